Source: an optimization exercise on an open RTL-to-GDS flow (aim: small area). Production flows keep margins and buffers that such runs may drop. Where RTL was checked, it was by simulation tests only, not by an equivalence proof against the original. Runs are listed by start time; runs that overlapped did not see each other's results, and the first one shown may already differ from the original design. Not every run is shown, and edits may drop behaviour that the tests do not exercise. No functional check of the RTL was part of run 4. No driver is modelled on the clock port, so clocking that relies on it looks cheaper here than on a real chip. Power figures rest on the tool's default switching activity, not on a simulated workload.

==> design.v <==
module es_func_table (
    input  wire [7:0] b,
    output reg        valid,
    output reg  [3:0] code
);
    always @* begin
        valid = 1'b1;
        code  = 4'd0;
        case (b)
            8'h30: code = 4'd3;    
            8'h31: code = 4'd7;    
            8'h32: code = 4'd8;    
            8'h33: code = 4'd5;    
            8'h34: code = 4'd10;   
            8'h35: code = 4'd6;    
            8'h36: code = 4'd9;    
            8'h38: code = 4'd13;   
            8'h39: code = 4'd4;    
            8'h3A: code = 4'd14;   
            8'h3B: code = 4'd0;    
            8'h3C: code = 4'd12;   
            8'h3D: code = 4'd1;    
            8'h3E: code = 4'd11;   
            8'h3F: code = 4'd2;    
            default: valid = 1'b0;
        endcase
    end
endmodule
module es_frame_decode (
    input  wire [3:0]  len,
    input  wire [71:0] frame,
    output reg         is_err,
    output reg  [29:0] payload
);
    wire [7:0] b0 = frame[ 7: 0];
    wire [7:0] b1 = frame[15: 8];
    wire [7:0] b2 = frame[23:16];
    wire [7:0] b3 = frame[31:24];
    wire [7:0] b4 = frame[39:32];
    wire [7:0] b5 = frame[47:40];
    wire [7:0] b6 = frame[55:48];
    wire [7:0] b8 = frame[71:64];
    wire range_ok = (b0 >= 8'h30) && (b0 <= 8'h36);
    wire d0_ok    = (b1 >= 8'h30) && (b1 <= 8'h39);
    wire d1_ok    = (b2 >= 8'h30) && (b2 <= 8'h39);
    wire d2_ok    = (b3 >= 8'h30) && (b3 <= 8'h39);
    wire d3_ok    = (b4 >= 8'h30) && (b4 <= 8'h39);
    wire       func_ok;
    wire [3:0] func_code;
    es_func_table u_func (.b(b5), .valid(func_ok), .code(func_code));
    localparam [1:0] E_LEN = 2'd0, E_RANGE = 2'd1, E_FUNC = 2'd2, E_DIGIT = 2'd3;
    always @* begin
        is_err  = 1'b1;
        payload = 30'd0;
        if (len != 4'd9) begin
            payload[1:0] = E_LEN;
            payload[9:2] = {4'd0, len};
        end else if (!range_ok) begin
            payload[1:0] = E_RANGE;
            payload[9:2] = b0;
        end else if (!d0_ok) begin
            payload[1:0] = E_DIGIT;
            payload[9:2] = b1;
        end else if (!d1_ok) begin
            payload[1:0] = E_DIGIT;
            payload[9:2] = b2;
        end else if (!d2_ok) begin
            payload[1:0] = E_DIGIT;
            payload[9:2] = b3;
        end else if (!d3_ok) begin
            payload[1:0] = E_DIGIT;
            payload[9:2] = b4;
        end else if (!func_ok) begin
            payload[1:0] = E_FUNC;
            payload[9:2] = b5;
        end else begin
            is_err          = 1'b0;
            payload[2:0]    = b0[2:0];            
            payload[6:3]    = b4[3:0];          
            payload[10:7]   = b3[3:0];          
            payload[14:11]  = b2[3:0];          
            payload[18:15]  = b1[3:0];          
            payload[22:19]  = func_code;
            payload[23]     = b6[3];            
            payload[24]     = b6[2];            
            payload[25]     = b6[1];            
            payload[26]     = b6[0];            
            payload[27]     = b8[3];            
            payload[28]     = b8[2];            
            payload[29]     = b8[1];            
        end
    end
endmodule
module es_unit_table (
    input  wire [2:0] range_i,
    input  wire [3:0] func_i,
    output reg        hit,
    output reg  [1:0] place,
    output reg  [2:0] prefix,
    output reg  [2:0] base
);
    localparam P_MEGA = 3'd0, P_KILO = 3'd1, P_NONE = 3'd2, P_MILLI = 3'd3,
               P_MICRO = 3'd4, P_NANO = 3'd5;
    localparam B_A = 3'd0, B_V = 3'd1, B_OHM = 3'd2, B_HZ = 3'd3, B_F = 3'd4;
    task automatic set(input [1:0] p, input [2:0] pre, input [2:0] bs);
        begin
            hit = 1'b1; place = p; prefix = pre; base = bs;
        end
    endtask
    always @* begin
        hit = 1'b0; place = 2'd0; prefix = 3'd0; base = 3'd0;
        case (func_i)
            4'd0: case (range_i)         
                3'd0: set(2'd3, P_NONE,  B_V);
                3'd1: set(2'd2, P_NONE,  B_V);
                3'd2: set(2'd1, P_NONE,  B_V);
                3'd3: set(2'd0, P_NONE,  B_V);
                3'd4: set(2'd1, P_MILLI, B_V);
                default: ;
            endcase
            4'd1: case (range_i)         
                3'd0: set(2'd1, P_MICRO, B_A);
                3'd1: set(2'd0, P_MICRO, B_A);
                default: ;
            endcase
            4'd2: case (range_i)         
                3'd0: set(2'd2, P_MILLI, B_A);
                3'd1: set(2'd1, P_MILLI, B_A);
                default: ;
            endcase
            4'd3, 4'd4: case (range_i)   
                3'd0: set(2'd3, P_NONE, B_A);
                3'd1: set(2'd2, P_NONE, B_A);
                default: ;
            endcase
            4'd5: case (range_i)         
                3'd0: set(2'd1, P_NONE, B_OHM);
                3'd1: set(2'd3, P_KILO, B_OHM);
                3'd2: set(2'd2, P_KILO, B_OHM);
                3'd3: set(2'd1, P_KILO, B_OHM);
                3'd4: set(2'd3, P_MEGA, B_OHM);
                3'd5: set(2'd2, P_MEGA, B_OHM);
                3'd6: set(2'd1, P_MEGA, B_OHM);
                default: ;
            endcase
            4'd8: case (range_i)         
                3'd0: set(2'd2, P_NONE, B_HZ);
                3'd1: set(2'd1, P_NONE, B_HZ);
                3'd2: set(2'd3, P_KILO, B_HZ);
                3'd3: set(2'd2, P_KILO, B_HZ);
                3'd4: set(2'd1, P_KILO, B_HZ);
                3'd5: set(2'd3, P_MEGA, B_HZ);
                3'd6: set(2'd2, P_MEGA, B_HZ);
                default: ;
            endcase
            4'd9: case (range_i)         
                3'd0: set(2'd3, P_NANO,  B_F);
                3'd1: set(2'd2, P_NANO,  B_F);
                3'd2: set(2'd1, P_NANO,  B_F);
                3'd3: set(2'd3, P_MICRO, B_F);
                3'd4: set(2'd2, P_MICRO, B_F);
                3'd5: set(2'd1, P_MICRO, B_F);
                3'd6: set(2'd3, P_MILLI, B_F);
                default: ;
            endcase
            default: ;                   
        endcase
    end
endmodule
module es_format_digits (
    input  wire [1:0]  place,
    input  wire [15:0] digits,    
    output reg  [2:0]  len,
    output reg  [39:0] text
);
    integer   i;
    reg [2:0] n_int;              
    reg       started;
    reg [3:0] d;
    always @* begin
        text    = 40'd0;
        len     = 3'd0;
        started = 1'b0;
        n_int   = 3'd4 - {1'b0, place};
        for (i = 0; i < 4; i = i + 1) begin
            d = digits[15 - 4*i -: 4];
            if (i[2:0] == n_int) begin
                text[8*len +: 8] = 8'h2E;           
                len = len + 3'd1;
            end
            if (started || d != 4'd0 || i[2:0] >= n_int - 3'd1) begin
                started = 1'b1;
                text[8*len +: 8] = {4'h3, d};
                len = len + 3'd1;
            end
        end
    end
endmodule
module es_resolver (
    input  wire [2:0]  range_i,
    input  wire [3:0]  func_i,
    input  wire [15:0] digits,
    output wire        valid,
    output wire [1:0]  place,
    output wire [2:0]  prefix,
    output wire [2:0]  base,
    output wire [2:0]  len,
    output wire [39:0] text
);
    wire       hit;
    wire [1:0] t_place;
    wire [2:0] t_prefix, t_base;
    wire [2:0] f_len;
    wire [39:0] f_text;
    es_unit_table u_table (
        .range_i(range_i), .func_i(func_i),
        .hit(hit), .place(t_place), .prefix(t_prefix), .base(t_base)
    );
    es_format_digits u_fmt (
        .place(t_place), .digits(digits), .len(f_len), .text(f_text)
    );
    assign valid  = hit;
    assign place  = hit ? t_place  : 2'd0;
    assign prefix = hit ? t_prefix : 3'd0;
    assign base   = hit ? t_base   : 3'd0;
    assign len    = hit ? f_len    : 3'd0;
    assign text   = hit ? f_text   : 40'd0;
endmodule
module es51986_decoder (
    input  wire        clk,
    input  wire        rst,           
    input  wire        in_valid,
    input  wire [7:0]  in_byte,
    output reg         out_valid,
    output reg         out_is_err,
    output reg  [29:0] out_payload,
    input  wire [2:0]  q_range,
    input  wire [3:0]  q_func,
    input  wire [15:0] q_digits,      
    output reg         res_valid,
    output reg  [1:0]  res_place,
    output reg  [2:0]  res_prefix,
    output reg  [2:0]  res_base,
    output reg  [2:0]  res_len,
    output reg  [39:0] res_text
);
    localparam [7:0] CR = 8'h0D, LF = 8'h0A;
    localparam       S_IDLE = 1'b0, S_AFTER_CR = 1'b1;
    reg        st;
    reg [3:0]  len;
    reg [7:0]  buf_q [0:8];
    wire is_cr   = (in_byte == CR);
    wire is_lf   = (in_byte == LF);
    wire is_data = !is_cr && !is_lf;
    wire full      = (len == 4'd9);
    wire boundary  = in_valid && (is_cr || (is_lf && st == S_IDLE));
    wire append    = in_valid && is_data;
    wire overflow  = append && full;
    wire [71:0] frame;
    genvar g;
    generate
        for (g = 0; g < 9; g = g + 1) begin : g_frame
            assign frame[8*g +: 8] = buf_q[g];
        end
    endgenerate
    wire        dec_is_err;
    wire [29:0] dec_payload;
    es_frame_decode u_dec (
        .len(len), .frame(frame), .is_err(dec_is_err), .payload(dec_payload)
    );
    integer i;
    always @(posedge clk) begin
        for (i = 0; i < 9; i = i + 1) begin
            if (append) begin
                if (full) begin
                    if (i < 8) buf_q[i] <= buf_q[i+1];
                    else       buf_q[i] <= in_byte;
                end else if (len == i[3:0]) begin
                    buf_q[i] <= in_byte;
                end
            end
        end
    end
    always @(posedge clk) begin
        if (rst) begin
            st          <= S_IDLE;
            len         <= 4'd0;
            out_valid   <= 1'b0;
            out_is_err  <= 1'b0;
            out_payload <= 30'd0;
        end else begin
            out_valid   <= 1'b0;
            out_is_err  <= 1'b0;
            out_payload <= 30'd0;
            if (in_valid) begin
                if (is_cr) begin
                    st <= S_AFTER_CR;
                    len <= 4'd0;
                end else if (is_lf) begin
                    st <= S_IDLE;
                    len <= 4'd0;
                end else begin
                    st <= S_IDLE;
                    if (!full)
                        len <= len + 4'd1;
                end
            end
            if (boundary) begin
                out_valid   <= 1'b1;
                out_is_err  <= dec_is_err;
                out_payload <= dec_payload;
            end else if (overflow) begin
                out_valid   <= 1'b1;
                out_is_err  <= 1'b1;
                out_payload <= {20'd0, 8'd10, 2'd0};    
            end
        end
    end
    wire        r_valid;
    wire [1:0]  r_place;
    wire [2:0]  r_prefix, r_base, r_len;
    wire [39:0] r_text;
    es_resolver u_res (
        .range_i(q_range), .func_i(q_func), .digits(q_digits),
        .valid(r_valid), .place(r_place), .prefix(r_prefix), .base(r_base),
        .len(r_len), .text(r_text)
    );
    always @(posedge clk) begin
        res_valid  <= r_valid;
        res_place  <= r_place;
        res_prefix <= r_prefix;
        res_base   <= r_base;
        res_len    <= r_len;
        res_text   <= r_text;
    end
endmodule
==> run.sh <==
#!/bin/bash
# synth_recipe.tcl (not shown) runs the flow's synth.tcl, then flattens the netlist and writes it again
# the make line also repeats each setting of config.mk as NAME=value (left out here)
make -C /OpenROAD-flow-scripts/flow DESIGN_CONFIG=/design/flow/config.mk WORK_HOME=/design/flow/orfs CLKGATE_MAP_FILE= SYNTH_SCRIPT=/design/flow/synth_recipe.tcl finish
==> config.mk <==
export PLATFORM = sky130hd
export DESIGN_NAME = es51986_decoder
export DESIGN_NICKNAME = es51986_decoder
export VERILOG_FILES = /design/flow/design.v
export SDC_FILE = /design/flow/constraint.sdc
export NUM_CORES = 4
export LEC_CHECK = 0
export CAP_MARGIN = 20
export CORE_MARGIN = 2
export CORE_UTILIZATION = 40
export PLACE_DENSITY = 0.6
export SLEW_MARGIN = 20
==> constraint.sdc <==
create_clock -name core_clock -period 8.5 [get_ports {clk}]
set_input_delay 1.7000 -clock core_clock [delete_from_list [all_inputs] [get_ports {clk}]]
set_output_delay 1.7000 -clock core_clock [all_outputs]
set_load 0.01 [all_outputs]
==> results.txt, run 1 <==
clock latency on the worst-skew pair=0.42 ns; global-route wire length before repair=39.4 mm; Seq cells post-synth=156; postcts setup bufs=0; hold buffer count at cts=0; H-tree depth=4; CP Launch Type=input port; CTS tree=built; minimum clock period=7.92 ns; status=no timing/DRC/antenna violations; Slew Viols, Final=0; Multi-input gate area=0.00440 mm2; TritonCTS Buffers=17; CTS Sinks=156; WL per Instance=19.3 um; Max-Cap Viols=0; grt total ovfl=0; CP max FO=13; I/O Buffers=107; RD Place Congestion=0.962; fin crit share=93.2%; # fillers=2,016; Yosys warnings=6; Die W=152 um; Hold Path Stages=1; # IOs=118; CP Class=input port to register; largest area contributor in the synthesized netlist=edfxtp_1; setup_tns=0 ns; nets@finish=1,071; most frequent cell after synthesis=dfxtp_1; slowest stage delay, CP=0.73 ns; Die ar.=0.0230 mm2; Tot GR Track Use=22.5%; initial antenna violation count=2; top cell type's share of synthesized area=24.8%; FF/Latch Area=0.00384 mm2; deepest clock path buffer count=2; final setup violating endpoints=0; Final Power=0.00204 W; starting density of the core=41.0%; Min-Delay Path Class=register to register; CTS clk-pin slew, worst paths=0.07 ns; Root Buffer=clkbuf_16; drt drc=0; via count=7,311; Mapped Area=0.00871 mm2; Critical Path RT=8.87 ns; drt first pass iters=5; core area=0.0212 mm2; most instantiated cells after synthesis=dfxtp_1, edfxtp_1, a21o_1; R2R Path Start=len[0]$_SDFFE_PP0P_; Worst path slowest cell=clkdlybuf4s50_1; LEAKAGE=4.19 nW; Worst path most repeated cell=ha_1; Max VDD drop=0.122 mV; routed wire length=25.0 mm; Worst R2R Path Depth=10; post-CTS resize count=0; crit end category=register; pwr dens=192 mW/mm2; Syn Area/Cell=9.64 um2; RSZ-0062 raised after global routing=no; First DRT Iteration DRCs=438; fmax=0.126 GHz; post-synthesis cell count=903; placed cells=1,260; Fin Clk Skew=0.00769 ns; sequential fraction of the synthesis area=44.2%; Worst Tran Pin Value=0.862 ns; Hold Path End=out_payload[22]$_SDFF_PP0_; Post-Route Utilization=50.1%; Worst Slack Setup Final=0.581 ns; Final Non-Filler Cells=1,293; Die Y=152 um; async set-reset flop share out of synthesis=0%; synth-to-layout area growth=22.1%; top_reg_cell synth=dfxtp_1; DP HPWL=18.7 mm; remaining antenna violation count=0; drt via density=5.65; Reg2Reg Setup Slack=5.32 ns; vias in the first global route=7,210; share of cells above drive strength 1=9.05%; Hold Fails Final Rpt=0; Slew HR=41.0%; count of different cell masters after synthesis=91; largest net degree at the start of global routing=47; FP Rows=53; crit path DAT=8.29 ns; top cells by area, synth=edfxtp_1, dfxtp_1, a21o_1; number of flops mapped to enable cells by yosys=72; dpl ws=0.189 ns
==> power by group <==
part	switching (W)	internal, W	total [W]
logic	0.000277	0.000187	0.000464
clock network	0.000326	0.000428	0.000754
registers	0.0000127	0.000809	0.000822
==> kinds of logic after synthesis <==
logic type                 count (synthesis)  share of synthesized area (%)
other                                      2                         0.0863
adders and majority gates                 35                           4.97
DFF                                      156                           44.2
xor gates and xnor gates                   9                          0.992
muxes                                     17                           2.30
and+or+nand+nor                          289                           18.5
AOI/OAI and AO/OA                        284                           23.2
buffers and inverters                    111                           5.83
==> worst max-delay path by stage <==
stage                    start  depth (start not counted)  slack (ns)                       to
floorplan           q_range[1]                         29        0.43  res_text[32]$_SDFF_PN0_
global placement     q_func[2]                         29        0.31  res_text[34]$_SDFF_PN0_
detailed placement  q_range[1]                         29        0.19  res_text[34]$_SDFF_PN0_
CTS                 q_range[1]                         29        0.63  res_text[34]$_SDFF_PN0_
global route        q_range[1]                         29        0.09  res_text[33]$_SDFF_PN0_
finish              q_range[1]                         29        0.58  res_text[34]$_SDFF_PN0_
==> layout make-up <==
cell class,count,share of cell area (%)
inverter,49,1.75
antenna,1,0.0235
tap,275,3.24
clock buffer,19,4.27
clock inverter,13,1.22
multi-input combinational,647,41.4
timing repair buffer,133,11.9
sequential,156,36.2
==> through the flow <==
step | hold WS [ns] | area (um2)
after floorplan | 0.406 | 8750
after global placement | 0.410 | 10000
after detailed placement | 0.414 | 10000
after CTS | 0.431 | 10600
after global routing | 0.445 | 10600
final | 0.425 | 10600
==> per-layer routing <==
metal	vias to the layer above	wire [um]	part of all wire (%)	global-route usage, %
met1	3509	10600	42	27.6
met2	228	12600	50	39.3
met5	-	13	0.052	0
met3	38	1200	4.8	4.58
li1	3534	-	-	-
met4	2	586	2.3	7.78
==> flip-flops by register name (all words and copies together), names as in the netlist, named ones only <==
name	flops
buf_q	72
out_is_err	1
st	1
len	4
res_valid	1
res_text	30
res_place	2
out_valid	1
res_len	3
res_prefix	3
out_payload	30
res_base	3
==> worst max-delay path, delay by kind of cell <==
kind                     cells  cell delay [ns]
buffers and inverters        8             1.57
XOR/XNOR                     1             0.13
adder cells (fa/ha/maj)      8             2.34
AO/OA/AOI/OAI                6             1.07
AND/OR/NAND/NOR              6             1.45
==> layout by cell type (no fill, tap or decap), types with 18 or more instances in the layout <==
cell,n
inv_1,44
ha_1,33
clkdlybuf4s50_1,107
nor3_1,24
nand3_1,21
nand2_1,63
o21ai_0,39
buf_4,26
nor2_1,50
a21o_1,65
dfxtp_1,84
and2_1,36
a21oi_1,50
clkbuf_16,18
edfxtp_1,72
==> run 2: changes to the inputs <==
==> design.v (replaced) <==
module es_func_table (
    input  wire [7:0] b,
    output wire       valid,
    output wire [3:0] code
);
    localparam [63:0] T = {4'd2, 4'd11, 4'd1, 4'd12, 4'd0, 4'd14, 4'd4, 4'd13,
                           4'd0, 4'd9,  4'd6, 4'd10, 4'd5, 4'd8,  4'd7, 4'd3};
    assign valid = (b[7:4] == 4'h3) && (b[3:0] != 4'h7);
    assign code  = T[{b[3:0], 2'b00} +: 4];
endmodule
module es_frame_decode (
    input  wire [3:0]  len,
    input  wire [71:0] frame,
    output wire        is_err,
    output wire [29:0] payload
);
    wire [7:0] b0 = frame[ 7: 0];
    wire [7:0] b1 = frame[15: 8];
    wire [7:0] b2 = frame[23:16];
    wire [7:0] b3 = frame[31:24];
    wire [7:0] b4 = frame[39:32];
    wire [7:0] b5 = frame[47:40];
    wire [7:0] b6 = frame[55:48];
    wire [7:0] b8 = frame[71:64];
    wire range_ok = (b0[7:3] == 5'b00110) && (b0[2:0] != 3'd7);
    wire d0_ok    = (b1[7:4] == 4'h3) && (!b1[3] || b1[2:1] == 2'b00);
    wire d1_ok    = (b2[7:4] == 4'h3) && (!b2[3] || b2[2:1] == 2'b00);
    wire d2_ok    = (b3[7:4] == 4'h3) && (!b3[3] || b3[2:1] == 2'b00);
    wire d3_ok    = (b4[7:4] == 4'h3) && (!b4[3] || b4[2:1] == 2'b00);
    wire       func_ok;
    wire [3:0] func_code;
    es_func_table u_func (.b(b5), .valid(func_ok), .code(func_code));
    wire e_len = (len != 4'd9);
    wire e_rng = !e_len && !range_ok;
    wire e_d0  = !e_len && range_ok && !d0_ok;
    wire e_d1  = !e_len && range_ok && d0_ok && !d1_ok;
    wire e_d2  = !e_len && range_ok && d0_ok && d1_ok && !d2_ok;
    wire e_d3  = !e_len && range_ok && d0_ok && d1_ok && d2_ok && !d3_ok;
    wire dig_ok = range_ok && d0_ok && d1_ok && d2_ok && d3_ok;
    wire e_fn  = !e_len && dig_ok && !func_ok;
    wire rec   = !e_len && dig_ok && func_ok;
    wire [7:0] rec_lo = {b3[2:0], b4[3:0], b0[2]};    
    assign is_err = !rec;
    assign payload[0]   = e_rng | e_d0 | e_d1 | e_d2 | e_d3 | rec & b0[0];
    assign payload[1]   = e_fn  | e_d0 | e_d1 | e_d2 | e_d3 | rec & b0[1];
    assign payload[9:2] = ({8{e_len}} & {4'd0, len})
                        | ({8{e_rng}} & b0)
                        | ({8{e_d0}}  & b1)
                        | ({8{e_d1}}  & b2)
                        | ({8{e_d2}}  & b3)
                        | ({8{e_d3}}  & b4)
                        | ({8{e_fn}}  & b5)
                        | ({8{rec}}   & rec_lo);
    assign payload[29:10] = {20{rec}} & {b8[1], b8[2], b8[3],
                                         b6[0], b6[1], b6[2], b6[3],
                                         func_code, b1[3:0], b2[3:0], b3[3]};
endmodule
module es_unit_table (
    input  wire [2:0] range_i,
    input  wire [3:0] func_i,
    output reg        hit,
    output reg  [1:0] place,
    output reg  [2:0] prefix,
    output reg  [2:0] base
);
    localparam P_MEGA = 3'd0, P_KILO = 3'd1, P_NONE = 3'd2, P_MILLI = 3'd3,
               P_MICRO = 3'd4, P_NANO = 3'd5;
    localparam B_A = 3'd0, B_V = 3'd1, B_OHM = 3'd2, B_HZ = 3'd3, B_F = 3'd4;
    task automatic set(input [1:0] p, input [2:0] pre, input [2:0] bs);
        begin
            hit = 1'b1; place = p; prefix = pre; base = bs;
        end
    endtask
    always @* begin
        hit = 1'b0; place = 2'd0; prefix = 3'd0; base = 3'd0;
        case (func_i)
            4'd0: case (range_i)         
                3'd0: set(2'd3, P_NONE,  B_V);
                3'd1: set(2'd2, P_NONE,  B_V);
                3'd2: set(2'd1, P_NONE,  B_V);
                3'd3: set(2'd0, P_NONE,  B_V);
                3'd4: set(2'd1, P_MILLI, B_V);
                default: ;
            endcase
            4'd1: case (range_i)         
                3'd0: set(2'd1, P_MICRO, B_A);
                3'd1: set(2'd0, P_MICRO, B_A);
                default: ;
            endcase
            4'd2: case (range_i)         
                3'd0: set(2'd2, P_MILLI, B_A);
                3'd1: set(2'd1, P_MILLI, B_A);
                default: ;
            endcase
            4'd3, 4'd4: case (range_i)   
                3'd0: set(2'd3, P_NONE, B_A);
                3'd1: set(2'd2, P_NONE, B_A);
                default: ;
            endcase
            4'd5: case (range_i)         
                3'd0: set(2'd1, P_NONE, B_OHM);
                3'd1: set(2'd3, P_KILO, B_OHM);
                3'd2: set(2'd2, P_KILO, B_OHM);
                3'd3: set(2'd1, P_KILO, B_OHM);
                3'd4: set(2'd3, P_MEGA, B_OHM);
                3'd5: set(2'd2, P_MEGA, B_OHM);
                3'd6: set(2'd1, P_MEGA, B_OHM);
                default: ;
            endcase
            4'd8: case (range_i)         
                3'd0: set(2'd2, P_NONE, B_HZ);
                3'd1: set(2'd1, P_NONE, B_HZ);
                3'd2: set(2'd3, P_KILO, B_HZ);
                3'd3: set(2'd2, P_KILO, B_HZ);
                3'd4: set(2'd1, P_KILO, B_HZ);
                3'd5: set(2'd3, P_MEGA, B_HZ);
                3'd6: set(2'd2, P_MEGA, B_HZ);
                default: ;
            endcase
            4'd9: case (range_i)         
                3'd0: set(2'd3, P_NANO,  B_F);
                3'd1: set(2'd2, P_NANO,  B_F);
                3'd2: set(2'd1, P_NANO,  B_F);
                3'd3: set(2'd3, P_MICRO, B_F);
                3'd4: set(2'd2, P_MICRO, B_F);
                3'd5: set(2'd1, P_MICRO, B_F);
                3'd6: set(2'd3, P_MILLI, B_F);
                default: ;
            endcase
            default: ;                   
        endcase
    end
endmodule
module es_format_digits (
    input  wire [1:0]  place,
    input  wire [15:0] digits,    
    output wire [2:0]  len,
    output wire [39:0] text
);
    localparam [7:0] DOT = 8'h2E;
    wire [3:0] d0 = digits[15:12];
    wire [3:0] d1 = digits[11:8];
    wire [3:0] d2 = digits[7:4];
    wire [3:0] d3 = digits[3:0];
    wire z0 = (d0 == 4'd0);
    wire z1 = (d1 == 4'd0);
    wire z2 = (d2 == 4'd0);
    wire k0 = (place == 2'd0);
    wire k1 = (place == 2'd1);
    wire k2 = (place == 2'd2);
    wire k3 = (place == 2'd3);
    wire [7:0] c0 = {4'h3, d0};
    wire [7:0] c1 = {4'h3, d1};
    wire [7:0] c2 = {4'h3, d2};
    wire [7:0] c3 = {4'h3, d3};
    wire [7:0] f0 = c0;
    wire [7:0] f1 = k3 ? DOT : c1;
    wire [7:0] f2 = k3 ? c1 : k2 ? DOT : c2;
    wire [7:0] f3 = place[1] ? c2 : k1 ? DOT : c3;
    wire [7:0] f4 = k0 ? 8'd0 : c3;
    wire s1 = z0 & !k3;
    wire s2 = s1 & z1 & !k2;
    wire s3 = s2 & z2 & !k1;
    wire [1:0] s = s3 ? 2'd3 : s2 ? 2'd2 : s1 ? 2'd1 : 2'd0;
    reg [39:0] t;
    always @* begin
        case (s)
            2'd0: t = {f4, f3, f2, f1, f0};
            2'd1: t = {8'd0, f4, f3, f2, f1};
            2'd2: t = {16'd0, f4, f3, f2};
            default: t = {24'd0, f4, f3};
        endcase
    end
    assign text = t;
    assign len  = (k0 ? 3'd4 : 3'd5) - {1'b0, s};
endmodule
module es_resolver (
    input  wire [2:0]  range_i,
    input  wire [3:0]  func_i,
    input  wire [15:0] digits,
    output wire        valid,
    output wire [1:0]  place,
    output wire [2:0]  prefix,
    output wire [2:0]  base,
    output wire [2:0]  len,
    output wire [39:0] text
);
    wire       hit;
    wire [1:0] t_place;
    wire [2:0] t_prefix, t_base;
    wire [2:0] f_len;
    wire [39:0] f_text;
    es_unit_table u_table (
        .range_i(range_i), .func_i(func_i),
        .hit(hit), .place(t_place), .prefix(t_prefix), .base(t_base)
    );
    es_format_digits u_fmt (
        .place(t_place), .digits(digits), .len(f_len), .text(f_text)
    );
    assign valid  = hit;
    assign place  = hit ? t_place  : 2'd0;
    assign prefix = hit ? t_prefix : 3'd0;
    assign base   = hit ? t_base   : 3'd0;
    assign len    = hit ? f_len    : 3'd0;
    assign text   = hit ? f_text   : 40'd0;
endmodule
module es51986_decoder (
    input  wire        clk,
    input  wire        rst,           
    input  wire        in_valid,
    input  wire [7:0]  in_byte,
    output wire        out_valid,
    output wire        out_is_err,
    output wire [29:0] out_payload,
    input  wire [2:0]  q_range,
    input  wire [3:0]  q_func,
    input  wire [15:0] q_digits,      
    output wire        res_valid,
    output wire [1:0]  res_place,
    output wire [2:0]  res_prefix,
    output wire [2:0]  res_base,
    output wire [2:0]  res_len,
    output wire [39:0] res_text
);
    localparam [7:0] CR = 8'h0D, LF = 8'h0A;
    reg        after_cr;     
    reg        ov;           
    reg [3:0]  olen;         
    reg [71:0] sr;           
    wire is_cr   = (in_byte == CR);
    wire is_lf   = (in_byte == LF);
    wire [3:0] cur_len = ov ? (olen[3] & olen[1] ? 4'd9 : 4'd0) : olen;
    wire       full    = cur_len[3] & cur_len[0];
    wire append = in_valid & !is_cr & !is_lf;
    always @(posedge clk) begin
        if (append)
            sr <= {sr[63:0], in_byte};
    end
    always @(posedge clk) begin
        if (rst) begin
            after_cr <= 1'b0;
            ov       <= 1'b0;
            olen     <= 4'd0;
        end else if (!in_valid) begin
            ov       <= 1'b0;
            olen     <= cur_len;
        end else if (is_cr) begin
            after_cr <= 1'b1;
            ov       <= 1'b1;
            olen     <= cur_len;
        end else if (is_lf) begin
            after_cr <= 1'b0;
            ov       <= !after_cr;
            olen     <= cur_len;
        end else begin
            after_cr <= 1'b0;
            ov       <= full;
            olen     <= full ? 4'd10 : cur_len + 4'd1;
        end
    end
    wire        dec_is_err;
    wire [29:0] dec_payload;
    es_frame_decode u_dec (
        .len(olen & {4{ov}}),
        .frame({sr[7:0], sr[15:8], sr[23:16], sr[31:24], sr[39:32],
                sr[47:40], sr[55:48], sr[63:56], sr[71:64]}),
        .is_err(dec_is_err), .payload(dec_payload)
    );
    assign out_valid   = ov;
    assign out_is_err  = ov & dec_is_err;
    assign out_payload = dec_payload;    
    reg [2:0]  qr;
    reg [3:0]  qf;
    reg [15:0] qd;
    always @(posedge clk) begin
        qr <= q_range;
        qf <= q_func;
        qd <= q_digits;
    end
    es_resolver u_res (
        .range_i(qr), .func_i(qf), .digits(qd),
        .valid(res_valid), .place(res_place), .prefix(res_prefix), .base(res_base),
        .len(res_len), .text(res_text)
    );
endmodule
==> run 2 against run 1 <==
Against the previous run:
- wire length down 47%
- clock-buffer cell count down 10
- sequential power down 28%
- synthesized cell count down 43%
- synthesized area down 40%
- global-route usage down 3.9 points
- design area down 37%
- cell count down 39%
- combinational power down about 70%
==> results.txt, run 2 <==
status=no timing/DRC/antenna violations; CP max FO=22 (+9); Slew HR=30.6% (-10 points); LEAKAGE=2.41 nW (-43%); DP HPWL=9.62 mm (-49%); largest net degree at the start of global routing=55 (+17%); Die ar.=0.0141 mm2 (-39%); Tot GR Track Use=18.6% (-3.9 points); crit end category=primary output; routed wire length=13.2 mm (-47%); I/O Buffers=107 (unchanged); drt via density=5.56 (-1.7%); Final Power=0.00113 W (-45%); Seq cells post-synth=101 (-35%); WL per Instance=16.8 um (-13%); Reg2Reg Setup Slack=6.88 ns (+1.56 ns); deepest clock path buffer count=2 (unchanged); CP Launch Type=register; Worst Tran Pin Value=1.04 ns (+0.176 ns); remaining antenna violation count=0 (unchanged); pwr dens=169 mW/mm2 (-12%); async set-reset flop share out of synthesis=0% (unchanged); Hold Fails Final Rpt=0 (unchanged); P_int=0.000834 W (-41%); Mapped Area=0.00526 mm2 (-40%); top cell type's share of synthesized area=41.1% (+16 points); post-synthesis cell count=517 (-43%); postcts setup bufs=0 (unchanged); initial antenna violation count=1 (-1); CTS clk-pin slew, worst paths=0.07 ns (about the same); Syn Area/Cell=10.2 um2 (+5.6%); most frequent cells in the layout=clkdlybuf4s50_1, edfxtp_1, nor2_1; Multi-input gate area=0.00224 mm2 (-49%); synth-to-layout area growth=27.0%; Min-Delay Path Class=register to register; crit path DAT=4.42 ns (-3.87 ns); setup_tns=0 ns (unchanged); combinational share of power=12.3% (-10 points); final setup violating endpoints=0 (unchanged); Fin Clk Skew=0.00683 ns (-0.000862 ns); starting density of the core=41.4% (+0.35 points); minimum clock period=6.12 ns (-1.79 ns); vias in the first global route=4,098 (-43%); Critical Path RT=6.80 ns (-2.07 ns); core area=0.0127 mm2 (-40%); Max-Cap Viols=0 (unchanged); Yosys warnings=3 (-3); Final Non-Filler Cells=784 (-39%); commonest non-fill, non-tap cell in the layout=clkdlybuf4s50_1; largest area contributor in the synthesized netlist=edfxtp_1; drt drc=0 (unchanged); biggest regs=sr (72), qd (16); top_reg_cell synth=edfxtp_1; FF/Latch Area=0.00274 mm2 (-29%); Max VDD drop=0.121 mV (-1.5%); count of different cell masters after synthesis=70 (-23%); # IOs=118 (unchanged); CTS Sinks=101 (-35%); Die Y=119 um (-22%); First DRT Iteration DRCs=377 (-14%); share of cells above drive strength 1=5.24% (-3.8 points); via count=4,356 (-40%); hold slack=0.420 ns (-0.00562 ns); sequential fraction of the synthesis area=52.1% (+8.0 points); fmax=0.163 GHz (+29%); post-CTS resize count=0 (unchanged); drt first pass iters=5 (unchanged); placed cells=767 (-39%); Sw Ratio=25.9% (-4.2 points); grt total ovfl=0 (unchanged); TritonCTS Buffers=9 (-8); Net Sw Power=0.000292 W (-53%); most instantiated cells after synthesis=edfxtp_1, nor2_1, nand2_1; global-route wire length before repair=20.9 mm (-47%); top cells by area, synth=edfxtp_1, dfxtp_1, nor2_1; # fillers=1,205 (-40%); RD Place Congestion=0.871 (-9.5%); most frequent cell after synthesis=edfxtp_1; H-tree depth=3 (-1); sequential group share of total power=52.6% (+12 points); number of flops mapped to enable cells by yosys=72 (unchanged); Root Buffer=clkbuf_16; Slew Viols, Final=0 (unchanged); CTS tree=built; fin crit share=72.1% (-21 points); Largest register FFs=72 (unchanged); Top reg by flops=sr; FP Rows=41 (-23%); RSZ-0062 raised after global routing=no; CP Class=register to primary output; Die W=119 um (-22%); nets@finish=648 (-39%); hold buffer count at cts=0 (unchanged); Clock power frac=35.1% (-1.9 points); clock latency on the worst-skew pair=0.35 ns (-0.07 ns)
-- run 2: power groups by stage --
stage / registers, W / clock network (W) / logic, W
finish: 0.000592 / 0.000395 / 0.000139
global route: 0.000597 / 0.000430 / 0.000151
CTS: 0.000592 / 0.000408 / 0.000140
detailed placement: 0.000603 / 0 / 0.000139
global placement: 0.000603 / 0 / 0.000138
floorplan: 0.000586 / 0 / 0.0000902
-- run 2: layout make-up --
cell class	count	area share [%]
antenna	1	0.0374
sequential	101	41.0
timing repair buffer	110	16.4
clock buffer	9	3.37
tap	172	3.22
inverter	25	1.40
clock inverter	7	1.01
multi-input combinational	359	33.6
-- run 2: final timing paths --
check | from | endpoint | cells past startpoint
min reg2reg | sr[20]$_DFFE_PP_ | sr[28]$_DFFE_PP_ | 0
min | sr[20]$_DFFE_PP_ | sr[28]$_DFFE_PP_ | 0
max reg2reg | ov$_SDFF_PP0_ | olen[2]$_SDFF_PP0_ | 6
max | qf[3]$_DFF_P_ | res_text[1] | 8
-- run 2: per-stage QoR --
stage	utilization, %	instance area (um2)	setup WS, ns
after floorplan	-	5300	3.64
after global placement	50.2	6390	2.91
after detailed placement	50.2	6390	2.85
after CTS	52.5	6680	2.42
after global routing	52.5	6680	2.06
final	52.5	6680	2.38
-- run 2: routing by layer --
layer / routed length [um] / vias to the layer above / global-route usage, %
met5: 0 / - / 0
met4: 286 / 0 / 7.59
met3: 730 / 21 / 3.72
met2: 6550 / 155 / 30.2
met1: 5620 / 2084 / 24.2
li1: - / 2096 / -
-- run 2: cell families after synthesis --
family,share of synthesized area [%]
flops,52.1
buf+inv,6.20
compound gates,17.8
simple gates,19.4
xor+xnor,0.499
other cells,0.0712
mux,1.81
fa+ha+maj,2.09
-- run 2: worst max-delay path, stage by stage (launching register included) --
cell             delay [ns]
dfxtp_1                0.76
nand4bb_1              0.24
o221ai_1               0.13
o21bai_1               0.19
a21oi_1                0.74
inv_2                  0.32
or4_1                  0.77
a311oi_1               0.33
clkdlybuf4s50_1        0.60
==> run 3: changes to the inputs <==
==> flow/run.sh (new file) <==
#!/bin/bash
# Standard ORFS layout with two changes: the port buffers are the smallest
# buffer cell, and clock tree synthesis adds no dummy loads and uses small
# clock buffers. Each tool's output is kept in orfs/logs; make's own output
# goes to standard.log.
set -euo pipefail
export BUFFER_PORTS_ARGS="-buffer_cell sky130_fd_sc_hd__buf_1"
export CTS_ARGS="-sink_clustering_enable -repair_clock_nets -dont_use_dummy_load -buf_list sky130_fd_sc_hd__clkbuf_8"
bash standard.sh finish > standard.log 2>&1
==> standard.sh (new file) <==
#!/bin/bash
# synth_recipe.tcl (not shown) runs the flow's synth.tcl, then flattens the netlist and writes it again
# the make line also repeats each setting of config.mk as NAME=value (left out here)
make -C /OpenROAD-flow-scripts/flow DESIGN_CONFIG=/design/flow/config.mk WORK_HOME=/design/flow/orfs CLKGATE_MAP_FILE= SYNTH_SCRIPT=/design/flow/synth_recipe.tcl "${@:-finish}"
--- a/config.mk
+++ b/config.mk
@@ -7,6 +7,6 @@
 export LEC_CHECK = 0
 export CAP_MARGIN = 20
 export CORE_MARGIN = 2
-export CORE_UTILIZATION = 40
-export PLACE_DENSITY = 0.6
+export CORE_UTILIZATION = 60
+export PLACE_DENSITY = 0.75
 export SLEW_MARGIN = 20
removed: run.sh
==> run 3 against run 2 <==
Against the previous run:
- sequential share of layout area increased by 6.6 points
- clock skew increased by 0.024 ns
- global-route usage increased by 6.9 points
- highest routed layer unchanged
==> results.txt, run 3 <==
status=no timing/DRC/antenna violations; Ant. Diodes=0 (-1); grt total ovfl=0 (unchanged); nets@finish=649 (+0.15%); TritonCTS Buffers=9 (unchanged); drt drc=0 (unchanged); FP Rows=34 (-17%); setup_tns=0 ns (unchanged); Post-Route Utilization=67.0% (+14 points); number of flops mapped to enable cells by yosys=72 (unchanged); CTS clk-pin slew, worst paths=0.08 ns (about the same); Worst Tran Pin Value=0.940 ns (-0.0985 ns); post-CTS resize count=0 (unchanged); crit path buf inv count=2 (unchanged); postcts setup bufs=0 (unchanged); Adder-Cell Fraction of Synth Area=2.09% (unchanged); post-synthesis cell count=517 (unchanged); Fin Clk Skew=0.0304 ns (+0.0236 ns); crit path DAT=3.98 ns (-0.44 ns); Worst Slack Setup Final=2.82 ns (+0.442 ns); crit end category=primary output; top_reg_cell synth=edfxtp_1; Yosys warnings=3 (unchanged); fmax=0.176 GHz (+7.8%); CTS Sinks=101 (unchanged); drt first pass iters=4 (-1); sequential group share of total power=63.4% (+11 points); CP Launch Type=register; clock latency on the worst-skew pair=0.36 ns (about the same); WL per Instance=16.9 um (+0.39%); Seq cells post-synth=101 (unchanged); Largest register FFs=72 (unchanged); largest family of logic cells by synthesized area=simple AND/OR/NAND/NOR gates; Syn Area/Cell=10.2 um2 (unchanged); hold slack=0.407 ns (-0.0124 ns); drt via density=6.18 (+11%); Mapped Area=0.00526 mm2 (unchanged); most instantiated cells after synthesis=edfxtp_1, nor2_1, nand2_1; routed wire length=12.0 mm (-8.7%); Net Sw Power=0.000239 W (-18%); Sw Ratio=25.6% (-0.38 points); critical path depth=8 (unchanged); via count=4,408 (+1.2%); vias in the first global route=4,158 (+1.5%); starting density of the core=61.3% (+20 points); remaining antenna violation count=0 (unchanged); worst hold start=sr[0]$_DFFE_PP_; Worst R2R Path Depth=7 (+1); hold buffer count at cts=0 (unchanged); Clock power frac=25.0% (-10 points); I/O Buffers=107 (unchanged); # IOs=118 (unchanged); # fillers=730 (-39%); top cells by area, synth=edfxtp_1, dfxtp_1, nor2_1; Max-Cap Viols=0 (unchanged); biggest regs=sr (72), qd (16); largest area contributor in the synthesized netlist=edfxtp_1; most frequent cells in the layout=buf_1, edfxtp_1, nor2_1; count of different cell masters after synthesis=70 (unchanged); Die Y=97.7 um (-18%); dpl ws=3.27 ns (+0.418 ns); P_int=0.000695 W (-17%); XOR/XNOR share of the synthesized area=0.499% (unchanged); Final Power=0.000934 W (-17%); post-synthesis mux area share=1.81% (unchanged); Tot GR Track Use=25.5% (+6.9 points); worst r2r dst=ov$_SDFF_PP0_; share of cells above drive strength 1=3.97% (-1.3 points); most frequent cell after synthesis=edfxtp_1; async set-reset flop share out of synthesis=0% (unchanged); CTS tree=built; Compound-Gate Fraction of Synth Area=17.8% (unchanged); sequential fraction of the synthesis area=52.1% (unchanged); minimum clock period=5.68 ns (-0.442 ns); slowest stage delay, CP=0.77 ns (about the same); Reg2Reg Setup Slack=6.97 ns (+0.09 ns); First DRT Iteration DRCs=299 (-21%); combinational share of power=11.6% (-0.7 points); DP HPWL=8.67 mm (-9.8%); Hold Fails Final Rpt=0 (unchanged); worst path cell trace=nor4b_1, a21oi_1, o21ai_0, a21oi_1, inv_2, or4_1, a311oi_1, buf_1; R2R Path Start=ov$_SDFF_PP0_; global-route wire length before repair=19.9 mm (-4.5%); H-tree depth=3 (unchanged); RSZ-0062 raised after global routing=no; Top reg by flops=sr; largest net degree at the start of global routing=78 (+42%); CP max FO=24 (+9.1%); Worst path most repeated cell=a21oi_1; Max VDD drop=0.133 mV (+10%); Worst path slowest cell=dfxtp_1; commonest non-fill, non-tap cell in the layout=buf_1; RD Place Congestion=1.04 (+19%); post-synthesis simple-gate area fraction=19.4% (unchanged); CP delay by family, top=compound AO/OA/AOI/OAI gates; Die W=97.7 um (-18%); Die ar.=0.00954 mm2 (-32%); Min-Delay Path Class=register to register; CP Class=register to primary output; pwr dens=162 mW/mm2 (-3.8%); deepest clock path buffer count=2 (unchanged); synth-to-layout area growth=9.37%; top cell type's share of synthesized area=41.1% (unchanged); Critical Path RT=6.80 ns (about the same); Root Buffer=clkbuf_8; Slew Viols, Final=0 (unchanged); LEAKAGE=2.07 nW (-14%); Hold Path End=sr[8]$_DFFE_PP_; Hold Path Stages=0 (unchanged); core area=0.00859 mm2 (-32%); fin crit share=66.9% (-5.2 points); Slew HR=37.3% (+6.7 points); initial antenna violation count=0 (-1); final setup violating endpoints=0 (unchanged)
## run 3: cell counts after synthesis
No cell type changed its count.
## run 3: cell type report
class,instances,area [um2],area share [%]
clock buffer,9,124,2.15
inverter,25,93.8,1.63
multi-input combinational,359,2230,38.7
sequential,101,2740,47.6
tap,108,135,2.35
timing repair buffer,111,432,7.50
## run 3: metrics by stage
stage          cell area [um2]  cells
4_1_cts                   5760    713
3_5_place_dp              5630    704
5_1_grt                   5760    713
6_report                  5760    713
3_3_place_gp              5630    704
2_1_floorplan             5300    526
## run 3: worst register-to-register path, stage by stage (launching register included)
cell and delay, ns:
dfxtp_1 0.61, nand2_1 0.09, nand2_1 0.07, nand2_1 0.09
inv_1 0.12, nor2_1 0.06, o221a_2 0.23, nor3b_1 0.18
## run 3: power groups by stage
stage | clock, W | sequential, W | combinational [W]
2_1_floorplan | 0 | 0.000586 | 0.0000902
3_3_place_gp | 0 | 0.000601 | 0.000105
3_5_place_dp | 0 | 0.000602 | 0.000108
4_1_cts | 0.000238 | 0.000591 | 0.000108
5_1_grt | 0.000258 | 0.000597 | 0.000121
6_report | 0.000233 | 0.000592 | 0.000108
## run 3: metal layers
layer / routed length (um) / share of wire (%) / vias up / global-route usage, %
met1: 4890 / 41 / 2060 / 32.8
met4: 306 / 2.5 / 0 / 7.59
met3: 872 / 7.2 / 29 / 4.89
met2: 5980 / 50 / 228 / 43.9
li1: - / - / 2091 / -
met5: 0 / 0 / - / 0
## run 3: kinds of logic (layout without fill, tap and decap cells)
| kind of cell | after synthesis | count (layout) |
|---|---|---|
| and+or+nand+nor | 197 | 197 |
| DFF | 101 | 101 |
| xor gates and xnor gates | 3 | 3 |
| buffers and inverters | 66 | 145 |
| AOI/OAI and AO/OA | 133 | 133 |
| other | 1 | 10 |
| muxes | 7 | 7 |
| adders and majority gates | 9 | 9 |
## run 3: worst max path at each step
stage | startpoint | end | slack [ns]
6_report | qf[0]$_DFF_P_ | res_text[2] | 2.82
2_1_floorplan | in_byte[0] | olen[2]$_SDFF_PP0_ | 3.64
4_1_cts | qf[0]$_DFF_P_ | res_text[2] | 2.87
3_3_place_gp | qf[0]$_DFF_P_ | res_text[2] | 3.33
3_5_place_dp | qf[0]$_DFF_P_ | res_text[2] | 3.27
5_1_grt | qf[0]$_DFF_P_ | res_text[2] | 2.55
==> run 4: changes to the inputs <==
==> design.v (replaced) <==
module g_a21o_1 (input wire A1, input wire A2, input wire B1, output wire X);
    assign X = (A1&A2) | (B1);
endmodule
module g_a221o_1 (input wire A1, input wire A2, input wire B1, input wire B2, input wire C1, output wire X);
    assign X = (B1&B2) | (A1&A2) | (C1);
endmodule
module g_a311oi_1 (input wire A1, input wire A2, input wire A3, input wire B1, input wire C1, output wire Y);
    assign Y = (!A1&!B1&!C1) | (!A2&!B1&!C1) | (!A3&!B1&!C1);
endmodule
module g_a31oi_1 (input wire A1, input wire A2, input wire A3, input wire B1, output wire Y);
    assign Y = (!A1&!B1) | (!A2&!B1) | (!A3&!B1);
endmodule
module g_a32oi_1 (input wire A1, input wire A2, input wire A3, input wire B1, input wire B2, output wire Y);
    assign Y = (!A1&!B1) | (!A1&!B2) | (!A2&!B1) | (!A3&!B1) | (!A2&!B2) | (!A3&!B2);
endmodule
module g_and2_1 (input wire A, input wire B, output wire X);
    assign X = (A&B);
endmodule
module g_and3_1 (input wire A, input wire B, input wire C, output wire X);
    assign X = (A&B&C);
endmodule
module g_and4_1 (input wire A, input wire B, input wire C, input wire D, output wire X);
    assign X = (A&B&C&D);
endmodule
module g_buf_1 (input wire A, output wire X);
    assign X = (A);
endmodule
module g_inv_1 (input wire A, output wire Y);
    assign Y = (!A);
endmodule
module g_nand2_1 (input wire A, input wire B, output wire Y);
    assign Y = (!A) | (!B);
endmodule
module g_nand2b_1 (input wire A_N, input wire B, output wire Y);
    assign Y = (A_N) | (!B);
endmodule
module g_nand3_1 (input wire A, input wire B, input wire C, output wire Y);
    assign Y = (!A) | (!B) | (!C);
endmodule
module g_nand3b_1 (input wire A_N, input wire B, input wire C, output wire Y);
    assign Y = (A_N) | (!B) | (!C);
endmodule
module g_nand4_1 (input wire A, input wire B, input wire C, input wire D, output wire Y);
    assign Y = (!A) | (!B) | (!C) | (!D);
endmodule
module g_nor2_1 (input wire A, input wire B, output wire Y);
    assign Y = (!A&!B);
endmodule
module g_o211a_1 (input wire A1, input wire A2, input wire B1, input wire C1, output wire X);
    assign X = (A1&B1&C1) | (A2&B1&C1);
endmodule
module g_o21ai_1 (input wire A1, input wire A2, input wire B1, output wire Y);
    assign Y = (!A1&!A2) | (!B1);
endmodule
module g_o22a_1 (input wire A1, input wire A2, input wire B1, input wire B2, output wire X);
    assign X = (A1&B1) | (A2&B1) | (A1&B2) | (A2&B2);
endmodule
module g_o22ai_1 (input wire A1, input wire A2, input wire B1, input wire B2, output wire Y);
    assign Y = (!B1&!B2) | (!A1&!A2);
endmodule
module g_o311a_1 (input wire A1, input wire A2, input wire A3, input wire B1, input wire C1, output wire X);
    assign X = (A1&B1&C1) | (A2&B1&C1) | (A3&B1&C1);
endmodule
module g_or2_1 (input wire A, input wire B, output wire X);
    assign X = (A) | (B);
endmodule
module g_or3_1 (input wire A, input wire B, input wire C, output wire X);
    assign X = (A) | (B) | (C);
endmodule
module g_xnor2_1 (input wire A, input wire B, output wire Y);
    assign Y = (!A&!B) | (A&B);
endmodule
module es_frame_decode (
    input  wire [3:0] len,
    input  wire [71:0] frame,
    output wire is_err,
    output wire [29:0] payload
);
    wire n2, n3, n4, n5, n6, n7, n8, n9, n10, n11, n12, n13, n14, n15, n16, n17, n18, n19, n20, n21, n22, n23, n24, n25, n26, n27, n28, n29, n30, n31, n32, n33, n34, n35, n36, n37, n38, n39, n40, n41, n42, n43, n44, n45, n46, n47, n48, n49, n50, n51, n52, n53, n54, n55, n56, n57, n71, n72, n73, n78, n79, n80, n81, n82, n83, n84, n85, n86, n87, n88, n89, n90, n91, n92, n93, n94, n95, n96, n97, n98, n99, n100, n101, n102, n103, n104, n105, n106, n107, n108, n109, n110, n111, n112, n113, n114, n115, n116, n117, n118, n119, n120, n121, n122, n123, n124, n125, n126, n127, n128, n129, n130, n131, n132, n133, n134, n135, n136, n137, n138, n139, n140, n141, n142, n143, n144, n145, n146, n147, n148, n149, n150, n151, n152, n153, n154, n155, n156, n157, n158, n159, n160, n161, n162, n163, n164, n165, n166, n167, n168, n169, n170, n171, n172, n173, n174, n175, n176, n177, n178, n179, n180, n181, n182, n183, n184, n185, n186, n187, n188, n189, n190, n191, n192, n193, n194, n195, n196, n197, n198, n199, n200, n201, n202, n203, n204, n205;
    assign n2 = len[0];
    assign n3 = len[1];
    assign n4 = len[2];
    assign n5 = len[3];
    assign n6 = frame[0];
    assign n7 = frame[1];
    assign n8 = frame[2];
    assign n9 = frame[3];
    assign n10 = frame[4];
    assign n11 = frame[5];
    assign n12 = frame[6];
    assign n13 = frame[7];
    assign n14 = frame[8];
    assign n15 = frame[9];
    assign n16 = frame[10];
    assign n17 = frame[11];
    assign n18 = frame[12];
    assign n19 = frame[13];
    assign n20 = frame[14];
    assign n21 = frame[15];
    assign n22 = frame[16];
    assign n23 = frame[17];
    assign n24 = frame[18];
    assign n25 = frame[19];
    assign n26 = frame[20];
    assign n27 = frame[21];
    assign n28 = frame[22];
    assign n29 = frame[23];
    assign n30 = frame[24];
    assign n31 = frame[25];
    assign n32 = frame[26];
    assign n33 = frame[27];
    assign n34 = frame[28];
    assign n35 = frame[29];
    assign n36 = frame[30];
    assign n37 = frame[31];
    assign n38 = frame[32];
    assign n39 = frame[33];
    assign n40 = frame[34];
    assign n41 = frame[35];
    assign n42 = frame[36];
    assign n43 = frame[37];
    assign n44 = frame[38];
    assign n45 = frame[39];
    assign n46 = frame[40];
    assign n47 = frame[41];
    assign n48 = frame[42];
    assign n49 = frame[43];
    assign n50 = frame[44];
    assign n51 = frame[45];
    assign n52 = frame[46];
    assign n53 = frame[47];
    assign n54 = frame[48];
    assign n55 = frame[49];
    assign n56 = frame[50];
    assign n57 = frame[51];
    assign n58 = frame[52];
    assign n59 = frame[53];
    assign n60 = frame[54];
    assign n61 = frame[55];
    assign n62 = frame[56];
    assign n63 = frame[57];
    assign n64 = frame[58];
    assign n65 = frame[59];
    assign n66 = frame[60];
    assign n67 = frame[61];
    assign n68 = frame[62];
    assign n69 = frame[63];
    assign n70 = frame[64];
    assign n71 = frame[65];
    assign n72 = frame[66];
    assign n73 = frame[67];
    assign n74 = frame[68];
    assign n75 = frame[69];
    assign n76 = frame[70];
    assign n77 = frame[71];
    assign is_err = n78;
    assign payload[0] = n79;
    assign payload[1] = n80;
    assign payload[2] = n81;
    assign payload[3] = n82;
    assign payload[4] = n83;
    assign payload[5] = n84;
    assign payload[6] = n85;
    assign payload[7] = n86;
    assign payload[8] = n87;
    assign payload[9] = n88;
    assign payload[10] = n89;
    assign payload[11] = n90;
    assign payload[12] = n91;
    assign payload[13] = n92;
    assign payload[14] = n93;
    assign payload[15] = n94;
    assign payload[16] = n95;
    assign payload[17] = n96;
    assign payload[18] = n97;
    assign payload[19] = n98;
    assign payload[20] = n99;
    assign payload[21] = n100;
    assign payload[22] = n101;
    assign payload[23] = n102;
    assign payload[24] = n103;
    assign payload[25] = n104;
    assign payload[26] = n105;
    assign payload[27] = n106;
    assign payload[28] = n107;
    assign payload[29] = n108;
    g_inv_1 u0 (.A(n46), .Y(n109));
    g_nor2_1 u1 (.A(n49), .B(n109), .Y(n110));
    g_nor2_1 u2 (.A(n53), .B(n52), .Y(n111));
    g_nand3_1 u3 (.A(n111), .B(n50), .C(n51), .Y(n112));
    g_a31oi_1 u4 (.A1(n110), .A2(n47), .A3(n48), .B1(n112), .Y(n113));
    g_inv_1 u5 (.A(n113), .Y(n114));
    g_o21ai_1 u6 (.A1(n23), .A2(n24), .B1(n25), .Y(n115));
    g_nor2_1 u7 (.A(n29), .B(n28), .Y(n116));
    g_nand4_1 u8 (.A(n115), .B(n26), .C(n27), .D(n116), .Y(n117));
    g_o21ai_1 u9 (.A1(n15), .A2(n16), .B1(n17), .Y(n118));
    g_nor2_1 u10 (.A(n21), .B(n20), .Y(n119));
    g_nand4_1 u11 (.A(n118), .B(n18), .C(n19), .D(n119), .Y(n120));
    g_nor2_1 u12 (.A(n4), .B(n3), .Y(n121));
    g_nand3_1 u13 (.A(n121), .B(n5), .C(n2), .Y(n122));
    g_nor2_1 u14 (.A(n9), .B(n12), .Y(n123));
    g_nand2_1 u15 (.A(n123), .B(n10), .Y(n124));
    g_a31oi_1 u16 (.A1(n6), .A2(n7), .A3(n8), .B1(n13), .Y(n125));
    g_nand2_1 u17 (.A(n125), .B(n11), .Y(n126));
    g_nor2_1 u18 (.A(n124), .B(n126), .Y(n127));
    g_inv_1 u19 (.A(n127), .Y(n128));
    g_nor2_1 u20 (.A(n122), .B(n128), .Y(n129));
    g_inv_1 u21 (.A(n129), .Y(n130));
    g_nor2_1 u22 (.A(n120), .B(n130), .Y(n131));
    g_inv_1 u23 (.A(n131), .Y(n132));
    g_nor2_1 u24 (.A(n117), .B(n132), .Y(n133));
    g_o21ai_1 u25 (.A1(n32), .A2(n31), .B1(n33), .Y(n134));
    g_nor2_1 u26 (.A(n37), .B(n36), .Y(n135));
    g_and4_1 u27 (.A(n134), .B(n34), .C(n135), .D(n35), .X(n136));
    g_nand2_1 u28 (.A(n133), .B(n136), .Y(n137));
    g_inv_1 u29 (.A(n137), .Y(n138));
    g_o21ai_1 u30 (.A1(n39), .A2(n40), .B1(n41), .Y(n139));
    g_nor2_1 u31 (.A(n45), .B(n44), .Y(n140));
    g_nand4_1 u32 (.A(n139), .B(n42), .C(n43), .D(n140), .Y(n141));
    g_inv_1 u33 (.A(n141), .Y(n142));
    g_nand2_1 u34 (.A(n138), .B(n142), .Y(n143));
    g_nor2_1 u35 (.A(n114), .B(n143), .Y(n144));
    g_inv_1 u36 (.A(n144), .Y(n78));
    g_and2_1 u37 (.A(n144), .B(n72), .X(n107));
    g_and2_1 u38 (.A(n144), .B(n73), .X(n106));
    g_and2_1 u39 (.A(n144), .B(n54), .X(n105));
    g_and2_1 u40 (.A(n144), .B(n55), .X(n104));
    g_and2_1 u41 (.A(n144), .B(n56), .X(n103));
    g_and2_1 u42 (.A(n144), .B(n57), .X(n102));
    g_o311a_1 u43 (.A1(n47), .A2(n49), .A3(n48), .B1(n109), .C1(n144), .X(n101));
    g_o21ai_1 u44 (.A1(n47), .A2(n46), .B1(n48), .Y(n145));
    g_nand2_1 u45 (.A(n47), .B(n46), .Y(n146));
    g_a31oi_1 u46 (.A1(n145), .A2(n49), .A3(n146), .B1(n110), .Y(n147));
    g_nor2_1 u47 (.A(n147), .B(n78), .Y(n100));
    g_nor2_1 u48 (.A(n47), .B(n49), .Y(n148));
    g_o211a_1 u49 (.A1(n48), .A2(n109), .B1(n47), .C1(n49), .X(n149));
    g_nor2_1 u50 (.A(n148), .B(n149), .Y(n150));
    g_nor2_1 u51 (.A(n150), .B(n78), .Y(n99));
    g_nand2_1 u52 (.A(n146), .B(n48), .Y(n151));
    g_nor2_1 u53 (.A(n47), .B(n46), .Y(n152));
    g_nor2_1 u54 (.A(n152), .B(n110), .Y(n153));
    g_xnor2_1 u55 (.A(n151), .B(n153), .Y(n154));
    g_nor2_1 u56 (.A(n154), .B(n78), .Y(n98));
    g_and2_1 u57 (.A(n144), .B(n17), .X(n97));
    g_and2_1 u58 (.A(n144), .B(n16), .X(n96));
    g_and2_1 u59 (.A(n144), .B(n15), .X(n95));
    g_and2_1 u60 (.A(n144), .B(n14), .X(n94));
    g_and2_1 u61 (.A(n144), .B(n25), .X(n93));
    g_and2_1 u62 (.A(n144), .B(n24), .X(n92));
    g_and2_1 u63 (.A(n144), .B(n23), .X(n91));
    g_and2_1 u64 (.A(n144), .B(n22), .X(n90));
    g_inv_1 u65 (.A(n33), .Y(n155));
    g_nor2_1 u66 (.A(n155), .B(n78), .Y(n89));
    g_nor2_1 u67 (.A(n113), .B(n143), .Y(n156));
    g_inv_1 u68 (.A(n122), .Y(n157));
    g_a32oi_1 u69 (.A1(n133), .A2(n44), .A3(n136), .B1(n12), .B2(n157), .Y(n158));
    g_nand2_1 u70 (.A(n129), .B(n20), .Y(n159));
    g_inv_1 u71 (.A(n120), .Y(n160));
    g_a32oi_1 u72 (.A1(n28), .A2(n160), .A3(n129), .B1(n133), .B2(n36), .Y(n161));
    g_nand3_1 u73 (.A(n158), .B(n159), .C(n161), .Y(n162));
    g_a221o_1 u74 (.A1(n144), .A2(n31), .B1(n156), .B2(n52), .C1(n162), .X(n87));
    g_nand2b_1 u75 (.A_N(n136), .B(n133), .Y(n163));
    g_inv_1 u76 (.A(n163), .Y(n164));
    g_nor2_1 u77 (.A(n142), .B(n137), .Y(n165));
    g_nor2_1 u78 (.A(n160), .B(n130), .Y(n166));
    g_nand2_1 u79 (.A(n166), .B(n19), .Y(n167));
    g_and3_1 u80 (.A(n129), .B(n117), .C(n160), .X(n168));
    g_nand2_1 u81 (.A(n168), .B(n27), .Y(n169));
    g_nor2_1 u82 (.A(n122), .B(n127), .Y(n170));
    g_nand2_1 u83 (.A(n170), .B(n11), .Y(n171));
    g_nand3_1 u84 (.A(n167), .B(n169), .C(n171), .Y(n172));
    g_a221o_1 u85 (.A1(n164), .A2(n35), .B1(n165), .B2(n43), .C1(n172), .X(n173));
    g_a221o_1 u86 (.A1(n144), .A2(n30), .B1(n156), .B2(n51), .C1(n173), .X(n86));
    g_nand2_1 u87 (.A(n165), .B(n42), .Y(n174));
    g_nand2_1 u88 (.A(n164), .B(n34), .Y(n175));
    g_nand2_1 u89 (.A(n168), .B(n26), .Y(n176));
    g_a32oi_1 u90 (.A1(n129), .A2(n18), .A3(n120), .B1(n10), .B2(n170), .Y(n177));
    g_nand4_1 u91 (.A(n174), .B(n175), .C(n176), .D(n177), .Y(n178));
    g_a221o_1 u92 (.A1(n144), .A2(n41), .B1(n156), .B2(n50), .C1(n178), .X(n85));
    g_nand2_1 u93 (.A(n166), .B(n17), .Y(n179));
    g_nand2_1 u94 (.A(n168), .B(n25), .Y(n180));
    g_nand2_1 u95 (.A(n122), .B(n5), .Y(n181));
    g_nand2_1 u96 (.A(n170), .B(n9), .Y(n182));
    g_nand4_1 u97 (.A(n179), .B(n180), .C(n181), .D(n182), .Y(n183));
    g_a221o_1 u98 (.A1(n164), .A2(n33), .B1(n165), .B2(n41), .C1(n183), .X(n184));
    g_a221o_1 u99 (.A1(n40), .A2(n144), .B1(n49), .B2(n156), .C1(n184), .X(n84));
    g_a21o_1 u100 (.A1(n170), .A2(n8), .B1(n4), .X(n185));
    g_a221o_1 u101 (.A1(n168), .A2(n24), .B1(n166), .B2(n16), .C1(n185), .X(n186));
    g_a221o_1 u102 (.A1(n164), .A2(n32), .B1(n165), .B2(n40), .C1(n186), .X(n187));
    g_a221o_1 u103 (.A1(n39), .A2(n144), .B1(n48), .B2(n156), .C1(n187), .X(n83));
    g_a21o_1 u104 (.A1(n170), .A2(n7), .B1(n3), .X(n188));
    g_a221o_1 u105 (.A1(n168), .A2(n23), .B1(n166), .B2(n15), .C1(n188), .X(n189));
    g_a221o_1 u106 (.A1(n164), .A2(n31), .B1(n165), .B2(n39), .C1(n189), .X(n190));
    g_a221o_1 u107 (.A1(n47), .A2(n156), .B1(n38), .B2(n144), .C1(n190), .X(n82));
    g_nand2_1 u108 (.A(n166), .B(n14), .Y(n191));
    g_nand2_1 u109 (.A(n168), .B(n22), .Y(n192));
    g_nand2_1 u110 (.A(n170), .B(n6), .Y(n193));
    g_nand2_1 u111 (.A(n122), .B(n2), .Y(n194));
    g_nand4_1 u112 (.A(n191), .B(n192), .C(n193), .D(n194), .Y(n195));
    g_a221o_1 u113 (.A1(n164), .A2(n30), .B1(n165), .B2(n38), .C1(n195), .X(n196));
    g_a221o_1 u114 (.A1(n8), .A2(n144), .B1(n46), .B2(n156), .C1(n196), .X(n81));
    g_or3_1 u115 (.A(n168), .B(n166), .C(n164), .X(n197));
    g_nor2_1 u116 (.A(n165), .B(n197), .Y(n198));
    g_a31oi_1 u117 (.A1(n7), .A2(n136), .A3(n133), .B1(n156), .Y(n199));
    g_nand2_1 u118 (.A(n198), .B(n199), .Y(n80));
    g_nand2_1 u119 (.A(n144), .B(n6), .Y(n200));
    g_nand3b_1 u120 (.A_N(n170), .B(n198), .C(n200), .Y(n79));
    g_and2_1 u121 (.A(n144), .B(n71), .X(n108));
    g_nand2_1 u122 (.A(n165), .B(n45), .Y(n201));
    g_nand2_1 u123 (.A(n164), .B(n37), .Y(n202));
    g_nand2_1 u124 (.A(n168), .B(n29), .Y(n203));
    g_a32oi_1 u125 (.A1(n129), .A2(n21), .A3(n120), .B1(n13), .B2(n170), .Y(n204));
    g_nand4_1 u126 (.A(n201), .B(n202), .C(n203), .D(n204), .Y(n205));
    g_a221o_1 u127 (.A1(n144), .A2(n32), .B1(n156), .B2(n53), .C1(n205), .X(n88));
endmodule
module es_resolver (
    input  wire [2:0] range_i,
    input  wire [3:0] func_i,
    input  wire [15:0] digits,
    output wire valid,
    output wire [1:0] place,
    output wire [2:0] prefix,
    output wire [2:0] base,
    output wire [2:0] len,
    output wire [39:0] text
);
    wire n2, n3, n4, n5, n6, n7, n8, n9, n10, n11, n12, n13, n14, n15, n16, n17, n18, n19, n20, n21, n22, n23, n24, n25, n26, n27, n28, n29, n30, n31, n32, n33, n34, n35, n36, n37, n38, n39, n40, n41, n42, n43, n44, n45, n46, n47, n48, n49, n50, n51, n52, n53, n54, n55, n56, n57, n58, n59, n60, n61, n62, n63, n64, n65, n66, n67, n68, n69, n70, n71, n72, n73, n74, n75, n76, n77, n78, n79, n80, n81, n82, n83, n84, n85, n86, n87, n88, n89, n90, n91, n92, n93, n94, n95, n96, n97, n98, n99, n100, n101, n102, n103, n104, n105, n106, n107, n108, n109, n110, n111, n112, n113, n114, n115, n116, n117, n118, n119, n120, n121, n122, n123, n124, n125, n126, n127, n128, n129, n130, n131, n132, n133, n134, n135, n136, n137, n138, n139, n140, n141, n142, n143, n144, n145, n146, n147, n148, n149, n150, n151, n152, n153, n154, n155, n156, n157, n158, n159, n160, n161, n162, n163, n164, n165, n166, n167, n168, n169, n170, n171, n172, n173, n174, n175, n176, n177, n178, n179, n180, n181, n182, n183, n184, n185, n186, n187;
    assign n2 = range_i[0];
    assign n3 = range_i[1];
    assign n4 = range_i[2];
    assign n5 = func_i[0];
    assign n6 = func_i[1];
    assign n7 = func_i[2];
    assign n8 = func_i[3];
    assign n9 = digits[0];
    assign n10 = digits[1];
    assign n11 = digits[2];
    assign n12 = digits[3];
    assign n13 = digits[4];
    assign n14 = digits[5];
    assign n15 = digits[6];
    assign n16 = digits[7];
    assign n17 = digits[8];
    assign n18 = digits[9];
    assign n19 = digits[10];
    assign n20 = digits[11];
    assign n21 = digits[12];
    assign n22 = digits[13];
    assign n23 = digits[14];
    assign n24 = digits[15];
    assign valid = n25;
    assign place[0] = n26;
    assign place[1] = n27;
    assign prefix[0] = n28;
    assign prefix[1] = n29;
    assign prefix[2] = n30;
    assign base[0] = n31;
    assign base[1] = n32;
    assign base[2] = n33;
    assign len[0] = n34;
    assign len[1] = n35;
    assign len[2] = n36;
    assign text[0] = n37;
    assign text[1] = n38;
    assign text[2] = n39;
    assign text[3] = n40;
    assign text[4] = n25;
    assign text[5] = n25;
    assign text[6] = 1'b0;
    assign text[7] = 1'b0;
    assign text[8] = n41;
    assign text[9] = n42;
    assign text[10] = n43;
    assign text[11] = n44;
    assign text[12] = n45;
    assign text[13] = n46;
    assign text[14] = 1'b0;
    assign text[15] = 1'b0;
    assign text[16] = n47;
    assign text[17] = n48;
    assign text[18] = n49;
    assign text[19] = n50;
    assign text[20] = n51;
    assign text[21] = n52;
    assign text[22] = 1'b0;
    assign text[23] = 1'b0;
    assign text[24] = n53;
    assign text[25] = n54;
    assign text[26] = n55;
    assign text[27] = n56;
    assign text[28] = n57;
    assign text[29] = n58;
    assign text[30] = 1'b0;
    assign text[31] = 1'b0;
    assign text[32] = n59;
    assign text[33] = n60;
    assign text[34] = n61;
    assign text[35] = n62;
    assign text[36] = n63;
    assign text[37] = n63;
    assign text[38] = 1'b0;
    assign text[39] = 1'b0;
    g_inv_1 u0 (.A(n8), .Y(n64));
    g_inv_1 u1 (.A(n5), .Y(n65));
    g_nor2_1 u2 (.A(n6), .B(n65), .Y(n66));
    g_inv_1 u3 (.A(n66), .Y(n67));
    g_nor2_1 u4 (.A(n7), .B(n67), .Y(n68));
    g_inv_1 u5 (.A(n68), .Y(n69));
    g_nor2_1 u6 (.A(n64), .B(n69), .Y(n33));
    g_nor2_1 u7 (.A(n4), .B(n2), .Y(n70));
    g_nand2_1 u8 (.A(n4), .B(n2), .Y(n71));
    g_inv_1 u9 (.A(n3), .Y(n72));
    g_nand2_1 u10 (.A(n71), .B(n72), .Y(n73));
    g_or2_1 u11 (.A(n70), .B(n73), .X(n74));
    g_nand2_1 u12 (.A(n33), .B(n74), .Y(n75));
    g_nor2_1 u13 (.A(n4), .B(n3), .Y(n76));
    g_inv_1 u14 (.A(n76), .Y(n77));
    g_nor2_1 u15 (.A(n8), .B(n77), .Y(n78));
    g_nor2_1 u16 (.A(n7), .B(n5), .Y(n79));
    g_nand3_1 u17 (.A(n78), .B(n6), .C(n79), .Y(n80));
    g_nand2b_1 u18 (.A_N(n6), .B(n79), .Y(n81));
    g_inv_1 u19 (.A(n81), .Y(n82));
    g_nand2_1 u20 (.A(n82), .B(n8), .Y(n83));
    g_nand2_1 u21 (.A(n80), .B(n83), .Y(n84));
    g_o21ai_1 u22 (.A1(n72), .A2(n70), .B1(n73), .Y(n85));
    g_nand3_1 u23 (.A(n74), .B(n71), .C(n85), .Y(n86));
    g_nand2_1 u24 (.A(n84), .B(n86), .Y(n87));
    g_nand3_1 u25 (.A(n66), .B(n64), .C(n7), .Y(n88));
    g_inv_1 u26 (.A(n88), .Y(n89));
    g_nand2_1 u27 (.A(n89), .B(n85), .Y(n90));
    g_nand3_1 u28 (.A(n75), .B(n87), .C(n90), .Y(n91));
    g_nor2_1 u29 (.A(n3), .B(n2), .Y(n92));
    g_inv_1 u30 (.A(n92), .Y(n93));
    g_a31oi_1 u31 (.A1(n93), .A2(n64), .A3(n4), .B1(n81), .Y(n31));
    g_nand2_1 u32 (.A(n31), .B(n64), .Y(n94));
    g_o21ai_1 u33 (.A1(n7), .A2(n65), .B1(n6), .Y(n95));
    g_nand3_1 u34 (.A(n78), .B(n67), .C(n95), .Y(n96));
    g_nand2_1 u35 (.A(n94), .B(n96), .Y(n97));
    g_inv_1 u36 (.A(n97), .Y(n98));
    g_o21ai_1 u37 (.A1(n69), .A2(n77), .B1(n98), .Y(n99));
    g_inv_1 u38 (.A(n2), .Y(n100));
    g_and2_1 u39 (.A(n99), .B(n100), .X(n101));
    g_nor2_1 u40 (.A(n91), .B(n101), .Y(n102));
    g_inv_1 u41 (.A(n102), .Y(n26));
    g_nand2_1 u42 (.A(n33), .B(n85), .Y(n103));
    g_nand2_1 u43 (.A(n84), .B(n74), .Y(n104));
    g_and3_1 u44 (.A(n103), .B(n96), .C(n104), .X(n105));
    g_nand2_1 u45 (.A(n86), .B(n89), .Y(n106));
    g_nand2_1 u46 (.A(n105), .B(n106), .Y(n27));
    g_nor2_1 u47 (.A(n27), .B(n26), .Y(n107));
    g_inv_1 u48 (.A(n107), .Y(n108));
    g_nor2_1 u49 (.A(n99), .B(n108), .Y(n109));
    g_inv_1 u50 (.A(n109), .Y(n25));
    g_inv_1 u51 (.A(n9), .Y(n110));
    g_nor2_1 u52 (.A(n22), .B(n21), .Y(n111));
    g_inv_1 u53 (.A(n24), .Y(n112));
    g_inv_1 u54 (.A(n23), .Y(n113));
    g_nand3_1 u55 (.A(n111), .B(n112), .C(n113), .Y(n114));
    g_inv_1 u56 (.A(n27), .Y(n115));
    g_nor2_1 u57 (.A(n115), .B(n102), .Y(n116));
    g_nor2_1 u58 (.A(n114), .B(n116), .Y(n117));
    g_nor2_1 u59 (.A(n117), .B(n109), .Y(n118));
    g_nor2_1 u60 (.A(n115), .B(n117), .Y(n119));
    g_inv_1 u61 (.A(n119), .Y(n120));
    g_o21ai_1 u62 (.A1(n27), .A2(n118), .B1(n120), .Y(n121));
    g_inv_1 u63 (.A(n116), .Y(n122));
    g_and2_1 u64 (.A(n121), .B(n122), .X(n123));
    g_inv_1 u65 (.A(n17), .Y(n124));
    g_inv_1 u66 (.A(n18), .Y(n125));
    g_inv_1 u67 (.A(n20), .Y(n126));
    g_inv_1 u68 (.A(n19), .Y(n127));
    g_nand4_1 u69 (.A(n124), .B(n125), .C(n126), .D(n127), .Y(n128));
    g_nor2_1 u70 (.A(n128), .B(n114), .Y(n129));
    g_inv_1 u71 (.A(n129), .Y(n130));
    g_nor2_1 u72 (.A(n130), .B(n27), .Y(n131));
    g_inv_1 u73 (.A(n131), .Y(n132));
    g_nor2_1 u74 (.A(n26), .B(n132), .Y(n133));
    g_nor2_1 u75 (.A(n133), .B(n109), .Y(n52));
    g_nor2_1 u76 (.A(n129), .B(n107), .Y(n134));
    g_inv_1 u77 (.A(n134), .Y(n135));
    g_nand3_1 u78 (.A(n123), .B(n52), .C(n135), .Y(n136));
    g_inv_1 u79 (.A(n13), .Y(n137));
    g_o22a_1 u80 (.A1(n124), .A2(n122), .B1(n137), .B2(n121), .X(n138));
    g_o21ai_1 u81 (.A1(n110), .A2(n136), .B1(n138), .Y(n47));
    g_nand2_1 u82 (.A(n123), .B(n135), .Y(n58));
    g_nor2_1 u83 (.A(n107), .B(n117), .Y(n63));
    g_inv_1 u84 (.A(n63), .Y(n139));
    g_nand2_1 u85 (.A(n58), .B(n139), .Y(n140));
    g_o22ai_1 u86 (.A1(n137), .A2(n120), .B1(n110), .B2(n140), .Y(n53));
    g_inv_1 u87 (.A(n11), .Y(n141));
    g_nor2_1 u88 (.A(n141), .B(n139), .Y(n61));
    g_inv_1 u89 (.A(n10), .Y(n142));
    g_nor2_1 u90 (.A(n142), .B(n139), .Y(n60));
    g_nor2_1 u91 (.A(n110), .B(n139), .Y(n59));
    g_inv_1 u92 (.A(n15), .Y(n143));
    g_nor2_1 u93 (.A(n14), .B(n16), .Y(n144));
    g_and4_1 u94 (.A(n133), .B(n137), .C(n143), .D(n144), .X(n145));
    g_nor2_1 u95 (.A(n109), .B(n145), .Y(n46));
    g_nand2_1 u96 (.A(n46), .B(n133), .Y(n146));
    g_nand2_1 u97 (.A(n136), .B(n146), .Y(n35));
    g_nand2_1 u98 (.A(n145), .B(n99), .Y(n147));
    g_nand3_1 u99 (.A(n136), .B(n139), .C(n147), .Y(n34));
    g_nor2_1 u100 (.A(n143), .B(n132), .Y(n148));
    g_inv_1 u101 (.A(n117), .Y(n149));
    g_o21ai_1 u102 (.A1(n127), .A2(n149), .B1(n113), .Y(n150));
    g_o21ai_1 u103 (.A1(n148), .A2(n150), .B1(n25), .Y(n151));
    g_o21ai_1 u104 (.A1(n141), .A2(n147), .B1(n151), .Y(n39));
    g_a21o_1 u105 (.A1(n131), .A2(n14), .B1(n22), .X(n152));
    g_nor2_1 u106 (.A(n125), .B(n149), .Y(n153));
    g_o21ai_1 u107 (.A1(n152), .A2(n153), .B1(n25), .Y(n154));
    g_o21ai_1 u108 (.A1(n142), .A2(n147), .B1(n154), .Y(n38));
    g_nand2_1 u109 (.A(n145), .B(n9), .Y(n155));
    g_a31oi_1 u110 (.A1(n115), .A2(n13), .A3(n129), .B1(n21), .Y(n156));
    g_nand2_1 u111 (.A(n117), .B(n17), .Y(n157));
    g_a31oi_1 u112 (.A1(n155), .A2(n156), .A3(n157), .B1(n109), .Y(n37));
    g_nand4_1 u113 (.A(n25), .B(n115), .C(n130), .D(n117), .Y(n158));
    g_nand2_1 u114 (.A(n118), .B(n122), .Y(n159));
    g_o22a_1 u115 (.A1(n137), .A2(n158), .B1(n124), .B2(n159), .X(n160));
    g_o21ai_1 u116 (.A1(n110), .A2(n146), .B1(n160), .Y(n41));
    g_o21ai_1 u117 (.A1(n15), .A2(n115), .B1(n63), .Y(n161));
    g_o21ai_1 u118 (.A1(n141), .A2(n140), .B1(n161), .Y(n55));
    g_o21ai_1 u119 (.A1(n14), .A2(n115), .B1(n63), .Y(n162));
    g_o21ai_1 u120 (.A1(n142), .A2(n140), .B1(n162), .Y(n54));
    g_inv_1 u121 (.A(n136), .Y(n163));
    g_o22ai_1 u122 (.A1(n127), .A2(n122), .B1(n143), .B2(n121), .Y(n164));
    g_a221o_1 u123 (.A1(n134), .A2(n123), .B1(n163), .B2(n11), .C1(n164), .X(n49));
    g_inv_1 u124 (.A(n14), .Y(n165));
    g_o22ai_1 u125 (.A1(n125), .A2(n122), .B1(n165), .B2(n121), .Y(n166));
    g_a221o_1 u126 (.A1(n134), .A2(n123), .B1(n163), .B2(n10), .C1(n166), .X(n48));
    g_nor2_1 u127 (.A(n127), .B(n159), .Y(n167));
    g_o22ai_1 u128 (.A1(n143), .A2(n158), .B1(n141), .B2(n146), .Y(n168));
    g_and3_1 u129 (.A(n159), .B(n158), .C(n108), .X(n169));
    g_or3_1 u130 (.A(n167), .B(n168), .C(n169), .X(n43));
    g_nor2_1 u131 (.A(n142), .B(n146), .Y(n170));
    g_o22ai_1 u132 (.A1(n165), .A2(n158), .B1(n125), .B2(n159), .Y(n171));
    g_or3_1 u133 (.A(n170), .B(n171), .C(n169), .X(n42));
    g_inv_1 u134 (.A(n12), .Y(n172));
    g_inv_1 u135 (.A(n16), .Y(n173));
    g_nor2_1 u136 (.A(n173), .B(n132), .Y(n174));
    g_o21ai_1 u137 (.A1(n126), .A2(n149), .B1(n112), .Y(n175));
    g_o21ai_1 u138 (.A1(n174), .A2(n175), .B1(n25), .Y(n176));
    g_o21ai_1 u139 (.A1(n172), .A2(n147), .B1(n176), .Y(n40));
    g_nor2_1 u140 (.A(n126), .B(n159), .Y(n177));
    g_o22ai_1 u141 (.A1(n173), .A2(n158), .B1(n172), .B2(n146), .Y(n178));
    g_or3_1 u142 (.A(n177), .B(n178), .C(n169), .X(n44));
    g_o22ai_1 u143 (.A1(n126), .A2(n122), .B1(n173), .B2(n121), .Y(n179));
    g_a221o_1 u144 (.A1(n134), .A2(n123), .B1(n163), .B2(n12), .C1(n179), .X(n50));
    g_o21ai_1 u145 (.A1(n16), .A2(n115), .B1(n63), .Y(n180));
    g_o21ai_1 u146 (.A1(n172), .A2(n140), .B1(n180), .Y(n56));
    g_nor2_1 u147 (.A(n172), .B(n139), .Y(n62));
    g_nand3_1 u148 (.A(n146), .B(n159), .C(n158), .Y(n45));
    g_nand2_1 u149 (.A(n136), .B(n123), .Y(n51));
    g_nand2_1 u150 (.A(n140), .B(n115), .Y(n57));
    g_buf_1 u151 (.A(n58), .X(n36));
    g_nand2_1 u152 (.A(n83), .B(n88), .Y(n32));
    g_a311oi_1 u153 (.A1(n4), .A2(n3), .A3(n100), .B1(n69), .C1(n109), .Y(n30));
    g_nor2_1 u154 (.A(n2), .B(n72), .Y(n181));
    g_nand3_1 u155 (.A(n33), .B(n4), .C(n181), .Y(n182));
    g_nor2_1 u156 (.A(n2), .B(n88), .Y(n183));
    g_o21ai_1 u157 (.A1(n183), .A2(n84), .B1(n76), .Y(n184));
    g_nand3_1 u158 (.A(n182), .B(n184), .C(n98), .Y(n29));
    g_nand3b_1 u159 (.A_N(n4), .B(n184), .C(n32), .Y(n185));
    g_o21ai_1 u160 (.A1(n76), .A2(n181), .B1(n33), .Y(n186));
    g_nand3_1 u161 (.A(n82), .B(n4), .C(n92), .Y(n187));
    g_nand4_1 u162 (.A(n185), .B(n80), .C(n186), .D(n187), .Y(n28));
endmodule
module es51986_decoder (
    input  wire        clk,
    input  wire        rst,           
    input  wire        in_valid,
    input  wire [7:0]  in_byte,
    output wire        out_valid,
    output wire        out_is_err,
    output wire [29:0] out_payload,
    input  wire [2:0]  q_range,
    input  wire [3:0]  q_func,
    input  wire [15:0] q_digits,      
    output wire        res_valid,
    output wire [1:0]  res_place,
    output wire [2:0]  res_prefix,
    output wire [2:0]  res_base,
    output wire [2:0]  res_len,
    output wire [39:0] res_text
);
    localparam [7:0] CR = 8'h0D, LF = 8'h0A;
    reg        after_cr;     
    reg        ov;           
    reg [3:0]  olen;         
    reg [71:0] sr;           
    wire is_cr   = (in_byte == CR);
    wire is_lf   = (in_byte == LF);
    wire [3:0] cur_len = ov ? (olen[3] & olen[1] ? 4'd9 : 4'd0) : olen;
    wire       full    = cur_len[3] & cur_len[0];
    wire append = in_valid & !is_cr & !is_lf;
    always @(posedge clk) begin
        if (append)
            sr <= {sr[63:0], in_byte};
    end
    always @(posedge clk) begin
        if (rst) begin
            after_cr <= 1'b0;
            ov       <= 1'b0;
            olen     <= 4'd0;
        end else if (!in_valid) begin
            ov       <= 1'b0;
            olen     <= cur_len;
        end else if (is_cr) begin
            after_cr <= 1'b1;
            ov       <= 1'b1;
            olen     <= cur_len;
        end else if (is_lf) begin
            after_cr <= 1'b0;
            ov       <= !after_cr;
            olen     <= cur_len;
        end else begin
            after_cr <= 1'b0;
            ov       <= full;
            olen     <= full ? 4'd10 : cur_len + 4'd1;
        end
    end
    wire        dec_is_err;
    wire [29:0] dec_payload;
    es_frame_decode u_dec (
        .len(olen & {4{ov}}),
        .frame({sr[7:0], sr[15:8], sr[23:16], sr[31:24], sr[39:32],
                sr[47:40], sr[55:48], sr[63:56], sr[71:64]}),
        .is_err(dec_is_err), .payload(dec_payload)
    );
    assign out_valid   = ov;
    assign out_is_err  = ov & dec_is_err;
    assign out_payload = dec_payload;    
    reg [2:0]  qr;
    reg [3:0]  qf;
    reg [15:0] qd;
    always @(posedge clk) begin
        qr <= q_range;
        qf <= q_func;
        qd <= q_digits;
    end
    es_resolver u_res (
        .range_i(qr), .func_i(qf), .digits(qd),
        .valid(res_valid), .place(res_place), .prefix(res_prefix), .base(res_base),
        .len(res_len), .text(res_text)
    );
endmodule
--- a/config.mk
+++ b/config.mk
@@ -10,3 +10,5 @@
 export CORE_UTILIZATION = 60
 export PLACE_DENSITY = 0.75
 export SLEW_MARGIN = 20
+export SYNTH_HIERARCHICAL = 1
+export SYNTH_MINIMUM_KEEP_SIZE = 0
==> run 4 against run 3 <==
Against the previous run:
- sequential power shrank 2%
- non-clock buffer count shrank 2
- via count shrank 15%
- clock-buffer cell count is the same
- clock power is essentially flat
- hold slack gained 0.021 ns
- maximum frequency grew 2.4%
- global-route usage shrank 3.1 points
- sequential share of layout area grew 5.2 points
- cell count shrank 7.3%
- flip-flop and latch count is the same
- critical path depth grew 12
- largest cell class unchanged
==> results.txt, run 4 <==
Max VDD drop=0.101 mV (-24%); Die ar.=0.00925 mm2 (-3.1%); CP max FO=8 (-67%); Critical Path RT=6.80 ns (about the same); CTS Sinks=101 (unchanged); Hold Fails Final Rpt=0 (unchanged); initial antenna violation count=0 (unchanged); biggest regs=sr (72), qd (16); Max-Cap Viols=0 (unchanged); I/O Buffers=107 (unchanged); Mapped Area=0.00510 mm2 (-3.2%); number of flops mapped to enable cells by yosys=72 (unchanged); Yosys warnings=24 (+21); Tot GR Track Use=22.4% (-3.1 points); First DRT Iteration DRCs=335 (+12%); CP Class=register to primary output; via count=3,747 (-15%); top cell type's share of synthesized area=42.4% (+1.4 points); share of cells above drive strength 1=2.88% (-1.1 points); Adder-Cell Fraction of Synth Area=0% (-2.1 points); Ant. Diodes=0 (unchanged); starting density of the core=62.0% (+0.77 points); H-tree depth=3 (unchanged); Slew HR=48.6% (+11 points); synth-to-layout area growth=1.79%; postcts setup bufs=0 (unchanged); grt total ovfl=0 (unchanged); post-synthesis simple-gate area fraction=18.0% (-1.4 points); status=no timing/DRC/antenna violations; CP Launch Type=register; most frequent cell after synthesis=buf_4; final setup violating endpoints=0 (unchanged); met2 Usage GRT=35.7% (-8.2 points); largest area contributor in the synthesized netlist=edfxtp_1; most instantiated cells after synthesis=buf_4, edfxtp_1, nor2_1; setup_tns=0 ns (unchanged); deepest clock path buffer count=2 (unchanged); Die W=96.2 um (-1.5%); CTS tree=built; TritonCTS Buffers=9 (unchanged); LEAKAGE=2.04 nW (-1.6%); Seq cells post-synth=101 (unchanged); top cells by area, synth=edfxtp_1, buf_4, dfxtp_1; drt via density=5.67 (-8.3%); CTS clk-pin slew, worst paths=0.11 ns (+0.03 ns); routed wire length=10.5 mm (-13%); sequential fraction of the synthesis area=53.8% (+1.7 points); drt drc=0 (unchanged); crit path DAT=3.85 ns (-0.13 ns); clock latency on the worst-skew pair=0.36 ns (about the same); drt first pass iters=5 (+1); top_reg_cell synth=edfxtp_1; post-CTS resize count=0 (unchanged); most frequent cells in the layout=buf_1, edfxtp_1, nor2_1; XOR/XNOR share of the synthesized area=0.172% (-0.33 points); Fin Clk Skew=0.0300 ns (-0.000440 ns); largest family of logic cells by synthesized area=simple AND/OR/NAND/NOR gates; async set-reset flop share out of synthesis=0% (unchanged); Compound-Gate Fraction of Synth Area=12.2% (-5.6 points); count of different cell masters after synthesis=42 (-40%); Post-Route Utilization=63.1% (-3.9 points); Die Y=96.2 um (-1.5%); Worst Tran Pin Value=0.771 ns (-0.169 ns); RD Place Congestion=0.898 (-14%); GRT busiest layer=met2; Top reg by flops=sr; met1 usage=30.8% (-2.0 points); global-route wire length before repair=15.9 mm (-20%); crit end category=primary output; remaining antenna violation count=0 (unchanged); commonest non-fill, non-tap cell in the layout=buf_1; FP Rows=33 (-2.9%); WL per Instance=15.9 um (-5.9%); pwr dens=181 mW/mm2 (+12%); Final Power=0.000941 W (+0.79%); Syn Area/Cell=9.97 um2 (-2.0%); fmax=0.180 GHz (+2.4%); largest net degree at the start of global routing=40 (-49%); vias in the first global route=3,411 (-18%); fin crit share=65.3% (-1.5 points); GRT met3 Usage=4.39% (-0.51 points); Slew Viols, Final=0 (unchanged); hold buffer count at cts=0 (unchanged); nets@finish=592 (-8.8%); post-synthesis cell count=511 (-1.2%); core area=0.00822 mm2 (-4.4%); DP HPWL=7.82 mm (-9.8%); minimum clock period=5.55 ns (-0.131 ns); Root Buffer=clkbuf_8; # IOs=118 (unchanged); post-synthesis mux area share=0% (-1.8 points); Largest register FFs=72 (unchanged); Min-Delay Path Class=register to register; RSZ-0062 raised after global routing=no
==> run 4: cell count changes in the layout (fill, tap and decap cells not counted), moves of 7 or more <==
cell / delta
o21ai_0: -22
a221oi_1: -7
a221o_1: +18
nor2_1: +15
o21ai_1: +24
ha_1: -8
nor3_1: -8
nor2b_1: -11
inv_1: +28
o211ai_1: -7
a21oi_1: -25
==> run 4: logic make-up after synthesis <==
| kind of cell | count (synthesis) |
|---|---|
| other cells | 1 |
| simple gates | 192 |
| compound gates | 84 |
| xor+xnor | 1 |
| buf+inv | 132 |
| flops | 101 |
==> run 4: metrics by stage <==
stage	setup slack [ns]	area, um2	hold slack, ns	std cells
2_1_floorplan	3.97	5130	0.400	520
3_3_place_gp	3.59	5060	0.400	652
3_5_place_dp	3.45	5060	0.405	652
4_1_cts	3.01	5190	0.428	661
5_1_grt	2.47	5190	0.431	661
6_report	2.95	5190	0.429	661
==> run 4: Yosys stat by module, one instance, submodules excluded, excerpt <==
module	cell area, um2	flops+latches
es_resolver	387	0
g_a31oi_1	6.26	0
g_nand2b_1	6.26	0
g_nand3_1	5.00	0
g_o21ai_1	5.00	0
g_o22a_1	8.76	0
g_o22ai_1	6.26	0
g_o311a_1	10.0	0
==> run 4: area by class of cell <==
| class | instances | area, um2 |
|---|---|---|
| Fill cell | 685 | 3030 |
| Inverter | 50 | 188 |
| Tap cell | 105 | 131 |
| Clock buffer | 9 | 124 |
| Multi-Input combinational cell | 287 | 1590 |
| Timing Repair Buffer | 109 | 417 |
| Sequential cell | 101 | 2740 |
==> run 4: critical path, stage by stage, from the launching register on <==
cell	delay, ns
dfxtp_1	0.46
nor2_1	0.10
inv_1	0.08
nor2_1	0.06
nand3_1	0.10
nand2_1	0.05
inv_1	0.07
o21ai_1	0.12
and2_1	0.18
nor2_1	0.15
inv_1	0.10
nor2_1	0.19
inv_1	0.08
nor2_1	0.35
nor2_1	0.12
o21ai_1	0.36
and2_1	0.29
nand3_1	0.20
inv_1	0.14
a221o_1	0.15
buf_1	0.15
==> run 4: worst paths after layout <==
check	startpoint	endpoint	slack, ns	depth (start not counted)
setup / recovery	qr[2]$_DFF_P_	res_text[18]	2.95	20
hold / removal	sr[5]$_DFFE_PP_	sr[13]$_DFFE_PP_	0.43	0
setup reg to reg	ov$_SDFF_PP0_	olen[2]$_SDFF_PP0_	6.89	4
hold reg to reg	sr[5]$_DFFE_PP_	sr[13]$_DFFE_PP_	0.43	0
==> run 4: metal layers <==
layer  vias to the layer above  wire length, um  share of wire [%]
li1                       1787                -                  -
met1                      1775             4450                 42
met2                       170             5190                 49
met3                        15              744                7.1
met4                         0              121                1.2
met5                         -                0                  0
==> run 4: where the power goes <==
group	switching (W)	internal [W]
Combinational	0.0000879	0.0000419
Sequential	0.0000195	0.000560
Clock	0.000137	0.0000954
==> run 5: changes to the inputs <==
--- a/design.v
+++ b/design.v
@@ -1,3 +1,6 @@
+module g_a211o_1 (input wire A1, input wire A2, input wire B1, input wire C1, output wire X);
+    assign X = (A1&A2) | (B1) | (C1);
+endmodule
 module g_a21o_1 (input wire A1, input wire A2, input wire B1, output wire X);
     assign X = (A1&A2) | (B1);
 endmodule
@@ -67,251 +70,351 @@
 module g_or3_1 (input wire A, input wire B, input wire C, output wire X);
     assign X = (A) | (B) | (C);
 endmodule
+module g_or4_1 (input wire A, input wire B, input wire C, input wire D, output wire X);
+    assign X = (A) | (B) | (C) | (D);
+endmodule
 module g_xnor2_1 (input wire A, input wire B, output wire Y);
     assign Y = (!A&!B) | (A&B);
 endmodule
 module es_frame_decode (
-    input  wire [3:0] len,
+    input  wire ov,
+    input  wire [3:0] olen,
     input  wire [71:0] frame,
     output wire is_err,
     output wire [29:0] payload
 );
-    wire n2, n3, n4, n5, n6, n7, n8, n9, n10, n11, n12, n13, n14, n15, n16, n17, n18, n19, n20, n21, n22, n23, n24, n25, n26, n27, n28, n29, n30, n31, n32, n33, n34, n35, n36, n37, n38, n39, n40, n41, n42, n43, n44, n45, n46, n47, n48, n49, n50, n51, n52, n53, n54, n55, n56, n57, n71, n72, n73, n78, n79, n80, n81, n82, n83, n84, n85, n86, n87, n88, n89, n90, n91, n92, n93, n94, n95, n96, n97, n98, n99, n100, n101, n102, n103, n104, n105, n106, n107, n108, n109, n110, n111, n112, n113, n114, n115, n116, n117, n118, n119, n120, n121, n122, n123, n124, n125, n126, n127, n128, n129, n130, n131, n132, n133, n134, n135, n136, n137, n138, n139, n140, n141, n142, n143, n144, n145, n146, n147, n148, n149, n150, n151, n152, n153, n154, n155, n156, n157, n158, n159, n160, n161, n162, n163, n164, n165, n166, n167, n168, n169, n170, n171, n172, n173, n174, n175, n176, n177, n178, n179, n180, n181, n182, n183, n184, n185, n186, n187, n188, n189, n190, n191, n192, n193, n194, n195, n196, n197, n198, n199, n200, n201, n202, n203, n204, n205;
-    assign n2 = len[0];
-    assign n3 = len[1];
-    assign n4 = len[2];
-    assign n5 = len[3];
-    assign n6 = frame[0];
-    assign n7 = frame[1];
-    assign n8 = frame[2];
-    assign n9 = frame[3];
-    assign n10 = frame[4];
-    assign n11 = frame[5];
-    assign n12 = frame[6];
-    assign n13 = frame[7];
-    assign n14 = frame[8];
-    assign n15 = frame[9];
-    assign n16 = frame[10];
-    assign n17 = frame[11];
-    assign n18 = frame[12];
-    assign n19 = frame[13];
-    assign n20 = frame[14];
-    assign n21 = frame[15];
-    assign n22 = frame[16];
-    assign n23 = frame[17];
-    assign n24 = frame[18];
-    assign n25 = frame[19];
-    assign n26 = frame[20];
-    assign n27 = frame[21];
-    assign n28 = frame[22];
-    assign n29 = frame[23];
-    assign n30 = frame[24];
-    assign n31 = frame[25];
-    assign n32 = frame[26];
-    assign n33 = frame[27];
-    assign n34 = frame[28];
-    assign n35 = frame[29];
-    assign n36 = frame[30];
-    assign n37 = frame[31];
-    assign n38 = frame[32];
-    assign n39 = frame[33];
-    assign n40 = frame[34];
-    assign n41 = frame[35];
-    assign n42 = frame[36];
-    assign n43 = frame[37];
-    assign n44 = frame[38];
-    assign n45 = frame[39];
-    assign n46 = frame[40];
-    assign n47 = frame[41];
-    assign n48 = frame[42];
-    assign n49 = frame[43];
-    assign n50 = frame[44];
-    assign n51 = frame[45];
-    assign n52 = frame[46];
-    assign n53 = frame[47];
-    assign n54 = frame[48];
-    assign n55 = frame[49];
-    assign n56 = frame[50];
-    assign n57 = frame[51];
-    assign n58 = frame[52];
-    assign n59 = frame[53];
-    assign n60 = frame[54];
-    assign n61 = frame[55];
-    assign n62 = frame[56];
-    assign n63 = frame[57];
-    assign n64 = frame[58];
-    assign n65 = frame[59];
-    assign n66 = frame[60];
-    assign n67 = frame[61];
-    assign n68 = frame[62];
-    assign n69 = frame[63];
-    assign n70 = frame[64];
-    assign n71 = frame[65];
-    assign n72 = frame[66];
-    assign n73 = frame[67];
-    assign n74 = frame[68];
-    assign n75 = frame[69];
-    assign n76 = frame[70];
-    assign n77 = frame[71];
-    assign is_err = n78;
-    assign payload[0] = n79;
-    assign payload[1] = n80;
-    assign payload[2] = n81;
-    assign payload[3] = n82;
-    assign payload[4] = n83;
-    assign payload[5] = n84;
-    assign payload[6] = n85;
-    assign payload[7] = n86;
-    assign payload[8] = n87;
-    assign payload[9] = n88;
-    assign payload[10] = n89;
-    assign payload[11] = n90;
-    assign payload[12] = n91;
-    assign payload[13] = n92;
-    assign payload[14] = n93;
-    assign payload[15] = n94;
-    assign payload[16] = n95;
-    assign payload[17] = n96;
-    assign payload[18] = n97;
-    assign payload[19] = n98;
-    assign payload[20] = n99;
-    assign payload[21] = n100;
-    assign payload[22] = n101;
-    assign payload[23] = n102;
-    assign payload[24] = n103;
-    assign payload[25] = n104;
-    assign payload[26] = n105;
-    assign payload[27] = n106;
-    assign payload[28] = n107;
-    assign payload[29] = n108;
-    g_inv_1 u0 (.A(n46), .Y(n109));
-    g_nor2_1 u1 (.A(n49), .B(n109), .Y(n110));
-    g_nor2_1 u2 (.A(n53), .B(n52), .Y(n111));
-    g_nand3_1 u3 (.A(n111), .B(n50), .C(n51), .Y(n112));
-    g_a31oi_1 u4 (.A1(n110), .A2(n47), .A3(n48), .B1(n112), .Y(n113));
-    g_inv_1 u5 (.A(n113), .Y(n114));
-    g_o21ai_1 u6 (.A1(n23), .A2(n24), .B1(n25), .Y(n115));
-    g_nor2_1 u7 (.A(n29), .B(n28), .Y(n116));
-    g_nand4_1 u8 (.A(n115), .B(n26), .C(n27), .D(n116), .Y(n117));
-    g_o21ai_1 u9 (.A1(n15), .A2(n16), .B1(n17), .Y(n118));
-    g_nor2_1 u10 (.A(n21), .B(n20), .Y(n119));
-    g_nand4_1 u11 (.A(n118), .B(n18), .C(n19), .D(n119), .Y(n120));
-    g_nor2_1 u12 (.A(n4), .B(n3), .Y(n121));
-    g_nand3_1 u13 (.A(n121), .B(n5), .C(n2), .Y(n122));
-    g_nor2_1 u14 (.A(n9), .B(n12), .Y(n123));
-    g_nand2_1 u15 (.A(n123), .B(n10), .Y(n124));
-    g_a31oi_1 u16 (.A1(n6), .A2(n7), .A3(n8), .B1(n13), .Y(n125));
-    g_nand2_1 u17 (.A(n125), .B(n11), .Y(n126));
-    g_nor2_1 u18 (.A(n124), .B(n126), .Y(n127));
-    g_inv_1 u19 (.A(n127), .Y(n128));
-    g_nor2_1 u20 (.A(n122), .B(n128), .Y(n129));
-    g_inv_1 u21 (.A(n129), .Y(n130));
-    g_nor2_1 u22 (.A(n120), .B(n130), .Y(n131));
-    g_inv_1 u23 (.A(n131), .Y(n132));
-    g_nor2_1 u24 (.A(n117), .B(n132), .Y(n133));
-    g_o21ai_1 u25 (.A1(n32), .A2(n31), .B1(n33), .Y(n134));
-    g_nor2_1 u26 (.A(n37), .B(n36), .Y(n135));
-    g_and4_1 u27 (.A(n134), .B(n34), .C(n135), .D(n35), .X(n136));
-    g_nand2_1 u28 (.A(n133), .B(n136), .Y(n137));
-    g_inv_1 u29 (.A(n137), .Y(n138));
-    g_o21ai_1 u30 (.A1(n39), .A2(n40), .B1(n41), .Y(n139));
-    g_nor2_1 u31 (.A(n45), .B(n44), .Y(n140));
-    g_nand4_1 u32 (.A(n139), .B(n42), .C(n43), .D(n140), .Y(n141));
-    g_inv_1 u33 (.A(n141), .Y(n142));
-    g_nand2_1 u34 (.A(n138), .B(n142), .Y(n143));
-    g_nor2_1 u35 (.A(n114), .B(n143), .Y(n144));
-    g_inv_1 u36 (.A(n144), .Y(n78));
-    g_and2_1 u37 (.A(n144), .B(n72), .X(n107));
-    g_and2_1 u38 (.A(n144), .B(n73), .X(n106));
-    g_and2_1 u39 (.A(n144), .B(n54), .X(n105));
-    g_and2_1 u40 (.A(n144), .B(n55), .X(n104));
-    g_and2_1 u41 (.A(n144), .B(n56), .X(n103));
-    g_and2_1 u42 (.A(n144), .B(n57), .X(n102));
-    g_o311a_1 u43 (.A1(n47), .A2(n49), .A3(n48), .B1(n109), .C1(n144), .X(n101));
-    g_o21ai_1 u44 (.A1(n47), .A2(n46), .B1(n48), .Y(n145));
-    g_nand2_1 u45 (.A(n47), .B(n46), .Y(n146));
-    g_a31oi_1 u46 (.A1(n145), .A2(n49), .A3(n146), .B1(n110), .Y(n147));
-    g_nor2_1 u47 (.A(n147), .B(n78), .Y(n100));
-    g_nor2_1 u48 (.A(n47), .B(n49), .Y(n148));
-    g_o211a_1 u49 (.A1(n48), .A2(n109), .B1(n47), .C1(n49), .X(n149));
-    g_nor2_1 u50 (.A(n148), .B(n149), .Y(n150));
-    g_nor2_1 u51 (.A(n150), .B(n78), .Y(n99));
-    g_nand2_1 u52 (.A(n146), .B(n48), .Y(n151));
-    g_nor2_1 u53 (.A(n47), .B(n46), .Y(n152));
-    g_nor2_1 u54 (.A(n152), .B(n110), .Y(n153));
-    g_xnor2_1 u55 (.A(n151), .B(n153), .Y(n154));
-    g_nor2_1 u56 (.A(n154), .B(n78), .Y(n98));
-    g_and2_1 u57 (.A(n144), .B(n17), .X(n97));
-    g_and2_1 u58 (.A(n144), .B(n16), .X(n96));
-    g_and2_1 u59 (.A(n144), .B(n15), .X(n95));
-    g_and2_1 u60 (.A(n144), .B(n14), .X(n94));
-    g_and2_1 u61 (.A(n144), .B(n25), .X(n93));
-    g_and2_1 u62 (.A(n144), .B(n24), .X(n92));
-    g_and2_1 u63 (.A(n144), .B(n23), .X(n91));
-    g_and2_1 u64 (.A(n144), .B(n22), .X(n90));
-    g_inv_1 u65 (.A(n33), .Y(n155));
-    g_nor2_1 u66 (.A(n155), .B(n78), .Y(n89));
-    g_nor2_1 u67 (.A(n113), .B(n143), .Y(n156));
-    g_inv_1 u68 (.A(n122), .Y(n157));
-    g_a32oi_1 u69 (.A1(n133), .A2(n44), .A3(n136), .B1(n12), .B2(n157), .Y(n158));
-    g_nand2_1 u70 (.A(n129), .B(n20), .Y(n159));
-    g_inv_1 u71 (.A(n120), .Y(n160));
-    g_a32oi_1 u72 (.A1(n28), .A2(n160), .A3(n129), .B1(n133), .B2(n36), .Y(n161));
-    g_nand3_1 u73 (.A(n158), .B(n159), .C(n161), .Y(n162));
-    g_a221o_1 u74 (.A1(n144), .A2(n31), .B1(n156), .B2(n52), .C1(n162), .X(n87));
-    g_nand2b_1 u75 (.A_N(n136), .B(n133), .Y(n163));
-    g_inv_1 u76 (.A(n163), .Y(n164));
-    g_nor2_1 u77 (.A(n142), .B(n137), .Y(n165));
-    g_nor2_1 u78 (.A(n160), .B(n130), .Y(n166));
-    g_nand2_1 u79 (.A(n166), .B(n19), .Y(n167));
-    g_and3_1 u80 (.A(n129), .B(n117), .C(n160), .X(n168));
-    g_nand2_1 u81 (.A(n168), .B(n27), .Y(n169));
-    g_nor2_1 u82 (.A(n122), .B(n127), .Y(n170));
-    g_nand2_1 u83 (.A(n170), .B(n11), .Y(n171));
-    g_nand3_1 u84 (.A(n167), .B(n169), .C(n171), .Y(n172));
-    g_a221o_1 u85 (.A1(n164), .A2(n35), .B1(n165), .B2(n43), .C1(n172), .X(n173));
-    g_a221o_1 u86 (.A1(n144), .A2(n30), .B1(n156), .B2(n51), .C1(n173), .X(n86));
-    g_nand2_1 u87 (.A(n165), .B(n42), .Y(n174));
-    g_nand2_1 u88 (.A(n164), .B(n34), .Y(n175));
-    g_nand2_1 u89 (.A(n168), .B(n26), .Y(n176));
-    g_a32oi_1 u90 (.A1(n129), .A2(n18), .A3(n120), .B1(n10), .B2(n170), .Y(n177));
-    g_nand4_1 u91 (.A(n174), .B(n175), .C(n176), .D(n177), .Y(n178));
-    g_a221o_1 u92 (.A1(n144), .A2(n41), .B1(n156), .B2(n50), .C1(n178), .X(n85));
-    g_nand2_1 u93 (.A(n166), .B(n17), .Y(n179));
-    g_nand2_1 u94 (.A(n168), .B(n25), .Y(n180));
-    g_nand2_1 u95 (.A(n122), .B(n5), .Y(n181));
-    g_nand2_1 u96 (.A(n170), .B(n9), .Y(n182));
-    g_nand4_1 u97 (.A(n179), .B(n180), .C(n181), .D(n182), .Y(n183));
-    g_a221o_1 u98 (.A1(n164), .A2(n33), .B1(n165), .B2(n41), .C1(n183), .X(n184));
-    g_a221o_1 u99 (.A1(n40), .A2(n144), .B1(n49), .B2(n156), .C1(n184), .X(n84));
-    g_a21o_1 u100 (.A1(n170), .A2(n8), .B1(n4), .X(n185));
-    g_a221o_1 u101 (.A1(n168), .A2(n24), .B1(n166), .B2(n16), .C1(n185), .X(n186));
-    g_a221o_1 u102 (.A1(n164), .A2(n32), .B1(n165), .B2(n40), .C1(n186), .X(n187));
-    g_a221o_1 u103 (.A1(n39), .A2(n144), .B1(n48), .B2(n156), .C1(n187), .X(n83));
-    g_a21o_1 u104 (.A1(n170), .A2(n7), .B1(n3), .X(n188));
-    g_a221o_1 u105 (.A1(n168), .A2(n23), .B1(n166), .B2(n15), .C1(n188), .X(n189));
-    g_a221o_1 u106 (.A1(n164), .A2(n31), .B1(n165), .B2(n39), .C1(n189), .X(n190));
-    g_a221o_1 u107 (.A1(n47), .A2(n156), .B1(n38), .B2(n144), .C1(n190), .X(n82));
-    g_nand2_1 u108 (.A(n166), .B(n14), .Y(n191));
-    g_nand2_1 u109 (.A(n168), .B(n22), .Y(n192));
-    g_nand2_1 u110 (.A(n170), .B(n6), .Y(n193));
-    g_nand2_1 u111 (.A(n122), .B(n2), .Y(n194));
-    g_nand4_1 u112 (.A(n191), .B(n192), .C(n193), .D(n194), .Y(n195));
-    g_a221o_1 u113 (.A1(n164), .A2(n30), .B1(n165), .B2(n38), .C1(n195), .X(n196));
-    g_a221o_1 u114 (.A1(n8), .A2(n144), .B1(n46), .B2(n156), .C1(n196), .X(n81));
-    g_or3_1 u115 (.A(n168), .B(n166), .C(n164), .X(n197));
-    g_nor2_1 u116 (.A(n165), .B(n197), .Y(n198));
-    g_a31oi_1 u117 (.A1(n7), .A2(n136), .A3(n133), .B1(n156), .Y(n199));
-    g_nand2_1 u118 (.A(n198), .B(n199), .Y(n80));
-    g_nand2_1 u119 (.A(n144), .B(n6), .Y(n200));
-    g_nand3b_1 u120 (.A_N(n170), .B(n198), .C(n200), .Y(n79));
-    g_and2_1 u121 (.A(n144), .B(n71), .X(n108));
-    g_nand2_1 u122 (.A(n165), .B(n45), .Y(n201));
-    g_nand2_1 u123 (.A(n164), .B(n37), .Y(n202));
-    g_nand2_1 u124 (.A(n168), .B(n29), .Y(n203));
-    g_a32oi_1 u125 (.A1(n129), .A2(n21), .A3(n120), .B1(n13), .B2(n170), .Y(n204));
-    g_nand4_1 u126 (.A(n201), .B(n202), .C(n203), .D(n204), .Y(n205));
-    g_a221o_1 u127 (.A1(n144), .A2(n32), .B1(n156), .B2(n53), .C1(n205), .X(n88));
+    wire n2, n3, n4, n5, n6, n7, n8, n9, n10, n11, n12, n13, n14, n15, n16, n17, n18, n19, n20, n21, n22, n23, n24, n25, n26, n27, n28, n29, n30, n31, n32, n33, n34, n35, n36, n37, n38, n39, n40, n41, n42, n43, n44, n45, n46, n47, n48, n49, n50, n51, n52, n53, n54, n55, n56, n57, n58, n72, n73, n74, n79, n80, n81, n82, n83, n84, n85, n86, n87, n88, n89, n90, n91, n92, n93, n94, n95, n96, n97, n98, n99, n100, n101, n102, n103, n104, n105, n106, n107, n108, n109, n110, n111, n112, n113, n114, n115, n116, n117, n118, n119, n120, n121, n122, n123, n124, n125, n126, n127, n128, n129, n130, n131, n132, n133, n134, n135, n136, n137, n138, n139, n140, n141, n142, n143, n144, n145, n146, n147, n148, n149, n150, n151, n152, n153, n154, n155, n156, n157, n158, n159, n160, n161, n162, n163, n164, n165, n166, n167, n168, n169, n170, n171, n172, n173, n174, n175, n176, n177, n178, n179, n180, n181, n182, n183, n184, n185, n186, n187, n188, n189, n190, n191, n192, n193, n194, n195, n196, n197, n198, n199, n200, n201, n202, n203, n204, n205, n206, n207, n208, n209, n210, n211, n212, n213, n214, n215, n216, n217, n218, n219, n220, n221, n222, n223, n224;
+    assign n2 = ov;
+    assign n3 = olen[0];
+    assign n4 = olen[1];
+    assign n5 = olen[2];
+    assign n6 = olen[3];
+    assign n7 = frame[0];
+    assign n8 = frame[1];
+    assign n9 = frame[2];
+    assign n10 = frame[3];
+    assign n11 = frame[4];
+    assign n12 = frame[5];
+    assign n13 = frame[6];
+    assign n14 = frame[7];
+    assign n15 = frame[8];
+    assign n16 = frame[9];
+    assign n17 = frame[10];
+    assign n18 = frame[11];
+    assign n19 = frame[12];
+    assign n20 = frame[13];
+    assign n21 = frame[14];
+    assign n22 = frame[15];
+    assign n23 = frame[16];
+    assign n24 = frame[17];
+    assign n25 = frame[18];
+    assign n26 = frame[19];
+    assign n27 = frame[20];
+    assign n28 = frame[21];
+    assign n29 = frame[22];
+    assign n30 = frame[23];
+    assign n31 = frame[24];
+    assign n32 = frame[25];
+    assign n33 = frame[26];
+    assign n34 = frame[27];
+    assign n35 = frame[28];
+    assign n36 = frame[29];
+    assign n37 = frame[30];
+    assign n38 = frame[31];
+    assign n39 = frame[32];
+    assign n40 = frame[33];
+    assign n41 = frame[34];
+    assign n42 = frame[35];
+    assign n43 = frame[36];
+    assign n44 = frame[37];
+    assign n45 = frame[38];
+    assign n46 = frame[39];
+    assign n47 = frame[40];
+    assign n48 = frame[41];
+    assign n49 = frame[42];
+    assign n50 = frame[43];
+    assign n51 = frame[44];
+    assign n52 = frame[45];
+    assign n53 = frame[46];
+    assign n54 = frame[47];
+    assign n55 = frame[48];
+    assign n56 = frame[49];
+    assign n57 = frame[50];
+    assign n58 = frame[51];
+    assign n59 = frame[52];
+    assign n60 = frame[53];
+    assign n61 = frame[54];
+    assign n62 = frame[55];
+    assign n63 = frame[56];
+    assign n64 = frame[57];
+    assign n65 = frame[58];
+    assign n66 = frame[59];
+    assign n67 = frame[60];
+    assign n68 = frame[61];
+    assign n69 = frame[62];
+    assign n70 = frame[63];
+    assign n71 = frame[64];
+    assign n72 = frame[65];
+    assign n73 = frame[66];
+    assign n74 = frame[67];
+    assign n75 = frame[68];
+    assign n76 = frame[69];
+    assign n77 = frame[70];
+    assign n78 = frame[71];
+    assign is_err = n79;
+    assign payload[0] = n80;
+    assign payload[1] = n81;
+    assign payload[2] = n82;
+    assign payload[3] = n83;
+    assign payload[4] = n84;
+    assign payload[5] = n85;
+    assign payload[6] = n86;
+    assign payload[7] = n87;
+    assign payload[8] = n88;
+    assign payload[9] = n89;
+    assign payload[10] = n90;
+    assign payload[11] = n91;
+    assign payload[12] = n92;
+    assign payload[13] = n93;
+    assign payload[14] = n94;
+    assign payload[15] = n95;
+    assign payload[16] = n96;
+    assign payload[17] = n97;
+    assign payload[18] = n98;
+    assign payload[19] = n99;
+    assign payload[20] = n100;
+    assign payload[21] = n101;
+    assign payload[22] = n102;
+    assign payload[23] = n103;
+    assign payload[24] = n104;
+    assign payload[25] = n105;
+    assign payload[26] = n106;
+    assign payload[27] = n107;
+    assign payload[28] = n108;
+    assign payload[29] = n109;
+    g_o21ai_1 u0 (.A1(n33), .A2(n32), .B1(n34), .Y(n110));
+    g_nor2_1 u1 (.A(n38), .B(n37), .Y(n111));
+    g_nand4_1 u2 (.A(n110), .B(n35), .C(n36), .D(n111), .Y(n112));
+    g_o21ai_1 u3 (.A1(n24), .A2(n25), .B1(n26), .Y(n113));
+    g_nor2_1 u4 (.A(n30), .B(n29), .Y(n114));
+    g_nand4_1 u5 (.A(n113), .B(n27), .C(n28), .D(n114), .Y(n115));
+    g_o21ai_1 u6 (.A1(n16), .A2(n17), .B1(n18), .Y(n116));
+    g_nor2_1 u7 (.A(n22), .B(n21), .Y(n117));
+    g_nand4_1 u8 (.A(n116), .B(n19), .C(n20), .D(n117), .Y(n118));
+    g_nand2_1 u9 (.A(n6), .B(n2), .Y(n119));
+    g_nor2_1 u10 (.A(n5), .B(n4), .Y(n120));
+    g_nand2_1 u11 (.A(n120), .B(n3), .Y(n121));
+    g_nor2_1 u12 (.A(n119), .B(n121), .Y(n122));
+    g_inv_1 u13 (.A(n122), .Y(n123));
+    g_nand2b_1 u14 (.A_N(n10), .B(n11), .Y(n124));
+    g_a31oi_1 u15 (.A1(n7), .A2(n8), .A3(n9), .B1(n14), .Y(n125));
+    g_inv_1 u16 (.A(n13), .Y(n126));
+    g_nand3_1 u17 (.A(n125), .B(n126), .C(n12), .Y(n127));
+    g_nor2_1 u18 (.A(n124), .B(n127), .Y(n128));
+    g_inv_1 u19 (.A(n128), .Y(n129));
+    g_nor2_1 u20 (.A(n123), .B(n129), .Y(n130));
+    g_inv_1 u21 (.A(n130), .Y(n131));
+    g_nor2_1 u22 (.A(n118), .B(n131), .Y(n132));
+    g_inv_1 u23 (.A(n132), .Y(n133));
+    g_nor2_1 u24 (.A(n115), .B(n133), .Y(n134));
+    g_inv_1 u25 (.A(n134), .Y(n135));
+    g_nor2_1 u26 (.A(n112), .B(n135), .Y(n136));
+    g_inv_1 u27 (.A(n47), .Y(n137));
+    g_nor2_1 u28 (.A(n50), .B(n137), .Y(n138));
+    g_nor2_1 u29 (.A(n54), .B(n53), .Y(n139));
+    g_nand3_1 u30 (.A(n139), .B(n51), .C(n52), .Y(n140));
+    g_a31oi_1 u31 (.A1(n138), .A2(n48), .A3(n49), .B1(n140), .Y(n141));
+    g_o21ai_1 u32 (.A1(n40), .A2(n41), .B1(n42), .Y(n142));
+    g_nor2_1 u33 (.A(n46), .B(n45), .Y(n143));
+    g_nand4_1 u34 (.A(n142), .B(n43), .C(n44), .D(n143), .Y(n144));
+    g_inv_1 u35 (.A(n144), .Y(n145));
+    g_nand3_1 u36 (.A(n136), .B(n141), .C(n145), .Y(n146));
+    g_inv_1 u37 (.A(n146), .Y(n147));
+    g_and2_1 u38 (.A(n147), .B(n73), .X(n108));
+    g_and2_1 u39 (.A(n147), .B(n74), .X(n107));
+    g_and2_1 u40 (.A(n147), .B(n55), .X(n106));
+    g_and2_1 u41 (.A(n147), .B(n56), .X(n105));
+    g_and2_1 u42 (.A(n147), .B(n57), .X(n104));
+    g_and2_1 u43 (.A(n147), .B(n58), .X(n103));
+    g_o311a_1 u44 (.A1(n48), .A2(n50), .A3(n49), .B1(n137), .C1(n147), .X(n102));
+    g_o21ai_1 u45 (.A1(n48), .A2(n47), .B1(n49), .Y(n148));
+    g_nand2_1 u46 (.A(n48), .B(n47), .Y(n149));
+    g_a31oi_1 u47 (.A1(n148), .A2(n50), .A3(n149), .B1(n138), .Y(n150));
+    g_nor2_1 u48 (.A(n150), .B(n146), .Y(n101));
+    g_nor2_1 u49 (.A(n48), .B(n50), .Y(n151));
+    g_o211a_1 u50 (.A1(n49), .A2(n137), .B1(n48), .C1(n50), .X(n152));
+    g_nor2_1 u51 (.A(n151), .B(n152), .Y(n153));
+    g_nor2_1 u52 (.A(n153), .B(n146), .Y(n100));
+    g_nand2_1 u53 (.A(n149), .B(n49), .Y(n154));
+    g_nor2_1 u54 (.A(n48), .B(n47), .Y(n155));
+    g_nor2_1 u55 (.A(n155), .B(n138), .Y(n156));
+    g_xnor2_1 u56 (.A(n154), .B(n156), .Y(n157));
+    g_nor2_1 u57 (.A(n157), .B(n146), .Y(n99));
+    g_and2_1 u58 (.A(n147), .B(n18), .X(n98));
+    g_and2_1 u59 (.A(n147), .B(n17), .X(n97));
+    g_and2_1 u60 (.A(n147), .B(n16), .X(n96));
+    g_inv_1 u61 (.A(n15), .Y(n158));
+    g_nor2_1 u62 (.A(n158), .B(n146), .Y(n95));
+    g_and2_1 u63 (.A(n147), .B(n26), .X(n94));
+    g_and2_1 u64 (.A(n147), .B(n25), .X(n93));
+    g_and2_1 u65 (.A(n147), .B(n24), .X(n92));
+    g_inv_1 u66 (.A(n23), .Y(n159));
+    g_nor2_1 u67 (.A(n159), .B(n146), .Y(n91));
+    g_and2_1 u68 (.A(n147), .B(n34), .X(n90));
+    g_nand2_1 u69 (.A(n136), .B(n145), .Y(n160));
+    g_nor2_1 u70 (.A(n141), .B(n160), .Y(n161));
+    g_nand2_1 u71 (.A(n136), .B(n45), .Y(n162));
+    g_nand2_1 u72 (.A(n134), .B(n37), .Y(n163));
+    g_nand2_1 u73 (.A(n132), .B(n29), .Y(n164));
+    g_nand3_1 u74 (.A(n162), .B(n163), .C(n164), .Y(n165));
+    g_a221o_1 u75 (.A1(n13), .A2(n122), .B1(n21), .B2(n130), .C1(n165), .X(n166));
+    g_a221o_1 u76 (.A1(n147), .A2(n32), .B1(n161), .B2(n53), .C1(n166), .X(n88));
+    g_nand2_1 u77 (.A(n136), .B(n144), .Y(n167));
+    g_inv_1 u78 (.A(n167), .Y(n168));
+    g_nand2_1 u79 (.A(n134), .B(n112), .Y(n169));
+    g_inv_1 u80 (.A(n169), .Y(n170));
+    g_nand2_1 u81 (.A(n170), .B(n36), .Y(n171));
+    g_nand2_1 u82 (.A(n132), .B(n115), .Y(n172));
+    g_inv_1 u83 (.A(n172), .Y(n173));
+    g_nand2_1 u84 (.A(n173), .B(n28), .Y(n174));
+    g_nor2_1 u85 (.A(n123), .B(n128), .Y(n175));
+    g_nand2_1 u86 (.A(n175), .B(n12), .Y(n176));
+    g_inv_1 u87 (.A(n118), .Y(n177));
+    g_nor2_1 u88 (.A(n177), .B(n131), .Y(n178));
+    g_nand2_1 u89 (.A(n178), .B(n20), .Y(n179));
+    g_nand4_1 u90 (.A(n171), .B(n174), .C(n176), .D(n179), .Y(n180));
+    g_a21o_1 u91 (.A1(n168), .A2(n44), .B1(n180), .X(n181));
+    g_a221o_1 u92 (.A1(n52), .A2(n161), .B1(n31), .B2(n147), .C1(n181), .X(n87));
+    g_nand2_1 u93 (.A(n170), .B(n35), .Y(n182));
+    g_nand2_1 u94 (.A(n173), .B(n27), .Y(n183));
+    g_nand2_1 u95 (.A(n175), .B(n11), .Y(n184));
+    g_nand2_1 u96 (.A(n178), .B(n19), .Y(n185));
+    g_nand4_1 u97 (.A(n182), .B(n183), .C(n184), .D(n185), .Y(n186));
+    g_a21o_1 u98 (.A1(n168), .A2(n43), .B1(n186), .X(n187));
+    g_a221o_1 u99 (.A1(n42), .A2(n147), .B1(n51), .B2(n161), .C1(n187), .X(n86));
+    g_nand2_1 u100 (.A(n168), .B(n42), .Y(n188));
+    g_nand2_1 u101 (.A(n170), .B(n34), .Y(n189));
+    g_nor2_1 u102 (.A(n10), .B(n121), .Y(n190));
+    g_nor2_1 u103 (.A(n119), .B(n190), .Y(n191));
+    g_a31oi_1 u104 (.A1(n130), .A2(n18), .A3(n118), .B1(n191), .Y(n192));
+    g_nand2_1 u105 (.A(n173), .B(n26), .Y(n193));
+    g_nand4_1 u106 (.A(n188), .B(n189), .C(n192), .D(n193), .Y(n194));
+    g_a221o_1 u107 (.A1(n41), .A2(n147), .B1(n50), .B2(n161), .C1(n194), .X(n85));
+    g_nand2_1 u108 (.A(n161), .B(n49), .Y(n195));
+    g_nand2_1 u109 (.A(n147), .B(n40), .Y(n196));
+    g_nand2_1 u110 (.A(n173), .B(n25), .Y(n197));
+    g_nand2_1 u111 (.A(n178), .B(n17), .Y(n198));
+    g_nand2_1 u112 (.A(n2), .B(n5), .Y(n199));
+    g_nand2_1 u113 (.A(n175), .B(n9), .Y(n200));
+    g_nand4_1 u114 (.A(n197), .B(n198), .C(n199), .D(n200), .Y(n201));
+    g_a31oi_1 u115 (.A1(n33), .A2(n112), .A3(n134), .B1(n201), .Y(n202));
+    g_nand2_1 u116 (.A(n168), .B(n41), .Y(n203));
+    g_nand4_1 u117 (.A(n195), .B(n196), .C(n202), .D(n203), .Y(n84));
+    g_nand2_1 u118 (.A(n161), .B(n48), .Y(n204));
+    g_nand2_1 u119 (.A(n147), .B(n39), .Y(n205));
+    g_nand2_1 u120 (.A(n173), .B(n24), .Y(n206));
+    g_nand2_1 u121 (.A(n178), .B(n16), .Y(n207));
+    g_nand2_1 u122 (.A(n2), .B(n4), .Y(n208));
+    g_nand2_1 u123 (.A(n175), .B(n8), .Y(n209));
+    g_nand4_1 u124 (.A(n206), .B(n207), .C(n208), .D(n209), .Y(n210));
+    g_a31oi_1 u125 (.A1(n32), .A2(n112), .A3(n134), .B1(n210), .Y(n211));
+    g_nand2_1 u126 (.A(n168), .B(n40), .Y(n212));
+    g_nand4_1 u127 (.A(n204), .B(n205), .C(n211), .D(n212), .Y(n83));
+    g_nand2_1 u128 (.A(n173), .B(n23), .Y(n213));
+    g_nand2b_1 u129 (.A_N(n7), .B(n122), .Y(n214));
+    g_nand4_1 u130 (.A(n131), .B(n2), .C(n3), .D(n214), .Y(n215));
+    g_nand2_1 u131 (.A(n178), .B(n15), .Y(n216));
+    g_nand3_1 u132 (.A(n213), .B(n215), .C(n216), .Y(n217));
+    g_a221o_1 u133 (.A1(n31), .A2(n170), .B1(n168), .B2(n39), .C1(n217), .X(n218));
+    g_a221o_1 u134 (.A1(n9), .A2(n147), .B1(n47), .B2(n161), .C1(n218), .X(n82));
+    g_or4_1 u135 (.A(n173), .B(n178), .C(n170), .D(n168), .X(n219));
+    g_a211o_1 u136 (.A1(n8), .A2(n136), .B1(n161), .C1(n219), .X(n81));
+    g_a211o_1 u137 (.A1(n147), .A2(n7), .B1(n175), .C1(n219), .X(n80));
+    g_and2_1 u138 (.A(n146), .B(n2), .X(n79));
+    g_and2_1 u139 (.A(n147), .B(n72), .X(n109));
+    g_nand2_1 u140 (.A(n168), .B(n46), .Y(n220));
+    g_nand2_1 u141 (.A(n130), .B(n22), .Y(n221));
+    g_a32oi_1 u142 (.A1(n132), .A2(n30), .A3(n115), .B1(n14), .B2(n175), .Y(n222));
+    g_nand2_1 u143 (.A(n170), .B(n38), .Y(n223));
+    g_nand4_1 u144 (.A(n220), .B(n221), .C(n222), .D(n223), .Y(n224));
+    g_a221o_1 u145 (.A1(n33), .A2(n147), .B1(n54), .B2(n161), .C1(n224), .X(n89));
+endmodule
+module es_framer_next (
+    input  wire rst,
+    input  wire in_valid,
+    input  wire [7:0] in_byte,
+    input  wire after_cr,
+    input  wire ov,
+    input  wire [3:0] olen,
+    output wire n_after_cr,
+    output wire n_ov,
+    output wire [3:0] n_olen,
+    output wire append
+);
+    wire n2, n3, n4, n5, n6, n7, n8, n9, n10, n11, n12, n13, n14, n15, n16, n17, n18, n19, n20, n21, n22, n23, n24, n25, n26, n27, n28, n29, n30, n31, n32, n33, n34, n35, n36, n37, n38, n39, n40, n41, n42, n43, n44, n45, n46, n47, n48, n49, n50, n51, n52, n53, n54, n55, n56, n57;
+    assign n2 = rst;
+    assign n3 = in_valid;
+    assign n4 = in_byte[0];
+    assign n5 = in_byte[1];
+    assign n6 = in_byte[2];
+    assign n7 = in_byte[3];
+    assign n8 = in_byte[4];
+    assign n9 = in_byte[5];
+    assign n10 = in_byte[6];
+    assign n11 = in_byte[7];
+    assign n12 = after_cr;
+    assign n13 = ov;
+    assign n14 = olen[0];
+    assign n15 = olen[1];
+    assign n16 = olen[2];
+    assign n17 = olen[3];
+    assign n_after_cr = n18;
+    assign n_ov = n19;
+    assign n_olen[0] = n20;
+    assign n_olen[1] = n21;
+    assign n_olen[2] = n22;
+    assign n_olen[3] = n23;
+    assign append = n24;
+    g_nor2_1 u0 (.A(n4), .B(n6), .Y(n25));
+    g_nand3_1 u1 (.A(n25), .B(n5), .C(n7), .Y(n26));
+    g_or4_1 u2 (.A(n9), .B(n8), .C(n11), .D(n10), .X(n27));
+    g_nor2_1 u3 (.A(n26), .B(n27), .Y(n28));
+    g_inv_1 u4 (.A(n13), .Y(n29));
+    g_o21ai_1 u5 (.A1(n15), .A2(n29), .B1(n17), .Y(n30));
+    g_inv_1 u6 (.A(n30), .Y(n31));
+    g_nand2_1 u7 (.A(n29), .B(n14), .Y(n32));
+    g_nand3_1 u8 (.A(n13), .B(n15), .C(n17), .Y(n33));
+    g_nand2_1 u9 (.A(n32), .B(n33), .Y(n34));
+    g_nand3b_1 u10 (.A_N(n28), .B(n31), .C(n34), .Y(n35));
+    g_inv_1 u11 (.A(n4), .Y(n36));
+    g_nand2_1 u12 (.A(n7), .B(n6), .Y(n37));
+    g_or4_1 u13 (.A(n5), .B(n36), .C(n37), .D(n27), .X(n38));
+    g_nand2_1 u14 (.A(n38), .B(n3), .Y(n39));
+    g_inv_1 u15 (.A(n2), .Y(n40));
+    g_o21ai_1 u16 (.A1(n35), .A2(n39), .B1(n40), .Y(n41));
+    g_inv_1 u17 (.A(n16), .Y(n42));
+    g_nor2_1 u18 (.A(n28), .B(n39), .Y(n24));
+    g_inv_1 u19 (.A(n32), .Y(n43));
+    g_nand3_1 u20 (.A(n24), .B(n15), .C(n43), .Y(n44));
+    g_o21ai_1 u21 (.A1(n42), .A2(n13), .B1(n44), .Y(n45));
+    g_o21ai_1 u22 (.A1(n42), .A2(n44), .B1(n45), .Y(n46));
+    g_nor2_1 u23 (.A(n41), .B(n46), .Y(n22));
+    g_nor2_1 u24 (.A(n34), .B(n24), .Y(n47));
+    g_nand2_1 u25 (.A(n24), .B(n34), .Y(n48));
+    g_nand2_1 u26 (.A(n48), .B(n40), .Y(n49));
+    g_nor2_1 u27 (.A(n47), .B(n49), .Y(n20));
+    g_nand2_1 u28 (.A(n29), .B(n15), .Y(n50));
+    g_nand2_1 u29 (.A(n48), .B(n50), .Y(n51));
+    g_nand4_1 u30 (.A(n24), .B(n15), .C(n43), .D(n35), .Y(n52));
+    g_and3_1 u31 (.A(n51), .B(n40), .C(n52), .X(n21));
+    g_o21ai_1 u32 (.A1(n3), .A2(n12), .B1(n39), .Y(n53));
+    g_nor2_1 u33 (.A(n2), .B(n53), .Y(n18));
+    g_nor2_1 u34 (.A(n42), .B(n44), .Y(n54));
+    g_nor2_1 u35 (.A(n31), .B(n54), .Y(n55));
+    g_nor2_1 u36 (.A(n2), .B(n55), .Y(n23));
+    g_or3_1 u37 (.A(n12), .B(n26), .C(n27), .X(n56));
+    g_nand2_1 u38 (.A(n40), .B(n3), .Y(n57));
+    g_a31oi_1 u39 (.A1(n38), .A2(n56), .A3(n35), .B1(n57), .Y(n19));
 endmodule
 module es_resolver (
     input  wire [2:0] range_i,
@@ -582,53 +685,33 @@
     output wire [2:0]  res_len,
     output wire [39:0] res_text
 );
-    localparam [7:0] CR = 8'h0D, LF = 8'h0A;
     reg        after_cr;     
     reg        ov;           
     reg [3:0]  olen;         
     reg [71:0] sr;           
-    wire is_cr   = (in_byte == CR);
-    wire is_lf   = (in_byte == LF);
-    wire [3:0] cur_len = ov ? (olen[3] & olen[1] ? 4'd9 : 4'd0) : olen;
-    wire       full    = cur_len[3] & cur_len[0];
-    wire append = in_valid & !is_cr & !is_lf;
+    wire       n_after_cr, n_ov, append;
+    wire [3:0] n_olen;
+    es_framer_next u_next (
+        .rst(rst), .in_valid(in_valid), .in_byte(in_byte),
+        .after_cr(after_cr), .ov(ov), .olen(olen),
+        .n_after_cr(n_after_cr), .n_ov(n_ov), .n_olen(n_olen), .append(append)
+    );
     always @(posedge clk) begin
-        if (append)
-            sr <= {sr[63:0], in_byte};
+        after_cr <= n_after_cr;
+        ov       <= n_ov;
+        olen     <= n_olen;
     end
     always @(posedge clk) begin
-        if (rst) begin
-            after_cr <= 1'b0;
-            ov       <= 1'b0;
-            olen     <= 4'd0;
-        end else if (!in_valid) begin
-            ov       <= 1'b0;
-            olen     <= cur_len;
-        end else if (is_cr) begin
-            after_cr <= 1'b1;
-            ov       <= 1'b1;
-            olen     <= cur_len;
-        end else if (is_lf) begin
-            after_cr <= 1'b0;
-            ov       <= !after_cr;
-            olen     <= cur_len;
-        end else begin
-            after_cr <= 1'b0;
-            ov       <= full;
-            olen     <= full ? 4'd10 : cur_len + 4'd1;
-        end
+        if (append)
+            sr <= {sr[63:0], in_byte};
     end
-    wire        dec_is_err;
-    wire [29:0] dec_payload;
     es_frame_decode u_dec (
-        .len(olen & {4{ov}}),
+        .ov(ov), .olen(olen),
         .frame({sr[7:0], sr[15:8], sr[23:16], sr[31:24], sr[39:32],
                 sr[47:40], sr[55:48], sr[63:56], sr[71:64]}),
-        .is_err(dec_is_err), .payload(dec_payload)
+        .is_err(out_is_err), .payload(out_payload)
     );
-    assign out_valid   = ov;
-    assign out_is_err  = ov & dec_is_err;
-    assign out_payload = dec_payload;    
+    assign out_valid = ov;
     reg [2:0]  qr;
     reg [3:0]  qf;
     reg [15:0] qd;
==> run 5 against run 4 <==
Against the previous run:
- synthesized area fell by 0.52%
- critical path type unchanged
- clock skew fell by 0.0071 ns
- non-clock buffer count shrank 1
- design area fell by 1.1%
- setup slack got worse by 0.056 ns
- register-to-register slack better by 0.25 ns
- power hardly changed
- sequential share of layout area rose by 0.59 points
- hold slack worse by 0.016 ns
- clock power barely moved
==> results.txt, run 5 <==
sequential fraction of the synthesis area=54.1% (+0.28 points); postcts setup bufs=0 (unchanged); top cells by area, synth=edfxtp_1, buf_4, dfxtp_1; WL per Instance=15.3 um (-3.5%); status=no timing/DRC/antenna violations; TritonCTS Buffers=9 (unchanged); Net Sw Power=0.000244 W (-0.14%); Worst setup endpoint=res_text[19]; Top reg by flops=sr; sequential group share of total power=61.8% (+0.2 points); crit path buf inv count=6 (unchanged); most frequent cell after synthesis=buf_4; Seq cells post-synth=101 (unchanged); drt via density=5.42 (-4.4%); Clock power frac=24.5% (about the same); grt total ovfl=0 (unchanged); First DRT Iteration DRCs=355 (+6.0%); Post-Route Utilization=62.4% (-0.70 points); RD Place Congestion=1.04 (+15%); most instantiated cells after synthesis=buf_4, nand2_1, nor2_1; post-synthesis cell count=536 (+4.9%); global-route wire length before repair=15.8 mm (-0.35%); top cell type's share of synthesized area=42.6% (+0.22 points); largest net degree at the start of global routing=41 (+2.5%); biggest regs=sr (72), qd (16); count of different cell masters after synthesis=29 (-31%); Die W=95.9 um (-0.25%); Worst path most repeated cell=nor2_1; LEAKAGE=2.07 nW (+1.5%); slowest stage delay, CP=0.46 ns (about the same); final setup violating endpoints=0 (unchanged); CTS Sinks=101 (unchanged); Ant. Diodes=0 (unchanged); Min-Delay Path Class=register to register; Root Buffer=clkbuf_8; Fin Clk Skew=0.0228 ns (-0.00713 ns); async set-reset flop share out of synthesis=0% (unchanged); Max-Cap Viols=0 (unchanged); top_reg_cell synth=edfxtp_1; minimum clock period=5.61 ns (+0.0562 ns); Sw Ratio=25.9% (about the same); CTS clk-pin slew, worst paths=0.10 ns (about the same); Mapped Area=0.00507 mm2 (-0.52%); Worst R2R Path Depth=6 (+2); Die ar.=0.00920 mm2 (-0.50%); Worst Setup SP=qr[2]$_DFF_P_; pwr dens=183 mW/mm2 (+1.0%); combinational share of power=13.6% (-0.2 points); Hold Fails Final Rpt=0 (unchanged); DP HPWL=8.04 mm (+2.8%); Critical Path RT=6.80 ns (about the same); CTS tree=built; RSZ-0062 raised after global routing=no; # IOs=118 (unchanged); dpl ws=3.36 ns (-0.0908 ns); fmax=0.178 GHz (-1.0%); Worst Slack Setup Final=2.89 ns (-0.0562 ns); vias in the first global route=3,255 (-4.6%); post-CTS resize count=0 (unchanged); initial antenna violation count=0 (unchanged); remaining antenna violation count=0 (unchanged); hold buffer count at cts=0 (unchanged); P_int=0.000697 W (about the same); R2R Path Start=ov$_DFF_P_; crit path DAT=3.91 ns (+0.06 ns); Tot GR Track Use=22.8% (+0.41 points); CP delay by family, top=simple AND/OR/NAND/NOR gates; critical path depth=20 (unchanged); FP Rows=33 (unchanged); synth-to-layout area growth=1.18%; routed wire length=10.4 mm (-0.59%); most frequent cells in the layout=buf_1, nand2_1, nor2_1, edfxtp_1, inv_1; CP max FO=8 (unchanged); starting density of the core=61.7% (-0.32 points); H-tree depth=3 (unchanged); Die Y=95.9 um (-0.25%); nets@finish=612 (+3.4%); clock latency on the worst-skew pair=0.36 ns (about the same); CP Launch Type=register; deepest clock path buffer count=2 (unchanged); largest area contributor in the synthesized netlist=edfxtp_1; worst r2r dst=olen[1]$_DFF_P_; Yosys warnings=24 (unchanged); Syn Area/Cell=9.46 um2 (-5.2%); core area=0.00822 mm2 (unchanged); Largest register FFs=72 (unchanged); commonest non-fill, non-tap cell in the layout=buf_1; Worst Tran Pin Value=0.993 ns (+0.222 ns); Slew Viols, Final=0 (unchanged); worst path cell trace=nor2_1, inv_1, nor2_1, nand3_1, nand2_1, inv_1, o21ai_1, and2_1, nor2_1, inv_1, nor2_1, inv_1, nor2_1, nor2_1, o21ai_1, and2_1, nand3_1, inv_1, a221o_1, buf_1; number of flops mapped to enable cells by yosys=72 (unchanged); drt drc=0 (unchanged); crit end category=primary output; Max VDD drop=0.112 mV (+11%); CP Class=register to primary output; via count=3,691 (-1.5%); fin crit share=66.0% (+0.66 points); share of cells above drive strength 1=1.91% (-0.97 points); Worst path slowest cell=dfxtp_1; I/O Buffers=107 (unchanged); setup_tns=0 ns (unchanged); Reg2Reg Setup Slack=7.14 ns (+0.25 ns); Slew HR=33.6% (-15 points); drt first pass iters=5 (unchanged)
[run 5: cell types whose count changed after synthesis, sizes merged, moves of 3 or more]
| cell | delta |
|---|---|
| nand2 | +23 |
| inv | +8 |
| nor2 | +8 |
| a221o | -7 |
| nand4 | +7 |
| and2 | -6 |
| buf | +4 |
| a32oi | -3 |
| o21ai | +3 |
| or4 | +3 |
[run 5: worst min-delay path by stage]
stage	start	slack (ns)	cells past startpoint	endpoint
after detailed placement	sr[9]$_DFFE_PP_	0.40	0	sr[17]$_DFFE_PP_
after CTS	sr[12]$_DFFE_PP_	0.42	0	sr[20]$_DFFE_PP_
after floorplan	sr[4]$_DFFE_PP_	0.40	0	sr[12]$_DFFE_PP_
after global routing	sr[7]$_DFFE_PP_	0.43	0	sr[15]$_DFFE_PP_
after global placement	sr[11]$_DFFE_PP_	0.40	0	sr[19]$_DFFE_PP_
final	sr[12]$_DFFE_PP_	0.41	0	sr[20]$_DFFE_PP_
[run 5: final cells by class]
type	instances	area, um2
timing repair buffer	108	409
clock buffer	9	124
fill	726	3090
multi-input combinational	300	1510
inverter	58	218
tap	105	131
sequential	101	2740
[run 5: power groups by stage]
stage	combinational, W	clock (W)	sequential (W)
6_report	0.000128	0.000231	0.000582
5_1_grt	0.000145	0.000257	0.000585
4_1_cts	0.000129	0.000240	0.000582
3_5_place_dp	0.000128	0	0.000593
3_3_place_gp	0.000128	0	0.000591
2_1_floorplan	0.000130	0	0.000585
[run 5: worst register-to-register path, cell delays in order, from the launching register on]
cell      delay (ns)
dfxtp_1         0.48
inv_1           0.12
o21ai_1         0.15
inv_1           0.07
nand3b_1        0.13
nand4_1         0.10
and3_1          0.21
[run 5: kinds of logic after synthesis]
family / after synthesis / synth area share, %
other: 1 / 0.0740
AOI/OAI and AO/OA: 71 / 9.30
DFF: 101 / 54.1
xor gates and xnor gates: 1 / 0.173
buffers and inverters: 144 / 17.0
and+or+nand+nor: 218 / 19.3
[run 5: through the flow]
stage	hold WS (ns)	cells	power (W)	area (um2)
after global placement	0.400	672	0.000719	5010
after CTS	0.419	681	0.000951	5130
after floorplan	0.400	545	0.000715	5100
after global routing	0.433	681	0.000988	5130
final	0.412	681	0.000940	5130
after detailed placement	0.405	672	0.000721	5010
[run 5: layer usage]
metal	share of wire, %	up-vias	global-route usage (%)
li1	-	1811	-
met1	43	1702	33.3
met2	48	168	34.3
met3	8.1	10	5.87
met4	1.1	0	5.71
met5	0	-	0
[run 5: per-module statistics from Yosys (local to each module, per instance), a selection]
module,times used,flip-flops and latches
g_o22ai_1,7,0
g_nand3_1,20,0
es_framer_next,1,0
g_and3_1,3,0
g_nand2b_1,3,0
g_a221o_1,11,0
g_nand4_1,17,0
g_buf_1,1,0
g_and2_1,17,0
g_or2_1,1,0
es51986_decoder,1,101
==> run 6: changes to the inputs <==
==> design.v (replaced) <==
module g_a21o_1 (input wire A1, input wire A2, input wire B1, output wire X);
    assign X = (A1&A2) | (B1);
endmodule
module g_a221o_1 (input wire A1, input wire A2, input wire B1, input wire B2, input wire C1, output wire X);
    assign X = (B1&B2) | (A1&A2) | (C1);
endmodule
module g_a22o_1 (input wire A1, input wire A2, input wire B1, input wire B2, output wire X);
    assign X = (B1&B2) | (A1&A2);
endmodule
module g_a31oi_1 (input wire A1, input wire A2, input wire A3, input wire B1, output wire Y);
    assign Y = (!A1&!B1) | (!A2&!B1) | (!A3&!B1);
endmodule
module g_a32oi_1 (input wire A1, input wire A2, input wire A3, input wire B1, input wire B2, output wire Y);
    assign Y = (!A1&!B1) | (!A1&!B2) | (!A2&!B1) | (!A3&!B1) | (!A2&!B2) | (!A3&!B2);
endmodule
module g_and2_1 (input wire A, input wire B, output wire X);
    assign X = (A&B);
endmodule
module g_and3_1 (input wire A, input wire B, input wire C, output wire X);
    assign X = (A&B&C);
endmodule
module g_buf_1 (input wire A, output wire X);
    assign X = (A);
endmodule
module g_inv_1 (input wire A, output wire Y);
    assign Y = (!A);
endmodule
module g_nand2_1 (input wire A, input wire B, output wire Y);
    assign Y = (!A) | (!B);
endmodule
module g_nand2b_1 (input wire A_N, input wire B, output wire Y);
    assign Y = (A_N) | (!B);
endmodule
module g_nand3_1 (input wire A, input wire B, input wire C, output wire Y);
    assign Y = (!A) | (!B) | (!C);
endmodule
module g_nand3b_1 (input wire A_N, input wire B, input wire C, output wire Y);
    assign Y = (A_N) | (!B) | (!C);
endmodule
module g_nand4_1 (input wire A, input wire B, input wire C, input wire D, output wire Y);
    assign Y = (!A) | (!B) | (!C) | (!D);
endmodule
module g_nor2_1 (input wire A, input wire B, output wire Y);
    assign Y = (!A&!B);
endmodule
module g_o21a_1 (input wire A1, input wire A2, input wire B1, output wire X);
    assign X = (A1&B1) | (A2&B1);
endmodule
module g_o21ai_1 (input wire A1, input wire A2, input wire B1, output wire Y);
    assign Y = (!A1&!A2) | (!B1);
endmodule
module g_o22a_1 (input wire A1, input wire A2, input wire B1, input wire B2, output wire X);
    assign X = (A1&B1) | (A2&B1) | (A1&B2) | (A2&B2);
endmodule
module g_o22ai_1 (input wire A1, input wire A2, input wire B1, input wire B2, output wire Y);
    assign Y = (!B1&!B2) | (!A1&!A2);
endmodule
module g_o311a_1 (input wire A1, input wire A2, input wire A3, input wire B1, input wire C1, output wire X);
    assign X = (A1&B1&C1) | (A2&B1&C1) | (A3&B1&C1);
endmodule
module g_o311ai_1 (input wire A1, input wire A2, input wire A3, input wire B1, input wire C1, output wire Y);
    assign Y = (!A1&!A2&!A3) | (!B1) | (!C1);
endmodule
module g_or4_1 (input wire A, input wire B, input wire C, input wire D, output wire X);
    assign X = (A) | (B) | (C) | (D);
endmodule
module es_frame_decode (
    input  wire ov,
    input  wire [3:0] olen,
    input  wire [71:0] frame,
    output wire is_err,
    output wire [29:0] payload
);
    wire n2, n3, n4, n5, n6, n7, n8, n9, n10, n11, n12, n13, n14, n15, n16, n17, n18, n19, n20, n21, n22, n23, n24, n25, n26, n27, n28, n29, n30, n31, n32, n33, n34, n35, n36, n37, n38, n39, n40, n41, n42, n43, n44, n45, n46, n47, n48, n49, n50, n51, n52, n53, n54, n55, n56, n57, n58, n72, n73, n74, n79, n80, n81, n82, n83, n84, n85, n86, n87, n88, n89, n90, n91, n92, n93, n94, n95, n96, n97, n98, n99, n100, n101, n102, n103, n104, n105, n106, n107, n108, n109, n110, n111, n112, n113, n114, n115, n116, n117, n118, n119, n120, n121, n122, n123, n124, n125, n126, n127, n128, n129, n130, n131, n132, n133, n134, n135, n136, n137, n138, n139, n140, n141, n142, n143, n144, n145, n146, n147, n148, n149, n150, n151, n152, n153, n154, n155, n156, n157, n158, n159, n160, n161, n162, n163, n164, n165, n166, n167, n168, n169, n170, n171, n172, n173, n174, n175, n176, n177, n178, n179, n180, n181, n182, n183, n184, n185, n186, n187, n188, n189, n190, n191, n192, n193, n194, n195, n196, n197, n198, n199, n200, n201, n202, n203, n204, n205, n206, n207, n208, n209, n210, n211, n212, n213, n214, n215, n216, n217;
    assign n2 = ov;
    assign n3 = olen[0];
    assign n4 = olen[1];
    assign n5 = olen[2];
    assign n6 = olen[3];
    assign n7 = frame[0];
    assign n8 = frame[1];
    assign n9 = frame[2];
    assign n10 = frame[3];
    assign n11 = frame[4];
    assign n12 = frame[5];
    assign n13 = frame[6];
    assign n14 = frame[7];
    assign n15 = frame[8];
    assign n16 = frame[9];
    assign n17 = frame[10];
    assign n18 = frame[11];
    assign n19 = frame[12];
    assign n20 = frame[13];
    assign n21 = frame[14];
    assign n22 = frame[15];
    assign n23 = frame[16];
    assign n24 = frame[17];
    assign n25 = frame[18];
    assign n26 = frame[19];
    assign n27 = frame[20];
    assign n28 = frame[21];
    assign n29 = frame[22];
    assign n30 = frame[23];
    assign n31 = frame[24];
    assign n32 = frame[25];
    assign n33 = frame[26];
    assign n34 = frame[27];
    assign n35 = frame[28];
    assign n36 = frame[29];
    assign n37 = frame[30];
    assign n38 = frame[31];
    assign n39 = frame[32];
    assign n40 = frame[33];
    assign n41 = frame[34];
    assign n42 = frame[35];
    assign n43 = frame[36];
    assign n44 = frame[37];
    assign n45 = frame[38];
    assign n46 = frame[39];
    assign n47 = frame[40];
    assign n48 = frame[41];
    assign n49 = frame[42];
    assign n50 = frame[43];
    assign n51 = frame[44];
    assign n52 = frame[45];
    assign n53 = frame[46];
    assign n54 = frame[47];
    assign n55 = frame[48];
    assign n56 = frame[49];
    assign n57 = frame[50];
    assign n58 = frame[51];
    assign n59 = frame[52];
    assign n60 = frame[53];
    assign n61 = frame[54];
    assign n62 = frame[55];
    assign n63 = frame[56];
    assign n64 = frame[57];
    assign n65 = frame[58];
    assign n66 = frame[59];
    assign n67 = frame[60];
    assign n68 = frame[61];
    assign n69 = frame[62];
    assign n70 = frame[63];
    assign n71 = frame[64];
    assign n72 = frame[65];
    assign n73 = frame[66];
    assign n74 = frame[67];
    assign n75 = frame[68];
    assign n76 = frame[69];
    assign n77 = frame[70];
    assign n78 = frame[71];
    assign is_err = n79;
    assign payload[0] = n80;
    assign payload[1] = n81;
    assign payload[2] = n82;
    assign payload[3] = n83;
    assign payload[4] = n84;
    assign payload[5] = n85;
    assign payload[6] = n86;
    assign payload[7] = n87;
    assign payload[8] = n88;
    assign payload[9] = n89;
    assign payload[10] = n90;
    assign payload[11] = n91;
    assign payload[12] = n92;
    assign payload[13] = n93;
    assign payload[14] = n94;
    assign payload[15] = n95;
    assign payload[16] = n96;
    assign payload[17] = n97;
    assign payload[18] = n98;
    assign payload[19] = n99;
    assign payload[20] = n100;
    assign payload[21] = n101;
    assign payload[22] = n102;
    assign payload[23] = n103;
    assign payload[24] = n104;
    assign payload[25] = n105;
    assign payload[26] = n106;
    assign payload[27] = n107;
    assign payload[28] = n108;
    assign payload[29] = n109;
    g_and2_1 u0 (.A(n6), .B(n2), .X(n110));
    g_nor2_1 u1 (.A(n5), .B(n4), .Y(n111));
    g_nand3_1 u2 (.A(n110), .B(n3), .C(n111), .Y(n112));
    g_o21ai_1 u3 (.A1(n33), .A2(n32), .B1(n34), .Y(n113));
    g_nor2_1 u4 (.A(n38), .B(n37), .Y(n114));
    g_nand4_1 u5 (.A(n113), .B(n35), .C(n36), .D(n114), .Y(n115));
    g_o21ai_1 u6 (.A1(n24), .A2(n25), .B1(n26), .Y(n116));
    g_nor2_1 u7 (.A(n30), .B(n29), .Y(n117));
    g_nand4_1 u8 (.A(n116), .B(n27), .C(n28), .D(n117), .Y(n118));
    g_o21ai_1 u9 (.A1(n16), .A2(n17), .B1(n18), .Y(n119));
    g_nor2_1 u10 (.A(n22), .B(n21), .Y(n120));
    g_nand4_1 u11 (.A(n119), .B(n19), .C(n20), .D(n120), .Y(n121));
    g_inv_1 u12 (.A(n12), .Y(n122));
    g_nor2_1 u13 (.A(n14), .B(n122), .Y(n123));
    g_nand3_1 u14 (.A(n7), .B(n8), .C(n9), .Y(n124));
    g_nor2_1 u15 (.A(n10), .B(n13), .Y(n125));
    g_nand4_1 u16 (.A(n123), .B(n11), .C(n124), .D(n125), .Y(n126));
    g_nor2_1 u17 (.A(n112), .B(n126), .Y(n127));
    g_inv_1 u18 (.A(n127), .Y(n128));
    g_nor2_1 u19 (.A(n121), .B(n128), .Y(n129));
    g_inv_1 u20 (.A(n129), .Y(n130));
    g_nor2_1 u21 (.A(n118), .B(n130), .Y(n131));
    g_inv_1 u22 (.A(n131), .Y(n132));
    g_nor2_1 u23 (.A(n115), .B(n132), .Y(n133));
    g_nor2_1 u24 (.A(n112), .B(n133), .Y(n134));
    g_o21ai_1 u25 (.A1(n40), .A2(n41), .B1(n42), .Y(n135));
    g_nor2_1 u26 (.A(n46), .B(n45), .Y(n136));
    g_nand4_1 u27 (.A(n135), .B(n43), .C(n44), .D(n136), .Y(n137));
    g_nand2_1 u28 (.A(n133), .B(n137), .Y(n138));
    g_inv_1 u29 (.A(n138), .Y(n139));
    g_nor2_1 u30 (.A(n134), .B(n139), .Y(n140));
    g_inv_1 u31 (.A(n112), .Y(n141));
    g_inv_1 u32 (.A(n47), .Y(n142));
    g_nor2_1 u33 (.A(n50), .B(n142), .Y(n143));
    g_nor2_1 u34 (.A(n54), .B(n53), .Y(n144));
    g_nand3_1 u35 (.A(n144), .B(n51), .C(n52), .Y(n145));
    g_a31oi_1 u36 (.A1(n143), .A2(n48), .A3(n49), .B1(n145), .Y(n146));
    g_nand3_1 u37 (.A(n140), .B(n141), .C(n146), .Y(n147));
    g_inv_1 u38 (.A(n147), .Y(n148));
    g_and2_1 u39 (.A(n148), .B(n73), .X(n108));
    g_and2_1 u40 (.A(n148), .B(n74), .X(n107));
    g_and2_1 u41 (.A(n148), .B(n55), .X(n106));
    g_and2_1 u42 (.A(n148), .B(n56), .X(n105));
    g_and2_1 u43 (.A(n148), .B(n57), .X(n104));
    g_and2_1 u44 (.A(n148), .B(n58), .X(n103));
    g_inv_1 u45 (.A(n50), .Y(n149));
    g_nand2b_1 u46 (.A_N(n48), .B(n149), .Y(n150));
    g_o21ai_1 u47 (.A1(n49), .A2(n150), .B1(n142), .Y(n151));
    g_nor2_1 u48 (.A(n151), .B(n147), .Y(n102));
    g_nor2_1 u49 (.A(n48), .B(n47), .Y(n152));
    g_nor2_1 u50 (.A(n152), .B(n143), .Y(n153));
    g_nand2_1 u51 (.A(n48), .B(n47), .Y(n154));
    g_nand3_1 u52 (.A(n153), .B(n49), .C(n154), .Y(n155));
    g_a31oi_1 u53 (.A1(n155), .A2(n50), .A3(n154), .B1(n143), .Y(n156));
    g_nor2_1 u54 (.A(n156), .B(n147), .Y(n101));
    g_o21ai_1 u55 (.A1(n49), .A2(n142), .B1(n48), .Y(n157));
    g_o21a_1 u56 (.A1(n149), .A2(n157), .B1(n150), .X(n158));
    g_nor2_1 u57 (.A(n158), .B(n147), .Y(n100));
    g_o21a_1 u58 (.A1(n49), .A2(n153), .B1(n155), .X(n159));
    g_nor2_1 u59 (.A(n159), .B(n147), .Y(n99));
    g_inv_1 u60 (.A(n18), .Y(n160));
    g_nor2_1 u61 (.A(n160), .B(n147), .Y(n98));
    g_and2_1 u62 (.A(n148), .B(n17), .X(n97));
    g_and2_1 u63 (.A(n148), .B(n16), .X(n96));
    g_and2_1 u64 (.A(n148), .B(n15), .X(n95));
    g_and2_1 u65 (.A(n148), .B(n26), .X(n94));
    g_and2_1 u66 (.A(n148), .B(n25), .X(n93));
    g_and2_1 u67 (.A(n148), .B(n24), .X(n92));
    g_and2_1 u68 (.A(n148), .B(n23), .X(n91));
    g_and2_1 u69 (.A(n148), .B(n34), .X(n90));
    g_nand2_1 u70 (.A(n140), .B(n141), .Y(n161));
    g_nor2_1 u71 (.A(n146), .B(n161), .Y(n162));
    g_nand2_1 u72 (.A(n129), .B(n29), .Y(n163));
    g_nand2_1 u73 (.A(n141), .B(n13), .Y(n164));
    g_nand2_1 u74 (.A(n127), .B(n21), .Y(n165));
    g_nand3_1 u75 (.A(n163), .B(n164), .C(n165), .Y(n166));
    g_a221o_1 u76 (.A1(n37), .A2(n131), .B1(n133), .B2(n45), .C1(n166), .X(n167));
    g_a221o_1 u77 (.A1(n148), .A2(n32), .B1(n162), .B2(n53), .C1(n167), .X(n88));
    g_nand2_1 u78 (.A(n139), .B(n44), .Y(n168));
    g_nand2_1 u79 (.A(n141), .B(n126), .Y(n169));
    g_nand2_1 u80 (.A(n127), .B(n121), .Y(n170));
    g_inv_1 u81 (.A(n170), .Y(n171));
    g_nand2_1 u82 (.A(n171), .B(n20), .Y(n172));
    g_o21ai_1 u83 (.A1(n122), .A2(n169), .B1(n172), .Y(n173));
    g_a31oi_1 u84 (.A1(n28), .A2(n118), .A3(n129), .B1(n173), .Y(n174));
    g_and2_1 u85 (.A(n131), .B(n115), .X(n175));
    g_nand2_1 u86 (.A(n175), .B(n36), .Y(n176));
    g_nand3_1 u87 (.A(n168), .B(n174), .C(n176), .Y(n177));
    g_a221o_1 u88 (.A1(n148), .A2(n31), .B1(n162), .B2(n52), .C1(n177), .X(n87));
    g_nand2_1 u89 (.A(n139), .B(n43), .Y(n178));
    g_nand2_1 u90 (.A(n175), .B(n35), .Y(n179));
    g_inv_1 u91 (.A(n169), .Y(n180));
    g_nand2_1 u92 (.A(n180), .B(n11), .Y(n181));
    g_a32oi_1 u93 (.A1(n129), .A2(n27), .A3(n118), .B1(n19), .B2(n171), .Y(n182));
    g_nand4_1 u94 (.A(n178), .B(n179), .C(n181), .D(n182), .Y(n183));
    g_a221o_1 u95 (.A1(n148), .A2(n42), .B1(n162), .B2(n51), .C1(n183), .X(n86));
    g_nand2_1 u96 (.A(n139), .B(n42), .Y(n184));
    g_nand2_1 u97 (.A(n175), .B(n34), .Y(n185));
    g_o21ai_1 u98 (.A1(n10), .A2(n112), .B1(n110), .Y(n186));
    g_o21ai_1 u99 (.A1(n160), .A2(n170), .B1(n186), .Y(n187));
    g_a31oi_1 u100 (.A1(n26), .A2(n118), .A3(n129), .B1(n187), .Y(n188));
    g_nand3_1 u101 (.A(n184), .B(n185), .C(n188), .Y(n189));
    g_a221o_1 u102 (.A1(n148), .A2(n41), .B1(n162), .B2(n50), .C1(n189), .X(n85));
    g_nand2_1 u103 (.A(n175), .B(n33), .Y(n190));
    g_nand2_1 u104 (.A(n171), .B(n17), .Y(n191));
    g_nand2_1 u105 (.A(n2), .B(n5), .Y(n192));
    g_nand3_1 u106 (.A(n129), .B(n25), .C(n118), .Y(n193));
    g_nand4_1 u107 (.A(n190), .B(n191), .C(n192), .D(n193), .Y(n194));
    g_a221o_1 u108 (.A1(n9), .A2(n180), .B1(n139), .B2(n41), .C1(n194), .X(n195));
    g_a221o_1 u109 (.A1(n148), .A2(n40), .B1(n162), .B2(n49), .C1(n195), .X(n84));
    g_nand2_1 u110 (.A(n175), .B(n32), .Y(n196));
    g_nand2_1 u111 (.A(n171), .B(n16), .Y(n197));
    g_nand2_1 u112 (.A(n2), .B(n4), .Y(n198));
    g_nand3_1 u113 (.A(n129), .B(n24), .C(n118), .Y(n199));
    g_nand4_1 u114 (.A(n196), .B(n197), .C(n198), .D(n199), .Y(n200));
    g_a221o_1 u115 (.A1(n8), .A2(n180), .B1(n139), .B2(n40), .C1(n200), .X(n201));
    g_a221o_1 u116 (.A1(n148), .A2(n39), .B1(n162), .B2(n48), .C1(n201), .X(n83));
    g_nand2_1 u117 (.A(n139), .B(n39), .Y(n202));
    g_and3_1 u118 (.A(n112), .B(n2), .C(n3), .X(n203));
    g_a221o_1 u119 (.A1(n7), .A2(n180), .B1(n171), .B2(n15), .C1(n203), .X(n204));
    g_a31oi_1 u120 (.A1(n23), .A2(n118), .A3(n129), .B1(n204), .Y(n205));
    g_nand2_1 u121 (.A(n175), .B(n31), .Y(n206));
    g_nand3_1 u122 (.A(n202), .B(n205), .C(n206), .Y(n207));
    g_a221o_1 u123 (.A1(n148), .A2(n9), .B1(n162), .B2(n47), .C1(n207), .X(n82));
    g_nor2_1 u124 (.A(n8), .B(n147), .Y(n208));
    g_nor2_1 u125 (.A(n128), .B(n208), .Y(n81));
    g_nand2_1 u126 (.A(n148), .B(n7), .Y(n209));
    g_nand2_1 u127 (.A(n209), .B(n140), .Y(n80));
    g_and2_1 u128 (.A(n147), .B(n2), .X(n79));
    g_and2_1 u129 (.A(n148), .B(n72), .X(n109));
    g_nand2_1 u130 (.A(n148), .B(n33), .Y(n210));
    g_nand2_1 u131 (.A(n131), .B(n38), .Y(n211));
    g_nand2_1 u132 (.A(n129), .B(n30), .Y(n212));
    g_nand2_1 u133 (.A(n180), .B(n14), .Y(n213));
    g_nand3_1 u134 (.A(n211), .B(n212), .C(n213), .Y(n214));
    g_a22o_1 u135 (.A1(n22), .A2(n127), .B1(n133), .B2(n46), .X(n215));
    g_nor2_1 u136 (.A(n214), .B(n215), .Y(n216));
    g_nand3_1 u137 (.A(n140), .B(n54), .C(n141), .Y(n217));
    g_nand3_1 u138 (.A(n210), .B(n216), .C(n217), .Y(n89));
endmodule
module es_framer_next (
    input  wire rst,
    input  wire in_valid,
    input  wire [7:0] in_byte,
    input  wire after_cr,
    input  wire ov,
    input  wire [3:0] olen,
    output wire n_after_cr,
    output wire n_ov,
    output wire [3:0] n_olen,
    output wire append
);
    wire n2, n3, n4, n5, n6, n7, n8, n9, n10, n11, n12, n13, n14, n15, n16, n17, n18, n19, n20, n21, n22, n23, n24, n25, n26, n27, n28, n29, n30, n31, n32, n33, n34, n35, n36, n37, n38, n39, n40, n41, n42, n43, n44, n45, n46, n47, n48, n49, n50, n51, n52;
    assign n2 = rst;
    assign n3 = in_valid;
    assign n4 = in_byte[0];
    assign n5 = in_byte[1];
    assign n6 = in_byte[2];
    assign n7 = in_byte[3];
    assign n8 = in_byte[4];
    assign n9 = in_byte[5];
    assign n10 = in_byte[6];
    assign n11 = in_byte[7];
    assign n12 = after_cr;
    assign n13 = ov;
    assign n14 = olen[0];
    assign n15 = olen[1];
    assign n16 = olen[2];
    assign n17 = olen[3];
    assign n_after_cr = n18;
    assign n_ov = n19;
    assign n_olen[0] = n20;
    assign n_olen[1] = n21;
    assign n_olen[2] = n22;
    assign n_olen[3] = n23;
    assign append = n24;
    g_inv_1 u0 (.A(n16), .Y(n25));
    g_inv_1 u1 (.A(n15), .Y(n26));
    g_inv_1 u2 (.A(n4), .Y(n27));
    g_inv_1 u3 (.A(n6), .Y(n28));
    g_nand3_1 u4 (.A(n27), .B(n28), .C(n5), .Y(n29));
    g_nor2_1 u5 (.A(n9), .B(n8), .Y(n30));
    g_nor2_1 u6 (.A(n11), .B(n10), .Y(n31));
    g_nand3_1 u7 (.A(n30), .B(n31), .C(n7), .Y(n32));
    g_nor2_1 u8 (.A(n29), .B(n32), .Y(n33));
    g_or4_1 u9 (.A(n5), .B(n27), .C(n28), .D(n32), .X(n34));
    g_nand2_1 u10 (.A(n34), .B(n3), .Y(n35));
    g_nor2_1 u11 (.A(n33), .B(n35), .Y(n24));
    g_inv_1 u12 (.A(n13), .Y(n36));
    g_o21ai_1 u13 (.A1(n15), .A2(n36), .B1(n17), .Y(n37));
    g_nand2_1 u14 (.A(n36), .B(n14), .Y(n38));
    g_o21ai_1 u15 (.A1(n36), .A2(n37), .B1(n38), .Y(n39));
    g_nand2_1 u16 (.A(n24), .B(n39), .Y(n40));
    g_nor2_1 u17 (.A(n26), .B(n40), .Y(n41));
    g_inv_1 u18 (.A(n41), .Y(n42));
    g_o21ai_1 u19 (.A1(n25), .A2(n42), .B1(n37), .Y(n43));
    g_nor2_1 u20 (.A(n13), .B(n25), .Y(n44));
    g_inv_1 u21 (.A(n2), .Y(n45));
    g_o21ai_1 u22 (.A1(n44), .A2(n41), .B1(n45), .Y(n46));
    g_a31oi_1 u23 (.A1(n43), .A2(n24), .A3(n39), .B1(n46), .Y(n22));
    g_nor2_1 u24 (.A(n39), .B(n24), .Y(n47));
    g_nand2_1 u25 (.A(n40), .B(n45), .Y(n48));
    g_nor2_1 u26 (.A(n47), .B(n48), .Y(n20));
    g_o21ai_1 u27 (.A1(n13), .A2(n26), .B1(n40), .Y(n49));
    g_o311a_1 u28 (.A1(n26), .A2(n17), .A3(n40), .B1(n45), .C1(n49), .X(n21));
    g_o21ai_1 u29 (.A1(n3), .A2(n12), .B1(n35), .Y(n50));
    g_nor2_1 u30 (.A(n2), .B(n50), .Y(n18));
    g_and2_1 u31 (.A(n43), .B(n45), .X(n23));
    g_nand3b_1 u32 (.A_N(n33), .B(n17), .C(n39), .Y(n51));
    g_o311ai_1 u33 (.A1(n12), .A2(n32), .A3(n29), .B1(n51), .C1(n34), .Y(n52));
    g_and3_1 u34 (.A(n52), .B(n3), .C(n45), .X(n19));
endmodule
module es_resolver (
    input  wire [2:0] range_i,
    input  wire [3:0] func_i,
    input  wire [15:0] digits,
    output wire valid,
    output wire [1:0] place,
    output wire [2:0] prefix,
    output wire [2:0] base,
    output wire [2:0] len,
    output wire [39:0] text
);
    wire n2, n3, n4, n5, n6, n7, n8, n9, n10, n11, n12, n13, n14, n15, n16, n17, n18, n19, n20, n21, n22, n23, n24, n25, n26, n27, n28, n29, n30, n31, n32, n33, n34, n35, n36, n37, n38, n39, n40, n41, n42, n43, n44, n45, n46, n47, n48, n49, n50, n51, n52, n53, n54, n55, n56, n57, n58, n59, n60, n61, n62, n63, n64, n65, n66, n67, n68, n69, n70, n71, n72, n73, n74, n75, n76, n77, n78, n79, n80, n81, n82, n83, n84, n85, n86, n87, n88, n89, n90, n91, n92, n93, n94, n95, n96, n97, n98, n99, n100, n101, n102, n103, n104, n105, n106, n107, n108, n109, n110, n111, n112, n113, n114, n115, n116, n117, n118, n119, n120, n121, n122, n123, n124, n125, n126, n127, n128, n129, n130, n131, n132, n133, n134, n135, n136, n137, n138, n139, n140, n141, n142, n143, n144, n145, n146, n147, n148, n149, n150, n151, n152, n153, n154, n155, n156, n157, n158, n159, n160, n161, n162, n163, n164, n165, n166, n167, n168, n169, n170, n171, n172, n173, n174, n175, n176, n177, n178, n179, n180, n181, n182, n183;
    assign n2 = range_i[0];
    assign n3 = range_i[1];
    assign n4 = range_i[2];
    assign n5 = func_i[0];
    assign n6 = func_i[1];
    assign n7 = func_i[2];
    assign n8 = func_i[3];
    assign n9 = digits[0];
    assign n10 = digits[1];
    assign n11 = digits[2];
    assign n12 = digits[3];
    assign n13 = digits[4];
    assign n14 = digits[5];
    assign n15 = digits[6];
    assign n16 = digits[7];
    assign n17 = digits[8];
    assign n18 = digits[9];
    assign n19 = digits[10];
    assign n20 = digits[11];
    assign n21 = digits[12];
    assign n22 = digits[13];
    assign n23 = digits[14];
    assign n24 = digits[15];
    assign valid = n25;
    assign place[0] = n26;
    assign place[1] = n27;
    assign prefix[0] = n28;
    assign prefix[1] = n29;
    assign prefix[2] = n30;
    assign base[0] = n31;
    assign base[1] = n32;
    assign base[2] = n33;
    assign len[0] = n34;
    assign len[1] = n35;
    assign len[2] = n36;
    assign text[0] = n37;
    assign text[1] = n38;
    assign text[2] = n39;
    assign text[3] = n40;
    assign text[4] = n25;
    assign text[5] = n25;
    assign text[6] = 1'b0;
    assign text[7] = 1'b0;
    assign text[8] = n41;
    assign text[9] = n42;
    assign text[10] = n43;
    assign text[11] = n44;
    assign text[12] = n45;
    assign text[13] = n46;
    assign text[14] = 1'b0;
    assign text[15] = 1'b0;
    assign text[16] = n47;
    assign text[17] = n48;
    assign text[18] = n49;
    assign text[19] = n50;
    assign text[20] = n51;
    assign text[21] = n52;
    assign text[22] = 1'b0;
    assign text[23] = 1'b0;
    assign text[24] = n53;
    assign text[25] = n54;
    assign text[26] = n55;
    assign text[27] = n56;
    assign text[28] = n57;
    assign text[29] = n58;
    assign text[30] = 1'b0;
    assign text[31] = 1'b0;
    assign text[32] = n59;
    assign text[33] = n60;
    assign text[34] = n61;
    assign text[35] = n62;
    assign text[36] = n63;
    assign text[37] = n63;
    assign text[38] = 1'b0;
    assign text[39] = 1'b0;
    g_nor2_1 u0 (.A(n7), .B(n6), .Y(n64));
    g_nand3_1 u1 (.A(n64), .B(n8), .C(n5), .Y(n65));
    g_inv_1 u2 (.A(n65), .Y(n33));
    g_nor2_1 u3 (.A(n8), .B(n64), .Y(n66));
    g_nor2_1 u4 (.A(n4), .B(n3), .Y(n67));
    g_inv_1 u5 (.A(n67), .Y(n68));
    g_nor2_1 u6 (.A(n7), .B(n68), .Y(n69));
    g_inv_1 u7 (.A(n8), .Y(n70));
    g_inv_1 u8 (.A(n5), .Y(n71));
    g_nand2_1 u9 (.A(n64), .B(n71), .Y(n72));
    g_inv_1 u10 (.A(n6), .Y(n73));
    g_nand3_1 u11 (.A(n66), .B(n73), .C(n5), .Y(n74));
    g_o21ai_1 u12 (.A1(n70), .A2(n72), .B1(n74), .Y(n32));
    g_a21o_1 u13 (.A1(n66), .A2(n69), .B1(n32), .X(n75));
    g_inv_1 u14 (.A(n3), .Y(n76));
    g_inv_1 u15 (.A(n2), .Y(n77));
    g_nand2_1 u16 (.A(n76), .B(n77), .Y(n78));
    g_nand2_1 u17 (.A(n76), .B(n71), .Y(n79));
    g_nand2_1 u18 (.A(n3), .B(n5), .Y(n80));
    g_nand2_1 u19 (.A(n79), .B(n80), .Y(n81));
    g_nand2_1 u20 (.A(n81), .B(n2), .Y(n82));
    g_o21ai_1 u21 (.A1(n71), .A2(n78), .B1(n82), .Y(n83));
    g_nand2_1 u22 (.A(n75), .B(n83), .Y(n84));
    g_nor2_1 u23 (.A(n4), .B(n77), .Y(n85));
    g_inv_1 u24 (.A(n4), .Y(n86));
    g_nor2_1 u25 (.A(n2), .B(n86), .Y(n87));
    g_nor2_1 u26 (.A(n85), .B(n87), .Y(n88));
    g_nand3_1 u27 (.A(n67), .B(n70), .C(n73), .Y(n89));
    g_nand2_1 u28 (.A(n65), .B(n89), .Y(n90));
    g_o21ai_1 u29 (.A1(n3), .A2(n88), .B1(n90), .Y(n91));
    g_inv_1 u30 (.A(n88), .Y(n92));
    g_nand2b_1 u31 (.A_N(n74), .B(n92), .Y(n93));
    g_a31oi_1 u32 (.A1(n78), .A2(n70), .A3(n4), .B1(n72), .Y(n31));
    g_nor2_1 u33 (.A(n67), .B(n85), .Y(n94));
    g_nor2_1 u34 (.A(n2), .B(n76), .Y(n95));
    g_nand2_1 u35 (.A(n95), .B(n4), .Y(n96));
    g_nand3_1 u36 (.A(n31), .B(n94), .C(n96), .Y(n97));
    g_nand4_1 u37 (.A(n84), .B(n91), .C(n93), .D(n97), .Y(n26));
    g_nor2_1 u38 (.A(n92), .B(n83), .Y(n98));
    g_o22a_1 u39 (.A1(n5), .A2(n89), .B1(n65), .B2(n98), .X(n99));
    g_nand2_1 u40 (.A(n92), .B(n81), .Y(n100));
    g_nand3_1 u41 (.A(n75), .B(n91), .C(n100), .Y(n101));
    g_nand2_1 u42 (.A(n99), .B(n101), .Y(n27));
    g_nor2_1 u43 (.A(n26), .B(n27), .Y(n102));
    g_nand3_1 u44 (.A(n64), .B(n86), .C(n80), .Y(n103));
    g_nand2_1 u45 (.A(n102), .B(n103), .Y(n25));
    g_inv_1 u46 (.A(n13), .Y(n104));
    g_nor2_1 u47 (.A(n22), .B(n21), .Y(n105));
    g_nor2_1 u48 (.A(n24), .B(n23), .Y(n106));
    g_nand2_1 u49 (.A(n105), .B(n106), .Y(n107));
    g_nor2_1 u50 (.A(n107), .B(n27), .Y(n108));
    g_inv_1 u51 (.A(n108), .Y(n109));
    g_o21ai_1 u52 (.A1(n107), .A2(n26), .B1(n27), .Y(n110));
    g_nand3_1 u53 (.A(n25), .B(n109), .C(n110), .Y(n111));
    g_inv_1 u54 (.A(n25), .Y(n112));
    g_or4_1 u55 (.A(n17), .B(n18), .C(n20), .D(n19), .X(n113));
    g_nor2_1 u56 (.A(n113), .B(n109), .Y(n114));
    g_nor2_1 u57 (.A(n112), .B(n114), .Y(n115));
    g_inv_1 u58 (.A(n115), .Y(n116));
    g_nor2_1 u59 (.A(n109), .B(n116), .Y(n117));
    g_inv_1 u60 (.A(n117), .Y(n118));
    g_nor2_1 u61 (.A(n26), .B(n118), .Y(n119));
    g_inv_1 u62 (.A(n119), .Y(n120));
    g_nand2_1 u63 (.A(n114), .B(n26), .Y(n121));
    g_nand2_1 u64 (.A(n120), .B(n121), .Y(n122));
    g_a32oi_1 u65 (.A1(n17), .A2(n26), .A3(n27), .B1(n122), .B2(n9), .Y(n123));
    g_o21ai_1 u66 (.A1(n104), .A2(n111), .B1(n123), .Y(n47));
    g_inv_1 u67 (.A(n9), .Y(n124));
    g_nor2_1 u68 (.A(n116), .B(n119), .Y(n58));
    g_inv_1 u69 (.A(n26), .Y(n125));
    g_inv_1 u70 (.A(n27), .Y(n126));
    g_nor2_1 u71 (.A(n125), .B(n126), .Y(n127));
    g_nor2_1 u72 (.A(n107), .B(n127), .Y(n128));
    g_nor2_1 u73 (.A(n102), .B(n128), .Y(n63));
    g_inv_1 u74 (.A(n63), .Y(n129));
    g_nand2_1 u75 (.A(n58), .B(n129), .Y(n130));
    g_o22ai_1 u76 (.A1(n104), .A2(n110), .B1(n124), .B2(n130), .Y(n53));
    g_inv_1 u77 (.A(n11), .Y(n131));
    g_nor2_1 u78 (.A(n131), .B(n129), .Y(n61));
    g_inv_1 u79 (.A(n10), .Y(n132));
    g_nor2_1 u80 (.A(n132), .B(n129), .Y(n60));
    g_nor2_1 u81 (.A(n124), .B(n129), .Y(n59));
    g_nor2_1 u82 (.A(n127), .B(n122), .Y(n133));
    g_nand2_1 u83 (.A(n133), .B(n111), .Y(n51));
    g_nor2_1 u84 (.A(n115), .B(n51), .Y(n134));
    g_inv_1 u85 (.A(n15), .Y(n135));
    g_nor2_1 u86 (.A(n14), .B(n16), .Y(n136));
    g_a31oi_1 u87 (.A1(n104), .A2(n135), .A3(n136), .B1(n103), .Y(n137));
    g_nand2_1 u88 (.A(n134), .B(n137), .Y(n138));
    g_nand3_1 u89 (.A(n138), .B(n120), .C(n121), .Y(n35));
    g_and3_1 u90 (.A(n138), .B(n25), .C(n130), .X(n34));
    g_nand2_1 u91 (.A(n34), .B(n134), .Y(n139));
    g_a22o_1 u92 (.A1(n114), .A2(n15), .B1(n19), .B2(n128), .X(n140));
    g_o21ai_1 u93 (.A1(n23), .A2(n140), .B1(n25), .Y(n141));
    g_o21ai_1 u94 (.A1(n131), .A2(n139), .B1(n141), .Y(n39));
    g_a22o_1 u95 (.A1(n114), .A2(n14), .B1(n18), .B2(n128), .X(n142));
    g_o21ai_1 u96 (.A1(n22), .A2(n142), .B1(n25), .Y(n143));
    g_o21ai_1 u97 (.A1(n132), .A2(n139), .B1(n143), .Y(n38));
    g_a22o_1 u98 (.A1(n114), .A2(n13), .B1(n17), .B2(n128), .X(n144));
    g_o21ai_1 u99 (.A1(n21), .A2(n144), .B1(n25), .Y(n145));
    g_o21ai_1 u100 (.A1(n124), .A2(n139), .B1(n145), .Y(n37));
    g_inv_1 u101 (.A(n127), .Y(n146));
    g_nand3_1 u102 (.A(n146), .B(n25), .C(n107), .Y(n147));
    g_inv_1 u103 (.A(n147), .Y(n148));
    g_a32oi_1 u104 (.A1(n115), .A2(n13), .A3(n108), .B1(n148), .B2(n17), .Y(n149));
    g_o21ai_1 u105 (.A1(n124), .A2(n138), .B1(n149), .Y(n41));
    g_o21ai_1 u106 (.A1(n15), .A2(n126), .B1(n63), .Y(n150));
    g_o21ai_1 u107 (.A1(n131), .A2(n130), .B1(n150), .Y(n55));
    g_o21ai_1 u108 (.A1(n14), .A2(n126), .B1(n63), .Y(n151));
    g_o21ai_1 u109 (.A1(n132), .A2(n130), .B1(n151), .Y(n54));
    g_nand3_1 u110 (.A(n133), .B(n115), .C(n111), .Y(n152));
    g_nand2_1 u111 (.A(n122), .B(n11), .Y(n153));
    g_nand2_1 u112 (.A(n127), .B(n19), .Y(n154));
    g_inv_1 u113 (.A(n111), .Y(n155));
    g_nand2_1 u114 (.A(n155), .B(n15), .Y(n156));
    g_nand4_1 u115 (.A(n152), .B(n153), .C(n154), .D(n156), .Y(n49));
    g_nand2_1 u116 (.A(n122), .B(n10), .Y(n157));
    g_nand2_1 u117 (.A(n155), .B(n14), .Y(n158));
    g_nand2_1 u118 (.A(n127), .B(n18), .Y(n159));
    g_nand4_1 u119 (.A(n152), .B(n157), .C(n158), .D(n159), .Y(n48));
    g_nand3_1 u120 (.A(n134), .B(n11), .C(n137), .Y(n160));
    g_nor2_1 u121 (.A(n148), .B(n117), .Y(n161));
    g_nand2_1 u122 (.A(n51), .B(n161), .Y(n162));
    g_nand2_1 u123 (.A(n117), .B(n15), .Y(n163));
    g_nand2_1 u124 (.A(n148), .B(n19), .Y(n164));
    g_nand4_1 u125 (.A(n160), .B(n162), .C(n163), .D(n164), .Y(n43));
    g_a22o_1 u126 (.A1(n18), .A2(n148), .B1(n117), .B2(n14), .X(n165));
    g_inv_1 u127 (.A(n162), .Y(n166));
    g_nor2_1 u128 (.A(n165), .B(n166), .Y(n167));
    g_o21ai_1 u129 (.A1(n132), .A2(n138), .B1(n167), .Y(n42));
    g_inv_1 u130 (.A(n12), .Y(n168));
    g_a22o_1 u131 (.A1(n114), .A2(n16), .B1(n20), .B2(n128), .X(n169));
    g_o21ai_1 u132 (.A1(n24), .A2(n169), .B1(n25), .Y(n170));
    g_o21ai_1 u133 (.A1(n168), .A2(n139), .B1(n170), .Y(n40));
    g_a22o_1 u134 (.A1(n20), .A2(n148), .B1(n117), .B2(n16), .X(n171));
    g_nor2_1 u135 (.A(n171), .B(n166), .Y(n172));
    g_o21ai_1 u136 (.A1(n168), .A2(n138), .B1(n172), .Y(n44));
    g_nand2_1 u137 (.A(n122), .B(n12), .Y(n173));
    g_nand2_1 u138 (.A(n127), .B(n20), .Y(n174));
    g_nand2_1 u139 (.A(n155), .B(n16), .Y(n175));
    g_nand4_1 u140 (.A(n152), .B(n173), .C(n174), .D(n175), .Y(n50));
    g_o21ai_1 u141 (.A1(n16), .A2(n126), .B1(n63), .Y(n176));
    g_o21ai_1 u142 (.A1(n168), .A2(n130), .B1(n176), .Y(n56));
    g_nor2_1 u143 (.A(n168), .B(n129), .Y(n62));
    g_nand2_1 u144 (.A(n138), .B(n161), .Y(n45));
    g_nand3_1 u145 (.A(n138), .B(n102), .C(n161), .Y(n46));
    g_inv_1 u146 (.A(n134), .Y(n52));
    g_nand2_1 u147 (.A(n130), .B(n126), .Y(n57));
    g_buf_1 u148 (.A(n58), .X(n36));
    g_nand3_1 u149 (.A(n96), .B(n5), .C(n64), .Y(n177));
    g_nor2_1 u150 (.A(n177), .B(n112), .Y(n30));
    g_o21ai_1 u151 (.A1(n68), .A2(n127), .B1(n32), .Y(n178));
    g_and3_1 u152 (.A(n178), .B(n25), .C(n177), .X(n29));
    g_o21ai_1 u153 (.A1(n67), .A2(n95), .B1(n8), .Y(n179));
    g_o21ai_1 u154 (.A1(n6), .A2(n87), .B1(n179), .Y(n180));
    g_nor2_1 u155 (.A(n5), .B(n180), .Y(n181));
    g_nor2_1 u156 (.A(n71), .B(n179), .Y(n182));
    g_o21ai_1 u157 (.A1(n181), .A2(n182), .B1(n25), .Y(n183));
    g_o21ai_1 u158 (.A1(n4), .A2(n178), .B1(n183), .Y(n28));
endmodule
module es51986_decoder (
    input  wire        clk,
    input  wire        rst,           
    input  wire        in_valid,
    input  wire [7:0]  in_byte,
    output wire        out_valid,
    output wire        out_is_err,
    output wire [29:0] out_payload,
    input  wire [2:0]  q_range,
    input  wire [3:0]  q_func,
    input  wire [15:0] q_digits,      
    output wire        res_valid,
    output wire [1:0]  res_place,
    output wire [2:0]  res_prefix,
    output wire [2:0]  res_base,
    output wire [2:0]  res_len,
    output wire [39:0] res_text
);
    reg        after_cr;     
    reg        ov;           
    reg [3:0]  olen;         
    reg [71:0] sr;           
    wire       n_after_cr, n_ov, append;
    wire [3:0] n_olen;
    es_framer_next u_next (
        .rst(rst), .in_valid(in_valid), .in_byte(in_byte),
        .after_cr(after_cr), .ov(ov), .olen(olen),
        .n_after_cr(n_after_cr), .n_ov(n_ov), .n_olen(n_olen), .append(append)
    );
    always @(posedge clk) begin
        after_cr <= n_after_cr;
        ov       <= n_ov;
        olen     <= n_olen;
    end
    always @(posedge clk) begin
        if (append)
            sr <= {sr[63:0], in_byte};
    end
    es_frame_decode u_dec (
        .ov(ov), .olen(olen),
        .frame({sr[7:0], sr[15:8], sr[23:16], sr[31:24], sr[39:32],
                sr[47:40], sr[55:48], sr[63:56], sr[71:64]}),
        .is_err(out_is_err), .payload(out_payload)
    );
    assign out_valid = ov;
    reg [2:0]  qr;
    reg [3:0]  qf;
    reg [15:0] qd;
    always @(posedge clk) begin
        qr <= q_range;
        qf <= q_func;
        qd <= q_digits;
    end
    es_resolver u_res (
        .range_i(qr), .func_i(qf), .digits(qd),
        .valid(res_valid), .place(res_place), .prefix(res_prefix), .base(res_base),
        .len(res_len), .text(res_text)
    );
endmodule
==> run 6 against run 5 <==
Against the previous run:
- still clean on timing, DRC and antenna
- sequential power is essentially flat
- maximum frequency is 17% lower
- synthesized area decreased by 1.3%
- clock power is essentially flat
- register-to-register slack got worse by 0.31 ns
- global-route usage is 1.3 points higher
- setup slack worse by 1.2 ns
- via count increased by 3.5%
==> results.txt, run 6 <==
fin crit share=80.0% (+14 points); RSZ-0062 raised after global routing=no; CTS Sinks=101 (unchanged); CTS tree=built; # fillers=693 (-4.5%); CP Class=register to primary output; top cell type's share of synthesized area=43.2% (+0.58 points); Ant. Diodes=0 (unchanged); post-CTS resize count=0 (unchanged); Final Power=0.000946 W (+0.57%); Top reg by flops=sr; Seq cells post-synth=101 (unchanged); Root Buffer=clkbuf_8; global-route wire length before repair=16.5 mm (+4.5%); Slew HR=42.0% (+8.3 points); FF/Latch Area=0.00274 mm2 (unchanged); H-tree depth=3 (unchanged); final setup violating endpoints=0 (unchanged); crit end category=primary output; FP Rows=33 (unchanged); Die W=95.3 um (-0.64%); status=no timing/DRC/antenna violations; sequential fraction of the synthesis area=54.8% (+0.73 points); drt via density=5.74 (+6.0%); minimum clock period=6.80 ns (+1.19 ns); Max VDD drop=0.132 mV (+17%); deepest clock path buffer count=2 (unchanged); initial antenna violation count=0 (unchanged); Hold Fails Final Rpt=0 (unchanged); # IOs=118 (unchanged); count of different cell masters after synthesis=25 (-14%); Worst Tran Pin Value=0.870 ns (-0.123 ns); share of cells above drive strength 1=1.96% (+0.055 points); clock latency on the worst-skew pair=0.35 ns (about the same); WL per Instance=16.2 um (+5.7%); routed wire length=10.8 mm (+3.3%); drt first pass iters=5 (unchanged); largest area contributor in the synthesized netlist=edfxtp_1; DP HPWL=8.07 mm (+0.46%); Largest register FFs=72 (unchanged); largest net degree at the start of global routing=75 (+83%); post-synthesis cell count=520 (-3.0%); remaining antenna violation count=0 (unchanged); most frequent cell after synthesis=buf_4; CTS clk-pin slew, worst paths=0.08 ns (-0.02 ns); biggest regs=sr (72), qd (16); core area=0.00813 mm2 (-1.0%); Hold Path Stages=0 (unchanged); CP Launch Type=register; Fin Clk Skew=0.0179 ns (-0.00499 ns); postcts setup bufs=0 (unchanged); Critical Path RT=6.80 ns (about the same); Max-Cap Viols=0 (unchanged); crit path DAT=5.10 ns (+1.19 ns); Yosys warnings=24 (unchanged); Post-Route Utilization=62.2% (-0.20 points); async set-reset flop share out of synthesis=0% (unchanged); setup_tns=0 ns (unchanged); starting density of the core=61.5% (-0.20 points); hold buffer count at cts=0 (unchanged); Multi-input gate area=0.00148 mm2 (-1.7%); CP max FO=13 (+5); vias in the first global route=3,396 (+4.3%); Die ar.=0.00908 mm2 (-1.3%); I/O Buffers=107 (unchanged); RD Place Congestion=0.983 (-5.2%); most frequent cells in the layout=buf_1, edfxtp_1, nor2_1; TritonCTS Buffers=9 (unchanged); synth-to-layout area growth=1.20% (about the same); Die Y=95.3 um (-0.64%); LEAKAGE=1.97 nW (-4.8%); top cells by area, synth=edfxtp_1, buf_4, dfxtp_1; Min-Delay Path Class=register to register; fmax=0.147 GHz (-17%); Reg2Reg Setup Slack=6.83 ns (-0.31 ns); number of flops mapped to enable cells by yosys=72 (unchanged); Slew Viols, Final=0 (unchanged); via count=3,819 (+3.5%); Mapped Area=0.00500 mm2 (-1.3%); drt drc=0 (unchanged); Worst R2R Path Depth=8 (+2); First DRT Iteration DRCs=339 (-4.5%); top_reg_cell synth=edfxtp_1; Tot GR Track Use=24.2% (+1.3 points); Syn Area/Cell=9.62 um2 (+1.7%); nets@finish=596 (-2.6%); commonest non-fill, non-tap cell in the layout=buf_1; pwr dens=187 mW/mm2 (+1.9%); most instantiated cells after synthesis=buf_4, edfxtp_1, nor2_1; grt total ovfl=0 (unchanged)
==> run 6: final timing paths <==
| kind | startpoint | to |
|---|---|---|
| max | qf[1]$_DFF_P_ | res_text[0] |
| min | sr[13]$_DFFE_PP_ | sr[21]$_DFFE_PP_ |
| max reg2reg | ov$_DFF_P_ | olen[2]$_DFF_P_ |
| min reg2reg | sr[13]$_DFFE_PP_ | sr[21]$_DFFE_PP_ |
==> run 6: cells by family after synthesis <==
logic type | synth area share (%)
simple gates | 18.4
buf+inv | 16.4
flops | 54.8
compound gates | 10.3
other cells | 0.0750
==> run 6: per-layer routing <==
layer  part of all wire [%]  up-vias  GRT usage [%]
met4                    2.3        0           9.06
met2                     47      222           37.0
met1                     42     1790           34.4
met3                    9.1       31           4.66
met5                      0        -              0
li1                       -     1776              -
==> run 6: stage by stage <==
stage | area, um2 | setup WS, ns | cells | hold WS (ns)
floorplan | 5040 | 2.03 | 529 | 0.400
global placement | 4940 | 2.32 | 656 | 0.401
detailed placement | 4940 | 2.37 | 656 | 0.405
CTS | 5060 | 1.96 | 665 | 0.422
global route | 5060 | 1.31 | 665 | 0.426
finish | 5060 | 1.70 | 665 | 0.420
==> run 6: power by group <==
group	leakage [nW]	switching [W]	internal, W
Clock	0.0647	0.000136	0.0000952
Sequential	0.947	0.0000230	0.000560
Combinational	0.956	0.0000913	0.0000398
Total	1.97	0.000250	0.000695
==> run 6: per-module statistics from Yosys, one instance, submodules excluded, a selection <==
module	times used	flops+latches	cells inside
es_resolver	1	0	52
es_framer_next	1	0	4
g_a221o_1	11	0	1
g_o311a_1	1	0	1
g_o311ai_1	1	0	1
g_a22o_1	7	0	1
g_buf_1	1	0	1
g_nand3b_1	1	0	1
g_nand4_1	13	0	1
g_o22ai_1	1	0	1
g_nand2b_1	2	0	1
g_a31oi_1	8	0	1
g_and3_1	4	0	1
g_nand2_1	67	0	1
g_nor2_1	70	0	1
g_inv_1	47	0	1
==> run 6: worst max-delay path: stages, from the launching register on <==
cell and delay [ns]:
dfxtp_1 0.33, nor2_1 0.34, nand2_1 0.15, o21ai_1 0.25, a21o_1 0.15, nand2_1 0.06, nand4_1 0.28, nor2_1 0.15
nand2_1 0.35, inv_1 0.12, nor2_1 0.37, inv_1 0.11, nor2_1 0.27, inv_1 0.07, nor2_1 0.15, inv_1 0.09
nand2_1 0.21, nor2_1 0.10, nand2_1 0.15, nor2_1 0.11, nand2_1 0.25, and3_1 0.22, nand2_1 0.12, o21ai_1 0.19
buf_1 0.16
==> run 6: layout make-up <==
class                      count  area share, %
multi-input combinational    295           29.2
clock buffer                   9           2.45
inverter                      47           3.48
sequential                   101           54.2
tap                          105           2.60
timing repair buffer         108           8.08
==> run 7: changes to the inputs <==
--- a/flow/run.sh
+++ b/flow/run.sh
@@ -5,5 +5,5 @@
 # goes to standard.log.
 set -euo pipefail
 export BUFFER_PORTS_ARGS="-buffer_cell sky130_fd_sc_hd__buf_1"
-export CTS_ARGS="-sink_clustering_enable -repair_clock_nets -dont_use_dummy_load -buf_list sky130_fd_sc_hd__clkbuf_8"
+export CTS_ARGS="-sink_clustering_enable -repair_clock_nets -dont_use_dummy_load -buf_list {sky130_fd_sc_hd__clkbuf_4 sky130_fd_sc_hd__clkbuf_8}"
 bash standard.sh finish > standard.log 2>&1
==> run 7 against run 6 <==
Against the previous run:
- sequential share of layout area unchanged
- clock skew unchanged
- non-clock buffer count unchanged
- clock power about the same
- combinational power about the same
- synthesized area unchanged
- largest cell class unchanged
- highest routed layer unchanged
==> results.txt, run 7 <==
status=no timing/DRC/antenna violations; Slew HR=42.0% (unchanged); hold buffer count at cts=0 (unchanged); biggest regs=sr (72), qd (16); dpl ws=2.37 ns (unchanged); Worst Tran Pin Value=0.870 ns (unchanged); global-route wire length before repair=16.5 mm (unchanged); Fin Clk Skew=0.0179 ns (unchanged); CTS tree=built; top cell type's share of synthesized area=43.2% (unchanged); crit path buf inv count=5 (unchanged); most instantiated cells after synthesis=buf_4, edfxtp_1, nor2_1; synth-to-layout area growth=1.20% (unchanged); Reg2Reg Setup Slack=6.83 ns (about the same); # fillers=693 (unchanged); R2R Path Start=ov$_DFF_P_; top cells by area, synth=edfxtp_1, buf_4, dfxtp_1; clock latency on the worst-skew pair=0.35 ns (about the same); Yosys warnings=24 (unchanged); LEAKAGE=1.97 nW (unchanged); Tot GR Track Use=24.2% (unchanged); CTS clk-pin slew, worst paths=0.08 ns (about the same); worst hold start=sr[13]$_DFFE_PP_; Hold Path End=sr[21]$_DFFE_PP_; largest net degree at the start of global routing=75 (unchanged); H-tree depth=3 (unchanged); slowest stage delay, CP=0.37 ns (about the same); via count=3,819 (unchanged); I/O Buffers=107 (unchanged); Max-Cap Viols=0 (unchanged); count of different cell masters after synthesis=25 (unchanged); placed cells=656 (unchanged); CTS Sinks=101 (unchanged); share of cells above drive strength 1=1.96% (unchanged); largest area contributor in the synthesized netlist=edfxtp_1; post-synthesis cell count=520 (unchanged); Max Used Layer=met4; Worst path slowest cell=nor2_1; # IOs=118 (unchanged); initial antenna violation count=0 (unchanged); Seq cells post-synth=101 (unchanged); Worst Slack Setup Final=1.70 ns (unchanged); CP max FO=13 (unchanged); CP delay by family, top=simple AND/OR/NAND/NOR gates; RSZ-0062 raised after global routing=no; top_reg_cell synth=edfxtp_1; drt first pass iters=5 (unchanged); postcts setup bufs=0 (unchanged); Hold Fails Final Rpt=0 (unchanged); Die Y=95.3 um (unchanged); deepest clock path buffer count=2 (unchanged); Hold Path Stages=0 (unchanged); wire length on met3=976 um (unchanged); fmax=0.147 GHz (unchanged); CP Launch Type=register; FP Rows=33 (unchanged); Die W=95.3 um (unchanged); starting density of the core=61.5% (unchanged); Slew Viols, Final=0 (unchanged); DP HPWL=8.07 mm (unchanged); Top reg by flops=sr; TritonCTS Buffers=9 (unchanged); drt drc=0 (unchanged); async set-reset flop share out of synthesis=0% (unchanged); RD Place Congestion=0.983 (unchanged); crit end category=primary output; core area=0.00813 mm2 (unchanged); worst r2r dst=olen[2]$_DFF_P_; Critical Path RT=6.80 ns (about the same); pwr dens=187 mW/mm2 (unchanged); minimum clock period=6.80 ns (unchanged); Largest register FFs=72 (unchanged); Syn Area/Cell=9.62 um2 (unchanged); First DRT Iteration DRCs=339 (unchanged); number of flops mapped to enable cells by yosys=72 (unchanged); remaining antenna violation count=0 (unchanged); Worst R2R Path Depth=8 (unchanged); Final Non-Filler Cells=665 (unchanged); critical path depth=24 (unchanged); crit path DAT=5.10 ns (about the same); nets@finish=596 (unchanged); vias in the first global route=3,396 (unchanged); sequential fraction of the synthesis area=54.8% (unchanged); final setup violating endpoints=0 (unchanged); Max VDD drop=0.132 mV (unchanged); Ant. Diodes=0 (unchanged); post-CTS resize count=0 (unchanged); worst path cell trace=nor2_1, nand2_1, o21ai_1, a21o_1, nand2_1, nand4_1, nor2_1, nand2_1, inv_1, nor2_1, inv_1, nor2_1, inv_1, nor2_1, inv_1, nand2_1, nor2_1, nand2_1, nor2_1, nand2_1, and3_1, nand2_1, o21ai_1, buf_1; WL per Instance=16.2 um (unchanged); CP Class=register to primary output; Min-Delay Path Class=register to register; routed wire length=10.8 mm (unchanged); most frequent cell after synthesis=buf_4; drt via density=5.74 (unchanged); most frequent cells in the layout=buf_1, edfxtp_1, nor2_1; Mapped Area=0.00500 mm2 (unchanged); fin crit share=80.0% (unchanged); setup_tns=0 ns (unchanged); Root Buffer=clkbuf_8; grt total ovfl=0 (unchanged); wire length on met2=5.05 mm (unchanged); Die ar.=0.00908 mm2 (unchanged); Multi-input gate area=0.00148 mm2 (unchanged); routed length on met1=4.51 mm (unchanged); FF/Latch Area=0.00274 mm2 (unchanged); commonest non-fill, non-tap cell in the layout=buf_1
-- run 7: cell counts in the layout (fill, tap and decap cells not counted) --
Identical to the previous run, type by type.
-- run 7: cell type report --
cell class              instances  area share [%]
clock buffers                   9            2.45
repair buffers                108            8.08
inverters                      47            3.48
well taps                     105            2.60
flip-flops and latches        101            54.2
multi-input cells             295            29.2
-- run 7: logic make-up after synthesis --
logic type | share of synthesized area, %
buf+inv | 16.4
other cells | 0.0750
simple gates | 18.4
compound gates | 10.3
flops | 54.8
-- run 7: how the worst max path moves through the flow --
stage | from | endpoint | slack (ns)
floorplan | in_byte[4] | olen[2]$_DFF_P_ | 2.03
global placement | qf[1]$_DFF_P_ | res_text[0] | 2.32
detailed placement | qf[1]$_DFF_P_ | res_text[0] | 2.37
CTS | qf[1]$_DFF_P_ | res_text[0] | 1.96
global route | qf[1]$_DFF_P_ | res_text[0] | 1.31
finish | qf[1]$_DFF_P_ | res_text[0] | 1.70
-- run 7: metal layers --
metal  track usage, %  vias up
met3             4.66       31
met4             9.06        0
met2             37.0      222
met5                0        -
li1                 -     1776
met1             34.4     1790
-- run 7: through the flow --
step	power (W)	util [%]	hold WS, ns	cell area, um2
final	0.000946	62.2	0.420	5060
after global placement	0.000722	60.7	0.401	4940
after global routing	0.000986	62.2	0.426	5060
after floorplan	0.000717	-	0.400	5040
after CTS	0.000950	62.2	0.422	5060
after detailed placement	0.000723	60.7	0.405	4940
-- run 7: Yosys stat by module, one instance, submodules excluded, a selection --
module           flip-flops and latches  area, um2
es51986_decoder                     101       2740
es_resolver                           0        387
es_frame_decode                       0        225
g_o22a_1                              0       8.76
g_o311ai_1                            0       8.76
g_nand2b_1                            0       6.26
g_and3_1                              0       6.26
g_a31oi_1                             0       6.26
g_nor2_1                              0       3.75
g_nand2_1                             0       3.75
g_inv_1                               0       3.75
-- run 7: where the power goes --
part	internal, W	leakage (nW)	total (W)	switching, W
clock	0.0000952	0.0647	0.000231	0.000136
sequential	0.000560	0.947	0.000583	0.0000230
combinational	0.0000398	0.956	0.000131	0.0000913
total	0.000695	1.97	0.000946	0.000250
==> run 8: changes to the inputs <==
==> flow/run.sh (replaced) <==
#!/bin/bash
set -euo pipefail
export BUFFER_PORTS_ARGS="-buffer_cell sky130_fd_sc_hd__buf_1"
export CTS_ARGS="-sink_clustering_enable -repair_clock_nets -dont_use_dummy_load -buf_list sky130_fd_sc_hd__clkbuf_8"
bash standard.sh cts > standard_cts.log 2>&1
R=orfs/results/$FLOW_PLATFORM/es51986_decoder/base
IN_ODB=$R/4_cts.odb IN_SDC=$R/4_cts.sdc OUT_ODB=$R/4_cts_sized.odb SLEW_LIMIT=0.120 \
    openroad -no_init -exit flow/clock_sizing.tcl > clock_sizing.log 2>&1
cp $R/4_cts_sized.odb $R/4_cts.odb
bash standard.sh finish > standard.log 2>&1
==> flow/clock_sizing.tcl (new file) <==
# Clock buffer sizing after CTS: each clock buffer is tried at
# sky130_fd_sc_hd__clkbuf_4, then sky130_fd_sc_hd__clkbuf_2, and keeps the
# smaller cell only if the largest flip-flop clock-pin slew, estimated from
# the placement, stays under SLEW_LIMIT (ns). Every buffer keeps its place.
set platform $::env(FLOW_HOME)/platforms/$::env(FLOW_PLATFORM)
foreach lib [glob $platform/lib/*.lib] {
  if {![string match "*dummy*" $lib]} { read_liberty $lib }
}
read_db $::env(IN_ODB)
read_sdc $::env(IN_SDC)
source $platform/setRC.tcl
set_propagated_clock [all_clocks]
set limit $::env(SLEW_LIMIT)
proc maxslew {} {
  estimate_parasitics -placement
  set mx 0
  foreach p [get_pins -hierarchical */CLK] {
    foreach prop {slew_max_rise slew_max_fall} {
      set s [get_property $p $prop]
      if {$s > $mx} { set mx $s }
    }
  }
  return $mx
}
puts "start: largest clock-pin slew [maxslew]"
foreach target {sky130_fd_sc_hd__clkbuf_4 sky130_fd_sc_hd__clkbuf_2} {
  set tz [string range $target [expr [string last _ $target] + 1] end]
  foreach inst [get_cells *] {
    set m [get_property $inst ref_name]
    if {![string match "sky130_fd_sc_hd__clkbuf_*" $m]} { continue }
    set sz [string range $m [expr [string last _ $m] + 1] end]
    if {$tz >= $sz} { continue }
    replace_cell $inst $target
    set s [maxslew]
    if {$s > $limit} {
      replace_cell $inst $m
    } else {
      puts "[get_full_name $inst]: $m -> $target (largest clock-pin slew $s)"
    }
  }
}
puts "end: largest clock-pin slew [maxslew]"
write_db $::env(OUT_ODB)
==> run 8 against run 7 <==
Against the previous run:
- clock power is 13% lower
- flip-flop and latch count unchanged
- critical path depth is the same
- global-route usage about the same
- still clean
- register-to-register slack about the same
- power shrank 3.3%
==> results.txt, run 8 <==
Multi-input gate area=0.00148 mm2 (unchanged); Slew HR=41.8% (-0.20 points); minimum clock period=6.83 ns (+0.0358 ns); Tot GR Track Use=24.1% (about the same); post-synthesis cell count=520 (unchanged); CTS clk-pin slew, worst paths=0.08 ns (about the same); share of cells above drive strength 1=1.96% (unchanged); Root Buffer=clkbuf_8; via count=3,817 (-0.052%); setup_tns=0 ns (unchanged); remaining antenna violation count=0 (unchanged); FP Rows=33 (unchanged); CP Launch Type=register; Max VDD drop=0.132 mV (about the same); Seq cells post-synth=101 (unchanged); deepest clock path buffer count=2 (unchanged); top cells by area, synth=edfxtp_1, buf_4, dfxtp_1; Max-Cap Viols=0 (unchanged); Yosys warnings=24 (unchanged); # fillers=699 (+0.87%); fin crit share=80.4% (+0.42 points); Die Y=95.3 um (unchanged); Die ar.=0.00908 mm2 (unchanged); grt total ovfl=0 (unchanged); Post-Layout Inst Area=0.00503 mm2 (-0.62%); hold buffer count at cts=0 (unchanged); largest area contributor in the synthesized netlist=edfxtp_1; TritonCTS Buffers=9 (unchanged); # IOs=118 (unchanged); drt via density=5.74 (about the same); RSZ-0062 raised after global routing=no; CP delay by family, top=simple AND/OR/NAND/NOR gates; worst hold start=sr[20]$_DFFE_PP_; top cell type's share of synthesized area=43.2% (unchanged); Ant. Diodes=0 (unchanged); R2R Path Start=ov$_DFF_P_; Largest register FFs=72 (unchanged); area post-placement=0.00494 mm2 (unchanged); Hold Fails Final Rpt=0 (unchanged); pwr dens=182 mW/mm2 (-2.7%); Min-Delay Path Class=register to register; top_reg_cell synth=edfxtp_1; CTS tree=built; async set-reset flop share out of synthesis=0% (unchanged); global-route wire length before repair=16.5 mm (about the same); initial antenna violation count=0 (unchanged); clock latency on the worst-skew pair=0.42 ns (+0.07 ns); FF/Latch Area=0.00274 mm2 (unchanged); fmax=0.146 GHz (-0.52%); I/O Buffers=107 (unchanged); vias in the first global route=3,395 (-0.029%); number of flops mapped to enable cells by yosys=72 (unchanged); final setup violating endpoints=0 (unchanged); largest net degree at the start of global routing=75 (unchanged); routed wire length=10.7 mm (-0.72%); commonest non-fill, non-tap cell in the layout=buf_1; starting density of the core=61.5% (unchanged); drt drc=0 (unchanged); sequential fraction of the synthesis area=54.8% (unchanged); Die W=95.3 um (unchanged); post-CTS resize count=0 (unchanged); DP HPWL=8.07 mm (unchanged); CTS Sinks=101 (unchanged); Top reg by flops=sr; most instantiated cells after synthesis=buf_4, edfxtp_1, nor2_1; Worst path slowest cell=nand2_1; First DRT Iteration DRCs=419 (+24%); most frequent cell after synthesis=buf_4; CP max FO=13 (unchanged); Worst Tran Pin Value=0.873 ns (+0.00302 ns); biggest regs=sr (72), qd (16); Syn Area/Cell=9.62 um2 (unchanged); Mapped Area=0.00500 mm2 (unchanged); RD Place Congestion=0.983 (unchanged); core area=0.00813 mm2 (unchanged); Slew Viols, Final=0 (unchanged); drt first pass iters=5 (unchanged); H-tree depth=3 (unchanged); slowest stage delay, CP=0.36 ns (about the same); crit path buf inv count=5 (unchanged); crit path DAT=5.13 ns (+0.03 ns); most frequent cells in the layout=buf_1, edfxtp_1, nor2_1; Fin Clk Skew=0.0338 ns (+0.0159 ns); Critical Path RT=6.80 ns (about the same); worst path cell trace=nor2_1, nand2_1, o21ai_1, a21o_1, nand2_1, nand4_1, nor2_1, nand2_1, inv_1, nor2_1, inv_1, nor2_1, inv_1, nor2_1, inv_1, nand2_1, nor2_1, nand2_1, nor2_1, nand2_1, and3_1, nand2_1, o21ai_1, buf_1; CP Class=register to primary output; WL per Instance=16.1 um (-0.72%); synth-to-layout area growth=0.575%; nets@finish=596 (unchanged); LEAKAGE=1.96 nW (-0.66%); Worst Setup SP=qf[1]$_DFF_P_; postcts setup bufs=0 (unchanged); status=no timing/DRC/antenna violations; crit end category=primary output; count of different cell masters after synthesis=25 (unchanged)
## run 8: modules after synthesis (local to each module, per instance), a selection
module / flip-flops and latches / cells / cell area [um2]
es51986_decoder: 101 / 101 / 2740
g_nand2_1: 0 / 1 / 3.75
g_inv_1: 0 / 1 / 3.75
g_o311a_1: 0 / 1 / 10.0
es_framer_next: 0 / 4 / 30.0
g_a21o_1: 0 / 1 / 7.51
g_o21ai_1: 0 / 1 / 5.00
g_or4_1: 0 / 1 / 7.51
es_resolver: 0 / 52 / 387
g_a22o_1: 0 / 1 / 8.76
g_a32oi_1: 0 / 1 / 8.76
g_buf_1: 0 / 1 / 7.51
g_nand2b_1: 0 / 1 / 6.26
## run 8: cells by family (layout without fill, tap and decap cells)
family / count (synthesis) / in the layout / synth area share [%]
simple gates: 207 / 207 / 18.4
compound gates: 78 / 78 / 10.3
other cells: 1 / 10 / 0.0750
buf+inv: 133 / 164 / 16.4
flops: 101 / 101 / 54.8
## run 8: metal layers
metal  up-vias  wire (um)  track usage, %
li1       1777          -               -
met5         -          0               0
met2       232       5080            37.0
met4         0        161            9.06
met1      1784       4390            34.4
met3        24       1070            4.66
## run 8: final timing paths
path | end | slack [ns] | cells after the start
worst max register to register | olen[2]$_DFF_P_ | 6.82 | 8
worst min-delay path | sr[28]$_DFFE_PP_ | 0.43 | 0
worst min register to register | sr[28]$_DFFE_PP_ | 0.43 | 0
worst max-delay path | res_text[0] | 1.67 | 24
## run 8: worst reg2reg max path, delay by kind of cell (launching register included)
| family | cells | cell delay [ns] |
|---|---|---|
| AO/OA/AOI/OAI | 4 | 0.63 |
| flip-flops | 1 | 0.38 |
| AND/OR/NAND/NOR | 2 | 0.33 |
| buffers and inverters | 2 | 0.18 |
## run 8: cell type report
type | count | share of cell area, %
sequential | 101 | 54.5
clock buffer | 9 | 1.84
timing repair buffer | 108 | 8.13
multi-input combinational | 295 | 29.4
inverter | 47 | 3.51
tap | 105 | 2.61
## run 8: report_power, final
group | internal [W] | switching [W] | total [W]
logic | 0.0000398 | 0.0000907 | 0.000131
clock network | 0.0000696 | 0.000132 | 0.000201
registers | 0.000560 | 0.0000230 | 0.000583
total | 0.000670 | 0.000245 | 0.000915
## run 8: metrics by stage
| step | utilization [%] | hold slack [ns] | worst slack (ns) | std cells | power (W) |
|---|---|---|---|---|---|
| after global placement | 60.7 | 0.401 | 2.32 | 656 | 0.000722 |
| after CTS | 62.2 | 0.422 | 1.96 | 665 | 0.000950 |
| final | 61.9 | 0.425 | 1.67 | 665 | 0.000915 |
| after floorplan | - | 0.400 | 2.03 | 529 | 0.000717 |
| after global routing | 61.9 | 0.438 | 1.26 | 665 | 0.000957 |
| after detailed placement | 60.7 | 0.405 | 2.37 | 656 | 0.000723 |
==> run 9: changes to the inputs <==
==> flow/run.sh (replaced) <==
#!/bin/bash
# Standard ORFS layout (standard.sh) with these changes:
#  - the port buffers are the smallest buffer cell (buf_1);
#  - clock tree synthesis adds no dummy loads and uses clkbuf_8;
#  - the constant outputs share the tie cell that synthesis made
#    (SKIP_REPAIR_TIE_FANOUT), instead of one tie cell per output.
# make's output goes to standard_cts.log and standard.log, the sizing step's
# to clock_sizing.log; each ORFS tool's own log is in orfs/logs.
set -euo pipefail
export BUFFER_PORTS_ARGS="-buffer_cell sky130_fd_sc_hd__buf_1"
export SKIP_REPAIR_TIE_FANOUT=1
export CTS_ARGS="-sink_clustering_enable -repair_clock_nets -dont_use_dummy_load -buf_list sky130_fd_sc_hd__clkbuf_8"
bash standard.sh cts > standard_cts.log 2>&1
R=orfs/results/$FLOW_PLATFORM/es51986_decoder/base
IN_ODB=$R/4_cts.odb IN_SDC=$R/4_cts.sdc OUT_ODB=$R/4_cts_sized.odb SLEW_LIMIT=0.115 \
    openroad -no_init -exit flow/clock_sizing.tcl > clock_sizing.log 2>&1
cp $R/4_cts_sized.odb $R/4_cts.odb
bash standard.sh finish > standard.log 2>&1
==> run 9 against run 8 <==
Against the previous run:
- still clean
- design area fell by 0.47%
- clock power is 4% higher
- combinational power hardly changed
- utilization is 0.29 points lower
- setup slack improved by 0.076 ns
- synthesized cell count unchanged
- wire length fell by 3.4%
- cell count fell by 1.4%
- largest power group unchanged
==> results.txt, run 9 <==
Die W=95.3 um (unchanged); most frequent cells in the layout=buf_1, edfxtp_1, nor2_1; Die Y=95.3 um (unchanged); CP Launch Type=register; XOR/XNOR share of the synthesized area=0% (unchanged); hold buffer count at cts=0 (unchanged); CTS Sinks=101 (unchanged); setup_tns=0 ns (unchanged); WL per Instance=15.8 um (-2.0%); via count=3,705 (-2.9%); DP HPWL=7.83 mm (-3.0%); postcts setup bufs=0 (unchanged); FP Rows=33 (unchanged); Min-Delay Path Class=register to register; CP max FO=13 (unchanged); final setup violating endpoints=0 (unchanged); initial antenna violation count=0 (unchanged); number of flops mapped to enable cells by yosys=72 (unchanged); Post-Route Utilization=61.6% (-0.29 points); Worst Tran Pin Value=0.835 ns (-0.0389 ns); CTS tree=built; core area=0.00813 mm2 (unchanged); H-tree depth=3 (unchanged); share of cells above drive strength 1=2.00% (+0.032 points); fin crit share=79.5% (-0.89 points); crit path DAT=5.06 ns (-0.07 ns); drt first pass iters=5 (unchanged); synth-to-layout area growth=0.100%; drt via density=5.65 (-1.6%); Yosys warnings=24 (unchanged); post-CTS resize count=0 (unchanged); fmax=0.148 GHz (+1.1%); largest area contributor in the synthesized netlist=edfxtp_1; Syn Area/Cell=9.62 um2 (unchanged); Tot GR Track Use=22.6% (-1.6 points); First DRT Iteration DRCs=337 (-20%); Top reg by flops=sr; post-synthesis cell count=520 (unchanged); Mapped Area=0.00500 mm2 (unchanged); top cells by area, synth=edfxtp_1, buf_4, dfxtp_1; I/O Buffers=107 (unchanged); largest family of logic cells by synthesized area=simple AND/OR/NAND/NOR gates; Slew HR=44.2% (+2.5 points); Fin Clk Skew=0.0260 ns (-0.00785 ns); Seq cells post-synth=101 (unchanged); minimum clock period=6.76 ns (-0.0756 ns); # IOs=118 (unchanged); area post-placement=0.00490 mm2 (-0.68%); CP Class=register to primary output; top cell type's share of synthesized area=43.2% (unchanged); top_reg_cell synth=edfxtp_1; largest net degree at the start of global routing=44 (-41%); vias in the first global route=3,263 (-3.9%); commonest non-fill, non-tap cell in the layout=buf_1; TritonCTS Buffers=9 (unchanged); grt total ovfl=0 (unchanged); post-synthesis simple-gate area fraction=18.4% (unchanged); Hold Fails Final Rpt=0 (unchanged); count of different cell masters after synthesis=25 (unchanged); Max VDD drop=0.115 mV (-12%); Compound-Gate Fraction of Synth Area=10.3% (unchanged); Critical Path RT=6.80 ns (about the same); Ant. Diodes=0 (unchanged); deepest clock path buffer count=2 (unchanged); CTS clk-pin slew, worst paths=0.08 ns (about the same); nets@finish=587 (-1.5%); post-synthesis mux area share=0% (unchanged); status=no timing/DRC/antenna violations; RSZ-0062 raised after global routing=no; Adder-Cell Fraction of Synth Area=0% (unchanged); most frequent cell after synthesis=buf_4; pwr dens=184 mW/mm2 (+1.1%); Post-Layout Inst Area=0.00501 mm2 (-0.47%); RD Place Congestion=1.02 (+3.6%); drt drc=0 (unchanged); most instantiated cells after synthesis=buf_4, edfxtp_1, nor2_1; Max-Cap Viols=0 (unchanged); sequential fraction of the synthesis area=54.8% (unchanged); remaining antenna violation count=0 (unchanged); routed wire length=10.3 mm (-3.4%); global-route wire length before repair=15.6 mm (-5.3%); crit end category=primary output; Die ar.=0.00908 mm2 (unchanged); async set-reset flop share out of synthesis=0% (unchanged); biggest regs=sr (72), qd (16); Root Buffer=clkbuf_8; clock latency on the worst-skew pair=0.50 ns (+0.08 ns); Slew Viols, Final=0 (unchanged); Largest register FFs=72 (unchanged); Final Power=0.000921 W (+0.66%); starting density of the core=61.5% (unchanged); LEAKAGE=1.93 nW (-1.2%)
## run 9: cell counts after synthesis
Identical to the previous run, type by type.
## run 9: critical path: stages (launching register included)
cell and delay (ns):
dfxtp_1 0.33, nor2_1 0.28, nand2_1 0.14, o21ai_1 0.22, a21o_1 0.14, nand2_1 0.06
nand4_1 0.26, nor2_1 0.15, nand2_1 0.38, inv_1 0.14, nor2_1 0.31, inv_1 0.10
nor2_1 0.29, inv_1 0.08, nor2_1 0.15, inv_1 0.07, nand2_1 0.18, nor2_1 0.09
nand2_1 0.16, nor2_1 0.11, nand2_1 0.26, and3_1 0.23, nand2_1 0.11, o21ai_1 0.16
buf_1 0.17
## run 9: metrics by stage
stage,setup slack (ns),std cells,hold WS (ns)
6_report,1.74,656,0.423
5_1_grt,1.32,656,0.429
4_1_cts,2.01,656,0.423
3_5_place_dp,2.41,647,0.405
3_3_place_gp,2.31,647,0.401
2_1_floorplan,2.03,520,0.400
## run 9: final cells by class
cell class / count / area, um2
sequential: 101 / 2740
fill: 705 / 3130
inverter: 47 / 176
timing repair buffer: 108 / 409
multi-input combinational: 286 / 1450
tap: 105 / 131
clock buffer: 9 / 103
## run 9: where the power goes
part	total [W]	switching, W	leakage [nW]	internal, W
registers	0.000583	0.0000224	0.947	0.000560
logic	0.000130	0.0000899	0.927	0.0000399
clock network	0.000209	0.000133	0.0565	0.0000759
total	0.000921	0.000245	1.93	0.000676
## run 9: routing by layer
metal / wire (um) / vias to the layer above / global-route usage, %
li1: - / 1766 / -
met3: 1100 / 18 / 6.72
met1: 4240 / 1717 / 31.2
met2: 4860 / 204 / 33.8
met5: 0 / - / 0
met4: 146 / 0 / 8.45
## run 9: cells by family after synthesis
group,count (synthesis)
and+or+nand+nor,207
other,1
DFF,101
AOI/OAI and AO/OA,78
buffers and inverters,133
## run 9: modules after synthesis, one instance, submodules excluded, a selection
module	cell area (um2)	flops+latches
g_o311ai_1	8.76	0
g_a32oi_1	8.76	0
g_nand3b_1	7.51	0
g_o22ai_1	6.26	0
g_o311a_1	10.0	0
es_framer_next	30.0	0
g_a21o_1	7.51	0
## run 9: final timing paths
check / slack [ns] / cells after the start / end / startpoint
worst max-delay path: 1.74 / 24 / res_text[0] / qf[1]$_DFF_P_
worst min register to register: 0.42 / 0 / sr[31]$_DFFE_PP_ / sr[23]$_DFFE_PP_
worst max register to register: 6.78 / 8 / olen[2]$_DFF_P_ / ov$_DFF_P_
worst min-delay path: 0.42 / 0 / sr[31]$_DFFE_PP_ / sr[23]$_DFFE_PP_
==> run 10: changes to the inputs <==
--- a/design.v
+++ b/design.v
@@ -1,5 +1,5 @@
-module g_a21o_1 (input wire A1, input wire A2, input wire B1, output wire X);
-    assign X = (A1&A2) | (B1);
+module g_a211o_1 (input wire A1, input wire A2, input wire B1, input wire C1, output wire X);
+    assign X = (A1&A2) | (B1) | (C1);
 endmodule
 module g_a221o_1 (input wire A1, input wire A2, input wire B1, input wire B2, input wire C1, output wire X);
     assign X = (B1&B2) | (A1&A2) | (C1);
@@ -7,6 +7,9 @@
 module g_a22o_1 (input wire A1, input wire A2, input wire B1, input wire B2, output wire X);
     assign X = (B1&B2) | (A1&A2);
 endmodule
+module g_a31o_1 (input wire A1, input wire A2, input wire A3, input wire B1, output wire X);
+    assign X = (A1&A2&A3) | (B1);
+endmodule
 module g_a31oi_1 (input wire A1, input wire A2, input wire A3, input wire B1, output wire Y);
     assign Y = (!A1&!B1) | (!A2&!B1) | (!A3&!B1);
 endmodule
@@ -49,9 +52,6 @@
 module g_o21ai_1 (input wire A1, input wire A2, input wire B1, output wire Y);
     assign Y = (!A1&!A2) | (!B1);
 endmodule
-module g_o22a_1 (input wire A1, input wire A2, input wire B1, input wire B2, output wire X);
-    assign X = (A1&B1) | (A2&B1) | (A1&B2) | (A2&B2);
-endmodule
 module g_o22ai_1 (input wire A1, input wire A2, input wire B1, input wire B2, output wire Y);
     assign Y = (!B1&!B2) | (!A1&!A2);
 endmodule
@@ -71,7 +71,7 @@
     output wire is_err,
     output wire [29:0] payload
 );
-    wire n2, n3, n4, n5, n6, n7, n8, n9, n10, n11, n12, n13, n14, n15, n16, n17, n18, n19, n20, n21, n22, n23, n24, n25, n26, n27, n28, n29, n30, n31, n32, n33, n34, n35, n36, n37, n38, n39, n40, n41, n42, n43, n44, n45, n46, n47, n48, n49, n50, n51, n52, n53, n54, n55, n56, n57, n58, n72, n73, n74, n79, n80, n81, n82, n83, n84, n85, n86, n87, n88, n89, n90, n91, n92, n93, n94, n95, n96, n97, n98, n99, n100, n101, n102, n103, n104, n105, n106, n107, n108, n109, n110, n111, n112, n113, n114, n115, n116, n117, n118, n119, n120, n121, n122, n123, n124, n125, n126, n127, n128, n129, n130, n131, n132, n133, n134, n135, n136, n137, n138, n139, n140, n141, n142, n143, n144, n145, n146, n147, n148, n149, n150, n151, n152, n153, n154, n155, n156, n157, n158, n159, n160, n161, n162, n163, n164, n165, n166, n167, n168, n169, n170, n171, n172, n173, n174, n175, n176, n177, n178, n179, n180, n181, n182, n183, n184, n185, n186, n187, n188, n189, n190, n191, n192, n193, n194, n195, n196, n197, n198, n199, n200, n201, n202, n203, n204, n205, n206, n207, n208, n209, n210, n211, n212, n213, n214, n215, n216, n217;
+    wire n2, n3, n4, n5, n6, n7, n8, n9, n10, n11, n12, n13, n14, n15, n16, n17, n18, n19, n20, n21, n22, n23, n24, n25, n26, n27, n28, n29, n30, n31, n32, n33, n34, n35, n36, n37, n38, n39, n40, n41, n42, n43, n44, n45, n46, n47, n48, n49, n50, n51, n52, n53, n54, n55, n56, n57, n58, n59, n60, n61, n62, n63, n64, n65, n66, n67, n68, n69, n70, n71, n72, n73, n74, n75, n76, n77, n78, n79, n80, n81, n82, n83, n84, n85, n86, n87, n88, n89, n90, n91, n92, n93, n94, n95, n96, n97, n98, n99, n100, n101, n102, n103, n104, n105, n106, n107, n108, n109, n110, n111, n112, n113, n114, n115, n116, n117, n118, n119, n120, n121, n122, n123, n124, n125, n126, n127, n128, n129, n130, n131, n132, n133, n134, n135, n136, n137, n138, n139, n140, n141, n142, n143, n144, n145, n146, n147, n148, n149, n150, n151, n152, n153, n154, n155, n156, n157, n158, n159, n160, n161, n162, n163, n164, n165, n166, n167, n168, n169, n170, n171, n172, n173, n174, n175, n176, n177, n178, n179, n180, n181, n182, n183, n184, n185, n186, n187, n188, n189, n190, n191, n192, n193, n194, n195, n196, n197, n198, n199, n200, n201, n202, n203, n204, n205, n206, n207, n208, n209, n210, n211, n212, n213, n214, n215, n216, n217;
     assign n2 = ov;
     assign n3 = olen[0];
     assign n4 = olen[1];
@@ -403,7 +403,7 @@
     output wire [2:0] len,
     output wire [39:0] text
 );
-    wire n2, n3, n4, n5, n6, n7, n8, n9, n10, n11, n12, n13, n14, n15, n16, n17, n18, n19, n20, n21, n22, n23, n24, n25, n26, n27, n28, n29, n30, n31, n32, n33, n34, n35, n36, n37, n38, n39, n40, n41, n42, n43, n44, n45, n46, n47, n48, n49, n50, n51, n52, n53, n54, n55, n56, n57, n58, n59, n60, n61, n62, n63, n64, n65, n66, n67, n68, n69, n70, n71, n72, n73, n74, n75, n76, n77, n78, n79, n80, n81, n82, n83, n84, n85, n86, n87, n88, n89, n90, n91, n92, n93, n94, n95, n96, n97, n98, n99, n100, n101, n102, n103, n104, n105, n106, n107, n108, n109, n110, n111, n112, n113, n114, n115, n116, n117, n118, n119, n120, n121, n122, n123, n124, n125, n126, n127, n128, n129, n130, n131, n132, n133, n134, n135, n136, n137, n138, n139, n140, n141, n142, n143, n144, n145, n146, n147, n148, n149, n150, n151, n152, n153, n154, n155, n156, n157, n158, n159, n160, n161, n162, n163, n164, n165, n166, n167, n168, n169, n170, n171, n172, n173, n174, n175, n176, n177, n178, n179, n180, n181, n182, n183;
+    wire n2, n3, n4, n5, n6, n7, n8, n9, n10, n11, n12, n13, n14, n15, n16, n17, n18, n19, n20, n21, n22, n23, n24, n25, n26, n27, n28, n29, n30, n31, n32, n33, n34, n35, n36, n37, n38, n39, n40, n41, n42, n43, n44, n45, n46, n47, n48, n49, n50, n51, n52, n53, n54, n55, n56, n57, n58, n59, n60, n61, n62, n63, n64, n65, n66, n67, n68, n69, n70, n71, n72, n73, n74, n75, n76, n77, n78, n79, n80, n81, n82, n83, n84, n85, n86, n87, n88, n89, n90, n91, n92, n93, n94, n95, n96, n97, n98, n99, n100, n101, n102, n103, n104, n105, n106, n107, n108, n109, n110, n111, n112, n113, n114, n115, n116, n117, n118, n119, n120, n121, n122, n123, n124, n125, n126, n127, n128, n129, n130, n131, n132, n133, n134, n135, n136, n137, n138, n139, n140, n141, n142, n143, n144, n145, n146, n147, n148, n149, n150, n151, n152, n153, n154, n155, n156, n157, n158, n159, n160, n161, n162, n163, n164, n165, n166, n167, n168, n169, n170, n171, n172, n173, n174, n175, n176, n177, n178, n179;
     assign n2 = range_i[0];
     assign n3 = range_i[1];
     assign n4 = range_i[2];
@@ -480,164 +480,160 @@
     assign text[38] = 1'b0;
     assign text[39] = 1'b0;
     g_nor2_1 u0 (.A(n7), .B(n6), .Y(n64));
-    g_nand3_1 u1 (.A(n64), .B(n8), .C(n5), .Y(n65));
-    g_inv_1 u2 (.A(n65), .Y(n33));
-    g_nor2_1 u3 (.A(n8), .B(n64), .Y(n66));
-    g_nor2_1 u4 (.A(n4), .B(n3), .Y(n67));
-    g_inv_1 u5 (.A(n67), .Y(n68));
-    g_nor2_1 u6 (.A(n7), .B(n68), .Y(n69));
-    g_inv_1 u7 (.A(n8), .Y(n70));
-    g_inv_1 u8 (.A(n5), .Y(n71));
-    g_nand2_1 u9 (.A(n64), .B(n71), .Y(n72));
-    g_inv_1 u10 (.A(n6), .Y(n73));
-    g_nand3_1 u11 (.A(n66), .B(n73), .C(n5), .Y(n74));
-    g_o21ai_1 u12 (.A1(n70), .A2(n72), .B1(n74), .Y(n32));
-    g_a21o_1 u13 (.A1(n66), .A2(n69), .B1(n32), .X(n75));
-    g_inv_1 u14 (.A(n3), .Y(n76));
-    g_inv_1 u15 (.A(n2), .Y(n77));
-    g_nand2_1 u16 (.A(n76), .B(n77), .Y(n78));
-    g_nand2_1 u17 (.A(n76), .B(n71), .Y(n79));
-    g_nand2_1 u18 (.A(n3), .B(n5), .Y(n80));
-    g_nand2_1 u19 (.A(n79), .B(n80), .Y(n81));
-    g_nand2_1 u20 (.A(n81), .B(n2), .Y(n82));
-    g_o21ai_1 u21 (.A1(n71), .A2(n78), .B1(n82), .Y(n83));
-    g_nand2_1 u22 (.A(n75), .B(n83), .Y(n84));
-    g_nor2_1 u23 (.A(n4), .B(n77), .Y(n85));
-    g_inv_1 u24 (.A(n4), .Y(n86));
-    g_nor2_1 u25 (.A(n2), .B(n86), .Y(n87));
-    g_nor2_1 u26 (.A(n85), .B(n87), .Y(n88));
-    g_nand3_1 u27 (.A(n67), .B(n70), .C(n73), .Y(n89));
-    g_nand2_1 u28 (.A(n65), .B(n89), .Y(n90));
-    g_o21ai_1 u29 (.A1(n3), .A2(n88), .B1(n90), .Y(n91));
-    g_inv_1 u30 (.A(n88), .Y(n92));
-    g_nand2b_1 u31 (.A_N(n74), .B(n92), .Y(n93));
-    g_a31oi_1 u32 (.A1(n78), .A2(n70), .A3(n4), .B1(n72), .Y(n31));
-    g_nor2_1 u33 (.A(n67), .B(n85), .Y(n94));
-    g_nor2_1 u34 (.A(n2), .B(n76), .Y(n95));
-    g_nand2_1 u35 (.A(n95), .B(n4), .Y(n96));
-    g_nand3_1 u36 (.A(n31), .B(n94), .C(n96), .Y(n97));
-    g_nand4_1 u37 (.A(n84), .B(n91), .C(n93), .D(n97), .Y(n26));
-    g_nor2_1 u38 (.A(n92), .B(n83), .Y(n98));
-    g_o22a_1 u39 (.A1(n5), .A2(n89), .B1(n65), .B2(n98), .X(n99));
-    g_nand2_1 u40 (.A(n92), .B(n81), .Y(n100));
-    g_nand3_1 u41 (.A(n75), .B(n91), .C(n100), .Y(n101));
-    g_nand2_1 u42 (.A(n99), .B(n101), .Y(n27));
-    g_nor2_1 u43 (.A(n26), .B(n27), .Y(n102));
-    g_nand3_1 u44 (.A(n64), .B(n86), .C(n80), .Y(n103));
-    g_nand2_1 u45 (.A(n102), .B(n103), .Y(n25));
-    g_inv_1 u46 (.A(n13), .Y(n104));
-    g_nor2_1 u47 (.A(n22), .B(n21), .Y(n105));
-    g_nor2_1 u48 (.A(n24), .B(n23), .Y(n106));
-    g_nand2_1 u49 (.A(n105), .B(n106), .Y(n107));
-    g_nor2_1 u50 (.A(n107), .B(n27), .Y(n108));
-    g_inv_1 u51 (.A(n108), .Y(n109));
-    g_o21ai_1 u52 (.A1(n107), .A2(n26), .B1(n27), .Y(n110));
-    g_nand3_1 u53 (.A(n25), .B(n109), .C(n110), .Y(n111));
-    g_inv_1 u54 (.A(n25), .Y(n112));
-    g_or4_1 u55 (.A(n17), .B(n18), .C(n20), .D(n19), .X(n113));
-    g_nor2_1 u56 (.A(n113), .B(n109), .Y(n114));
-    g_nor2_1 u57 (.A(n112), .B(n114), .Y(n115));
-    g_inv_1 u58 (.A(n115), .Y(n116));
-    g_nor2_1 u59 (.A(n109), .B(n116), .Y(n117));
-    g_inv_1 u60 (.A(n117), .Y(n118));
-    g_nor2_1 u61 (.A(n26), .B(n118), .Y(n119));
-    g_inv_1 u62 (.A(n119), .Y(n120));
-    g_nand2_1 u63 (.A(n114), .B(n26), .Y(n121));
-    g_nand2_1 u64 (.A(n120), .B(n121), .Y(n122));
-    g_a32oi_1 u65 (.A1(n17), .A2(n26), .A3(n27), .B1(n122), .B2(n9), .Y(n123));
-    g_o21ai_1 u66 (.A1(n104), .A2(n111), .B1(n123), .Y(n47));
-    g_inv_1 u67 (.A(n9), .Y(n124));
-    g_nor2_1 u68 (.A(n116), .B(n119), .Y(n58));
-    g_inv_1 u69 (.A(n26), .Y(n125));
-    g_inv_1 u70 (.A(n27), .Y(n126));
-    g_nor2_1 u71 (.A(n125), .B(n126), .Y(n127));
-    g_nor2_1 u72 (.A(n107), .B(n127), .Y(n128));
-    g_nor2_1 u73 (.A(n102), .B(n128), .Y(n63));
-    g_inv_1 u74 (.A(n63), .Y(n129));
-    g_nand2_1 u75 (.A(n58), .B(n129), .Y(n130));
-    g_o22ai_1 u76 (.A1(n104), .A2(n110), .B1(n124), .B2(n130), .Y(n53));
-    g_inv_1 u77 (.A(n11), .Y(n131));
-    g_nor2_1 u78 (.A(n131), .B(n129), .Y(n61));
-    g_inv_1 u79 (.A(n10), .Y(n132));
-    g_nor2_1 u80 (.A(n132), .B(n129), .Y(n60));
-    g_nor2_1 u81 (.A(n124), .B(n129), .Y(n59));
-    g_nor2_1 u82 (.A(n127), .B(n122), .Y(n133));
-    g_nand2_1 u83 (.A(n133), .B(n111), .Y(n51));
-    g_nor2_1 u84 (.A(n115), .B(n51), .Y(n134));
-    g_inv_1 u85 (.A(n15), .Y(n135));
-    g_nor2_1 u86 (.A(n14), .B(n16), .Y(n136));
-    g_a31oi_1 u87 (.A1(n104), .A2(n135), .A3(n136), .B1(n103), .Y(n137));
-    g_nand2_1 u88 (.A(n134), .B(n137), .Y(n138));
-    g_nand3_1 u89 (.A(n138), .B(n120), .C(n121), .Y(n35));
-    g_and3_1 u90 (.A(n138), .B(n25), .C(n130), .X(n34));
-    g_nand2_1 u91 (.A(n34), .B(n134), .Y(n139));
-    g_a22o_1 u92 (.A1(n114), .A2(n15), .B1(n19), .B2(n128), .X(n140));
-    g_o21ai_1 u93 (.A1(n23), .A2(n140), .B1(n25), .Y(n141));
-    g_o21ai_1 u94 (.A1(n131), .A2(n139), .B1(n141), .Y(n39));
-    g_a22o_1 u95 (.A1(n114), .A2(n14), .B1(n18), .B2(n128), .X(n142));
-    g_o21ai_1 u96 (.A1(n22), .A2(n142), .B1(n25), .Y(n143));
-    g_o21ai_1 u97 (.A1(n132), .A2(n139), .B1(n143), .Y(n38));
-    g_a22o_1 u98 (.A1(n114), .A2(n13), .B1(n17), .B2(n128), .X(n144));
-    g_o21ai_1 u99 (.A1(n21), .A2(n144), .B1(n25), .Y(n145));
-    g_o21ai_1 u100 (.A1(n124), .A2(n139), .B1(n145), .Y(n37));
-    g_inv_1 u101 (.A(n127), .Y(n146));
-    g_nand3_1 u102 (.A(n146), .B(n25), .C(n107), .Y(n147));
-    g_inv_1 u103 (.A(n147), .Y(n148));
-    g_a32oi_1 u104 (.A1(n115), .A2(n13), .A3(n108), .B1(n148), .B2(n17), .Y(n149));
-    g_o21ai_1 u105 (.A1(n124), .A2(n138), .B1(n149), .Y(n41));
-    g_o21ai_1 u106 (.A1(n15), .A2(n126), .B1(n63), .Y(n150));
-    g_o21ai_1 u107 (.A1(n131), .A2(n130), .B1(n150), .Y(n55));
-    g_o21ai_1 u108 (.A1(n14), .A2(n126), .B1(n63), .Y(n151));
-    g_o21ai_1 u109 (.A1(n132), .A2(n130), .B1(n151), .Y(n54));
-    g_nand3_1 u110 (.A(n133), .B(n115), .C(n111), .Y(n152));
-    g_nand2_1 u111 (.A(n122), .B(n11), .Y(n153));
-    g_nand2_1 u112 (.A(n127), .B(n19), .Y(n154));
-    g_inv_1 u113 (.A(n111), .Y(n155));
-    g_nand2_1 u114 (.A(n155), .B(n15), .Y(n156));
-    g_nand4_1 u115 (.A(n152), .B(n153), .C(n154), .D(n156), .Y(n49));
-    g_nand2_1 u116 (.A(n122), .B(n10), .Y(n157));
-    g_nand2_1 u117 (.A(n155), .B(n14), .Y(n158));
-    g_nand2_1 u118 (.A(n127), .B(n18), .Y(n159));
-    g_nand4_1 u119 (.A(n152), .B(n157), .C(n158), .D(n159), .Y(n48));
-    g_nand3_1 u120 (.A(n134), .B(n11), .C(n137), .Y(n160));
-    g_nor2_1 u121 (.A(n148), .B(n117), .Y(n161));
-    g_nand2_1 u122 (.A(n51), .B(n161), .Y(n162));
-    g_nand2_1 u123 (.A(n117), .B(n15), .Y(n163));
-    g_nand2_1 u124 (.A(n148), .B(n19), .Y(n164));
-    g_nand4_1 u125 (.A(n160), .B(n162), .C(n163), .D(n164), .Y(n43));
-    g_a22o_1 u126 (.A1(n18), .A2(n148), .B1(n117), .B2(n14), .X(n165));
-    g_inv_1 u127 (.A(n162), .Y(n166));
-    g_nor2_1 u128 (.A(n165), .B(n166), .Y(n167));
-    g_o21ai_1 u129 (.A1(n132), .A2(n138), .B1(n167), .Y(n42));
-    g_inv_1 u130 (.A(n12), .Y(n168));
-    g_a22o_1 u131 (.A1(n114), .A2(n16), .B1(n20), .B2(n128), .X(n169));
-    g_o21ai_1 u132 (.A1(n24), .A2(n169), .B1(n25), .Y(n170));
-    g_o21ai_1 u133 (.A1(n168), .A2(n139), .B1(n170), .Y(n40));
-    g_a22o_1 u134 (.A1(n20), .A2(n148), .B1(n117), .B2(n16), .X(n171));
-    g_nor2_1 u135 (.A(n171), .B(n166), .Y(n172));
-    g_o21ai_1 u136 (.A1(n168), .A2(n138), .B1(n172), .Y(n44));
-    g_nand2_1 u137 (.A(n122), .B(n12), .Y(n173));
-    g_nand2_1 u138 (.A(n127), .B(n20), .Y(n174));
-    g_nand2_1 u139 (.A(n155), .B(n16), .Y(n175));
-    g_nand4_1 u140 (.A(n152), .B(n173), .C(n174), .D(n175), .Y(n50));
-    g_o21ai_1 u141 (.A1(n16), .A2(n126), .B1(n63), .Y(n176));
-    g_o21ai_1 u142 (.A1(n168), .A2(n130), .B1(n176), .Y(n56));
-    g_nor2_1 u143 (.A(n168), .B(n129), .Y(n62));
-    g_nand2_1 u144 (.A(n138), .B(n161), .Y(n45));
-    g_nand3_1 u145 (.A(n138), .B(n102), .C(n161), .Y(n46));
-    g_inv_1 u146 (.A(n134), .Y(n52));
-    g_nand2_1 u147 (.A(n130), .B(n126), .Y(n57));
-    g_buf_1 u148 (.A(n58), .X(n36));
-    g_nand3_1 u149 (.A(n96), .B(n5), .C(n64), .Y(n177));
-    g_nor2_1 u150 (.A(n177), .B(n112), .Y(n30));
-    g_o21ai_1 u151 (.A1(n68), .A2(n127), .B1(n32), .Y(n178));
-    g_and3_1 u152 (.A(n178), .B(n25), .C(n177), .X(n29));
-    g_o21ai_1 u153 (.A1(n67), .A2(n95), .B1(n8), .Y(n179));
-    g_o21ai_1 u154 (.A1(n6), .A2(n87), .B1(n179), .Y(n180));
-    g_nor2_1 u155 (.A(n5), .B(n180), .Y(n181));
-    g_nor2_1 u156 (.A(n71), .B(n179), .Y(n182));
-    g_o21ai_1 u157 (.A1(n181), .A2(n182), .B1(n25), .Y(n183));
-    g_o21ai_1 u158 (.A1(n4), .A2(n178), .B1(n183), .Y(n28));
+    g_and3_1 u1 (.A(n64), .B(n8), .C(n5), .X(n33));
+    g_nor2_1 u2 (.A(n8), .B(n6), .Y(n65));
+    g_nand3_1 u3 (.A(n65), .B(n7), .C(n5), .Y(n66));
+    g_inv_1 u4 (.A(n4), .Y(n67));
+    g_nor2_1 u5 (.A(n2), .B(n67), .Y(n68));
+    g_inv_1 u6 (.A(n2), .Y(n69));
+    g_nor2_1 u7 (.A(n4), .B(n69), .Y(n70));
+    g_nor2_1 u8 (.A(n68), .B(n70), .Y(n71));
+    g_inv_1 u9 (.A(n3), .Y(n72));
+    g_nand2_1 u10 (.A(n72), .B(n69), .Y(n73));
+    g_inv_1 u11 (.A(n8), .Y(n74));
+    g_inv_1 u12 (.A(n5), .Y(n75));
+    g_nand2_1 u13 (.A(n64), .B(n75), .Y(n76));
+    g_a31oi_1 u14 (.A1(n73), .A2(n74), .A3(n4), .B1(n76), .Y(n31));
+    g_nor2_1 u15 (.A(n2), .B(n72), .Y(n77));
+    g_nand2_1 u16 (.A(n77), .B(n4), .Y(n78));
+    g_nor2_1 u17 (.A(n4), .B(n3), .Y(n79));
+    g_nor2_1 u18 (.A(n79), .B(n70), .Y(n80));
+    g_nand3_1 u19 (.A(n31), .B(n78), .C(n80), .Y(n81));
+    g_o21ai_1 u20 (.A1(n66), .A2(n71), .B1(n81), .Y(n82));
+    g_nor2_1 u21 (.A(n8), .B(n7), .Y(n83));
+    g_o21ai_1 u22 (.A1(n74), .A2(n76), .B1(n66), .Y(n32));
+    g_a31o_1 u23 (.A1(n6), .A2(n79), .A3(n83), .B1(n32), .X(n84));
+    g_nand2_1 u24 (.A(n72), .B(n75), .Y(n85));
+    g_nand2_1 u25 (.A(n3), .B(n5), .Y(n86));
+    g_nand2_1 u26 (.A(n85), .B(n86), .Y(n87));
+    g_nand2_1 u27 (.A(n87), .B(n2), .Y(n88));
+    g_o21ai_1 u28 (.A1(n75), .A2(n73), .B1(n88), .Y(n89));
+    g_nand2_1 u29 (.A(n84), .B(n89), .Y(n90));
+    g_nand2_1 u30 (.A(n65), .B(n79), .Y(n91));
+    g_inv_1 u31 (.A(n91), .Y(n92));
+    g_o22ai_1 u32 (.A1(n3), .A2(n71), .B1(n92), .B2(n33), .Y(n93));
+    g_nand2_1 u33 (.A(n90), .B(n93), .Y(n94));
+    g_nor2_1 u34 (.A(n82), .B(n94), .Y(n95));
+    g_inv_1 u35 (.A(n95), .Y(n26));
+    g_inv_1 u36 (.A(n71), .Y(n96));
+    g_o21ai_1 u37 (.A1(n96), .A2(n89), .B1(n33), .Y(n97));
+    g_o21a_1 u38 (.A1(n5), .A2(n91), .B1(n97), .X(n98));
+    g_nand2_1 u39 (.A(n96), .B(n87), .Y(n99));
+    g_nand3_1 u40 (.A(n84), .B(n93), .C(n99), .Y(n100));
+    g_nand2_1 u41 (.A(n98), .B(n100), .Y(n27));
+    g_nor2_1 u42 (.A(n27), .B(n26), .Y(n101));
+    g_nand3_1 u43 (.A(n64), .B(n67), .C(n86), .Y(n102));
+    g_nand2_1 u44 (.A(n101), .B(n102), .Y(n25));
+    g_inv_1 u45 (.A(n13), .Y(n103));
+    g_or4_1 u46 (.A(n22), .B(n21), .C(n24), .D(n23), .X(n104));
+    g_nor2_1 u47 (.A(n104), .B(n27), .Y(n105));
+    g_inv_1 u48 (.A(n105), .Y(n106));
+    g_o21ai_1 u49 (.A1(n104), .A2(n26), .B1(n27), .Y(n107));
+    g_nand3_1 u50 (.A(n25), .B(n106), .C(n107), .Y(n108));
+    g_or4_1 u51 (.A(n17), .B(n18), .C(n20), .D(n19), .X(n109));
+    g_nor2_1 u52 (.A(n109), .B(n106), .Y(n110));
+    g_inv_1 u53 (.A(n25), .Y(n111));
+    g_nor2_1 u54 (.A(n110), .B(n111), .Y(n112));
+    g_inv_1 u55 (.A(n112), .Y(n113));
+    g_nor2_1 u56 (.A(n106), .B(n113), .Y(n114));
+    g_inv_1 u57 (.A(n114), .Y(n115));
+    g_nor2_1 u58 (.A(n26), .B(n115), .Y(n116));
+    g_inv_1 u59 (.A(n116), .Y(n117));
+    g_nand2_1 u60 (.A(n110), .B(n26), .Y(n118));
+    g_nand2_1 u61 (.A(n117), .B(n118), .Y(n119));
+    g_a32oi_1 u62 (.A1(n17), .A2(n26), .A3(n27), .B1(n119), .B2(n9), .Y(n120));
+    g_o21ai_1 u63 (.A1(n103), .A2(n108), .B1(n120), .Y(n47));
+    g_inv_1 u64 (.A(n9), .Y(n121));
+    g_nor2_1 u65 (.A(n113), .B(n116), .Y(n58));
+    g_inv_1 u66 (.A(n27), .Y(n122));
+    g_nor2_1 u67 (.A(n95), .B(n122), .Y(n123));
+    g_nor2_1 u68 (.A(n104), .B(n123), .Y(n124));
+    g_nor2_1 u69 (.A(n101), .B(n124), .Y(n63));
+    g_inv_1 u70 (.A(n63), .Y(n125));
+    g_nand2_1 u71 (.A(n58), .B(n125), .Y(n126));
+    g_o22ai_1 u72 (.A1(n103), .A2(n107), .B1(n121), .B2(n126), .Y(n53));
+    g_inv_1 u73 (.A(n11), .Y(n127));
+    g_nor2_1 u74 (.A(n127), .B(n125), .Y(n61));
+    g_inv_1 u75 (.A(n10), .Y(n128));
+    g_nor2_1 u76 (.A(n128), .B(n125), .Y(n60));
+    g_nor2_1 u77 (.A(n121), .B(n125), .Y(n59));
+    g_nor2_1 u78 (.A(n123), .B(n119), .Y(n129));
+    g_nand2_1 u79 (.A(n129), .B(n108), .Y(n51));
+    g_nor2_1 u80 (.A(n112), .B(n51), .Y(n130));
+    g_inv_1 u81 (.A(n15), .Y(n131));
+    g_nor2_1 u82 (.A(n14), .B(n16), .Y(n132));
+    g_a31oi_1 u83 (.A1(n103), .A2(n131), .A3(n132), .B1(n102), .Y(n133));
+    g_nand2_1 u84 (.A(n130), .B(n133), .Y(n134));
+    g_nand3_1 u85 (.A(n134), .B(n117), .C(n118), .Y(n35));
+    g_and3_1 u86 (.A(n134), .B(n25), .C(n126), .X(n34));
+    g_nand2_1 u87 (.A(n34), .B(n130), .Y(n135));
+    g_a22o_1 u88 (.A1(n110), .A2(n15), .B1(n19), .B2(n124), .X(n136));
+    g_o21ai_1 u89 (.A1(n23), .A2(n136), .B1(n25), .Y(n137));
+    g_o21ai_1 u90 (.A1(n127), .A2(n135), .B1(n137), .Y(n39));
+    g_a22o_1 u91 (.A1(n110), .A2(n14), .B1(n18), .B2(n124), .X(n138));
+    g_o21ai_1 u92 (.A1(n22), .A2(n138), .B1(n25), .Y(n139));
+    g_o21ai_1 u93 (.A1(n128), .A2(n135), .B1(n139), .Y(n38));
+    g_a22o_1 u94 (.A1(n110), .A2(n13), .B1(n17), .B2(n124), .X(n140));
+    g_o21ai_1 u95 (.A1(n21), .A2(n140), .B1(n25), .Y(n141));
+    g_o21ai_1 u96 (.A1(n121), .A2(n135), .B1(n141), .Y(n37));
+    g_inv_1 u97 (.A(n123), .Y(n142));
+    g_nand3_1 u98 (.A(n25), .B(n142), .C(n104), .Y(n143));
+    g_inv_1 u99 (.A(n143), .Y(n144));
+    g_a32oi_1 u100 (.A1(n112), .A2(n13), .A3(n105), .B1(n17), .B2(n144), .Y(n145));
+    g_o21ai_1 u101 (.A1(n121), .A2(n134), .B1(n145), .Y(n41));
+    g_o21ai_1 u102 (.A1(n15), .A2(n122), .B1(n63), .Y(n146));
+    g_o21ai_1 u103 (.A1(n127), .A2(n126), .B1(n146), .Y(n55));
+    g_o21ai_1 u104 (.A1(n14), .A2(n122), .B1(n63), .Y(n147));
+    g_o21ai_1 u105 (.A1(n128), .A2(n126), .B1(n147), .Y(n54));
+    g_nand3_1 u106 (.A(n129), .B(n112), .C(n108), .Y(n148));
+    g_nand2_1 u107 (.A(n119), .B(n11), .Y(n149));
+    g_inv_1 u108 (.A(n108), .Y(n150));
+    g_nand2_1 u109 (.A(n150), .B(n15), .Y(n151));
+    g_nand2_1 u110 (.A(n123), .B(n19), .Y(n152));
+    g_nand4_1 u111 (.A(n148), .B(n149), .C(n151), .D(n152), .Y(n49));
+    g_nand2_1 u112 (.A(n119), .B(n10), .Y(n153));
+    g_nand2_1 u113 (.A(n123), .B(n18), .Y(n154));
+    g_nand2_1 u114 (.A(n150), .B(n14), .Y(n155));
+    g_nand4_1 u115 (.A(n148), .B(n153), .C(n154), .D(n155), .Y(n48));
+    g_nand3_1 u116 (.A(n130), .B(n11), .C(n133), .Y(n156));
+    g_nor2_1 u117 (.A(n144), .B(n114), .Y(n157));
+    g_nand2_1 u118 (.A(n51), .B(n157), .Y(n158));
+    g_nand2_1 u119 (.A(n144), .B(n19), .Y(n159));
+    g_nand2_1 u120 (.A(n114), .B(n15), .Y(n160));
+    g_nand4_1 u121 (.A(n156), .B(n158), .C(n159), .D(n160), .Y(n43));
+    g_a22o_1 u122 (.A1(n18), .A2(n144), .B1(n114), .B2(n14), .X(n161));
+    g_inv_1 u123 (.A(n158), .Y(n162));
+    g_nor2_1 u124 (.A(n161), .B(n162), .Y(n163));
+    g_o21ai_1 u125 (.A1(n128), .A2(n134), .B1(n163), .Y(n42));
+    g_inv_1 u126 (.A(n12), .Y(n164));
+    g_a22o_1 u127 (.A1(n110), .A2(n16), .B1(n20), .B2(n124), .X(n165));
+    g_o21ai_1 u128 (.A1(n24), .A2(n165), .B1(n25), .Y(n166));
+    g_o21ai_1 u129 (.A1(n164), .A2(n135), .B1(n166), .Y(n40));
+    g_a22o_1 u130 (.A1(n20), .A2(n144), .B1(n114), .B2(n16), .X(n167));
+    g_nor2_1 u131 (.A(n167), .B(n162), .Y(n168));
+    g_o21ai_1 u132 (.A1(n164), .A2(n134), .B1(n168), .Y(n44));
+    g_nand2_1 u133 (.A(n119), .B(n12), .Y(n169));
+    g_nand2_1 u134 (.A(n150), .B(n16), .Y(n170));
+    g_nand2_1 u135 (.A(n123), .B(n20), .Y(n171));
+    g_nand4_1 u136 (.A(n148), .B(n169), .C(n170), .D(n171), .Y(n50));
+    g_o21ai_1 u137 (.A1(n16), .A2(n122), .B1(n63), .Y(n172));
+    g_o21ai_1 u138 (.A1(n164), .A2(n126), .B1(n172), .Y(n56));
+    g_nor2_1 u139 (.A(n164), .B(n125), .Y(n62));
+    g_nand2_1 u140 (.A(n134), .B(n157), .Y(n45));
+    g_nand3_1 u141 (.A(n134), .B(n101), .C(n157), .Y(n46));
+    g_inv_1 u142 (.A(n130), .Y(n52));
+    g_nand2_1 u143 (.A(n126), .B(n122), .Y(n57));
+    g_buf_1 u144 (.A(n58), .X(n36));
+    g_nand3_1 u145 (.A(n78), .B(n5), .C(n64), .Y(n173));
+    g_nor2_1 u146 (.A(n173), .B(n111), .Y(n30));
+    g_nand2_1 u147 (.A(n142), .B(n79), .Y(n174));
+    g_nand2_1 u148 (.A(n174), .B(n32), .Y(n175));
+    g_and3_1 u149 (.A(n175), .B(n25), .C(n173), .X(n29));
+    g_o21ai_1 u150 (.A1(n79), .A2(n77), .B1(n8), .Y(n176));
+    g_o21ai_1 u151 (.A1(n6), .A2(n68), .B1(n75), .Y(n177));
+    g_nor2_1 u152 (.A(n5), .B(n176), .Y(n178));
+    g_a211o_1 u153 (.A1(n176), .A2(n177), .B1(n178), .C1(n111), .X(n179));
+    g_o21ai_1 u154 (.A1(n4), .A2(n175), .B1(n179), .Y(n28));
 endmodule
 module es51986_decoder (
     input  wire        clk,
==> run 10 against run 9 <==
Against the previous run:
- clock power shrank 2%
- clock skew grew 0.0074 ns
- sequential power is essentially flat
- wire length grew 3.6%
- non-clock buffer count is the same
- synthesized area shrank 0.20%
- sequential share of layout area grew 0.18 points
- still clean
- maximum frequency grew 1.0%
- hold slack lost 0.014 ns
- power shrank 0.90%
- critical path depth grew 2
- setup slack gained 0.069 ns
==> results.txt, run 10 <==
DP HPWL=7.94 mm (+1.4%); drt via density=5.82 (+3.0%); nets@finish=583 (-0.68%); CTS Sinks=101 (unchanged); # fillers=736 (+4.4%); Die ar.=0.00907 mm2 (-0.20%); status=no timing/DRC/antenna violations; TritonCTS Buffers=9 (unchanged); commonest non-fill, non-tap cell in the layout=buf_1; Die Y=95.2 um (about the same); synth-to-layout area growth=-0.0250%; fmax=0.150 GHz (+1.0%); clock latency on the worst-skew pair=0.50 ns (about the same); WL per Instance=16.4 um (+4.2%); Critical Path RT=6.80 ns (about the same); hold buffer count at cts=0 (unchanged); Hold Fails Final Rpt=0 (unchanged); Largest register FFs=72 (unchanged); LEAKAGE=1.92 nW (-0.75%); Fin Clk Skew=0.0333 ns (+0.00738 ns); CTS clk-pin slew, worst paths=0.11 ns (+0.03 ns); count of different cell masters after synthesis=25 (unchanged); core area=0.00813 mm2 (unchanged); # IOs=118 (unchanged); Root Buffer=clkbuf_8; top_reg_cell synth=edfxtp_1; number of flops mapped to enable cells by yosys=72 (unchanged); most frequent cells in the layout=buf_1, edfxtp_1, nand2_1; largest net degree at the start of global routing=67 (+52%); CP Class=register to primary output; global-route wire length before repair=16.1 mm (+3.0%); async set-reset flop share out of synthesis=0% (unchanged); setup_tns=0 ns (unchanged); postcts setup bufs=0 (unchanged); biggest regs=sr (72), qd (16); First DRT Iteration DRCs=364 (+8.0%); RD Place Congestion=0.984 (-3.3%); Final Non-Filler Cells=652 (-0.61%); final setup violating endpoints=0 (unchanged); minimum clock period=6.69 ns (-0.0688 ns); Max-Cap Viols=0 (unchanged); CTS tree=built; I/O Buffers=107 (unchanged); most instantiated cells after synthesis=buf_4, edfxtp_1, nand2_1; Yosys warnings=7 (-71%); Reg2Reg Setup Slack=6.71 ns (-0.07 ns); top cell type's share of synthesized area=43.3% (+0.087 points); fin crit share=78.7% (-0.81 points); top cells by area, synth=edfxtp_1, buf_4, dfxtp_1; worst hold start=sr[4]$_DFFE_PP_; Tot GR Track Use=23.4% (+0.77 points); sequential fraction of the synthesis area=54.9% (+0.11 points); placed cells=643 (-0.62%); grt total ovfl=0 (unchanged); Slew Viols, Final=0 (unchanged); FP Rows=33 (unchanged); post-synthesis cell count=516 (-0.77%); share of cells above drive strength 1=2.01% (+0.015 points); R2R Path Start=ov$_DFF_P_; deepest clock path buffer count=2 (unchanged); Worst R2R Path Depth=8 (unchanged); drt first pass iters=6 (+1); RSZ-0062 raised after global routing=no; most frequent cell after synthesis=buf_4; Top reg by flops=sr; Slew HR=46.0% (+1.8 points); Max VDD drop=0.131 mV (+14%); post-CTS resize count=0 (unchanged); Seq cells post-synth=101 (unchanged); Worst Tran Pin Value=0.810 ns (-0.0249 ns); drt drc=0 (unchanged); starting density of the core=61.4% (-0.12 points); CP Launch Type=register; Min-Delay Path Class=register to register; Syn Area/Cell=9.67 um2 (+0.57%); via count=3,793 (+2.4%); Die W=95.2 um (about the same); crit path DAT=4.99 ns (-0.07 ns); worst r2r dst=olen[2]$_DFF_P_; routed wire length=10.7 mm (+3.6%); vias in the first global route=3,364 (+3.1%); hold slack=0.409 ns (-0.0136 ns); initial antenna violation count=0 (unchanged); Hold Path Stages=0 (unchanged); largest area contributor in the synthesized netlist=edfxtp_1; H-tree depth=3 (unchanged); crit end category=primary output; Ant. Diodes=0 (unchanged); pwr dens=183 mW/mm2 (-0.58%); remaining antenna violation count=0 (unchanged); Hold Path End=sr[12]$_DFFE_PP_; CP max FO=12 (-1); Mapped Area=0.00499 mm2 (-0.20%)
run 10: changes by cell type in the layout (fill, tap and decap cells not counted), moves of 2 or more:
cell     delta
inv_1       -2
nor2_1      -3
nand2_1     +2
nand3_1     -2
run 10: how the worst max path moves through the flow:
| stage | slack, ns | start | end |
|---|---|---|---|
| final | 1.81 | qf[1]$_DFF_P_ | res_text[1] |
| after CTS | 2.04 | qf[1]$_DFF_P_ | res_text[1] |
| after global placement | 2.52 | qf[1]$_DFF_P_ | res_text[0] |
| after floorplan | 2.03 | in_byte[4] | olen[2]$_DFF_P_ |
| after global routing | 1.28 | qf[1]$_DFF_P_ | res_text[0] |
| after detailed placement | 2.45 | qf[1]$_DFF_P_ | res_text[1] |
run 10: through the flow:
step	area (um2)	worst slack, ns	power, W	utilization [%]
finish	4990	1.81	0.000913	61.4
global route	4990	1.28	0.000954	61.4
CTS	5020	2.04	0.000945	61.7
detailed placement	4890	2.45	0.000718	60.2
global placement	4890	2.52	0.000714	60.2
floorplan	4990	2.03	0.000712	-
run 10: report_power, final:
part / internal, W / total (W) / leakage [nW] / switching [W]
Combinational: 0.0000384 / 0.000125 / 0.915 / 0.0000864
Sequential: 0.000560 / 0.000584 / 0.947 / 0.0000237
Clock: 0.0000711 / 0.000204 / 0.0539 / 0.000133
run 10: logic make-up after synthesis:
family / after synthesis / synth area share, %
compound gates: 79 / 10.5
buf+inv: 131 / 16.3
flops: 101 / 54.9
other cells: 1 / 0.0751
simple gates: 204 / 18.2
run 10: modules after synthesis (local to each module, per instance), a selection:
| module | flip-flops and latches | cells |
|---|---|---|
| es_frame_decode | 0 | 30 |
| g_o311ai_1 | 0 | 1 |
| g_a221o_1 | 0 | 1 |
| g_or4_1 | 0 | 1 |
| es51986_decoder | 101 | 101 |
| g_nand3b_1 | 0 | 1 |
| g_a211o_1 | 0 | 1 |
| es_resolver | 0 | 52 |
| g_and2_1 | 0 | 1 |
| g_o21ai_1 | 0 | 1 |
| g_inv_1 | 0 | 1 |
| es_framer_next | 0 | 4 |
| g_nand3_1 | 0 | 1 |
| g_and3_1 | 0 | 1 |
| g_a31o_1 | 0 | 1 |
run 10: layout make-up:
| class | count | area (um2) | area share, % |
|---|---|---|---|
| multi-input combinational | 284 | 1440 | 28.9 |
| inverter | 45 | 169 | 3.38 |
| timing repair buffer | 108 | 409 | 8.20 |
| sequential | 101 | 2740 | 55.0 |
| clock buffer | 9 | 96.3 | 1.93 |
| tap | 105 | 131 | 2.63 |
run 10: routing by layer:
metal	vias to the layer above	GRT usage (%)	share of wire, %
li1	1761	-	-
met1	1765	32.4	41
met2	238	35.0	46
met3	29	5.93	11
met4	0	10.0	2.1
met5	-	0	0
run 10: critical path, stage by stage (launching register included):
cell	delay, ns
dfxtp_1	0.35
nor2_1	0.29
nand2_1	0.12
o21ai_1	0.26
a31o_1	0.17
nand2_1	0.06
nand2_1	0.07
nor2_1	0.06
inv_1	0.16
nor2_1	0.12
nand2_1	0.36
inv_1	0.18
nor2_1	0.28
inv_1	0.09
nor2_1	0.27
inv_1	0.08
nor2_1	0.14
inv_1	0.07
nand2_1	0.16
nor2_1	0.08
nand2_1	0.14
nor2_1	0.11
nand2_1	0.22
and3_1	0.21
nand2_1	0.12
o21ai_1	0.18
buf_1	0.17

==> port drivers added, routing unchanged <==
The results above use ideal ports. As a check the final layouts listed here were re-extracted and re-timed, cells and wires unchanged. Step 1, drivers: a clkbuf_16 drives clk and a buf_2 each remaining input, both assumed. Step 2 moves the port delays by t, midway between the first and last clock arrival at a register: inputs arrive t later, outputs are due t later. That takes back most of the time a late clock gives input paths. Three values: ideal ports, drivers, drivers and shift; two values: the first two.
run | t (ns) | slack for setup (ns) | slew at the worst register clock pin (ns) | worst slew at a driven data input, ns
run 1 | 0.467 | 0.581 / 0.604 / 0.138 | 0.07 / 0.07 | 0.08
run 2 | 0.389 | 2.376 / 2.333 / 2.721 | 0.07 / 0.07 | 0.07
run 3 | 0.370 | 2.818 / 2.787 / 3.157 | 0.10 / 0.10 | 0.04
run 4 | 0.370 | 2.949 / 2.916 / 3.286 | 0.11 / 0.11 | 0.04
run 5 | 0.371 | 2.893 / 2.860 / 3.231 | 0.10 / 0.10 | 0.03
run 6 | 0.377 | 1.704 / 1.673 / 2.050 | 0.10 / 0.10 | 0.04
run 7 | 0.377 | 1.704 / 1.673 / 2.050 | 0.10 / 0.10 | 0.04
run 8 | 0.436 | 1.668 / 1.639 / 2.076 | 0.12 / 0.12 | 0.04
run 9 | 0.524 | 1.744 / 1.714 / 2.238 | 0.10 / 0.10 | 0.04
run 10 | 0.515 | 1.813 / 1.784 / 2.299 | 0.11 / 0.11 | 0.04
After both steps setup and hold are still met in every run listed. For run 1, which loses most, drivers alone change the setup slack by +0.023 ns; drivers and shift together by -0.443 ns.
